This design comes from an exercise in tuning for small area, a short achievable clock period and few clock cycles per item on the open sky130 flow, not from production work.
Where RTL was checked, it was by simulation tests only, not by an equivalence proof against the original.
The runs stand in the order in which they began. Some may have run side by side, so a run need not build on the results above it, and the first need not be the original design.
The series may have gaps, and a smaller design here may also do less where the tests do not look.
The RTL of runs 1, 2, 4, 5, 7 to 9, 13, 14, 16 and 20 was laid out without a check of its function.
Power and IR drop assume default switching activity.

==> design.v <==
module crc64_nvme_byte (
    input  wire [63:0] crc_in,
    input  wire [7:0]  data,
    input  wire        hold,
    output wire [63:0] crc_out
);
    localparam [63:0] POLY_R = 64'h9A6C9329AC4BC9B5;
    reg [63:0] c;
    integer i;
    always @(*) begin
        c = {56'd0, (crc_in[7:0] ^ data) & {8{~hold}}};
        for (i = 0; i < 8; i = i + 1)
            c = (c >> 1) ^ (POLY_R & {64{c[0]}});
        c = c ^ {8'd0, crc_in[63:8]};
    end
    assign crc_out = c;
endmodule
module frame_decoder (
    input  wire        clk,
    input  wire        rst,           
    input  wire        cmd_valid,
    output reg         cmd_ready,
    input  wire [2:0]  cmd_op,
    input  wire [63:0] cmd_arg,
    output reg         rsp_valid,
    output wire [7:0]  rsp_status,
    output wire [7:0]  rsp_cause,
    output wire [63:0] rsp_result,
    input  wire        in_valid,
    output reg         in_ready,
    input  wire [7:0]  in_data,
    output wire        out_valid,
    input  wire        out_ready,
    output wire [7:0]  out_data
);
    localparam [2:0] OP_INIT     = 3'd0;
    localparam [2:0] OP_GET_LCS  = 3'd1;
    localparam [2:0] OP_GET_OFF  = 3'd2;
    localparam [2:0] OP_RESET    = 3'd3;
    localparam [2:0] OP_FINALIZE = 3'd4;
    localparam [5:0] C_BAD_VERSION     = 6'h11;
    localparam [5:0] C_LENGTH_MISMATCH = 6'h12;
    localparam [5:0] C_BAD_FLAGS       = 6'h13;
    localparam [5:0] C_ZERO_SEGMENTS   = 6'h14;
    localparam [5:0] C_SEQUENCE        = 6'h15;
    localparam [5:0] C_CONTENT_OVERRUN = 6'h16;
    localparam [5:0] C_PAST_END        = 6'h17;
    localparam [5:0] C_FINAL_OFFSET    = 6'h18;
    localparam [5:0] C_SEGMENT_CRC     = 6'h20;
    localparam [5:0] C_MESSAGE_CRC     = 6'h21;
    reg        valid;             
    reg        fault;
    reg [5:0]  fcause;            
    reg r_hdr, r_shdr, r_cont, r_sftr, r_mftr, r_fread, r_done;
    reg [63:0] xlen;              
    reg        crc_on;            
    reg [15:0] seg_count;         
    reg [63:0] offset;
    reg [15:0] seg_num;
    reg [63:0] seg_rem;           
    reg [63:0] seg_crc;           
    reg [63:0] msg_crc;
    reg [63:0] boundary;
    reg        has_b;             
    reg [15:0] b_seg_num;
    reg [63:0] b_msg_crc;
    reg [3:0]  hcnt;              
    reg        lastb;             
    reg        rem1;              
    reg        last_s;            
    reg        perr;              
    reg        len_nz;            
    reg [7:0]  pb;                
    reg        pbw;               
    reg        ovf;               
    reg [7:0]  e0;                
    reg        ez;                
    reg [7:0]  ob0, ob1;
    reg        ov0, ov1;
    reg        go;                
    reg [2:0]  op_r;
    reg        pending;           
    reg        swapped;           
    reg [2:0]  st_r;
    reg [6:0]  ca_r;
    assign out_valid  = ov0;
    assign out_data   = ob0;
    assign rsp_status = {5'd0, st_r};
    assign rsp_cause  = {1'b0, ca_r};
    assign rsp_result = offset;
    wire take   = in_valid & in_ready;
    wire cmd_fire = cmd_valid & cmd_ready;
    wire footer = r_sftr | r_mftr;
    wire tl     = take & lastb;               
    wire tc     = take & r_cont;              
    reg [3:0] k;
    always @(*) begin
        case (1'b1)
            swap:    k = 4'd0;
            r_hdr:   k = 4'd13;
            r_shdr:  k = 4'd10;
            r_cont:  k = 4'd1;
            default: k = 4'd8;
        endcase
    end
    wire [63:0] off_k = offset + {60'd0, k};
    wire [15:0] snp1   = seg_num + 16'd1;
    wire        last_n = (snp1 == seg_count);
    wire        x_hi0  = (xlen[63:5] == 59'd0);
    wire        x_lt13 = x_hi0 & (xlen[4:0] < 5'd13);
    wire        x_lt23 = x_hi0 & (xlen[4:0] < 5'd23);
    wire e_lt8  = ez & (e0 < 8'd8);
    wire e_lt10 = ez & (e0 < 8'd10);
    wire e_lt16 = ez & (e0 < 8'd16);
    wire e_lt18 = ez & (e0 < 8'd18);
    wire e_eq0  = ez & (e0 == 8'd0);
    wire e_eq16 = ez & (e0 == 8'd16);
    wire [63:0] seg_crc_nx, msg_crc_nx;
    crc64_nvme_byte u_seg_crc (.crc_in(seg_crc), .data(in_data), .hold(footer), .crc_out(seg_crc_nx));
    crc64_nvme_byte u_msg_crc (.crc_in(msg_crc), .data(in_data), .hold(footer), .crc_out(msg_crc_nx));
    reg        berr;
    reg [5:0]  bcode;
    always @(*) begin
        berr  = 1'b0;
        bcode = C_BAD_VERSION;
        if (r_hdr) begin
            if (hcnt == 4'd0) begin
                berr = (in_data != 8'd1);  bcode = C_BAD_VERSION;
            end else if (hcnt <= 4'd8) begin
                berr = (in_data != pb);    bcode = C_LENGTH_MISMATCH;
            end else if (hcnt == 4'd9) begin
                berr = (in_data[7:1] != 7'd0); bcode = C_BAD_FLAGS;
            end else if (hcnt == 4'd10) begin
                berr = (in_data != 8'd0);  bcode = C_BAD_FLAGS;
            end
        end else if (r_shdr) begin
            bcode = C_SEQUENCE;
            if (hcnt == 4'd0)      berr = (in_data != snp1[7:0]);
            else if (hcnt == 4'd1) berr = (in_data != snp1[15:8]);
        end else begin
            bcode = r_sftr ? C_SEGMENT_CRC : C_MESSAGE_CRC;
            berr  = (in_data != pb);
        end
    end
    wire       ovf_nx = ovf ? (in_data >= pb) : (in_data > pb);
    wire [7:0] pbo    = pb - {7'd0, ovf};
    wire       e_byte0 = (in_data == pbo);
    wire [7:0] e_byte = pbo - in_data;
    wire       nz_nx  = len_nz | (in_data != 8'd0);
    wire       zero_c = (seg_count[7:0] == 8'd0) & (in_data == 8'd0);
    wire       ez_z   = ez & (pbo == 8'd0);
    wire       ez_lt8  = ez_z & (e0 < 8'd8);
    wire       ez_lt10 = ez_z & (e0 < 8'd10);
    wire       ez_eq0  = ez_z & (e0 == 8'd0);
    wire [2:0] pb_sel = r_hdr ? hcnt[2:0] : (hcnt[2:0] - 3'd1);
    wire [7:0] x_byte = xlen[8 * pb_sel +: 8];
    wire [7:0] o_byte = off_k[8 * pb_sel +: 8] & {8{~r_hdr}};
    wire       pbw_in = r_shdr & (hcnt != 4'd1) & pbw;
    wire [8:0] pb_sub = {1'b0, x_byte} - {1'b0, o_byte} - {8'd0, pbw_in};
    wire init_now = cmd_fire & (cmd_op == OP_INIT);
    wire slow_cmd = (cmd_op == OP_GET_LCS) | (cmd_op == OP_RESET);
    wire go_init  = go & (op_r == OP_INIT);
    wire go_ok    = go & valid & !fault;
    wire go_reset = go_ok & (op_r == OP_RESET);
    wire go_fin   = go_ok & (op_r == OP_FINALIZE) & (r_fread | r_done);
    wire go_lcs   = go & valid & (op_r == OP_GET_LCS);
    wire swap_bk  = swapped & rsp_valid;
    wire swap     = go_lcs | swap_bk;
    reg        n_fault;
    reg [5:0]  n_fcause;
    reg        n_hdr, n_shdr, n_cont, n_sftr, n_mftr, n_fread, n_done;
    reg        n_valid;
    always @(*) begin
        n_valid  = valid;
        n_fault  = fault;
        n_fcause = fcause;
        {n_hdr, n_shdr, n_cont, n_sftr, n_mftr, n_fread, n_done} =
            {r_hdr, r_shdr, r_cont, r_sftr, r_mftr, r_fread, r_done};
        if (go_init) begin
            n_valid = 1'b1;
            n_fault = 1'b0;
            {n_hdr, n_shdr, n_cont, n_sftr, n_mftr, n_fread, n_done} = 7'b1000000;
        end else if (go_reset) begin
            if (!has_b)
                {n_hdr, n_shdr, n_cont, n_sftr, n_mftr, n_fread, n_done} = 7'b1000000;
            else if (b_seg_num < seg_count)
                {n_hdr, n_shdr, n_cont, n_sftr, n_mftr, n_fread, n_done} = 7'b0100000;
            else if (crc_on)
                {n_hdr, n_shdr, n_cont, n_sftr, n_mftr, n_fread, n_done} = 7'b0000100;
            else
                {n_hdr, n_shdr, n_cont, n_sftr, n_mftr, n_fread, n_done} = 7'b0000010;
        end else if (go_fin) begin
            {n_hdr, n_shdr, n_cont, n_sftr, n_mftr, n_fread, n_done} = 7'b0000001;
        end else if (tc) begin
            if (rem1) begin
                n_cont = 1'b0;
                if (crc_on) begin
                    n_sftr = 1'b1;
                    if (e_lt8) begin n_fault = 1'b1; n_fcause = C_PAST_END; end
                end else if (last_s) begin
                    n_fread = 1'b1;
                    if (!e_eq0) begin n_fault = 1'b1; n_fcause = C_FINAL_OFFSET; end
                end else begin
                    n_shdr = 1'b1;
                    if (e_lt10) begin n_fault = 1'b1; n_fcause = C_PAST_END; end
                end
            end
        end else if (tl) begin
            if (r_hdr) begin
                n_hdr = 1'b0; n_shdr = 1'b1;
                if (perr | berr) begin
                    n_fault = 1'b1; n_fcause = perr ? fcause : bcode;
                end else if (zero_c) begin
                    n_fault = 1'b1; n_fcause = C_ZERO_SEGMENTS;
                end else if (x_lt23) begin
                    n_fault = 1'b1; n_fcause = C_PAST_END;
                end
            end else if (r_shdr) begin
                n_shdr = 1'b0;
                if (nz_nx)       n_cont  = 1'b1;
                else if (crc_on) n_sftr  = 1'b1;
                else if (last_n) n_fread = 1'b1;
                else             n_shdr  = 1'b1;
                if (perr) begin
                    n_fault = 1'b1; n_fcause = fcause;
                end else if (ovf_nx) begin
                    n_fault = 1'b1; n_fcause = C_CONTENT_OVERRUN;
                end else if (!nz_nx) begin
                    if (crc_on) begin
                        if (ez_lt8) begin n_fault = 1'b1; n_fcause = C_PAST_END; end
                    end else if (last_n) begin
                        if (!ez_eq0) begin n_fault = 1'b1; n_fcause = C_FINAL_OFFSET; end
                    end else begin
                        if (ez_lt10) begin n_fault = 1'b1; n_fcause = C_PAST_END; end
                    end
                end
            end else if (r_sftr) begin
                n_sftr = 1'b0;
                if (last_s) n_mftr = 1'b1;
                else        n_shdr = 1'b1;
                if (perr | berr) begin
                    n_fault = 1'b1; n_fcause = C_SEGMENT_CRC;
                end else if (last_s ? e_lt16 : e_lt18) begin
                    n_fault = 1'b1; n_fcause = C_PAST_END;
                end
            end else begin  
                n_mftr = 1'b0; n_fread = 1'b1;
                if (perr | berr) begin
                    n_fault = 1'b1; n_fcause = C_MESSAGE_CRC;
                end else if (!e_eq16) begin
                    n_fault = 1'b1; n_fcause = C_FINAL_OFFSET;
                end
            end
        end else if (take & berr & !perr) begin
            n_fcause = bcode;        
        end
    end
    wire n_takes = n_hdr | n_shdr | n_cont | n_sftr | n_mftr;
    wire step_ok = r_hdr  ? !(perr | berr | zero_c | x_lt13) :
                   r_shdr ? !(perr | ovf_nx) :
                            !(perr | berr);
    wire off_en = tc | (tl & step_ok);
    wire bnd_en = (tc & rem1 & !crc_on) |
                  (tl & step_ok & (r_sftr | (r_shdr & !nz_nx & !crc_on)));
    wire bsv_en = (tc & rem1 & !crc_on) |
                  (tl & (r_sftr | (r_shdr & !nz_nx & !crc_on)));
    wire push  = tc;
    wire pop   = ov0 & out_ready;
    wire n_ov0 = ov1 | push | (ov0 & !pop);
    wire n_ov1 = ov1 ? !pop : (push & ov0 & !pop);
    always @(posedge clk) begin
        if (rst) begin
            valid     <= 1'b0;
            fault     <= 1'b0;
            in_ready  <= 1'b0;
            ov0       <= 1'b0;
            ov1       <= 1'b0;
            cmd_ready <= 1'b1;
            go        <= 1'b0;
            pending   <= 1'b0;
            swapped   <= 1'b0;
            rsp_valid <= 1'b0;
        end else begin
            valid     <= n_valid;
            fault     <= n_fault;
            in_ready  <= n_valid & !n_fault & n_takes & !(n_ov0 & n_ov1);
            ov0       <= n_ov0;
            ov1       <= n_ov1;
            cmd_ready <= !cmd_fire;
            go        <= cmd_fire;
            pending   <= (cmd_fire & slow_cmd) | ((cmd_fire | pending) & n_ov0);
            rsp_valid <= ((cmd_fire & !slow_cmd) | pending) & !n_ov0;
            swapped   <= go_lcs | (swapped & !rsp_valid);
        end
    end
    always @(posedge clk) begin
        fcause <= n_fcause;
        {r_hdr, r_shdr, r_cont, r_sftr, r_mftr, r_fread, r_done} <=
            {n_hdr, n_shdr, n_cont, n_sftr, n_mftr, n_fread, n_done};
        if (!ov0 | pop) ob0 <= ov1 ? ob1 : in_data;
        if (push) ob1 <= in_data;
        if (cmd_fire) begin
            op_r <= cmd_op;
            st_r <= 3'd0;
            ca_r <= 7'd0;
            if (cmd_op == OP_INIT) xlen <= cmd_arg;
            if (cmd_op > OP_FINALIZE) begin
                st_r <= 3'd5; ca_r <= 7'h50;
            end else if (cmd_op == OP_INIT) begin
            end else if (!valid) begin
                st_r <= 3'd6; ca_r <= 7'h60;
            end else if (cmd_op == OP_GET_LCS || cmd_op == OP_GET_OFF) begin
            end else if (fault) begin
                st_r <= 3'd7; ca_r <= {1'b0, fcause};
            end else if (cmd_op == OP_FINALIZE && !(r_fread | r_done)) begin
                st_r <= 3'd3; ca_r <= 7'h30;
            end
        end
        if (init_now | go_reset | swap | off_en)
            offset <= init_now ? 64'd0 : (go_reset | swap) ? boundary : off_k;
        if (go_init | swap | bnd_en)
            boundary <= go_init ? 64'd0 : off_k;
        if (go_init | bsv_en)
            has_b <= !go_init;
        if (bsv_en) begin
            b_seg_num <= r_shdr ? snp1 : seg_num;
            b_msg_crc <= msg_crc;
        end
        if (go_reset | (take & (r_hdr | (r_shdr & lastb))))
            seg_num <= go_reset ? b_seg_num : r_hdr ? 16'd0 : snp1;
        if (take & r_hdr & (hcnt == 4'd9))  crc_on <= in_data[0];
        if (take & r_hdr & (hcnt == 4'd11)) seg_count[7:0] <= in_data;
        if (take & r_hdr & (hcnt == 4'd12)) seg_count[15:8] <= in_data;
        if (go_init | go_reset) begin
            hcnt  <= 4'd0;
            lastb <= 1'b0;
            perr  <= 1'b0;
        end else if (take) begin
            if (lastb | r_cont) begin
                hcnt  <= 4'd0;
                lastb <= 1'b0;
                perr  <= 1'b0;
            end else begin
                hcnt  <= hcnt + 4'd1;
                lastb <= (r_hdr & (hcnt == 4'd11)) | (r_shdr & (hcnt == 4'd8)) |
                         (footer & (hcnt == 4'd6));
                perr  <= perr | berr;
            end
        end
        if (take) begin
            seg_rem <= r_cont ? seg_rem - 64'd1 : {in_data, seg_rem[63:8]};
            rem1    <= r_cont ? (seg_rem == 64'd2) :
                       ((in_data == 8'd0) & (seg_rem[63:16] == 48'd0) & (seg_rem[15:8] == 8'd1));
            len_nz  <= (r_shdr & (hcnt >= 4'd2)) & nz_nx;
            ovf     <= (r_shdr & (hcnt >= 4'd2)) & ovf_nx;
            pbw     <= pb_sub[8];
        end
        if (go_reset)
            pb <= ~b_msg_crc[7:0];
        else if (take) begin
            if (r_hdr | (r_shdr & !lastb)) pb <= pb_sub[7:0];
            else if (r_shdr)               pb <= 8'h00;
            else if (r_cont | (r_sftr & !lastb)) pb <= ~seg_crc_nx[7:0];
            else if (r_sftr)               pb <= ~msg_crc[7:0];
            else                           pb <= ~msg_crc_nx[7:0];
        end
        if (go_reset)
            last_s <= (b_seg_num == seg_count);
        else if (take & r_shdr & lastb)
            last_s <= last_n;
        if (take & r_shdr & (hcnt == 4'd2)) e0 <= e_byte;
        if (take & r_shdr & (hcnt >= 4'd2))
            ez <= (ez | (hcnt == 4'd2)) & ((hcnt == 4'd2) | e_byte0);
        if (take & (r_shdr | r_cont | r_sftr))
            seg_crc <= r_shdr ? {64{1'b1}} : seg_crc_nx;
        if (go_reset | (take & (r_hdr | r_cont | r_mftr)))
            msg_crc <= go_reset ? b_msg_crc : r_hdr ? {64{1'b1}} : msg_crc_nx;
    end
endmodule
==> flow/run.sh <==
#!/bin/bash
# The standard layout, with timing repair aiming at a setup slack of 8.0 ns
# (a shorter achieved period) instead of 0. Each step's log is kept in
# orfs/logs by ORFS; the make output goes to the logs below.
set -euo pipefail
bash standard.sh synth > synth_make.log 2>&1
bash standard.sh SETUP_SLACK_MARGIN=8.0 finish > layout_make.log 2>&1
==> standard.sh <==
#!/bin/bash
# synth_recipe.tcl (not shown) runs the flow's synth.tcl, then flattens the netlist and writes it again
# the make line also repeats each setting of config.mk as NAME=value (left out here)
make -C /OpenROAD-flow-scripts/flow DESIGN_CONFIG=/design/flow/config.mk WORK_HOME=/design/flow/orfs CLKGATE_MAP_FILE= SYNTH_SCRIPT=/design/flow/synth_recipe.tcl "${@:-finish}"
==> config.mk <==
export PLATFORM = sky130hd
export DESIGN_NAME = frame_decoder
export DESIGN_NICKNAME = frame_decoder
export VERILOG_FILES = /design/flow/design.v
export SDC_FILE = /design/flow/constraint.sdc
export NUM_CORES = 4
export LEC_CHECK = 0
export CAP_MARGIN = 40
export CORE_MARGIN = 2
export CORE_UTILIZATION = 40
export SLEW_MARGIN = 40
==> constraint.sdc <==
create_clock -name core_clock -period 12.0 [get_ports {clk}]
set_input_delay 2.4000 -clock core_clock [delete_from_list [all_inputs] [get_ports {clk}]]
set_output_delay 2.4000 -clock core_clock [all_outputs]
set_load 0.01 [all_outputs]
==> results.json, run 1 <==
{
  "grt_pass1_vias": 24200,
  "diodes": 0,
  "start_util": 0.405,
  "hold_class": "flop to flop",
  "root_buffer": "clkbuf_16",
  "finalCriticalPeriod_ns": 5.16,
  "design.portCount": 172,
  "required_ns": 12.36,
  "pwr-share-comb": 0.261,
  "max_stage_delay_ns": 0.54,
  "holdWs_ns": 0.471,
  "cp_slowest_cell": "mux4_2",
  "worstSkewPairLatency_ns": 0.62,
  "start_kind": "flop",
  "netlist_area_sq_um": 31500,
  "cts_tree": "done",
  "drive_above_1_share": 0.266,
  "clock_path_buffers": 3,
  "drc": 0,
  "criticalPathCategory": "flop to flop",
  "vias": 24100,
  "setup_ws_ns": 6.84,
  "ant_nets": 0,
  "ctsHtreeMaxLevel": 3,
  "slew_viol_final": 0,
  "die_w_um": 284,
  "layout_common_cells": "555 x edfxtp_1, 347 x nor2_1, 200 x nand2_1, 195 x xnor2_1, 175 x buf_4",
  "p_seq_frac": 0.375,
  "crit_path_cell_trace": "nand3_2 > or3_4 > nand2_8 > nor2_4 > ha_4 > a21o_1 > a21oi_4 > o21bai_4 > and3_4 > nand3_4 > xor2_4 > mux4_2 > a2111oi_4 > ha_1 > inv_2 > ha_4 > buf_6 > a21oi_4 > o21ai_2 > a21o_1 > a21o_1 > a21oi_2 > xor2_1",
  "wl_um": 100000,
  "async_flop_share": 0,
  "antenna_found_initial": 1,
  "clock-sinks": 578,
  "endpoint_kind": "flop",
  "p_leak_nw": 15.5,
  "drtPass1Iterations": 5,
  "yosysTopAreaCell": "edfxtp_1",
  "synth_warnings": 2,
  "coreArea_sq_um": 77700,
  "grt_max_degree": 107,
  "port_buffers": 165,
  "crit_path_frequent_cell": "a21o_1",
  "power_density_nw_per_um2": 140,
  "final_nets": 3369,
  "synth_top_cell_area_share": 0.530,
  "seq_area_frac_synth": 0.544,
  "cp_data_arrival_time_ns": 5.52,
  "area_delta_synth_final_pct": 38.1,
  "num-fill-cells": 6260,
  "setup_viol": 0,
  "cpLargestDelayFamily": "compound AO/OA/AOI/OAI gates",
  "hpwl_um": 60400,
  "syn_inst": 2764,
  "die_y_um": 284,
  "maxSlewHeadroom": 0.383,
  "internal-power_mw": 4.43,
  "clk_pin_slew_worst_paths_ns": 0.06,
  "vdd_drop_max_mv": 0.0849,
  "rows": 102,
  "tightest_slew_ns": 0.918,
  "setup_tns_ns": 0,
  "viasPerCell": 5.59,
  "ys_top_cells_by_area": "edfxtp_1 53%, xnor2_1 8.0%, nor2_1 4.3%",
  "grt_pass1_wl_um": 149000,
  "synth_edf_count": 555,
  "max_freq_mhz": 194,
  "final_common_cell": "edfxtp_1",
  "routedWlPerCell_um": 23.2,
  "synth.avg_cell_area_sq_um": 11.4,
  "cap_violations": 0,
  "critPathMaxFanout": 5,
  "clock_skew_ns": 0.0260,
  "grt_setup_unrepaired": "true",
  "gp_congestion": 0.917,
  "grt_usage": 0.241,
  "globalRouteOverflowTotal": 0,
  "numCtsBuffers": 67,
  "status": "timing/DRC/antenna clean",
  "p_switching_mw": 1.67,
  "ys_ff_latch": 578,
  "ys_types": 93,
  "fin_crit_sh": 0.430,
  "swShare": 0.274,
  "place_worst_setup_slack_ns": 5.26,
  "hold_violations": 0,
  "dieArea_sq_um": 80900,
  "cp_num_buf_inv": 2,
  "drt-initial-drc-count": 2367,
  "power.share.clock": 0.364,
  "synth_ff_type": "edfxtp_1"
}
==> sequential cells by signal, indices dropped and copies added (netlist names), 3 cells and up <==
register	count
b_seg_num	16
seg_num	16
msg_crc	64
e0	8
st_r	3
ob1	8
fcause	6
xlen	64
op_r	3
offset	64
boundary	64
pb	8
ob0	8
seg_rem	64
seg_count	16
b_msg_crc	64
ca_r	7
seg_crc	64
hcnt	4
==> kinds of logic after synthesis <==
kind of cell	count (synthesis)	share of synthesized area
xor gates and xnor gates	469	0.147
AOI/OAI and AO/OA	419	0.0851
and+or+nand+nor	957	0.145
buffers and inverters	229	0.0298
DFF	578	0.544
other	1	0.000119
adders and majority gates	66	0.0271
muxes	45	0.0217
==> what timing repair did <==
| action | in CTS | in global routing |
|---|---|---|
| hold buffers | 0 | 0 |
| pin swaps | 156 | 137 |
| setup endpoints to repair | 560 | 379 |
| setup buffers | 235 | 63 |
| gates resized for setup | 415 | 170 |
| cloned | 35 | 2 |
==> metal layers <==
metal  global-route usage  vias up  part of all wire
li1                     -    10900                 -
met3               0.0406      234             0.067
met2                0.394      998              0.48
met5                    0        -          0.000090
met1                0.322    12000              0.42
met4               0.0887        2             0.037
==> power by group through the flow <==
stage	logic, mW	registers (mW)	clock network [mW]
6_report	1.59	2.29	2.22
5_1_grt	1.68	2.29	2.33
4_1_cts	1.40	2.29	2.25
3_5_place_dp	1.03	2.33	0
3_3_place_gp	1.02	2.33	0
2_1_floorplan	0.773	2.32	0
==> cell type report <==
cell class / instances / area (sq um) / area share
flip-flops and latches: 578 / 17100 / 0.395
repair buffers: 524 / 5980 / 0.138
multi-input cells: 1968 / 16300 / 0.375
well taps: 1040 / 1300 / 0.0299
inverters: 83 / 363 / 0.00835
repair inverters: 2 / 21.3 / 0.000490
clock buffers: 78 / 1780 / 0.0410
clock inverters: 43 / 574 / 0.0132
==> synth_stat cells, types with 7 or more instances <==
library cell / count
clkbuf_1: 109
buf_4: 15
nor2b_1: 15
or4_1: 16
a211oi_1: 66
nand2b_1: 25
and4_1: 12
inv_1: 80
o22a_1: 9
mux4_2: 18
buf_2: 11
a21oi_1: 151
or3_1: 17
and2_1: 19
nor4_1: 37
xnor3_1: 20
o211ai_1: 7
ha_1: 61
a21o_1: 10
xnor2_1: 286
xor2_1: 145
dfxtp_1: 23
o221ai_1: 13
nor2_1: 364
o21ai_0: 59
nand2_1: 217
nor3_1: 47
a31oi_1: 26
xor2_2: 9
o31ai_1: 15
nand4_1: 41
and3_1: 27
mux2i_1: 22
nand3_1: 70
edfxtp_1: 555
nand2_2: 8
buf_1: 10
or2_2: 9
==> final timing paths <==
| path | from | endpoint | slack, ns | depth (start not counted) |
|---|---|---|---|---|
| worst min register to register | msg_crc[41] | b_msg_crc[41] | 0.47 | 0 |
| worst min-delay path | msg_crc[41] | b_msg_crc[41] | 0.47 | 0 |
| worst max-delay path | op_r[0] | pbw | 6.84 | 23 |
| worst max register to register | op_r[0] | pbw | 6.84 | 23 |
==> metrics by stage <==
| step | total power, mW | util | cell area [sq um] | std cells |
|---|---|---|---|---|
| 3_3_place_gp | 3.35 | 0.450 | 35000 | 3852 |
| 5_1_grt | 6.30 | 0.559 | 43500 | 4316 |
| 4_1_cts | 5.94 | 0.540 | 42000 | 4250 |
| 3_5_place_dp | 3.36 | 0.453 | 35200 | 3859 |
| 6_report | 6.10 | 0.559 | 43500 | 4316 |
| 2_1_floorplan | 3.09 | - | 32600 | 2769 |
==> inputs of run 2 (changes only) <==
==> flow/run.sh (replaced) <==
#!/bin/bash
# The standard layout, with timing repair aiming at a setup slack of 7.0 ns
# (a shorter achieved period) instead of 0. Each step's log is kept in
# orfs/logs by ORFS; the make output goes to the logs below.
set -euo pipefail
bash standard.sh synth > synth_make.log 2>&1
bash standard.sh SETUP_SLACK_MARGIN=7.0 finish > layout_make.log 2>&1
==> results.json, run 2 <==
{
  "vias": 22800,
  "port_buffers": 165,
  "vdd_drop_max_mv": 0.0851,
  "power.share.clock": 0.371,
  "synth_comb_area_leader": "XOR/XNOR gates",
  "synth_top_cell_area_share": 0.530,
  "status": "timing/DRC/antenna clean",
  "grt_usage": 0.216,
  "use_met3": 0.0304,
  "design.portCount": 172,
  "hold_class": "flop to flop",
  "internal-power_mw": 3.86,
  "async_flop_share": 0,
  "globalRouteOverflowTotal": 0,
  "grt_max_degree": 123,
  "synthXorXnorAreaFrac": 0.147,
  "die_w_um": 284,
  "drive_above_1_share": 0.153,
  "register_area_sq_um": 17100,
  "endpoint_kind": "flop",
  "p_seq_frac": 0.426,
  "final_common_cell": "edfxtp_1",
  "setup_viol": 0,
  "gp_congestion": 0.912,
  "num-fill-cells": 6834,
  "synth_common_cells": "555 x edfxtp_1, 364 x nor2_1, 286 x xnor2_1, 217 x nand2_1, 151 x a21oi_1",
  "synth_edf_count": 555,
  "cap_violations": 0,
  "dieArea_sq_um": 80900,
  "die_y_um": 284,
  "hpwl_um": 58400,
  "required_ns": 12.43,
  "clock_path_buffers": 3,
  "wl_um": 89200,
  "clock_skew_ns": 0.0411,
  "finalCriticalPeriod_ns": 5.14,
  "syn_inst": 2764,
  "pwr-share-comb": 0.203,
  "cp_data_arrival_time_ns": 5.58,
  "grt_pass1_vias": 22700,
  "maxSlewHeadroom": 0.472,
  "start_kind": "flop",
  "multi_input_area_sq_um": 14400,
  "ys_ff_latch": 578,
  "p_leak_nw": 13.0,
  "max_freq_mhz": 194,
  "yosys.area_share.simple": 0.145,
  "synth.avg_cell_area_sq_um": 11.4,
  "hold_violations": 0,
  "final_nets": 3151,
  "top_usage_layer": "met2",
  "yosysTopAreaCell": "edfxtp_1",
  "setup_tns_ns": 0,
  "rows": 102,
  "clk_pin_slew_worst_paths_ns": 0.06,
  "worstSkewPairLatency_ns": 0.62,
  "seq_area_frac_synth": 0.544,
  "synth_compound_area_frac": 0.0851,
  "fin_crit_sh": 0.429,
  "synth_fa_ha_area_frac": 0.0271,
  "met1_usage": 0.300,
  "synth_ff_type": "edfxtp_1",
  "start_util": 0.405,
  "clock-sinks": 578,
  "holdWs_ns": 0.462,
  "cts_tree": "done",
  "ys_top_cells_by_area": "edfxtp_1 53%, xnor2_1 8.0%, nor2_1 4.3%",
  "area_delta_synth_final_pct": 22.1,
  "coreArea_sq_um": 77700,
  "met2_usage": 0.348,
  "power_density_nw_per_um2": 139,
  "synthMuxAreaShare": 0.0217,
  "grt_setup_unrepaired": "true",
  "drtPass1Iterations": 6,
  "p_switching_mw": 1.49,
  "routedWlPerCell_um": 21.8,
  "critPathMaxFanout": 5,
  "ctsHtreeMaxLevel": 3,
  "ant_nets": 0,
  "viasPerCell": 5.55,
  "synth_warnings": 2,
  "netlist_area_sq_um": 31500,
  "tightest_slew_ns": 0.783,
  "drc": 0,
  "criticalPathCategory": "flop to flop",
  "holdBufCountCts": 0,
  "grt_pass1_wl_um": 137000,
  "layout_common_cells": "555 x edfxtp_1, 355 x nor2_1, 269 x xnor2_1, 204 x nand2_1, 157 x clkdlybuf4s50_1",
  "slew_viol_final": 0,
  "swShare": 0.279,
  "antenna_found_initial": 2,
  "root_buffer": "clkbuf_16",
  "numCtsBuffers": 68,
  "drt-initial-drc-count": 2111,
  "ys_types": 93,
  "synth.most_common_cell": "edfxtp_1"
}
run 2: timing repair:
action	4_1_cts	5_1_grt
gates cloned	6	0
pin swaps	43	31
setup buffers	81	31
setup endpoints to repair	303	358
resized for setup	142	80
run 2: per-stage QoR:
| step | util | worst slack, ns | cells | total power, mW | instance area (sq um) |
|---|---|---|---|---|---|
| 5_1_grt | 0.494 | 6.67 | 4100 | 5.55 | 38400 |
| 3_5_place_dp | 0.441 | 5.10 | 3858 | 3.28 | 34300 |
| 2_1_floorplan | - | 6.32 | 2769 | 2.99 | 31600 |
| 3_3_place_gp | 0.440 | 5.01 | 3854 | 3.27 | 34200 |
| 4_1_cts | 0.486 | 6.74 | 4069 | 5.34 | 37800 |
| 6_report | 0.494 | 6.86 | 4101 | 5.35 | 38400 |
run 2: layout make-up:
class                      instances  area share
inverter                          83     0.00925
timing repair inverter             1    0.000130
antenna                            1   0.0000652
timing repair buffer             310      0.0803
multi-input combinational       1964       0.375
sequential                       578       0.446
tap                             1040      0.0339
clock buffer                      93      0.0489
clock inverter                    31     0.00573
run 2: kinds of logic (layout without fill, tap and decap cells):
logic type / Yosys count / after routing
multiplexers: 45 / 45
XOR/XNOR: 469 / 469
other: 1 / 7
flip-flops: 578 / 578
adder cells (fa/ha/maj): 66 / 66
buffers and inverters: 229 / 518
AO/OA/AOI/OAI: 419 / 420
AND/OR/NAND/NOR: 957 / 958
run 2: power by group through the flow:
stage	combinational (mW)	sequential (mW)	clock [mW]
5_1_grt	1.17	2.28	2.10
6_report	1.09	2.28	1.98
3_3_place_gp	0.952	2.32	0
4_1_cts	1.04	2.28	2.02
3_5_place_dp	0.961	2.32	0
2_1_floorplan	0.676	2.32	0
run 2: critical path, cell delays in order (launching register included):
cell and delay [ns]:
edfxtp_1 0.41, or3_4 0.45, nand2_8 0.10, nor2_4 0.04
ha_4 0.16, fa_2 0.35, a21o_1 0.22, a21oi_4 0.22
buf_4 0.15, nand2b_1 0.18, nor2_1 0.09, xnor2_1 0.17
o211ai_1 0.21, o21ai_2 0.11, a221oi_2 0.35, fa_2 0.26
inv_2 0.04, fa_2 0.34, nand2b_4 0.15, a21oi_2 0.14
o21ai_1 0.09, a21o_1 0.20, a21o_1 0.18, a21oi_2 0.16
xor2_2 0.20
run 2: per-layer routing:
| metal | up-vias | wire, um | share of wire |
|---|---|---|---|
| li1 | 10500 | - | - |
| met1 | 11200 | 38100 | 0.43 |
| met2 | 921 | 42600 | 0.48 |
| met3 | 182 | 5740 | 0.064 |
| met4 | 0 | 2860 | 0.032 |
| met5 | - | 0 | 0 |
run 2: worst paths after layout:
path	start	to	slack, ns	cells past startpoint
worst max-delay path	op_r[1]	pbw	6.86	24
worst min-delay path	msg_crc[54]	b_msg_crc[54]	0.46	0
worst max register to register	op_r[1]	pbw	6.86	24
worst min register to register	msg_crc[54]	b_msg_crc[54]	0.46	0
==> inputs of run 3 (changes only) <==
--- a/design.v
+++ b/design.v
@@ -64,14 +64,17 @@
     reg        has_b;             
     reg [15:0] b_seg_num;
     reg [63:0] b_msg_crc;
+    reg [3:0]  pend_k;            
+    reg        save;              
     reg [3:0]  hcnt;              
     reg        lastb;             
     reg        rem1;              
     reg        last_s;            
+    reg        last_n;            
     reg        perr;              
     reg        len_nz;            
     reg [7:0]  pb;                
-    reg        pbw;               
+    reg [1:0]  pbw;               
     reg        ovf;               
     reg [7:0]  e0;                
     reg        ez;                
@@ -88,24 +91,22 @@
     assign rsp_status = {5'd0, st_r};
     assign rsp_cause  = {1'b0, ca_r};
     assign rsp_result = offset;
-    wire take   = in_valid & in_ready;
+    wire take     = in_valid & in_ready;
     wire cmd_fire = cmd_valid & cmd_ready;
-    wire footer = r_sftr | r_mftr;
-    wire tl     = take & lastb;               
-    wire tc     = take & r_cont;              
-    reg [3:0] k;
-    always @(*) begin
-        case (1'b1)
-            swap:    k = 4'd0;
-            r_hdr:   k = 4'd13;
-            r_shdr:  k = 4'd10;
-            r_cont:  k = 4'd1;
-            default: k = 4'd8;
-        endcase
-    end
-    wire [63:0] off_k = offset + {60'd0, k};
+    wire footer   = r_sftr | r_mftr;
+    wire tl       = take & lastb;             
+    wire tc       = take & r_cont;            
+    wire init_now = cmd_fire & (cmd_op == OP_INIT);
+    wire slow_cmd = (cmd_op == OP_GET_LCS) | (cmd_op == OP_RESET);
+    wire go_init  = go & (op_r == OP_INIT);
+    wire go_ok    = go & valid & !fault;
+    wire go_reset = go_ok & (op_r == OP_RESET);
+    wire go_fin   = go_ok & (op_r == OP_FINALIZE) & (r_fread | r_done);
+    wire go_lcs   = go & valid & (op_r == OP_GET_LCS);
+    wire swap_bk  = swapped & rsp_valid;
+    wire swap     = go_lcs | swap_bk;
+    wire [63:0] off_k = offset + {60'd0, pend_k};
     wire [15:0] snp1   = seg_num + 16'd1;
-    wire        last_n = (snp1 == seg_count);
     wire        x_hi0  = (xlen[63:5] == 59'd0);
     wire        x_lt13 = x_hi0 & (xlen[4:0] < 5'd13);
     wire        x_lt23 = x_hi0 & (xlen[4:0] < 5'd23);
@@ -142,30 +143,23 @@
             berr  = (in_data != pb);
         end
     end
-    wire       ovf_nx = ovf ? (in_data >= pb) : (in_data > pb);
-    wire [7:0] pbo    = pb - {7'd0, ovf};
+    wire       ovf_nx  = ovf ? (in_data >= pb) : (in_data > pb);
+    wire [7:0] pbo     = pb - {7'd0, ovf};
     wire       e_byte0 = (in_data == pbo);
-    wire [7:0] e_byte = pbo - in_data;
-    wire       nz_nx  = len_nz | (in_data != 8'd0);
-    wire       zero_c = (seg_count[7:0] == 8'd0) & (in_data == 8'd0);
-    wire       ez_z   = ez & (pbo == 8'd0);
+    wire [7:0] e_byte  = pbo - in_data;
+    wire       nz_nx   = len_nz | (in_data != 8'd0);
+    wire       zero_c  = (seg_count[7:0] == 8'd0) & (in_data == 8'd0);
+    wire       ez_z    = ez & (pbo == 8'd0);
     wire       ez_lt8  = ez_z & (e0 < 8'd8);
     wire       ez_lt10 = ez_z & (e0 < 8'd10);
     wire       ez_eq0  = ez_z & (e0 == 8'd0);
-    wire [2:0] pb_sel = r_hdr ? hcnt[2:0] : (hcnt[2:0] - 3'd1);
-    wire [7:0] x_byte = xlen[8 * pb_sel +: 8];
-    wire [7:0] o_byte = off_k[8 * pb_sel +: 8] & {8{~r_hdr}};
-    wire       pbw_in = r_shdr & (hcnt != 4'd1) & pbw;
-    wire [8:0] pb_sub = {1'b0, x_byte} - {1'b0, o_byte} - {8'd0, pbw_in};
-    wire init_now = cmd_fire & (cmd_op == OP_INIT);
-    wire slow_cmd = (cmd_op == OP_GET_LCS) | (cmd_op == OP_RESET);
-    wire go_init  = go & (op_r == OP_INIT);
-    wire go_ok    = go & valid & !fault;
-    wire go_reset = go_ok & (op_r == OP_RESET);
-    wire go_fin   = go_ok & (op_r == OP_FINALIZE) & (r_fread | r_done);
-    wire go_lcs   = go & valid & (op_r == OP_GET_LCS);
-    wire swap_bk  = swapped & rsp_valid;
-    wire swap     = go_lcs | swap_bk;
+    wire [2:0] pb_sel  = r_hdr ? hcnt[2:0] : (hcnt[2:0] - 3'd1);
+    wire [7:0] x_byte  = xlen[8 * pb_sel +: 8];
+    wire [7:0] o_byte  = offset[8 * pb_sel +: 8] & {8{~r_hdr}};
+    wire       pb_first = r_shdr & (hcnt == 4'd1);
+    wire [1:0] pbw_in  = (r_shdr & !pb_first) ? pbw : 2'd0;
+    wire [9:0] pb_sub  = {2'd0, x_byte} - {2'd0, o_byte} - (pb_first ? 10'd10 : {8'd0, pbw_in});
+    wire [1:0] pbw_nx  = pb_sub[9] ? (pb_sub[8] ? 2'd1 : 2'd2) : 2'd0;
     reg        n_fault;
     reg [5:0]  n_fcause;
     reg        n_hdr, n_shdr, n_cont, n_sftr, n_mftr, n_fread, n_done;
@@ -208,8 +202,8 @@
         end else if (tl) begin
             if (r_hdr) begin
                 n_hdr = 1'b0; n_shdr = 1'b1;
-                if (perr | berr) begin
-                    n_fault = 1'b1; n_fcause = perr ? fcause : bcode;
+                if (perr) begin
+                    n_fault = 1'b1;
                 end else if (zero_c) begin
                     n_fault = 1'b1; n_fcause = C_ZERO_SEGMENTS;
                 end else if (x_lt23) begin
@@ -222,7 +216,7 @@
                 else if (last_n) n_fread = 1'b1;
                 else             n_shdr  = 1'b1;
                 if (perr) begin
-                    n_fault = 1'b1; n_fcause = fcause;
+                    n_fault = 1'b1;
                 end else if (ovf_nx) begin
                     n_fault = 1'b1; n_fcause = C_CONTENT_OVERRUN;
                 end else if (!nz_nx) begin
@@ -256,14 +250,11 @@
         end
     end
     wire n_takes = n_hdr | n_shdr | n_cont | n_sftr | n_mftr;
-    wire step_ok = r_hdr  ? !(perr | berr | zero_c | x_lt13) :
+    wire step_ok = r_hdr  ? !(perr | zero_c | x_lt13) :
                    r_shdr ? !(perr | ovf_nx) :
                             !(perr | berr);
-    wire off_en = tc | (tl & step_ok);
-    wire bnd_en = (tc & rem1 & !crc_on) |
-                  (tl & step_ok & (r_sftr | (r_shdr & !nz_nx & !crc_on)));
-    wire bsv_en = (tc & rem1 & !crc_on) |
-                  (tl & (r_sftr | (r_shdr & !nz_nx & !crc_on)));
+    wire n_save  = (tc & rem1 & !crc_on) |
+                   (tl & step_ok & (r_sftr | (r_shdr & !nz_nx & !crc_on)));
     wire push  = tc;
     wire pop   = ov0 & out_ready;
     wire n_ov0 = ov1 | push | (ov0 & !pop);
@@ -280,6 +271,8 @@
             pending   <= 1'b0;
             swapped   <= 1'b0;
             rsp_valid <= 1'b0;
+            pend_k    <= 4'd0;
+            save      <= 1'b0;
         end else begin
             valid     <= n_valid;
             fault     <= n_fault;
@@ -291,6 +284,9 @@
             pending   <= (cmd_fire & slow_cmd) | ((cmd_fire | pending) & n_ov0);
             rsp_valid <= ((cmd_fire & !slow_cmd) | pending) & !n_ov0;
             swapped   <= go_lcs | (swapped & !rsp_valid);
+            pend_k    <= tc ? 4'd1 : !(tl & step_ok) ? 4'd0 :
+                         r_hdr ? 4'd13 : r_shdr ? 4'd10 : 4'd8;
+            save      <= n_save;
         end
     end
     always @(posedge clk) begin
@@ -316,18 +312,22 @@
                 st_r <= 3'd3; ca_r <= 7'h30;
             end
         end
-        if (init_now | go_reset | swap | off_en)
-            offset <= init_now ? 64'd0 : (go_reset | swap) ? boundary : off_k;
-        if (go_init | swap | bnd_en)
+        offset <= init_now ? 64'd0 : (go_reset | swap) ? boundary : off_k;
+        if (go_init | swap | save)
             boundary <= go_init ? 64'd0 : off_k;
-        if (go_init | bsv_en)
+        if (go_init | save)
             has_b <= !go_init;
-        if (bsv_en) begin
-            b_seg_num <= r_shdr ? snp1 : seg_num;
+        if (save) begin
+            b_seg_num <= seg_num;
             b_msg_crc <= msg_crc;
         end
         if (go_reset | (take & (r_hdr | (r_shdr & lastb))))
             seg_num <= go_reset ? b_seg_num : r_hdr ? 16'd0 : snp1;
+        last_n <= (snp1 == seg_count);
+        if (go_reset)
+            last_s <= (b_seg_num == seg_count);
+        else if (take & r_shdr & lastb)
+            last_s <= last_n;
         if (take & r_hdr & (hcnt == 4'd9))  crc_on <= in_data[0];
         if (take & r_hdr & (hcnt == 4'd11)) seg_count[7:0] <= in_data;
         if (take & r_hdr & (hcnt == 4'd12)) seg_count[15:8] <= in_data;
@@ -353,21 +353,17 @@
                        ((in_data == 8'd0) & (seg_rem[63:16] == 48'd0) & (seg_rem[15:8] == 8'd1));
             len_nz  <= (r_shdr & (hcnt >= 4'd2)) & nz_nx;
             ovf     <= (r_shdr & (hcnt >= 4'd2)) & ovf_nx;
-            pbw     <= pb_sub[8];
+            pbw     <= pbw_nx;
         end
         if (go_reset)
             pb <= ~b_msg_crc[7:0];
         else if (take) begin
-            if (r_hdr | (r_shdr & !lastb)) pb <= pb_sub[7:0];
-            else if (r_shdr)               pb <= 8'h00;
+            if (r_hdr | (r_shdr & !lastb))       pb <= pb_sub[7:0];
+            else if (r_shdr)                     pb <= 8'h00;
             else if (r_cont | (r_sftr & !lastb)) pb <= ~seg_crc_nx[7:0];
-            else if (r_sftr)               pb <= ~msg_crc[7:0];
-            else                           pb <= ~msg_crc_nx[7:0];
+            else if (r_sftr)                     pb <= ~msg_crc[7:0];
+            else                                 pb <= ~msg_crc_nx[7:0];
         end
-        if (go_reset)
-            last_s <= (b_seg_num == seg_count);
-        else if (take & r_shdr & lastb)
-            last_s <= last_n;
         if (take & r_shdr & (hcnt == 4'd2)) e0 <= e_byte;
         if (take & r_shdr & (hcnt >= 4'd2))
             ez <= (ez | (hcnt == 4'd2)) & ((hcnt == 4'd2) | e_byte0);
==> flow/run.sh (replaced) <==
#!/bin/bash
# The standard layout, with timing repair aiming at a setup slack of 6.0 ns
# (a shorter achieved period) instead of 0. Each step's log is kept in
# orfs/logs by ORFS; the make output goes to the logs below.
set -euo pipefail
bash standard.sh synth > synth_make.log 2>&1
bash standard.sh SETUP_SLACK_MARGIN=6.0 finish > layout_make.log 2>&1
==> results.json, run 3 <==
{
  "root_buffer": "clkbuf_16",
  "cap_violations": 0,
  "max_stage_delay_ns": 0.76,
  "cp_data_arrival_time_ns": 6.23,
  "power_density_nw_per_um2": 161,
  "synth_top_cell_area_share": 0.481,
  "endpoint_kind": "flop",
  "tightest_slew_ns": 0.778,
  "cp_num_buf_inv": 1,
  "viasPerCell": 5.37,
  "p_leak_nw": 12.4,
  "vias": 21300,
  "hpwl_um": 56000,
  "required_ns": 12.45,
  "drive_above_1_share": 0.0859,
  "grt_pass1_wl_um": 126000,
  "port_buffers": 165,
  "holdBufCountCts": 0,
  "clock_path_buffers": 3,
  "cts_tree": "done",
  "gp_congestion": 0.887,
  "cp_slowest_cell": "clkdlybuf4s50_1",
  "cpLargestDelayFamily": "compound AO/OA/AOI/OAI gates",
  "grt_usage": 0.205,
  "vdd_drop_max_mv": 0.102,
  "coreArea_sq_um": 76100,
  "final_common_cell": "edfxtp_1",
  "syn_inst": 2735,
  "grt_pass1_vias": 21500,
  "numCtsBuffers": 68,
  "ys_types": 84,
  "ctsHtreeMaxLevel": 3,
  "slew_viol_final": 0,
  "die_w_um": 281,
  "clock-sinks": 585,
  "setup_tns_ns": 0,
  "yosysTopAreaCell": "edfxtp_1",
  "die_y_um": 281,
  "start_util": 0.404,
  "synth.most_common_cell": "edfxtp_1",
  "grt_max_degree": 92,
  "dieArea_sq_um": 79100,
  "status": "timing/DRC/antenna clean",
  "ant_nets": 0,
  "rows": 101,
  "synth_edf_count": 492,
  "seq_area_frac_synth": 0.541,
  "final_nets": 3022,
  "grt_setup_unrepaired": "true",
  "design.portCount": 172,
  "critPathMaxFanout": 11,
  "holdWs_ns": 0.460,
  "synth.avg_cell_area_sq_um": 11.2,
  "criticalPathCategory": "primary input to flop",
  "clk_pin_slew_worst_paths_ns": 0.06,
  "post_cts_buffers": 0,
  "drtPass1Iterations": 5,
  "max_freq_mhz": 173,
  "layout_common_cells": "492 x edfxtp_1, 354 x nor2_1, 276 x xnor2_1, 164 x a21oi_1, 164 x clkdlybuf4s50_1",
  "routedWlPerCell_um": 20.4,
  "clock_skew_ns": 0.0301,
  "antenna_found_initial": 3,
  "worstSkewPairLatency_ns": 0.61,
  "start_kind": "primary input",
  "globalRouteOverflowTotal": 0,
  "synth_warnings": 2,
  "synth_common_cells": "492 x edfxtp_1, 362 x nor2_1, 280 x xnor2_1, 164 x a21oi_1, 162 x nand2_1",
  "netlist_area_sq_um": 30700,
  "hold_class": "flop to flop",
  "drt-initial-drc-count": 1671,
  "maxSlewHeadroom": 0.476,
  "finalCriticalPeriod_ns": 5.78,
  "crit_path_cell_trace": "clkdlybuf4s50_1 > or4_1 > a211o_1 > a211oi_1 > a2bb2oi_1 > o211ai_1 > nor2_1 > ha_1 > nor2_1 > a31oi_1 > o21ai_0 > or2_2 > a31oi_1",
  "synth_ff_type": "edfxtp_1",
  "num-fill-cells": 6962,
  "async_flop_share": 0,
  "ys_ff_latch": 585,
  "hold_violations": 0,
  "area_delta_synth_final_pct": 16.6,
  "wl_um": 80900,
  "ys_top_cells_by_area": "edfxtp_1 48%, xnor2_1 8.0%, dfxtp_1 6.1%",
  "setup_viol": 0,
  "fin_crit_sh": 0.481,
  "drc": 0
}
run 3: cell types whose count changed after synthesis, sizes merged, moves of 13 or more:
cell and change:
nand2b +45, a21oi +13, nand3 -24, nand2 -64, dfxtp +70, edfxtp -63
o21ai +22, nor3 +25, xor2 -17
run 3: final timing paths:
check                                  from  cells past startpoint  slack (ns)       endpoint
worst max-delay path             in_data[4]                     13        6.22      fcause[1]
worst min-delay path            msg_crc[15]                      0        0.46  b_msg_crc[15]
worst max register to register      hcnt[0]                     17        6.39          pb[7]
worst min register to register  msg_crc[15]                      0        0.46  b_msg_crc[15]
run 3: cell families after synthesis:
group / count (synthesis) / synth area share
fa+ha+maj: 64 / 0.0270
other cells: 1 / 0.000122
buf+inv: 217 / 0.0284
simple gates: 933 / 0.147
flops: 585 / 0.541
compound gates: 427 / 0.0853
xor+xnor: 451 / 0.142
mux: 57 / 0.0290
run 3: metal layers:
metal,track usage,wire length (um)
met3,0.0298,3780
met4,0.0691,2260
met2,0.339,39000
met5,0,0
met1,0.274,35900
run 3: repair_timing:
| action | CTS | global route |
|---|---|---|
| gates resized for setup | 0 | 3 |
| hold endpoints to repair | 0 | 0 |
| endpoints found under the setup margin | 0 | 7 |
run 3: power by group:
part / switching [mW] / total, mW / internal (mW) / leakage, nW
combinational: 0.733 / 1.33 / 0.601 / 6.08
sequential: 0.0653 / 2.36 / 2.30 / 5.21
clock: 0.856 / 2.07 / 1.22 / 1.06
run 3: per-stage QoR:
step                instances  worst slack (ns)  utilization  instance area, sq um  power [mW]
floorplan                2740              6.04            -                 30800        3.31
global placement         3836              5.28        0.440                 33500        3.70
detailed placement       3838              5.44        0.442                 33600        3.73
CTS                      3962              6.03        0.471                 35800        5.82
global route             3965              6.00        0.471                 35900        6.02
finish                   3965              6.22        0.471                 35900        5.77
run 3: area by class of cell:
type,count,area (sq um),area share
clock buffers,86,1830,0.0511
flip-flops and latches,585,16600,0.464
multi-input cells,1938,13400,0.374
well taps,1030,1290,0.0359
inverters,84,318,0.00886
repair buffers,201,1970,0.0549
diodes,3,7.51,0.000209
clock inverters,38,382,0.0106
Testbench counts for the RTL of run 3, summed over its fixed seeds: cycles 55,012, items 54,500.
==> inputs of run 4 (changes only) <==
--- a/design.v
+++ b/design.v
@@ -80,8 +80,7 @@
     reg        ez;                
     reg [7:0]  ob0, ob1;
     reg        ov0, ov1;
-    reg        go;                
-    reg [2:0]  op_r;
+    reg        go_init, go_reset, go_fin, go_lcs;
     reg        pending;           
     reg        swapped;           
     reg [2:0]  st_r;
@@ -98,11 +97,6 @@
     wire tc       = take & r_cont;            
     wire init_now = cmd_fire & (cmd_op == OP_INIT);
     wire slow_cmd = (cmd_op == OP_GET_LCS) | (cmd_op == OP_RESET);
-    wire go_init  = go & (op_r == OP_INIT);
-    wire go_ok    = go & valid & !fault;
-    wire go_reset = go_ok & (op_r == OP_RESET);
-    wire go_fin   = go_ok & (op_r == OP_FINALIZE) & (r_fread | r_done);
-    wire go_lcs   = go & valid & (op_r == OP_GET_LCS);
     wire swap_bk  = swapped & rsp_valid;
     wire swap     = go_lcs | swap_bk;
     wire [63:0] off_k = offset + {60'd0, pend_k};
@@ -267,7 +261,10 @@
             ov0       <= 1'b0;
             ov1       <= 1'b0;
             cmd_ready <= 1'b1;
-            go        <= 1'b0;
+            go_init   <= 1'b0;
+            go_reset  <= 1'b0;
+            go_fin    <= 1'b0;
+            go_lcs    <= 1'b0;
             pending   <= 1'b0;
             swapped   <= 1'b0;
             rsp_valid <= 1'b0;
@@ -280,7 +277,10 @@
             ov0       <= n_ov0;
             ov1       <= n_ov1;
             cmd_ready <= !cmd_fire;
-            go        <= cmd_fire;
+            go_init   <= cmd_fire & (cmd_op == OP_INIT);
+            go_reset  <= cmd_fire & (cmd_op == OP_RESET) & valid & !fault;
+            go_fin    <= cmd_fire & (cmd_op == OP_FINALIZE) & valid & !fault & (r_fread | r_done);
+            go_lcs    <= cmd_fire & (cmd_op == OP_GET_LCS) & valid;
             pending   <= (cmd_fire & slow_cmd) | ((cmd_fire | pending) & n_ov0);
             rsp_valid <= ((cmd_fire & !slow_cmd) | pending) & !n_ov0;
             swapped   <= go_lcs | (swapped & !rsp_valid);
@@ -296,7 +296,6 @@
         if (!ov0 | pop) ob0 <= ov1 ? ob1 : in_data;
         if (push) ob1 <= in_data;
         if (cmd_fire) begin
-            op_r <= cmd_op;
             st_r <= 3'd0;
             ca_r <= 7'd0;
             if (cmd_op == OP_INIT) xlen <= cmd_arg;
==> flow/run.sh (replaced) <==
#!/bin/bash
# The standard layout (standard.sh, unchanged synthesis), with two
# settings changed: timing repair aims at a setup slack of 8.5 ns instead of 0,
# so the layout reaches a shorter period, and the buffer put on every port is
# a buf_4 instead of the delay cell the resizer picks by default. Each ORFS
# step writes its own log under orfs/logs; make's output goes to the logs
# named below.
set -euo pipefail
bash standard.sh synth > synth_make.log 2>&1
bash standard.sh SETUP_SLACK_MARGIN=8.5 "BUFFER_PORTS_ARGS=-buffer_cell sky130_fd_sc_hd__buf_4" finish > layout_make.log 2>&1
==> results.json, run 4 <==
{
  "clock_skew_ns": 0.0253,
  "grt_setup_unrepaired": "true",
  "die_y_um": 281,
  "final_common_cell": "edfxtp_1",
  "internal-power_mw": 4.76,
  "crit_path_cell_trace": "buf_16 > xnor2_4 > buf_12 > buf_6 > xnor3_1 > nand2_4 > xor2_4 > xnor3_2 > xnor2_4 > xnor2_2 > nand2_1",
  "finalCriticalPeriod_ns": 4.30,
  "async_flop_share": 0,
  "grt_pass1_vias": 22400,
  "rows": 101,
  "drtPass1Iterations": 5,
  "ctsHtreeMaxLevel": 3,
  "grt_usage": 0.221,
  "seq_area_frac_synth": 0.543,
  "area_delta_synth_final_pct": 35.4,
  "clock-sinks": 585,
  "setup_tns_ns": 0,
  "design.portCount": 172,
  "reg2reg_slack_ns": 7.94,
  "grt_pass1_wl_um": 135000,
  "ys_ff_latch": 585,
  "netlist_area_sq_um": 30600,
  "drc": 0,
  "crit_path_frequent_cell": "xnor2_4",
  "ys_top_cells_by_area": "edfxtp_1 48%, xnor2_1 7.5%, dfxtp_1 6.3%",
  "fin_crit_sh": 0.358,
  "holdBufCountCts": 0,
  "vias": 22700,
  "setup_viol": 0,
  "cap_violations": 0,
  "clk_pin_slew_worst_paths_ns": 0.06,
  "max_stage_delay_ns": 0.48,
  "drive_above_1_share": 0.332,
  "slew_viol_final": 0,
  "multi_input_area_sq_um": 16000,
  "yosysTopAreaCell": "edfxtp_1",
  "max_freq_mhz": 233,
  "clock_path_buffers": 3,
  "gp_congestion": 0.889,
  "num-fill-cells": 6185,
  "power.share.clock": 0.295,
  "root_buffer": "clkbuf_16",
  "diodes": 0,
  "pwr-share-comb": 0.359,
  "p_seq_frac": 0.346,
  "start_util": 0.404,
  "postLayoutCoreUtil": 0.547,
  "globalRouteOverflowTotal": 0,
  "p_leak_nw": 15.0,
  "final_nets": 3240,
  "maxSlewHeadroom": 0.444,
  "grt_max_degree": 101,
  "viasPerCell": 5.50,
  "synth_ff_type": "edfxtp_1",
  "coreArea_sq_um": 75800,
  "synth.most_common_cell": "edfxtp_1",
  "ys_types": 93,
  "status": "timing/DRC/antenna clean",
  "vdd_drop_max_mv": 0.102,
  "synth_common_cells": "489 x edfxtp_1, 322 x nor2_1, 263 x xnor2_1, 209 x nand2_1, 136 x xor2_1",
  "routedWlPerCell_um": 21.9,
  "required_ns": 12.32,
  "syn_inst": 2669,
  "drt-initial-drc-count": 1787,
  "synth_warnings": 2,
  "die_w_um": 281,
  "antenna_found_initial": 0,
  "dieArea_sq_um": 78700,
  "hold_class": "flop to flop",
  "layout_common_cells": "489 x edfxtp_1, 312 x nor2_1, 260 x buf_4, 189 x nand2_1, 179 x buf_6",
  "ant_nets": 0,
  "hold_violations": 0,
  "power_density_nw_per_um2": 164,
  "p_switching_mw": 2.04,
  "critPathMaxFanout": 5,
  "swShare": 0.300,
  "port_buffers": 165,
  "numCtsBuffers": 66,
  "worstSkewPairLatency_ns": 0.62,
  "endpoint_kind": "flop",
  "criticalPathCategory": "primary input to flop",
  "synth_top_cell_area_share": 0.480,
  "synth.avg_cell_area_sq_um": 11.5,
  "cp_slowest_cell": "xnor3_2",
  "register_area_sq_um": 16900,
  "wl_um": 90400,
  "synth_edf_count": 489,
  "cts_tree": "done",
  "cp_data_arrival_time_ns": 4.61,
  "tightest_slew_ns": 0.834,
  "hpwl_um": 54900,
  "start_kind": "primary input"
}
## run 4: cell types whose count changed after synthesis, moves of 7 or more
cell / delta
buf_2: +8
and2_1: +8
a211oi_1: +17
a21oi_1: -57
nand2b_1: -43
nor2_1: -40
nor3_1: -17
buf_1: -7
nand2_1: +47
o21ai_0: -10
xnor2_1: -17
a2bb2oi_1: +38
nor2b_1: +7
and3_1: -7
## run 4: power groups by stage
| stage | Clock (mW) | Combinational [mW] | Sequential [mW] |
|---|---|---|---|
| after floorplan | 0 | 1.08 | 2.39 |
| after global placement | 0 | 1.39 | 2.41 |
| after detailed placement | 0 | 1.42 | 2.41 |
| after CTS | 2.04 | 2.02 | 2.35 |
| after global routing | 2.12 | 2.57 | 2.36 |
| final | 2.01 | 2.44 | 2.36 |
## run 4: layout make-up
class,count,share of cell area
multi-input cells,1876,0.385
clock inverters,27,0.00688
well taps,978,0.0295
inverters,82,0.00872
clock buffers,93,0.0440
repair buffers,485,0.119
flip-flops and latches,585,0.407
## run 4: stage by stage
step	cells	setup WS (ns)	hold slack (ns)	area [sq um]	power (mW)
floorplan	2674	7.26	0.428	31800	3.47
global placement	3702	6.57	0.445	33700	3.80
detailed placement	3706	6.54	0.457	33700	3.83
CTS	4024	7.83	0.468	39600	6.42
global route	4126	7.66	0.481	41400	7.05
finish	4126	7.70	0.465	41400	6.80
## run 4: final timing paths
check                   start             to  cells after the start
setup / recovery   in_data[0]    seg_crc[11]                     11
hold / removal    msg_crc[13]  b_msg_crc[13]                      0
setup reg to reg        r_hdr          pb[7]                     16
hold reg to reg   msg_crc[13]  b_msg_crc[13]                      0
## run 4: metal layers
metal,wire [um],global-route usage
met5,0,0
met4,2530,0.0650
met3,5070,0.0392
met1,37700,0.290
met2,45100,0.372
## run 4: kinds of logic (layout without fill, tap and decap cells)
family | count (synthesis) | after routing | synth area share
AO/OA/AOI/OAI | 424 | 424 | 0.0933
XOR/XNOR | 437 | 438 | 0.140
adder cells (fa/ha/maj) | 64 | 64 | 0.0271
buffers and inverters | 216 | 687 | 0.0294
flip-flops | 585 | 585 | 0.543
multiplexers | 54 | 55 | 0.0283
other | 1 | 6 | 0.000123
AND/OR/NAND/NOR | 888 | 889 | 0.139
## run 4: worst max-delay path, delay by kind of cell
family	cells	cell delay, ns
AND/OR/NAND/NOR	2	0.18
XOR/XNOR	6	1.66
buffers and inverters	3	0.35
## run 4: what timing repair did
item,4_1_cts,5_1_grt
gates resized for setup,456,186
pin swaps,112,108
cloned,7,0
endpoints found under the setup margin,298,235
setup buffers,191,100
==> inputs of run 5 (changes only) <==
==> flow/run.sh (replaced) <==
#!/bin/bash
# The standard layout (standard.sh, unchanged synthesis), with two
# settings changed: timing repair aims at a setup slack of 8.0 ns instead of 0,
# so the layout reaches a shorter period, and the buffer put on every port is
# a buf_4 instead of the delay cell the resizer picks by default. Each ORFS
# step writes its own log under orfs/logs; make's output goes to the logs
# named below.
set -euo pipefail
bash standard.sh synth > synth_make.log 2>&1
bash standard.sh SETUP_SLACK_MARGIN=8.0 "BUFFER_PORTS_ARGS=-buffer_cell sky130_fd_sc_hd__buf_4" finish > layout_make.log 2>&1
==> results.json, run 5 <==
{
  "power_density_nw_per_um2": 169,
  "synth.avg_cell_area_sq_um": 11.5,
  "ctsHtreeMaxLevel": 3,
  "stdcell_count": 4026,
  "cp_data_arrival_time_ns": 4.67,
  "criticalPathCategory": "primary input to flop",
  "cp_slowest_cell": "a221oi_4",
  "gp_congestion": 0.871,
  "drt-initial-drc-count": 1974,
  "vdd_drop_max_mv": 0.106,
  "grt_max_degree": 120,
  "max_stage_delay_ns": 0.28,
  "cap_violations": 0,
  "netlist_area_sq_um": 30600,
  "endpoint_kind": "flop",
  "clock-sinks": 585,
  "die_w_um": 281,
  "synth_fa_ha_area_frac": 0.0271,
  "grt_pass1_wl_um": 133000,
  "async_flop_share": 0,
  "viasPerCell": 5.54,
  "ys_top_cells_by_area": "edfxtp_1 48%, xnor2_1 7.5%, dfxtp_1 6.3%",
  "crit_path_cell_trace": "buf_16 > ha_4 > and3_4 > a41oi_2 > a211oi_2 > a2bb2oi_2 > o311ai_4 > nor2_2 > ha_4 > a221oi_4 > o32ai_2",
  "place_worst_setup_slack_ns": 6.56,
  "setup_tns_ns": 0,
  "grt_pass1_vias": 22300,
  "antenna_found_initial": 3,
  "coreArea_sq_um": 75800,
  "port_buffers": 165,
  "postLayoutCoreUtil": 0.517,
  "dieArea_sq_um": 78700,
  "yosys.area_share.simple": 0.139,
  "slew_viol_final": 0,
  "synth.most_common_cell": "edfxtp_1",
  "layout_common_cells": "489 x edfxtp_1, 309 x nor2_1, 288 x buf_4, 204 x xnor2_1, 194 x nand2_1",
  "syn_inst": 2669,
  "maxSlewHeadroom": 0.457,
  "synth_common_cells": "489 x edfxtp_1, 322 x nor2_1, 263 x xnor2_1, 209 x nand2_1, 136 x xor2_1",
  "clock_skew_ns": 0.0295,
  "rows": 101,
  "hold_class": "flop to flop",
  "drive_above_1_share": 0.267,
  "place_area_sq_um": 33400,
  "hold_violations": 0,
  "seq_area_frac_synth": 0.543,
  "hpwl_um": 56400,
  "drc": 0,
  "setup_viol": 0,
  "status": "timing/DRC/antenna clean",
  "final_nets": 3134,
  "grt_setup_unrepaired": "true",
  "drtPass1Iterations": 6,
  "holdBufCountCts": 0,
  "postLayoutCellArea_sq_um": 39200,
  "ant_nets": 0,
  "p_total_mw": 6.64,
  "design.portCount": 172,
  "required_ns": 12.33,
  "synth_top_cell_area_share": 0.480,
  "grt_usage": 0.219,
  "synth_comb_area_leader": "XOR/XNOR gates",
  "wl_um": 89000,
  "finalCriticalPeriod_ns": 4.34,
  "area_delta_synth_final_pct": 28.2,
  "place_inst": 3704,
  "crit_path_frequent_cell": "ha_4",
  "p_leak_nw": 14.0,
  "ys_types": 93,
  "numCtsBuffers": 68,
  "start_util": 0.404,
  "synth_edf_count": 489,
  "synth_compound_area_frac": 0.0933,
  "die_y_um": 281,
  "start_kind": "primary input",
  "holdWs_ns": 0.457,
  "synth_warnings": 2,
  "synthXorXnorAreaFrac": 0.140,
  "fin_crit_sh": 0.362,
  "root_buffer": "clkbuf_16",
  "synth_ff_type": "edfxtp_1",
  "synthMuxAreaShare": 0.0283,
  "worstSkewPairLatency_ns": 0.63,
  "vias": 22300,
  "max_freq_mhz": 230,
  "critPathMaxFanout": 6,
  "globalRouteOverflowTotal": 0,
  "cts_tree": "done",
  "tightest_slew_ns": 0.814,
  "ys_ff_latch": 585,
  "routedWlPerCell_um": 22.1,
  "clock_path_buffers": 3,
  "setup_ws_ns": 7.66,
  "clk_pin_slew_worst_paths_ns": 0.06,
  "yosysTopAreaCell": "edfxtp_1",
  "final_common_cell": "edfxtp_1"
}
run 5: cell counts after synthesis:
Identical to the previous run, type by type.
run 5: final timing paths:
check | from | endpoint | slack, ns | cells past startpoint
setup / recovery | in_data[2] | fcause[0] | 7.66 | 11
hold / removal | msg_crc[13] | b_msg_crc[13] | 0.46 | 0
setup reg to reg | hcnt[0] | pb[7] | 7.78 | 17
hold reg to reg | msg_crc[13] | b_msg_crc[13] | 0.46 | 0
run 5: layout make-up:
class | count | area [sq um]
clock buffers | 92 | 1980
diodes | 2 | 5.00
clock inverters | 34 | 327
well taps | 978 | 1220
fillers | 6410 | 36600
multi-input cells | 1877 | 15200
flip-flops and latches | 585 | 16600
repair buffers | 376 | 3490
inverters | 82 | 342
run 5: report_power, final:
part | switching [mW] | internal, mW | total, mW
Sequential | 0.0677 | 2.29 | 2.36
Combinational | 1.03 | 1.11 | 2.14
Clock | 0.869 | 1.27 | 2.14
run 5: repair_timing:
item                                    CTS  global route
setup buffers                           112            73
cloned                                    7             1
pin swaps                                76            88
gates resized for setup                 176           137
endpoints found under the setup margin  175           139
run 5: cells by family after synthesis:
kind of cell	Yosys count
buffers and inverters	216
xor gates and xnor gates	437
and+or+nand+nor	888
muxes	54
adders and majority gates	64
AOI/OAI and AO/OA	424
DFF	585
other	1
run 5: routing by layer:
layer,share of wire,track usage,vias to the layer above,wire (um)
li1,-,-,10300,-
met1,0.42,0.290,11200,37800
met2,0.49,0.370,689,43700
met3,0.054,0.0327,162,4800
met4,0.031,0.0654,0,2720
met5,0,0,-,0
run 5: critical path: cells and delay by family:
| kind | cells | cell delay, ns |
|---|---|---|
| AO/OA/AOI/OAI | 6 | 1.21 |
| adder cells (fa/ha/maj) | 2 | 0.50 |
| buffers and inverters | 1 | 0.13 |
| AND/OR/NAND/NOR | 2 | 0.42 |
==> inputs of run 6 (changes only) <==
--- a/design.v
+++ b/design.v
@@ -80,7 +80,8 @@
     reg        ez;                
     reg [7:0]  ob0, ob1;
     reg        ov0, ov1;
-    reg        go_init, go_reset, go_fin, go_lcs;
+    reg        go;                
+    reg [2:0]  op_r;
     reg        pending;           
     reg        swapped;           
     reg [2:0]  st_r;
@@ -97,6 +98,11 @@
     wire tc       = take & r_cont;            
     wire init_now = cmd_fire & (cmd_op == OP_INIT);
     wire slow_cmd = (cmd_op == OP_GET_LCS) | (cmd_op == OP_RESET);
+    wire go_init  = go & (op_r == OP_INIT);
+    wire go_ok    = go & valid & !fault;
+    wire go_reset = go_ok & (op_r == OP_RESET);
+    wire go_fin   = go_ok & (op_r == OP_FINALIZE) & (r_fread | r_done);
+    wire go_lcs   = go & valid & (op_r == OP_GET_LCS);
     wire swap_bk  = swapped & rsp_valid;
     wire swap     = go_lcs | swap_bk;
     wire [63:0] off_k = offset + {60'd0, pend_k};
@@ -261,10 +267,7 @@
             ov0       <= 1'b0;
             ov1       <= 1'b0;
             cmd_ready <= 1'b1;
-            go_init   <= 1'b0;
-            go_reset  <= 1'b0;
-            go_fin    <= 1'b0;
-            go_lcs    <= 1'b0;
+            go        <= 1'b0;
             pending   <= 1'b0;
             swapped   <= 1'b0;
             rsp_valid <= 1'b0;
@@ -277,10 +280,7 @@
             ov0       <= n_ov0;
             ov1       <= n_ov1;
             cmd_ready <= !cmd_fire;
-            go_init   <= cmd_fire & (cmd_op == OP_INIT);
-            go_reset  <= cmd_fire & (cmd_op == OP_RESET) & valid & !fault;
-            go_fin    <= cmd_fire & (cmd_op == OP_FINALIZE) & valid & !fault & (r_fread | r_done);
-            go_lcs    <= cmd_fire & (cmd_op == OP_GET_LCS) & valid;
+            go        <= cmd_fire;
             pending   <= (cmd_fire & slow_cmd) | ((cmd_fire | pending) & n_ov0);
             rsp_valid <= ((cmd_fire & !slow_cmd) | pending) & !n_ov0;
             swapped   <= go_lcs | (swapped & !rsp_valid);
@@ -296,6 +296,7 @@
         if (!ov0 | pop) ob0 <= ov1 ? ob1 : in_data;
         if (push) ob1 <= in_data;
         if (cmd_fire) begin
+            op_r <= cmd_op;
             st_r <= 3'd0;
             ca_r <= 7'd0;
             if (cmd_op == OP_INIT) xlen <= cmd_arg;
==> flow/run.sh (replaced) <==
#!/bin/bash
# The standard layout, with timing repair aiming at a setup slack of 7.0 ns
# (a shorter achieved period) instead of 0. Each step's log is kept in
# orfs/logs by ORFS; the make output goes to the logs below.
set -euo pipefail
bash standard.sh synth > synth_make.log 2>&1
bash standard.sh SETUP_SLACK_MARGIN=7.0 finish > layout_make.log 2>&1
==> results.json, run 6 <==
{
  "finalCriticalPeriod_ns": 4.89,
  "max_freq_mhz": 205,
  "area_delta_synth_final_pct": 18.3,
  "clk_pin_slew_worst_paths_ns": 0.06,
  "ys_top_cells_by_area": "edfxtp_1 48%, xnor2_1 8.0%, dfxtp_1 6.1%",
  "required_ns": 12.37,
  "fin_crit_sh": 0.407,
  "grt_max_degree": 120,
  "numCtsBuffers": 68,
  "holdBufCountCts": 0,
  "syn_inst": 2735,
  "start_util": 0.404,
  "hold_class": "flop to flop",
  "clock_path_buffers": 3,
  "ant_nets": 0,
  "maxSlewHeadroom": 0.466,
  "grt_pass1_wl_um": 128000,
  "stdcell_count": 3993,
  "hold_violations": 0,
  "grt_pass1_vias": 21600,
  "root_buffer": "clkbuf_16",
  "rr_worst_depth": 16,
  "cp_slowest_cell": "xnor3_2",
  "grt_setup_unrepaired": "false",
  "setup_ws_ns": 7.11,
  "clock-sinks": 585,
  "seq_area_frac_synth": 0.541,
  "grt_usage": 0.209,
  "globalRouteOverflowTotal": 0,
  "synth_top_cell_area_share": 0.481,
  "dieArea_sq_um": 79100,
  "coreArea_sq_um": 76100,
  "netlist_area_sq_um": 30700,
  "synth_ff_type": "edfxtp_1",
  "synth.avg_cell_area_sq_um": 11.2,
  "reg2reg_from": "r_hdr",
  "postLayoutCoreUtil": 0.478,
  "yosysTopAreaCell": "edfxtp_1",
  "die_w_um": 281,
  "ctsHtreeMaxLevel": 3,
  "drc": 0,
  "endpoint_kind": "flop",
  "cp_data_arrival_time_ns": 5.26,
  "setup_tns_ns": 0,
  "worstSkewPairLatency_ns": 0.63,
  "vdd_drop_max_mv": 0.135,
  "synth_warnings": 2,
  "ys_ff_latch": 585,
  "endpoint": "seg_crc[5]",
  "clock_skew_ns": 0.0318,
  "r2r-end": "pb[6]",
  "layout_common_cells": "492 x edfxtp_1, 353 x nor2_1, 273 x xnor2_1, 162 x a21oi_1, 158 x nand2_1",
  "gp_congestion": 0.875,
  "async_flop_share": 0,
  "vias": 21600,
  "synth_edf_count": 492,
  "p_total_mw": 5.86,
  "ys_types": 84,
  "hpwl_um": 56900,
  "status": "timing/DRC/antenna clean",
  "cp_num_buf_inv": 5,
  "rows": 101,
  "drtPass1Iterations": 5,
  "synth.most_common_cell": "edfxtp_1",
  "place_inst": 3836,
  "routedWlPerCell_um": 20.8,
  "criticalPathCategory": "primary input to flop",
  "crit_path_cell_trace": "dlygate4sd2_1 > buf_12 > xor2_4 > buf_4 > buf_4 > or2_2 > mux2i_2 > xor2_2 > buf_6 > xnor3_2 > xor3_1 > or2_2",
  "power_density_nw_per_um2": 161,
  "place_worst_setup_slack_ns": 5.72,
  "antenna_found_initial": 4,
  "port_buffers": 165,
  "die_y_um": 281,
  "holdWs_ns": 0.458,
  "setup_viol": 0,
  "wl_um": 83200,
  "p_leak_nw": 12.6,
  "drt-initial-drc-count": 1753,
  "viasPerCell": 5.41,
  "cpLargestDelayFamily": "XOR/XNOR gates",
  "tightest_slew_ns": 0.794,
  "design.portCount": 172,
  "reg2reg_slack_ns": 7.28,
  "postLayoutCellArea_sq_um": 36400,
  "cap_violations": 0,
  "cts_tree": "done",
  "final_nets": 3051,
  "place_area_sq_um": 33700,
  "start_kind": "primary input",
  "final_common_cell": "edfxtp_1",
  "max_stage_delay_ns": 0.41,
  "slew_viol_final": 0,
  "critPathMaxFanout": 5,
  "synth_common_cells": "492 x edfxtp_1, 362 x nor2_1, 280 x xnor2_1, 164 x a21oi_1, 162 x nand2_1",
  "drive_above_1_share": 0.104,
  "cp_num_cells": 12,
  "startpoint": "in_data[0]"
}
run 6: cell count changes after synthesis, moves of 38 or more:
cell       previous run  this run
nand2_1             209       162
a21oi_1             107       164
a2bb2oi_1            43         5
nor2_1              322       362
nand2b_1             27        70
run 6: worst register-to-register path, stage by stage, from the launching register on:
cell and delay (ns):
dfxtp_1 0.33, buf_6 0.30, xor2_4 0.41, buf_8 0.32, mux4_2 0.56, mux2i_1 0.28, ha_1 0.23, inv_1 0.06
fa_1 0.39, a21o_1 0.18, a21oi_1 0.26, xnor2_1 0.18, a211o_1 0.34, a21oi_1 0.15, xor2_1 0.19, o21ai_0 0.10
a2bb2oi_1 0.17
run 6: power breakdown:
part / switching, mW / total, mW / internal [mW]
sequential: 0.0577 / 2.35 / 2.30
clock: 0.875 / 2.10 / 1.23
combinational: 0.749 / 1.40 / 0.651
run 6: cell families after synthesis:
family / synth area share
xor+xnor: 0.142
mux: 0.0290
other cells: 0.000122
fa+ha+maj: 0.0270
simple gates: 0.147
buf+inv: 0.0284
flops: 0.541
compound gates: 0.0853
run 6: layer usage:
layer / track usage / up-vias / part of all wire
met3: 0.0408 / 140 / 0.064
met4: 0.0659 / 0 / 0.027
met1: 0.281 / 10600 / 0.43
li1: - / 10100 / -
met5: 0 / - / 0
met2: 0.339 / 689 / 0.47
run 6: repair_timing:
action / 4_1_cts / 5_1_grt
pin swaps: 6 / 5
setup endpoints to repair: 110 / 69
hold endpoints to repair: 0 / 0
cloned: 0 / 1
setup buffers: 17 / 12
resized for setup: 38 / 23
run 6: worst min-delay path by stage:
stage,from,to,slack (ns),cells past startpoint
6_report,msg_crc[15],b_msg_crc[15],0.46,0
2_1_floorplan,seg_num[10],b_seg_num[10],0.42,0
4_1_cts,msg_crc[15],b_msg_crc[15],0.46,0
3_3_place_gp,msg_crc[15],b_msg_crc[15],0.44,0
3_5_place_dp,msg_crc[15],b_msg_crc[15],0.46,0
5_1_grt,msg_crc[15],b_msg_crc[15],0.47,0
run 6: cell type report:
type                    count  area (sq um)
clock inverters            35           388
well taps                1030          1290
fillers                  6882         39700
repair buffers            230          2270
multi-input cells        1938         13600
diodes                      3          7.51
inverters                  84           322
clock buffers              88          1850
flip-flops and latches    585         16600
Testbench counts for the RTL of run 6, summed over its fixed seeds: cycles 55,012, items 54,500.
==> inputs of run 7 (changes only) <==
--- a/design.v
+++ b/design.v
@@ -80,8 +80,7 @@
     reg        ez;                
     reg [7:0]  ob0, ob1;
     reg        ov0, ov1;
-    reg        go;                
-    reg [2:0]  op_r;
+    reg        go_init, go_reset, go_fin, go_lcs;
     reg        pending;           
     reg        swapped;           
     reg [2:0]  st_r;
@@ -98,11 +97,6 @@
     wire tc       = take & r_cont;            
     wire init_now = cmd_fire & (cmd_op == OP_INIT);
     wire slow_cmd = (cmd_op == OP_GET_LCS) | (cmd_op == OP_RESET);
-    wire go_init  = go & (op_r == OP_INIT);
-    wire go_ok    = go & valid & !fault;
-    wire go_reset = go_ok & (op_r == OP_RESET);
-    wire go_fin   = go_ok & (op_r == OP_FINALIZE) & (r_fread | r_done);
-    wire go_lcs   = go & valid & (op_r == OP_GET_LCS);
     wire swap_bk  = swapped & rsp_valid;
     wire swap     = go_lcs | swap_bk;
     wire [63:0] off_k = offset + {60'd0, pend_k};
@@ -267,7 +261,10 @@
             ov0       <= 1'b0;
             ov1       <= 1'b0;
             cmd_ready <= 1'b1;
-            go        <= 1'b0;
+            go_init   <= 1'b0;
+            go_reset  <= 1'b0;
+            go_fin    <= 1'b0;
+            go_lcs    <= 1'b0;
             pending   <= 1'b0;
             swapped   <= 1'b0;
             rsp_valid <= 1'b0;
@@ -280,7 +277,10 @@
             ov0       <= n_ov0;
             ov1       <= n_ov1;
             cmd_ready <= !cmd_fire;
-            go        <= cmd_fire;
+            go_init   <= cmd_fire & (cmd_op == OP_INIT);
+            go_reset  <= cmd_fire & (cmd_op == OP_RESET) & valid & !fault;
+            go_fin    <= cmd_fire & (cmd_op == OP_FINALIZE) & valid & !fault & (r_fread | r_done);
+            go_lcs    <= cmd_fire & (cmd_op == OP_GET_LCS) & valid;
             pending   <= (cmd_fire & slow_cmd) | ((cmd_fire | pending) & n_ov0);
             rsp_valid <= ((cmd_fire & !slow_cmd) | pending) & !n_ov0;
             swapped   <= go_lcs | (swapped & !rsp_valid);
@@ -296,7 +296,6 @@
         if (!ov0 | pop) ob0 <= ov1 ? ob1 : in_data;
         if (push) ob1 <= in_data;
         if (cmd_fire) begin
-            op_r <= cmd_op;
             st_r <= 3'd0;
             ca_r <= 7'd0;
             if (cmd_op == OP_INIT) xlen <= cmd_arg;
==> flow/run.sh (replaced) <==
#!/bin/bash
# The standard layout (standard.sh, unchanged synthesis), with two
# settings changed: timing repair aims at a setup slack of 8.0 ns instead of 0,
# so the layout reaches a shorter period, and the buffer put on every port is
# a buf_2 instead of the delay cell the resizer picks by default. Each ORFS
# step writes its own log under orfs/logs; make's output goes to the logs
# named below.
set -euo pipefail
bash standard.sh synth > synth_make.log 2>&1
bash standard.sh SETUP_SLACK_MARGIN=8.0 "BUFFER_PORTS_ARGS=-buffer_cell sky130_fd_sc_hd__buf_2" finish > layout_make.log 2>&1
--- a/config.mk
+++ b/config.mk
@@ -7,5 +7,7 @@
 export LEC_CHECK = 0
 export CAP_MARGIN = 40
 export CORE_MARGIN = 2
-export CORE_UTILIZATION = 40
+export CORE_UTILIZATION = 55
+export CTS_BUF_LIST = sky130_fd_sc_hd__clkbuf_8
+export PLACE_DENSITY = 0.65
 export SLEW_MARGIN = 40
==> results.json, run 7 <==
{
  "p_leak_nw": 13.2,
  "max_freq_mhz": 240,
  "viasPerCell": 5.73,
  "hpwl_um": 51700,
  "multi_input_area_sq_um": 14600,
  "max_stage_delay_ns": 0.58,
  "synth_comb_area_leader": "XOR/XNOR gates",
  "coreArea_sq_um": 55100,
  "drt-initial-drc-count": 1536,
  "yosys.area_share.simple": 0.139,
  "worstSkewPairLatency_ns": 0.71,
  "drc": 0,
  "synth_warnings": 2,
  "routedWlPerCell_um": 21.1,
  "synth.most_common_cell": "edfxtp_1",
  "port_buffers": 165,
  "synth_top_cell_area_share": 0.480,
  "postLayoutCoreUtil": 0.666,
  "start_util": 0.556,
  "clock-sinks": 585,
  "final_nets": 3082,
  "layout_common_cells": "489 x edfxtp_1, 314 x nor2_1, 224 x xnor2_1, 199 x nand2_1, 157 x buf_2",
  "required_ns": 12.44,
  "endpoint_kind": "flop",
  "internal-power_mw": 4.05,
  "cp_num_buf_inv": 3,
  "vdd_drop_max_mv": 0.109,
  "hold_violations": 0,
  "p_switching_mw": 1.79,
  "startpoint": "r_hdr",
  "drtPass1Iterations": 5,
  "p_seq_frac": 0.404,
  "ys_types": 93,
  "root_buffer": "clkbuf_8",
  "criticalPathCategory": "flop to flop",
  "power_density_nw_per_um2": 159,
  "ys_top_cells_by_area": "edfxtp_1 48%, xnor2_1 7.5%, dfxtp_1 6.3%",
  "hold_class": "flop to flop",
  "grt_usage": 0.273,
  "die_y_um": 240,
  "reg2reg_slack_ns": 7.83,
  "synth_edf_count": 489,
  "reg2reg_from": "r_hdr",
  "synthMuxAreaShare": 0.0283,
  "seq_area_frac_synth": 0.543,
  "setup_viol": 0,
  "p_total_mw": 5.85,
  "tightest_slew_ns": 0.816,
  "ant_nets": 0,
  "slew_viol_final": 0,
  "cpLargestDelayFamily": "adder cells",
  "setup_tns_ns": 0,
  "antenna_found_initial": 1,
  "crit_path_frequent_cell": "buf_12",
  "wl_um": 79600,
  "cap_violations": 0,
  "r2r-end": "pb[5]",
  "dieArea_sq_um": 57600,
  "globalRouteOverflowTotal": 0,
  "clock_path_buffers": 3,
  "area_delta_synth_final_pct": 19.9,
  "drive_above_1_share": 0.233,
  "ys_ff_latch": 585,
  "rr_worst_depth": 15,
  "pwr-share-comb": 0.297,
  "status": "timing/DRC/antenna clean",
  "synth.avg_cell_area_sq_um": 11.5,
  "grt_setup_unrepaired": "true",
  "vias": 21600,
  "ctsHtreeMaxLevel": 3,
  "crit_path_cell_trace": "buf_12 > xor2_4 > buf_12 > mux4_2 > mux2i_4 > ha_4 > inv_2 > fa_1 > ha_1 > nor2b_4 > o31a_1 > nor3_4 > xor2_2 > a221oi_2 > nand2_1",
  "final_common_cell": "edfxtp_1",
  "design.portCount": 172,
  "num-fill-cells": 4252,
  "register_area_sq_um": 16600,
  "holdBufCountCts": 0,
  "swShare": 0.307,
  "netlist_area_sq_um": 30600,
  "fin_crit_sh": 0.347,
  "synthXorXnorAreaFrac": 0.140,
  "die_w_um": 240,
  "syn_inst": 2669,
  "synth_ff_type": "edfxtp_1",
  "async_flop_share": 0,
  "cts_tree": "done",
  "grt_max_degree": 108,
  "clock_skew_ns": 0.0201,
  "finalCriticalPeriod_ns": 4.17,
  "clk_pin_slew_worst_paths_ns": 0.06,
  "grt_pass1_vias": 21600,
  "endpoint": "pb[5]",
  "rows": 86,
  "start_kind": "flop",
  "cp_data_arrival_time_ns": 4.61,
  "gp_congestion": 0.918,
  "critPathMaxFanout": 6,
  "cp_slowest_cell": "fa_1",
  "numCtsBuffers": 98,
  "yosysTopAreaCell": "edfxtp_1",
  "synth_compound_area_frac": 0.0933,
  "cp_num_cells": 15,
  "power.share.clock": 0.298,
  "grt_pass1_wl_um": 122000,
  "synth_common_cells": "489 x edfxtp_1, 322 x nor2_1, 263 x xnor2_1, 209 x nand2_1, 136 x xor2_1",
  "synth_fa_ha_area_frac": 0.0271,
  "maxSlewHeadroom": 0.456
}
==> run 7: cell count changes after synthesis, moves of 10 or more <==
cell and delta:
nand2_1 +47, a2bb2oi_1 +38, a211oi_1 +17, nor2_1 -40, a21oi_1 -57, xnor2_1 -17, nand2b_1 -43, nor3_1 -17
o21ai_0 -10
==> run 7: routing by layer <==
layer / share of wire / up-vias / track usage
met5: 0 / - / 0
met4: 0.031 / 0 / 0.0981
met3: 0.056 / 169 / 0.0498
met2: 0.49 / 704 / 0.458
met1: 0.42 / 10500 / 0.356
li1: - / 10200 / -
==> run 7: repair_timing <==
| action | in CTS | in global routing |
|---|---|---|
| endpoints found under the setup margin | 167 | 140 |
| gates resized for setup | 114 | 72 |
| pin swaps | 35 | 52 |
| setup buffers | 62 | 44 |
| cloned | 5 | 1 |
==> run 7: final cells by class <==
| cell class | count | share of cell area |
|---|---|---|
| Tap cell | 748 | 0.0255 |
| Antenna cell | 1 | 0.0000682 |
| Sequential cell | 585 | 0.453 |
| Clock buffer | 110 | 0.0413 |
| Inverter | 82 | 0.00958 |
| Clock inverter | 74 | 0.0112 |
| Timing Repair Buffer | 295 | 0.0603 |
| Multi-Input combinational cell | 1876 | 0.399 |
==> run 7: per-stage QoR <==
stage,worst slack (ns),instances,hold slack [ns],instance area [sq um]
after global placement,6.50,3473,0.443,32700
after global routing,7.75,3771,0.471,36700
final,7.83,3771,0.461,36700
after floorplan,7.26,2674,0.428,31500
after detailed placement,6.44,3473,0.445,32700
after CTS,7.87,3724,0.468,35900
==> run 7: cell families after synthesis <==
logic type / after synthesis
XOR/XNOR: 437
other: 1
AO/OA/AOI/OAI: 424
multiplexers: 54
adder cells (fa/ha/maj): 64
flip-flops: 585
buffers and inverters: 216
AND/OR/NAND/NOR: 888
==> run 7: worst min-delay path by stage <==
stage | cells after the start | slack (ns) | from | endpoint
2_1_floorplan | 0 | 0.43 | msg_crc[13] | b_msg_crc[13]
3_3_place_gp | 2 | 0.44 | pending | pending
3_5_place_dp | 0 | 0.44 | msg_crc[8] | b_msg_crc[8]
4_1_cts | 2 | 0.47 | pending | pending
5_1_grt | 0 | 0.47 | msg_crc[32] | b_msg_crc[32]
6_report | 2 | 0.46 | pending | pending
==> run 7: worst reg2reg max path, cell delays in order (launching register included) <==
cell,delay (ns)
dfxtp_4,0.40
buf_12,0.13
xor2_4,0.18
buf_12,0.16
mux4_2,0.55
mux2i_4,0.24
ha_4,0.18
inv_2,0.04
fa_1,0.58
ha_1,0.25
nor2b_4,0.13
o31a_1,0.29
nor3_4,0.22
xor2_2,0.12
a221oi_2,0.34
nand2_1,0.10
==> run 7: power groups by stage <==
stage | Clock, mW | Sequential [mW] | Combinational [mW]
after CTS | 1.78 | 2.36 | 1.56
after floorplan | 0 | 2.39 | 1.07
after global placement | 0 | 2.41 | 1.34
after global routing | 1.86 | 2.37 | 1.85
after detailed placement | 0 | 2.41 | 1.36
final | 1.75 | 2.36 | 1.74
==> inputs of run 8 (changes only) <==
--- a/config.mk
+++ b/config.mk
@@ -8,6 +8,6 @@
 export CAP_MARGIN = 40
 export CORE_MARGIN = 2
 export CORE_UTILIZATION = 55
-export CTS_BUF_LIST = sky130_fd_sc_hd__clkbuf_8
+export CTS_BUF_LIST = sky130_fd_sc_hd__clkbuf_4
 export PLACE_DENSITY = 0.65
 export SLEW_MARGIN = 40
==> results.json, run 8 <==
{
  "slew_viol_final": 0,
  "max_freq_mhz": 243,
  "area_delta_synth_final_pct": 18.8,
  "rr_worst_depth": 17,
  "maxSlewHeadroom": 0.466,
  "root_buffer": "clkbuf_4",
  "gp_congestion": 0.918,
  "synth.most_common_cell": "edfxtp_1",
  "die_w_um": 240,
  "wl_um": 79000,
  "synth_common_cells": "489 x edfxtp_1, 322 x nor2_1, 263 x xnor2_1, 209 x nand2_1, 136 x xor2_1",
  "globalRouteOverflowTotal": 0,
  "ant_nets": 0,
  "routedWlPerCell_um": 20.5,
  "layout_common_cells": "489 x edfxtp_1, 316 x nor2_1, 239 x clkbuf_4, 236 x xnor2_1, 201 x nand2_1",
  "endpoint_kind": "flop",
  "ys_types": 93,
  "internal-power_mw": 4.06,
  "p_leak_nw": 13.1,
  "ctsHtreeMaxLevel": 4,
  "min_path_cells": 2,
  "final_common_cell": "edfxtp_1",
  "power_density_nw_per_um2": 160,
  "fin_crit_sh": 0.343,
  "drt-initial-drc-count": 1552,
  "reg2reg_slack_ns": 7.88,
  "coreArea_sq_um": 55100,
  "die_y_um": 240,
  "p_switching_mw": 1.75,
  "vias": 21800,
  "clock-sinks": 585,
  "port_buffers": 165,
  "drtPass1Iterations": 5,
  "design.portCount": 172,
  "critPathMaxFanout": 7,
  "cp_data_arrival_time_ns": 4.84,
  "start_util": 0.556,
  "vdd_drop_max_mv": 0.119,
  "grt_pass1_wl_um": 122000,
  "grt_max_degree": 108,
  "p_seq_frac": 0.405,
  "hold_class": "flop to flop",
  "r2r-end": "pb[5]",
  "postLayoutCoreUtil": 0.660,
  "finalCriticalPeriod_ns": 4.12,
  "pwr-share-comb": 0.276,
  "numCtsBuffers": 159,
  "setup_viol": 0,
  "synth_top_cell_area_share": 0.480,
  "required_ns": 12.72,
  "grt_pass1_vias": 22100,
  "synth_ff_type": "edfxtp_1",
  "criticalPathCategory": "flop to flop",
  "start_kind": "flop",
  "setup_tns_ns": 0,
  "num-fill-cells": 4293,
  "hpwl_um": 51700,
  "ys_ff_latch": 585,
  "async_flop_share": 0,
  "synth.avg_cell_area_sq_um": 11.5,
  "grt_usage": 0.278,
  "hold_start": "pending",
  "synth_edf_count": 489,
  "clock_path_buffers": 3,
  "reg2reg_from": "hcnt[0]",
  "seq_area_frac_synth": 0.543,
  "drc": 0,
  "clock_skew_ns": 0.0393,
  "antenna_found_initial": 2,
  "rows": 86,
  "hold_violations": 0,
  "grt_setup_unrepaired": "true",
  "cap_violations": 0,
  "syn_inst": 2669,
  "synth_warnings": 2,
  "cts_tree": "done",
  "viasPerCell": 5.68,
  "ys_top_cells_by_area": "edfxtp_1 48%, xnor2_1 7.5%, dfxtp_1 6.3%",
  "drive_above_1_share": 0.270,
  "dieArea_sq_um": 57600,
  "status": "timing/DRC/antenna clean",
  "worstSkewPairLatency_ns": 1.00,
  "final_nets": 3120,
  "netlist_area_sq_um": 30600,
  "swShare": 0.302,
  "power.share.clock": 0.318,
  "hold_end": "pending",
  "yosysTopAreaCell": "edfxtp_1",
  "clk_pin_slew_worst_paths_ns": 0.06,
  "tightest_slew_ns": 0.799
}
## run 8: metal layers
layer	vias to the layer above	routed length, um	GRT usage
met4	0	2530	0.121
met5	-	0	0
met3	173	5360	0.0675
met1	10600	32900	0.353
met2	754	38200	0.456
li1	10400	-	-
## run 8: logic make-up (layout without fill, tap and decap cells)
logic type	Yosys count	in the layout	synth area share
flops	585	585	0.543
xor+xnor	437	438	0.140
buf+inv	216	639	0.0294
fa+ha+maj	64	64	0.0271
mux	54	54	0.0283
compound gates	424	424	0.0933
simple gates	888	888	0.139
other cells	1	9	0.000123
## run 8: metrics by stage
| stage | total power [mW] | setup slack (ns) | instance area [sq um] | cells | hold WS [ns] |
|---|---|---|---|---|---|
| after floorplan | 3.45 | 7.26 | 31500 | 2674 | 0.428 |
| after global placement | 3.74 | 6.50 | 32700 | 3473 | 0.443 |
| after detailed placement | 3.77 | 6.44 | 32700 | 3473 | 0.445 |
| after CTS | 5.77 | 7.89 | 35900 | 3819 | 0.460 |
| after global routing | 6.09 | 7.76 | 36400 | 3849 | 0.475 |
| final | 5.81 | 7.88 | 36400 | 3849 | 0.461 |
## run 8: worst max-delay path, stage by stage, from the launching register on
cell      delay [ns]
dfxtp_4         0.40
inv_8           0.05
ha_4            0.24
mux2i_4         0.17
buf_12          0.15
mux4_2          0.50
a21oi_1         0.16
nor2_1          0.06
ha_2            0.19
inv_2           0.06
fa_1            0.43
ha_1            0.31
nor2b_4         0.13
o31a_1          0.29
nor3_4          0.18
xor2_1          0.14
a221oi_2        0.32
nand2_1         0.08
## run 8: cell type report
| cell class | count | area, sq um | area share |
|---|---|---|---|
| inverter | 82 | 344 | 0.00946 |
| tap | 748 | 936 | 0.0257 |
| timing repair buffer | 274 | 1970 | 0.0543 |
| sequential | 585 | 16800 | 0.463 |
| clock inverter | 44 | 303 | 0.00833 |
| multi-input combinational | 1874 | 14200 | 0.390 |
| antenna | 3 | 7.51 | 0.000206 |
| clock buffer | 239 | 1790 | 0.0493 |
## run 8: power groups by stage
stage	sequential (mW)	combinational, mW	clock [mW]
finish	2.35	1.61	1.85
detailed placement	2.41	1.36	0
global route	2.36	1.72	2.01
CTS	2.35	1.52	1.90
floorplan	2.39	1.07	0
global placement	2.41	1.34	0
## run 8: worst max path at each step
| stage | start | endpoint | slack (ns) | cells after the start |
|---|---|---|---|---|
| after floorplan | in_data[1] | msg_crc[27] | 7.26 | 9 |
| after global placement | in_data[1] | msg_crc[27] | 6.50 | 8 |
| after detailed placement | in_data[1] | msg_crc[27] | 6.44 | 8 |
| after CTS | r_hdr | pb[7] | 7.89 | 15 |
| after global routing | hcnt[0] | pb[7] | 7.76 | 19 |
| final | hcnt[0] | pb[5] | 7.88 | 17 |
## run 8: what timing repair did
item | 4_1_cts | 5_1_grt
setup buffers | 60 | 25
endpoints found under the setup margin | 111 | 36
pin swaps | 23 | 15
resized for setup | 186 | 28
hold buffers | 0 | 0
gates cloned | 3 | 1
==> inputs of run 9 (changes only) <==
--- a/design.v
+++ b/design.v
@@ -59,7 +59,9 @@
     reg [15:0] seg_num;
     reg [63:0] seg_rem;           
     reg [63:0] seg_crc;           
-    reg [63:0] msg_crc;
+    reg [63:0] msg_crc;           
+    reg [7:0]  dr;                
+    reg        p_hdr, p_shdr, p_cont, p_sftr, p_mftr;    
     reg [63:0] boundary;
     reg        has_b;             
     reg [15:0] b_seg_num;
@@ -74,6 +76,7 @@
     reg        perr;              
     reg        len_nz;            
     reg [7:0]  pb;                
+    reg [7:0]  bsel;              
     reg [1:0]  pbw;               
     reg        ovf;               
     reg [7:0]  e0;                
@@ -99,6 +102,20 @@
     wire slow_cmd = (cmd_op == OP_GET_LCS) | (cmd_op == OP_RESET);
     wire swap_bk  = swapped & rsp_valid;
     wire swap     = go_lcs | swap_bk;
+    function gt8;
+        input [7:0] a, b;
+        reg g, e;
+        integer i;
+        begin
+            g = 1'b0;
+            e = 1'b1;
+            for (i = 7; i >= 0; i = i - 1) begin
+                g = g | (e & a[i] & ~b[i]);
+                e = e & ~(a[i] ^ b[i]);
+            end
+            gt8 = g;
+        end
+    endfunction
     wire [63:0] off_k = offset + {60'd0, pend_k};
     wire [15:0] snp1   = seg_num + 16'd1;
     wire        x_hi0  = (xlen[63:5] == 59'd0);
@@ -111,8 +128,10 @@
     wire e_eq0  = ez & (e0 == 8'd0);
     wire e_eq16 = ez & (e0 == 8'd16);
     wire [63:0] seg_crc_nx, msg_crc_nx;
-    crc64_nvme_byte u_seg_crc (.crc_in(seg_crc), .data(in_data), .hold(footer), .crc_out(seg_crc_nx));
-    crc64_nvme_byte u_msg_crc (.crc_in(msg_crc), .data(in_data), .hold(footer), .crc_out(msg_crc_nx));
+    crc64_nvme_byte u_seg_crc (.crc_in(seg_crc), .data(dr), .hold(p_sftr), .crc_out(seg_crc_nx));
+    crc64_nvme_byte u_msg_crc (.crc_in(msg_crc), .data(dr), .hold(p_mftr), .crc_out(msg_crc_nx));
+    wire [7:0]  seg_now = p_shdr ? 8'hff : (p_cont | p_sftr) ? seg_crc_nx[7:0] : seg_crc[7:0];
+    wire [7:0]  msg_now = p_hdr  ? 8'hff : (p_cont | p_mftr) ? msg_crc_nx[7:0] : msg_crc[7:0];
     reg        berr;
     reg [5:0]  bcode;
     always @(*) begin
@@ -134,10 +153,10 @@
             else if (hcnt == 4'd1) berr = (in_data != snp1[15:8]);
         end else begin
             bcode = r_sftr ? C_SEGMENT_CRC : C_MESSAGE_CRC;
-            berr  = (in_data != pb);
+            berr  = (in_data != ~(r_sftr ? seg_now : msg_now));
         end
     end
-    wire       ovf_nx  = ovf ? (in_data >= pb) : (in_data > pb);
+    wire       ovf_nx  = gt8(in_data, pb) | (ovf & (in_data == pb));
     wire [7:0] pbo     = pb - {7'd0, ovf};
     wire       e_byte0 = (in_data == pbo);
     wire [7:0] e_byte  = pbo - in_data;
@@ -147,26 +166,56 @@
     wire       ez_lt8  = ez_z & (e0 < 8'd8);
     wire       ez_lt10 = ez_z & (e0 < 8'd10);
     wire       ez_eq0  = ez_z & (e0 == 8'd0);
-    wire [2:0] pb_sel  = r_hdr ? hcnt[2:0] : (hcnt[2:0] - 3'd1);
-    wire [7:0] x_byte  = xlen[8 * pb_sel +: 8];
-    wire [7:0] o_byte  = offset[8 * pb_sel +: 8] & {8{~r_hdr}};
+    reg  [7:0] x_byte, o_byte;
+    integer bi;
+    always @(*) begin
+        x_byte = 8'd0;
+        o_byte = 8'd0;
+        for (bi = 0; bi < 8; bi = bi + 1) begin
+            x_byte = x_byte | (xlen[8 * bi +: 8] & {8{bsel[bi]}});
+            o_byte = o_byte | (offset[8 * bi +: 8] & {8{bsel[bi]}});
+        end
+        o_byte = o_byte & {8{~r_hdr}};
+    end
     wire       pb_first = r_shdr & (hcnt == 4'd1);
     wire [1:0] pbw_in  = (r_shdr & !pb_first) ? pbw : 2'd0;
     wire [9:0] pb_sub  = {2'd0, x_byte} - {2'd0, o_byte} - (pb_first ? 10'd10 : {8'd0, pbw_in});
     wire [1:0] pbw_nx  = pb_sub[9] ? (pb_sub[8] ? 2'd1 : 2'd2) : 2'd0;
-    reg        n_fault;
-    reg [5:0]  n_fcause;
-    reg        n_hdr, n_shdr, n_cont, n_sftr, n_mftr, n_fread, n_done;
-    reg        n_valid;
+    wire f_cont = rem1 & (crc_on ? e_lt8 : (last_s ? !e_eq0 : e_lt10));
+    wire f_hdr  = perr | zero_c | x_lt23;
+    wire f_shdr = perr | ovf_nx |
+                  (!nz_nx & (crc_on ? ez_lt8 : (last_n ? !ez_eq0 : ez_lt10)));
+    wire f_sftr = perr | berr | (last_s ? e_lt16 : e_lt18);
+    wire f_mftr = perr | berr | !e_eq16;
+    wire fault_now = (tc & f_cont) |
+                     (tl & ((r_hdr & f_hdr) | (r_shdr & f_shdr) |
+                            (r_sftr & f_sftr) | (r_mftr & f_mftr)));
+    wire n_fault = !go_init & (fault | fault_now);
+    wire n_valid = valid | go_init;
+    reg [5:0] n_fcause;
     always @(*) begin
-        n_valid  = valid;
-        n_fault  = fault;
         n_fcause = fcause;
+        if (tc)
+            n_fcause = (crc_on | !last_s) ? C_PAST_END : C_FINAL_OFFSET;
+        else if (take & !lastb) begin
+            if (!perr) n_fcause = bcode;
+        end else if (tl) begin
+            if (r_hdr)
+                n_fcause = perr ? fcause : zero_c ? C_ZERO_SEGMENTS : C_PAST_END;
+            else if (r_shdr)
+                n_fcause = perr ? fcause : ovf_nx ? C_CONTENT_OVERRUN :
+                           (crc_on | !last_n) ? C_PAST_END : C_FINAL_OFFSET;
+            else if (r_sftr)
+                n_fcause = (perr | berr) ? C_SEGMENT_CRC : C_PAST_END;
+            else
+                n_fcause = (perr | berr) ? C_MESSAGE_CRC : C_FINAL_OFFSET;
+        end
+    end
+    reg        n_hdr, n_shdr, n_cont, n_sftr, n_mftr, n_fread, n_done;
+    always @(*) begin
         {n_hdr, n_shdr, n_cont, n_sftr, n_mftr, n_fread, n_done} =
             {r_hdr, r_shdr, r_cont, r_sftr, r_mftr, r_fread, r_done};
         if (go_init) begin
-            n_valid = 1'b1;
-            n_fault = 1'b0;
             {n_hdr, n_shdr, n_cont, n_sftr, n_mftr, n_fread, n_done} = 7'b1000000;
         end else if (go_reset) begin
             if (!has_b)
@@ -182,65 +231,26 @@
         end else if (tc) begin
             if (rem1) begin
                 n_cont = 1'b0;
-                if (crc_on) begin
-                    n_sftr = 1'b1;
-                    if (e_lt8) begin n_fault = 1'b1; n_fcause = C_PAST_END; end
-                end else if (last_s) begin
-                    n_fread = 1'b1;
-                    if (!e_eq0) begin n_fault = 1'b1; n_fcause = C_FINAL_OFFSET; end
-                end else begin
-                    n_shdr = 1'b1;
-                    if (e_lt10) begin n_fault = 1'b1; n_fcause = C_PAST_END; end
-                end
+                if (crc_on)      n_sftr  = 1'b1;
+                else if (last_s) n_fread = 1'b1;
+                else             n_shdr  = 1'b1;
             end
         end else if (tl) begin
             if (r_hdr) begin
                 n_hdr = 1'b0; n_shdr = 1'b1;
-                if (perr) begin
-                    n_fault = 1'b1;
-                end else if (zero_c) begin
-                    n_fault = 1'b1; n_fcause = C_ZERO_SEGMENTS;
-                end else if (x_lt23) begin
-                    n_fault = 1'b1; n_fcause = C_PAST_END;
-                end
             end else if (r_shdr) begin
                 n_shdr = 1'b0;
                 if (nz_nx)       n_cont  = 1'b1;
                 else if (crc_on) n_sftr  = 1'b1;
                 else if (last_n) n_fread = 1'b1;
                 else             n_shdr  = 1'b1;
-                if (perr) begin
-                    n_fault = 1'b1;
-                end else if (ovf_nx) begin
-                    n_fault = 1'b1; n_fcause = C_CONTENT_OVERRUN;
-                end else if (!nz_nx) begin
-                    if (crc_on) begin
-                        if (ez_lt8) begin n_fault = 1'b1; n_fcause = C_PAST_END; end
-                    end else if (last_n) begin
-                        if (!ez_eq0) begin n_fault = 1'b1; n_fcause = C_FINAL_OFFSET; end
-                    end else begin
-                        if (ez_lt10) begin n_fault = 1'b1; n_fcause = C_PAST_END; end
-                    end
-                end
             end else if (r_sftr) begin
                 n_sftr = 1'b0;
                 if (last_s) n_mftr = 1'b1;
                 else        n_shdr = 1'b1;
-                if (perr | berr) begin
-                    n_fault = 1'b1; n_fcause = C_SEGMENT_CRC;
-                end else if (last_s ? e_lt16 : e_lt18) begin
-                    n_fault = 1'b1; n_fcause = C_PAST_END;
-                end
-            end else begin  
+            end else begin
                 n_mftr = 1'b0; n_fread = 1'b1;
-                if (perr | berr) begin
-                    n_fault = 1'b1; n_fcause = C_MESSAGE_CRC;
-                end else if (!e_eq16) begin
-                    n_fault = 1'b1; n_fcause = C_FINAL_OFFSET;
-                end
             end
-        end else if (take & berr & !perr) begin
-            n_fcause = bcode;        
         end
     end
     wire n_takes = n_hdr | n_shdr | n_cont | n_sftr | n_mftr;
@@ -354,21 +364,20 @@
             ovf     <= (r_shdr & (hcnt >= 4'd2)) & ovf_nx;
             pbw     <= pbw_nx;
         end
-        if (go_reset)
-            pb <= ~b_msg_crc[7:0];
-        else if (take) begin
-            if (r_hdr | (r_shdr & !lastb))       pb <= pb_sub[7:0];
-            else if (r_shdr)                     pb <= 8'h00;
-            else if (r_cont | (r_sftr & !lastb)) pb <= ~seg_crc_nx[7:0];
-            else if (r_sftr)                     pb <= ~msg_crc[7:0];
-            else                                 pb <= ~msg_crc_nx[7:0];
-        end
+        if (take) pb <= pb_sub[7:0];
+        if (go_init | go_reset)
+            bsel <= 8'd1;
+        else if (take)
+            bsel <= (r_shdr & (hcnt == 4'd0)) ? 8'd1 : {bsel[6:0], bsel[7]};
         if (take & r_shdr & (hcnt == 4'd2)) e0 <= e_byte;
         if (take & r_shdr & (hcnt >= 4'd2))
             ez <= (ez | (hcnt == 4'd2)) & ((hcnt == 4'd2) | e_byte0);
-        if (take & (r_shdr | r_cont | r_sftr))
-            seg_crc <= r_shdr ? {64{1'b1}} : seg_crc_nx;
-        if (go_reset | (take & (r_hdr | r_cont | r_mftr)))
-            msg_crc <= go_reset ? b_msg_crc : r_hdr ? {64{1'b1}} : msg_crc_nx;
+        if (take) dr <= in_data;
+        {p_hdr, p_shdr, p_cont, p_sftr, p_mftr} <=
+            {5{take}} & {r_hdr, r_shdr, r_cont, r_sftr, r_mftr};
+        if (p_shdr | p_cont | p_sftr)
+            seg_crc <= p_shdr ? {64{1'b1}} : seg_crc_nx;
+        if (go_reset | p_hdr | p_cont | p_mftr)
+            msg_crc <= go_reset ? b_msg_crc : p_hdr ? {64{1'b1}} : msg_crc_nx;
     end
 endmodule
--- a/config.mk
+++ b/config.mk
@@ -8,6 +8,6 @@
 export CAP_MARGIN = 40
 export CORE_MARGIN = 2
 export CORE_UTILIZATION = 55
-export CTS_BUF_LIST = sky130_fd_sc_hd__clkbuf_4
+export CTS_BUF_LIST = sky130_fd_sc_hd__clkbuf_8
 export PLACE_DENSITY = 0.65
 export SLEW_MARGIN = 40
==> results.json, run 9 <==
{
  "async_flop_share": 0,
  "area_delta_synth_final_pct": 14.9,
  "die_y_um": 242,
  "synth.avg_cell_area_sq_um": 11.1,
  "syn_inst": 2807,
  "startpoint": "in_data[3]",
  "grt_pass1_wl_um": 130000,
  "design.portCount": 172,
  "grt_max_degree": 101,
  "clk_pin_slew_worst_paths_ns": 0.06,
  "netlist_area_sq_um": 31200,
  "ant_nets": 0,
  "tightest_slew_ns": 0.900,
  "clock_skew_ns": 0.0377,
  "rr_worst_depth": 17,
  "synth_ff_type": "edfxtp_1",
  "coreArea_sq_um": 56300,
  "postLayoutCellArea_sq_um": 35900,
  "worstSkewPairLatency_ns": 0.70,
  "viasPerCell": 5.97,
  "pwr-share-comb": 0.123,
  "holdWs_ns": 0.468,
  "start_kind": "primary input",
  "maxSlewHeadroom": 0.399,
  "grt_setup_unrepaired": "true",
  "register_area_sq_um": 17100,
  "r2r-end": "fcause[1]",
  "internal-power_mw": 3.70,
  "ctsHtreeMaxLevel": 3,
  "finalCriticalPeriod_ns": 4.24,
  "p_seq_frac": 0.489,
  "hpwl_um": 55500,
  "hold_end": "b_msg_crc[62]",
  "seq_area_frac_synth": 0.548,
  "criticalPathCategory": "primary input to flop",
  "final_nets": 3141,
  "power_density_nw_per_um2": 140,
  "vias": 22900,
  "clock_path_buffers": 3,
  "power.share.clock": 0.387,
  "routedWlPerCell_um": 21.7,
  "synth.most_common_cell": "edfxtp_1",
  "final_common_cell": "edfxtp_1",
  "layout_common_cells": "497 x edfxtp_1, 337 x nor2_1, 279 x xnor2_1, 157 x buf_2, 147 x xor2_1",
  "gp_congestion": 0.931,
  "swShare": 0.263,
  "hold_start": "msg_crc[62]",
  "ys_types": 81,
  "drtPass1Iterations": 6,
  "drc": 0,
  "start_util": 0.555,
  "p_total_mw": 5.03,
  "grt_usage": 0.280,
  "ys_ff_latch": 606,
  "cp_data_arrival_time_ns": 4.76,
  "setup_ws_ns": 7.76,
  "multi_input_area_sq_um": 13800,
  "numCtsBuffers": 104,
  "rows": 87,
  "synth_warnings": 2,
  "endpoint_kind": "flop",
  "min_path_cells": 0,
  "synth_top_cell_area_share": 0.478,
  "p_leak_nw": 12.9,
  "synth_edf_count": 497,
  "reg2reg_from": "seg_crc[0]",
  "max_freq_mhz": 236,
  "critPathMaxFanout": 12,
  "setup_tns_ns": 0,
  "wl_um": 83300,
  "place_worst_setup_slack_ns": 6.12,
  "hold_class": "flop to flop",
  "globalRouteOverflowTotal": 0,
  "port_buffers": 165,
  "cap_violations": 0,
  "synth_common_cells": "497 x edfxtp_1, 344 x nor2_1, 295 x xnor2_1, 149 x xor2_1, 145 x nand2_1",
  "grt_pass1_vias": 22700,
  "antenna_found_initial": 1,
  "reg2reg_slack_ns": 7.86,
  "vdd_drop_max_mv": 0.126,
  "root_buffer": "clkbuf_8",
  "drive_above_1_share": 0.163,
  "required_ns": 12.53,
  "p_switching_mw": 1.32,
  "fin_crit_sh": 0.353,
  "cts_tree": "done",
  "num-fill-cells": 4546,
  "drt-initial-drc-count": 1908,
  "die_w_um": 242,
  "dieArea_sq_um": 58700,
  "setup_viol": 0,
  "place_area_sq_um": 32800,
  "slew_viol_final": 0,
  "hold_violations": 0,
  "yosysTopAreaCell": "edfxtp_1",
  "status": "timing/DRC/antenna clean",
  "ys_top_cells_by_area": "edfxtp_1 48%, xnor2_1 8.3%, dfxtp_1 7.0%",
  "clock-sinks": 606
}
[run 9: cell count changes in the layout (fill, tap and decap cells not counted), moves of 50 or more]
cell / change
a22oi_1: +64
buf_4: -50
clkbuf_4: -239
clkbuf_8: +112
dfxtp_1: +76
dfxtp_4: -54
nand2_1: -59
[run 9: how the worst max path moves through the flow]
| stage | endpoint | slack (ns) | depth (start not counted) |
|---|---|---|---|
| final | fcause[1] | 7.76 | 16 |
| after global placement | in_ready | 5.89 | 13 |
| after floorplan | fcause[0] | 7.26 | 11 |
| after CTS | in_ready | 7.82 | 14 |
| after detailed placement | in_ready | 6.12 | 13 |
| after global routing | fcause[1] | 7.64 | 16 |
[run 9: cells by family after synthesis]
group                    share of synthesized area
buffers and inverters                       0.0271
flip-flops                                   0.548
other                                     0.000120
multiplexers                               0.00597
adder cells (fa/ha/maj)                     0.0245
AND/OR/NAND/NOR                              0.144
XOR/XNOR                                     0.136
AO/OA/AOI/OAI                                0.114
[run 9: through the flow]
step | std cells | util
2_1_floorplan | 2812 | -
3_3_place_gp | 3618 | 0.582
3_5_place_dp | 3618 | 0.582
4_1_cts | 3830 | 0.633
5_1_grt | 3840 | 0.637
6_report | 3840 | 0.637
[run 9: critical path, cell delays in order]
cell and delay (ns):
buf_6 0.15, nor4_4 0.27, nand2_1 0.12, a21oi_1 0.12, or3_1 0.13, a21oi_1 0.08
o221ai_1 0.23, nand4b_1 0.14, buf_6 0.16, a21oi_4 0.12, buf_4 0.14, ha_2 0.17
nand2b_1 0.06, a21o_1 0.16, nand2b_1 0.13, a31oi_1 0.16
[run 9: final cells by class]
cell class,instances,share of cell area
inverters,79,0.00897
multi-input cells,1987,0.385
clock inverters,73,0.0163
clock buffers,112,0.0430
diodes,1,0.0000698
repair buffers,226,0.0424
flip-flops and latches,606,0.478
well taps,756,0.0264
[run 9: power groups by stage]
| stage | clock network [mW] | registers, mW | logic, mW |
|---|---|---|---|
| finish | 1.95 | 2.46 | 0.620 |
| detailed placement | 0 | 2.50 | 0.587 |
| floorplan | 0 | 2.46 | 0.428 |
| global placement | 0 | 2.50 | 0.570 |
| global route | 2.08 | 2.46 | 0.680 |
| CTS | 1.98 | 2.46 | 0.613 |
[run 9: routing by layer]
layer | vias up | wire, um | track usage
met4 | 0 | 2510 | 0.0960
li1 | 10600 | - | -
met2 | 969 | 40600 | 0.469
met5 | - | 0 | 0
met3 | 180 | 5560 | 0.0426
met1 | 11200 | 34700 | 0.374
[run 9: what timing repair did]
action / CTS / global route
gates cloned: 3 / 0
resized for setup: 77 / 31
hold buffers: 0 / 0
setup buffers: 24 / 9
setup endpoints to repair: 113 / 80
pin swaps: 14 / 16
==> inputs of run 10 (changes only) <==
--- a/design.v
+++ b/design.v
@@ -59,9 +59,7 @@
     reg [15:0] seg_num;
     reg [63:0] seg_rem;           
     reg [63:0] seg_crc;           
-    reg [63:0] msg_crc;           
-    reg [7:0]  dr;                
-    reg        p_hdr, p_shdr, p_cont, p_sftr, p_mftr;    
+    reg [63:0] msg_crc;
     reg [63:0] boundary;
     reg        has_b;             
     reg [15:0] b_seg_num;
@@ -128,10 +126,8 @@
     wire e_eq0  = ez & (e0 == 8'd0);
     wire e_eq16 = ez & (e0 == 8'd16);
     wire [63:0] seg_crc_nx, msg_crc_nx;
-    crc64_nvme_byte u_seg_crc (.crc_in(seg_crc), .data(dr), .hold(p_sftr), .crc_out(seg_crc_nx));
-    crc64_nvme_byte u_msg_crc (.crc_in(msg_crc), .data(dr), .hold(p_mftr), .crc_out(msg_crc_nx));
-    wire [7:0]  seg_now = p_shdr ? 8'hff : (p_cont | p_sftr) ? seg_crc_nx[7:0] : seg_crc[7:0];
-    wire [7:0]  msg_now = p_hdr  ? 8'hff : (p_cont | p_mftr) ? msg_crc_nx[7:0] : msg_crc[7:0];
+    crc64_nvme_byte u_seg_crc (.crc_in(seg_crc), .data(in_data), .hold(footer), .crc_out(seg_crc_nx));
+    crc64_nvme_byte u_msg_crc (.crc_in(msg_crc), .data(in_data), .hold(footer), .crc_out(msg_crc_nx));
     reg        berr;
     reg [5:0]  bcode;
     always @(*) begin
@@ -153,7 +149,7 @@
             else if (hcnt == 4'd1) berr = (in_data != snp1[15:8]);
         end else begin
             bcode = r_sftr ? C_SEGMENT_CRC : C_MESSAGE_CRC;
-            berr  = (in_data != ~(r_sftr ? seg_now : msg_now));
+            berr  = (in_data != pb);
         end
     end
     wire       ovf_nx  = gt8(in_data, pb) | (ovf & (in_data == pb));
@@ -364,7 +360,15 @@
             ovf     <= (r_shdr & (hcnt >= 4'd2)) & ovf_nx;
             pbw     <= pbw_nx;
         end
-        if (take) pb <= pb_sub[7:0];
+        if (go_reset)
+            pb <= ~b_msg_crc[7:0];
+        else if (take) begin
+            if (r_hdr | (r_shdr & !lastb))       pb <= pb_sub[7:0];
+            else if (r_shdr)                     pb <= 8'h00;
+            else if (r_cont | (r_sftr & !lastb)) pb <= ~seg_crc_nx[7:0];
+            else if (r_sftr)                     pb <= ~msg_crc[7:0];
+            else                                 pb <= ~msg_crc_nx[7:0];
+        end
         if (go_init | go_reset)
             bsel <= 8'd1;
         else if (take)
@@ -372,12 +376,9 @@
         if (take & r_shdr & (hcnt == 4'd2)) e0 <= e_byte;
         if (take & r_shdr & (hcnt >= 4'd2))
             ez <= (ez | (hcnt == 4'd2)) & ((hcnt == 4'd2) | e_byte0);
-        if (take) dr <= in_data;
-        {p_hdr, p_shdr, p_cont, p_sftr, p_mftr} <=
-            {5{take}} & {r_hdr, r_shdr, r_cont, r_sftr, r_mftr};
-        if (p_shdr | p_cont | p_sftr)
-            seg_crc <= p_shdr ? {64{1'b1}} : seg_crc_nx;
-        if (go_reset | p_hdr | p_cont | p_mftr)
-            msg_crc <= go_reset ? b_msg_crc : p_hdr ? {64{1'b1}} : msg_crc_nx;
+        if (take & (r_shdr | r_cont | r_sftr))
+            seg_crc <= r_shdr ? {64{1'b1}} : seg_crc_nx;
+        if (go_reset | (take & (r_hdr | r_cont | r_mftr)))
+            msg_crc <= go_reset ? b_msg_crc : r_hdr ? {64{1'b1}} : msg_crc_nx;
     end
 endmodule
==> results.json, run 10 <==
{
  "hold_start": "go_lcs",
  "reg2reg_slack_ns": 8.15,
  "ys_types": 85,
  "ant_nets": 0,
  "synth_warnings": 2,
  "power.share.clock": 0.325,
  "drtPass1Iterations": 8,
  "cts_tree": "done",
  "async_flop_share": 0,
  "cap_violations": 0,
  "pwr-share-comb": 0.233,
  "holdBufCountCts": 0,
  "setup_tns_ns": 0,
  "num-fill-cells": 4285,
  "criticalPathCategory": "primary input to flop",
  "cp_data_arrival_time_ns": 4.57,
  "yosys.area_share.simple": 0.143,
  "vdd_drop_max_mv": 0.0979,
  "clock_skew_ns": 0.0225,
  "dieArea_sq_um": 57600,
  "drt-initial-drc-count": 2078,
  "final_common_cell": "edfxtp_1",
  "max_freq_mhz": 242,
  "grt_max_degree": 112,
  "worstSkewPairLatency_ns": 0.70,
  "maxSlewHeadroom": 0.409,
  "place_area_sq_um": 32600,
  "ctsHtreeMaxLevel": 3,
  "critPathMaxFanout": 4,
  "hold_class": "flop to flop",
  "clock_path_buffers": 3,
  "design.portCount": 172,
  "synth.avg_cell_area_sq_um": 11.0,
  "clk_pin_slew_worst_paths_ns": 0.06,
  "drive_above_1_share": 0.194,
  "slew_viol_final": 0,
  "antenna_found_initial": 5,
  "synth.most_common_cell": "edfxtp_1",
  "rr_worst_depth": 13,
  "globalRouteOverflowTotal": 0,
  "hpwl_um": 54300,
  "p_seq_frac": 0.443,
  "root_buffer": "clkbuf_8",
  "coreArea_sq_um": 55100,
  "port_buffers": 165,
  "synth_comb_area_leader": "XOR/XNOR gates",
  "synthXorXnorAreaFrac": 0.145,
  "layout_common_cells": "489 x edfxtp_1, 293 x nor2_1, 236 x xnor2_1, 183 x nand2_1, 178 x a21oi_1",
  "stdcell_count": 3850,
  "postLayoutCellArea_sq_um": 36200,
  "routedWlPerCell_um": 21.6,
  "synth_ff_type": "edfxtp_1",
  "start_util": 0.556,
  "p_leak_nw": 13.2,
  "final_nets": 3157,
  "hold_violations": 0,
  "p_total_mw": 5.39,
  "place_inst": 3575,
  "seq_area_frac_synth": 0.547,
  "synth_top_cell_area_share": 0.479,
  "numCtsBuffers": 101,
  "min_path_cells": 2,
  "netlist_area_sq_um": 30700,
  "swShare": 0.293,
  "status": "timing/DRC/antenna clean",
  "gp_congestion": 0.920,
  "clock-sinks": 593,
  "start_kind": "primary input",
  "grt_setup_unrepaired": "true",
  "area_delta_synth_final_pct": 18.2,
  "ys_top_cells_by_area": "edfxtp_1 48%, xnor2_1 8.3%, dfxtp_1 6.8%",
  "synthMuxAreaShare": 0.00249,
  "required_ns": 12.44,
  "viasPerCell": 5.85,
  "setup_viol": 0,
  "internal-power_mw": 3.81,
  "tightest_slew_ns": 0.882,
  "synth_common_cells": "489 x edfxtp_1, 298 x nor2_1, 289 x xnor2_1, 193 x nand2_1, 182 x a21oi_1",
  "syn_inst": 2776,
  "die_w_um": 240,
  "r2r-end": "pb[7]",
  "synth_fa_ha_area_frac": 0.0246,
  "fin_crit_sh": 0.345,
  "yosysTopAreaCell": "edfxtp_1",
  "p_switching_mw": 1.58,
  "ys_ff_latch": 593,
  "die_y_um": 240,
  "power_density_nw_per_um2": 149,
  "endpoint_kind": "flop",
  "synth_edf_count": 489,
  "reg2reg_from": "bsel[1]",
  "wl_um": 83100,
  "grt_pass1_wl_um": 126000,
  "rows": 86,
  "grt_pass1_vias": 21900,
  "grt_usage": 0.285,
  "finalCriticalPeriod_ns": 4.13,
  "vias": 22500,
  "synth_compound_area_frac": 0.105,
  "hold_end": "swapped",
  "drc": 0
}
run 10: worst max-delay path: stages:
cell and delay (ns):
buf_16 0.13, xnor2_4 0.29, buf_6 0.16, xnor2_2 0.15, xor2_2 0.19, and2_4 0.20
xnor3_2 0.38, xnor2_2 0.16, o2111a_1 0.24, a211o_1 0.27
run 10: area by class of cell:
class / count / area (sq um) / share of cell area
clock inverter: 78 / 480 / 0.0133
clock buffer: 104 / 1430 / 0.0395
tap: 748 / 936 / 0.0258
sequential: 593 / 16800 / 0.463
timing repair inverter: 1 / 5.00 / 0.000138
timing repair buffer: 280 / 2060 / 0.0568
inverter: 98 / 400 / 0.0110
multi-input combinational: 1945 / 14100 / 0.390
antenna: 3 / 7.51 / 0.000207
run 10: through the flow:
step / util / setup slack [ns] / hold WS [ns]
after floorplan: - / 7.19 / 0.424
after global placement: 0.591 / 6.29 / 0.438
after detailed placement: 0.592 / 6.24 / 0.451
after CTS: 0.643 / 7.92 / 0.460
after global routing: 0.658 / 7.83 / 0.491
final: 0.658 / 7.87 / 0.455
run 10: per-layer routing:
metal  vias up  track usage  routed length [um]
met5         -            0                   9
met4         2       0.0902                2290
met3       175       0.0567                5940
met2       854        0.443               38600
met1     11000        0.405               36300
li1      10500            -                   -
run 10: kinds of logic (layout without fill, tap and decap cells):
kind of cell             Yosys count  in the layout
XOR/XNOR                         456            456
flip-flops                       593            593
AO/OA/AOI/OAI                    515            515
other                              1              9
AND/OR/NAND/NOR                  903            903
multiplexers                       7              7
adder cells (fa/ha/maj)           58             58
buffers and inverters            243            561
run 10: power groups by stage:
stage	clock (mW)	combinational [mW]	sequential, mW
6_report	1.75	1.25	2.39
5_1_grt	1.87	1.35	2.39
4_1_cts	1.79	1.13	2.38
3_5_place_dp	0	1.00	2.42
3_3_place_gp	0	0.981	2.42
2_1_floorplan	0	0.753	2.40
run 10: worst max-delay path by stage:
stage	startpoint	end	slack (ns)
6_report	in_data[0]	pb[2]	7.87
5_1_grt	in_data[0]	pb[2]	7.83
4_1_cts	in_data[2]	seg_crc[5]	7.92
3_5_place_dp	in_data[0]	pb[2]	6.24
3_3_place_gp	in_data[0]	pb[2]	6.29
2_1_floorplan	in_data[2]	pb[2]	7.19
run 10: what timing repair did:
item / CTS / global route
setup buffers: 53 / 33
gates cloned: 1 / 3
endpoints found under the setup margin: 172 / 118
pin swaps: 36 / 51
gates resized for setup: 80 / 78
Testbench counts for the RTL of run 10, summed over its fixed seeds: cycles 55,012, items 54,500.
==> inputs of run 11 (changes only) <==
--- a/design.v
+++ b/design.v
@@ -59,7 +59,9 @@
     reg [15:0] seg_num;
     reg [63:0] seg_rem;           
     reg [63:0] seg_crc;           
-    reg [63:0] msg_crc;
+    reg [63:0] msg_crc;           
+    reg [7:0]  dr;                
+    reg        p_hdr, p_shdr, p_cont, p_sftr, p_mftr;    
     reg [63:0] boundary;
     reg        has_b;             
     reg [15:0] b_seg_num;
@@ -126,8 +128,10 @@
     wire e_eq0  = ez & (e0 == 8'd0);
     wire e_eq16 = ez & (e0 == 8'd16);
     wire [63:0] seg_crc_nx, msg_crc_nx;
-    crc64_nvme_byte u_seg_crc (.crc_in(seg_crc), .data(in_data), .hold(footer), .crc_out(seg_crc_nx));
-    crc64_nvme_byte u_msg_crc (.crc_in(msg_crc), .data(in_data), .hold(footer), .crc_out(msg_crc_nx));
+    crc64_nvme_byte u_seg_crc (.crc_in(seg_crc), .data(dr), .hold(p_sftr), .crc_out(seg_crc_nx));
+    crc64_nvme_byte u_msg_crc (.crc_in(msg_crc), .data(dr), .hold(p_mftr), .crc_out(msg_crc_nx));
+    wire [7:0]  seg_now = p_shdr ? 8'hff : (p_cont | p_sftr) ? seg_crc_nx[7:0] : seg_crc[7:0];
+    wire [7:0]  msg_now = p_hdr  ? 8'hff : (p_cont | p_mftr) ? msg_crc_nx[7:0] : msg_crc[7:0];
     reg        berr;
     reg [5:0]  bcode;
     always @(*) begin
@@ -149,7 +153,7 @@
             else if (hcnt == 4'd1) berr = (in_data != snp1[15:8]);
         end else begin
             bcode = r_sftr ? C_SEGMENT_CRC : C_MESSAGE_CRC;
-            berr  = (in_data != pb);
+            berr  = (in_data != ~(r_sftr ? seg_now : msg_now));
         end
     end
     wire       ovf_nx  = gt8(in_data, pb) | (ovf & (in_data == pb));
@@ -177,36 +181,46 @@
     wire [1:0] pbw_in  = (r_shdr & !pb_first) ? pbw : 2'd0;
     wire [9:0] pb_sub  = {2'd0, x_byte} - {2'd0, o_byte} - (pb_first ? 10'd10 : {8'd0, pbw_in});
     wire [1:0] pbw_nx  = pb_sub[9] ? (pb_sub[8] ? 2'd1 : 2'd2) : 2'd0;
+    wire flag   = r_hdr ? zero_c : r_shdr ? ovf_nx : berr;
+    wire f_reg  = perr | (r_hdr ? x_lt23 : r_shdr ? 1'b0 :
+                          r_sftr ? (last_s ? e_lt16 : e_lt18) : !e_eq16);
+    wire f_ez   = r_shdr & (crc_on ? ez_lt8 : (last_n ? !ez_eq0 : ez_lt10));
     wire f_cont = rem1 & (crc_on ? e_lt8 : (last_s ? !e_eq0 : e_lt10));
-    wire f_hdr  = perr | zero_c | x_lt23;
-    wire f_shdr = perr | ovf_nx |
-                  (!nz_nx & (crc_on ? ez_lt8 : (last_n ? !ez_eq0 : ez_lt10)));
-    wire f_sftr = perr | berr | (last_s ? e_lt16 : e_lt18);
-    wire f_mftr = perr | berr | !e_eq16;
-    wire fault_now = (tc & f_cont) |
-                     (tl & ((r_hdr & f_hdr) | (r_shdr & f_shdr) |
-                            (r_sftr & f_sftr) | (r_mftr & f_mftr)));
+    wire fault_now = (tc & f_cont) | (tl & (f_reg | flag | (f_ez & !nz_nx)));
     wire n_fault = !go_init & (fault | fault_now);
     wire n_valid = valid | go_init;
-    reg [5:0] n_fcause;
+    reg [5:0] c_set, c_clr;       
     always @(*) begin
-        n_fcause = fcause;
-        if (tc)
-            n_fcause = (crc_on | !last_s) ? C_PAST_END : C_FINAL_OFFSET;
-        else if (take & !lastb) begin
-            if (!perr) n_fcause = bcode;
-        end else if (tl) begin
-            if (r_hdr)
-                n_fcause = perr ? fcause : zero_c ? C_ZERO_SEGMENTS : C_PAST_END;
-            else if (r_shdr)
-                n_fcause = perr ? fcause : ovf_nx ? C_CONTENT_OVERRUN :
-                           (crc_on | !last_n) ? C_PAST_END : C_FINAL_OFFSET;
-            else if (r_sftr)
-                n_fcause = (perr | berr) ? C_SEGMENT_CRC : C_PAST_END;
-            else
-                n_fcause = (perr | berr) ? C_MESSAGE_CRC : C_FINAL_OFFSET;
+        c_set = fcause;
+        c_clr = fcause;
+        if (r_cont) begin
+            c_set = (crc_on | !last_s) ? C_PAST_END : C_FINAL_OFFSET;
+            c_clr = c_set;
+        end else if (!lastb) begin
+            if (!perr) begin c_set = bcode; c_clr = bcode; end
+        end else if (r_hdr) begin
+            if (!perr) begin c_set = C_ZERO_SEGMENTS; c_clr = C_PAST_END; end
+        end else if (r_shdr) begin
+            if (!perr) begin
+                c_set = C_CONTENT_OVERRUN;
+                c_clr = (crc_on | !last_n) ? C_PAST_END : C_FINAL_OFFSET;
+            end
+        end else if (r_sftr) begin
+            c_set = C_SEGMENT_CRC;
+            c_clr = perr ? C_SEGMENT_CRC : C_PAST_END;
+        end else begin
+            c_set = C_MESSAGE_CRC;
+            c_clr = perr ? C_MESSAGE_CRC : C_FINAL_OFFSET;
         end
     end
+    wire [5:0] n_fcause = take ? (flag ? c_set : c_clr) : fcause;
+    reg  run;
+    wire b_lt_c   = (b_seg_num < seg_count);
+    wire stop_now = (tc & rem1 & !crc_on & last_s) |
+                    (tl & (r_mftr | (r_shdr & !crc_on & last_n & !nz_nx)));
+    wire n_run    = go_init ? 1'b1 :
+                    go_reset ? !(has_b & !b_lt_c & !crc_on) :
+                    run & !(fault_now | stop_now);
     reg        n_hdr, n_shdr, n_cont, n_sftr, n_mftr, n_fread, n_done;
     always @(*) begin
         {n_hdr, n_shdr, n_cont, n_sftr, n_mftr, n_fread, n_done} =
@@ -216,7 +230,7 @@
         end else if (go_reset) begin
             if (!has_b)
                 {n_hdr, n_shdr, n_cont, n_sftr, n_mftr, n_fread, n_done} = 7'b1000000;
-            else if (b_seg_num < seg_count)
+            else if (b_lt_c)
                 {n_hdr, n_shdr, n_cont, n_sftr, n_mftr, n_fread, n_done} = 7'b0100000;
             else if (crc_on)
                 {n_hdr, n_shdr, n_cont, n_sftr, n_mftr, n_fread, n_done} = 7'b0000100;
@@ -249,10 +263,7 @@
             end
         end
     end
-    wire n_takes = n_hdr | n_shdr | n_cont | n_sftr | n_mftr;
-    wire step_ok = r_hdr  ? !(perr | zero_c | x_lt13) :
-                   r_shdr ? !(perr | ovf_nx) :
-                            !(perr | berr);
+    wire step_ok = !(perr | flag | (r_hdr & x_lt13));
     wire n_save  = (tc & rem1 & !crc_on) |
                    (tl & step_ok & (r_sftr | (r_shdr & !nz_nx & !crc_on)));
     wire push  = tc;
@@ -264,6 +275,7 @@
             valid     <= 1'b0;
             fault     <= 1'b0;
             in_ready  <= 1'b0;
+            run       <= 1'b0;
             ov0       <= 1'b0;
             ov1       <= 1'b0;
             cmd_ready <= 1'b1;
@@ -279,7 +291,8 @@
         end else begin
             valid     <= n_valid;
             fault     <= n_fault;
-            in_ready  <= n_valid & !n_fault & n_takes & !(n_ov0 & n_ov1);
+            run       <= n_run;
+            in_ready  <= n_run & !(n_ov0 & n_ov1);
             ov0       <= n_ov0;
             ov1       <= n_ov1;
             cmd_ready <= !cmd_fire;
@@ -360,15 +373,7 @@
             ovf     <= (r_shdr & (hcnt >= 4'd2)) & ovf_nx;
             pbw     <= pbw_nx;
         end
-        if (go_reset)
-            pb <= ~b_msg_crc[7:0];
-        else if (take) begin
-            if (r_hdr | (r_shdr & !lastb))       pb <= pb_sub[7:0];
-            else if (r_shdr)                     pb <= 8'h00;
-            else if (r_cont | (r_sftr & !lastb)) pb <= ~seg_crc_nx[7:0];
-            else if (r_sftr)                     pb <= ~msg_crc[7:0];
-            else                                 pb <= ~msg_crc_nx[7:0];
-        end
+        if (take) pb <= pb_sub[7:0];
         if (go_init | go_reset)
             bsel <= 8'd1;
         else if (take)
@@ -376,9 +381,12 @@
         if (take & r_shdr & (hcnt == 4'd2)) e0 <= e_byte;
         if (take & r_shdr & (hcnt >= 4'd2))
             ez <= (ez | (hcnt == 4'd2)) & ((hcnt == 4'd2) | e_byte0);
-        if (take & (r_shdr | r_cont | r_sftr))
-            seg_crc <= r_shdr ? {64{1'b1}} : seg_crc_nx;
-        if (go_reset | (take & (r_hdr | r_cont | r_mftr)))
-            msg_crc <= go_reset ? b_msg_crc : r_hdr ? {64{1'b1}} : msg_crc_nx;
+        if (take) dr <= in_data;
+        {p_hdr, p_shdr, p_cont, p_sftr, p_mftr} <=
+            {5{take}} & {r_hdr, r_shdr, r_cont, r_sftr, r_mftr};
+        if (p_shdr | p_cont | p_sftr)
+            seg_crc <= p_shdr ? {64{1'b1}} : seg_crc_nx;
+        if (go_reset | p_hdr | p_cont | p_mftr)
+            msg_crc <= go_reset ? b_msg_crc : p_hdr ? {64{1'b1}} : msg_crc_nx;
     end
 endmodule
==> results.json, run 11 <==
{
  "grt_setup_unrepaired": "true",
  "hold_class": "flop to flop",
  "tightest_slew_ns": 0.861,
  "async_flop_share": 0,
  "vdd_drop_max_mv": 0.0978,
  "cpLargestDelayFamily": "flip-flops",
  "grt_pass1_wl_um": 126000,
  "setup_ws_ns": 8.05,
  "r2r-end": "fcause[0]",
  "die_w_um": 242,
  "holdBufCountCts": 0,
  "root_buffer": "clkbuf_8",
  "grt_pass1_vias": 21600,
  "crit_path_cell_trace": "buf_2",
  "endpoint_kind": "output port",
  "layout_common_cells": "497 x edfxtp_1, 342 x nor2_1, 281 x xnor2_1, 164 x a21oi_1, 159 x buf_2",
  "place_area_sq_um": 32700,
  "fin_crit_sh": 0.329,
  "ant_nets": 0,
  "cts_tree": "done",
  "slew_viol_final": 0,
  "antenna_found_initial": 3,
  "place_worst_setup_slack_ns": 7.18,
  "postLayoutCellArea_sq_um": 35500,
  "required_ns": 9.60,
  "ys_types": 87,
  "drtPass1Iterations": 6,
  "clock_skew_ns": 0.0356,
  "area_delta_synth_final_pct": 14.2,
  "globalRouteOverflowTotal": 0,
  "final_common_cell": "edfxtp_1",
  "cp_data_arrival_time_ns": 1.55,
  "netlist_area_sq_um": 31100,
  "rr_worst_depth": 13,
  "start_kind": "flop",
  "cp_slowest_cell": "dfxtp_1",
  "hold_violations": 0,
  "drt-initial-drc-count": 2094,
  "setup_viol": 0,
  "final_nets": 3132,
  "critPathMaxFanout": 5,
  "yosysTopAreaCell": "edfxtp_1",
  "postLayoutCoreUtil": 0.633,
  "synth_warnings": 2,
  "status": "timing/DRC/antenna clean",
  "numCtsBuffers": 102,
  "synth_top_cell_area_share": 0.481,
  "worstSkewPairLatency_ns": 0.72,
  "power_density_nw_per_um2": 148,
  "synth_edf_count": 497,
  "min_path_cells": 0,
  "reg2reg_from": "dr[6]",
  "maxSlewHeadroom": 0.424,
  "die_y_um": 242,
  "drive_above_1_share": 0.164,
  "syn_inst": 2779,
  "hold_start": "msg_crc[61]",
  "ctsHtreeMaxLevel": 3,
  "hpwl_um": 55600,
  "synth.avg_cell_area_sq_um": 11.2,
  "setup_tns_ns": 0,
  "cap_violations": 0,
  "synth_common_cells": "497 x edfxtp_1, 352 x nor2_1, 288 x xnor2_1, 164 x a21oi_1, 150 x xor2_1",
  "synth_ff_type": "edfxtp_1",
  "holdWs_ns": 0.468,
  "p_leak_nw": 12.8,
  "dieArea_sq_um": 58400,
  "gp_congestion": 0.884,
  "vias": 22300,
  "finalCriticalPeriod_ns": 3.95,
  "viasPerCell": 5.82,
  "port_buffers": 165,
  "ys_ff_latch": 607,
  "routedWlPerCell_um": 21.6,
  "seq_area_frac_synth": 0.552,
  "grt_usage": 0.276,
  "ys_top_cells_by_area": "edfxtp_1 48%, xnor2_1 8.1%, dfxtp_1 7.1%",
  "drc": 0,
  "rows": 87,
  "criticalPathCategory": "flop to output port",
  "hold_end": "b_msg_crc[61]",
  "wl_um": 82700,
  "max_stage_delay_ns": 0.60,
  "reg2reg_slack_ns": 8.12,
  "cp_num_buf_inv": 1,
  "synth.most_common_cell": "edfxtp_1",
  "clock-sinks": 607,
  "max_freq_mhz": 253,
  "clk_pin_slew_worst_paths_ns": 0.06,
  "grt_max_degree": 96,
  "coreArea_sq_um": 56100,
  "start_util": 0.554,
  "design.portCount": 172,
  "clock_path_buffers": 3
}
==> run 11: changes by cell type after synthesis, sizes merged, moves of 17 or more <==
cell    before  now
o21ai      106   65
nor2b       59   78
buf         33   16
nor2       299  357
inv         96   74
nand2b      30   73
a211oi      35   68
a21oi      183  164
nand2      196  124
==> run 11: how the worst max path moves through the flow <==
stage / cells after the start / endpoint / startpoint
after global routing: 11 / in_ready / dr[6]
after floorplan: 9 / fcause[3] / in_data[7]
final: 1 / in_ready / in_ready
after global placement: 7 / xlen[37] / cmd_op[1]
after CTS: 11 / fcause[3] / dr[2]
after detailed placement: 8 / in_ready / in_data[2]
==> run 11: power by group <==
part | leakage [nW] | switching, mW | total [mW] | internal [mW]
Combinational | 6.17 | 0.491 | 0.881 | 0.390
Sequential | 5.42 | 0.133 | 2.53 | 2.40
Clock | 1.18 | 0.866 | 1.83 | 0.966
==> run 11: stage by stage <==
stage | total power [mW] | std cells
floorplan | 3.16 | 2784
global placement | 3.40 | 3596
detailed placement | 3.43 | 3596
CTS | 5.26 | 3794
global route | 5.47 | 3836
finish | 5.24 | 3836
==> run 11: worst reg2reg max path: stages (launching register included) <==
cell	delay (ns)
edfxtp_1	0.50
xnor2_4	0.24
xnor2_1	0.44
nor2_1	0.19
mux2_4	0.42
xnor3_2	0.48
mux2i_1	0.23
o31ai_2	0.12
nor4_4	0.35
buf_4	0.18
buf_4	0.09
nand3_1	0.12
a21oi_1	0.16
a211oi_1	0.08
==> run 11: logic make-up (layout without fill, tap and decap cells) <==
family                     after synthesis  count (layout)  share of synthesized area
xor gates and xnor gates               461             461                      0.140
DFF                                    607             607                      0.552
buffers and inverters                  210             503                     0.0264
other                                    1               8                   0.000121
AOI/OAI and AO/OA                      494             494                      0.104
adders and majority gates               58              58                     0.0243
muxes                                    4               4                    0.00137
and+or+nand+nor                        944             945                      0.153
==> run 11: area by class of cell <==
type                            instances  area (sq um)
Sequential cell                       607         17100
Timing Repair inverter                  1          16.3
Timing Repair Buffer                  237          1440
Tap cell                              756           946
Multi-Input combinational cell       1968         13600
Fill cell                            4552         20600
Antenna cell                            2          5.00
Clock inverter                         68           374
Inverter                               78           332
Clock buffer                          119          1640
==> run 11: repair_timing <==
item                       4_1_cts  5_1_grt
pin swaps                        9       20
cloned                           1        1
resized for setup               22       45
setup endpoints to repair       20      100
setup buffers                   10       39
==> run 11: routing by layer <==
layer  global-route usage  vias up  share of wire
met4               0.0784        2          0.026
met2                0.437      816           0.47
met5                    0        -        0.00021
met3               0.0628      165          0.071
met1                0.384    10900           0.44
li1                     -    10400              -
Testbench counts for the RTL of run 11, summed over its fixed seeds: cycles 55,012, items 54,500.
==> inputs of run 12 (changes only) <==
--- a/config.mk
+++ b/config.mk
@@ -7,7 +7,7 @@
 export LEC_CHECK = 0
 export CAP_MARGIN = 40
 export CORE_MARGIN = 2
-export CORE_UTILIZATION = 55
+export CORE_UTILIZATION = 65
 export CTS_BUF_LIST = sky130_fd_sc_hd__clkbuf_8
-export PLACE_DENSITY = 0.65
+export PLACE_DENSITY = 0.72
 export SLEW_MARGIN = 40
==> results.json, run 12 <==
{
  "status": "timing/DRC/antenna clean",
  "cpLargestDelayFamily": "compound AO/OA/AOI/OAI gates",
  "grt_pass1_wl_um": 124000,
  "die_y_um": 223,
  "ant_nets": 0,
  "seq_area_frac_synth": 0.552,
  "synth_edf_count": 497,
  "cp_data_arrival_time_ns": 4.42,
  "layout_common_cells": "497 x edfxtp_1, 347 x nor2_1, 283 x xnor2_1, 164 x a21oi_1, 161 x buf_2",
  "coreArea_sq_um": 47400,
  "cp_num_buf_inv": 1,
  "yosysTopAreaCell": "edfxtp_1",
  "design.portCount": 172,
  "drt-initial-drc-count": 2297,
  "tightest_slew_ns": 0.818,
  "stdcell_count": 3677,
  "final_nets": 3112,
  "synth.most_common_cell": "edfxtp_1",
  "min_path_cells": 0,
  "slew_viol_final": 0,
  "start_kind": "primary input",
  "clock_skew_ns": 0.0457,
  "synth_top_cell_area_share": 0.481,
  "grt_pass1_vias": 21900,
  "syn_inst": 2779,
  "numCtsBuffers": 99,
  "grt_usage": 0.321,
  "vdd_drop_max_mv": 0.112,
  "wl_um": 80500,
  "r2r-end": "fcause[3]",
  "gp_congestion": 0.914,
  "p_leak_nw": 12.6,
  "max_stage_delay_ns": 0.34,
  "clock_path_buffers": 3,
  "rr_worst_depth": 11,
  "ys_ff_latch": 607,
  "hold_violations": 0,
  "clock-sinks": 607,
  "start_util": 0.654,
  "critPathMaxFanout": 15,
  "crit_path_cell_trace": "clkbuf_4 > nand2_1 > maj3_2 > o211ai_1 > a211oi_2 > a22o_1 > a31oi_4 > a2111oi_2 > a311o_1",
  "worstSkewPairLatency_ns": 0.72,
  "maxSlewHeadroom": 0.451,
  "endpoint_kind": "flop",
  "hpwl_um": 54700,
  "holdBufCountCts": 0,
  "rows": 80,
  "cts_tree": "done",
  "clk_pin_slew_worst_paths_ns": 0.07,
  "setup_viol": 0,
  "die_w_um": 223,
  "startpoint": "in_data[0]",
  "ys_types": 87,
  "ys_top_cells_by_area": "edfxtp_1 48%, xnor2_1 8.1%, dfxtp_1 7.1%",
  "final_common_cell": "edfxtp_1",
  "required_ns": 12.45,
  "antenna_found_initial": 5,
  "reg2reg_slack_ns": 8.07,
  "hold_class": "flop to flop",
  "netlist_area_sq_um": 31100,
  "globalRouteOverflowTotal": 0,
  "drive_above_1_share": 0.153,
  "synth_warnings": 2,
  "place_inst": 3457,
  "setup_tns_ns": 0,
  "port_buffers": 165,
  "power_density_nw_per_um2": 147,
  "drtPass1Iterations": 6,
  "p_total_mw": 5.14,
  "grt_setup_unrepaired": "true",
  "vias": 22600,
  "routedWlPerCell_um": 21.9,
  "synth_common_cells": "497 x edfxtp_1, 352 x nor2_1, 288 x xnor2_1, 164 x a21oi_1, 150 x xor2_1",
  "cp_slowest_cell": "a31oi_4",
  "grt_max_degree": 94,
  "hold_end": "b_msg_crc[61]",
  "criticalPathCategory": "primary input to flop",
  "fin_crit_sh": 0.330,
  "hold_start": "msg_crc[61]",
  "finalCriticalPeriod_ns": 3.97,
  "reg2reg_from": "dr[2]",
  "root_buffer": "clkbuf_8",
  "viasPerCell": 6.13,
  "drc": 0,
  "cap_violations": 0,
  "synth_ff_type": "edfxtp_1",
  "ctsHtreeMaxLevel": 3,
  "synth.avg_cell_area_sq_um": 11.2,
  "async_flop_share": 0,
  "num-fill-cells": 3346,
  "dieArea_sq_um": 49500,
  "postLayoutCoreUtil": 0.735,
  "max_freq_mhz": 252,
  "area_delta_synth_final_pct": 12.4,
  "setup_ws_ns": 8.03,
  "place_worst_setup_slack_ns": 7.23
}
run 12: cell counts after synthesis:
Identical to the previous run, type by type.
run 12: layout make-up:
type / count / area, sq um / share of cell area
clock buffers: 108 / 1490 / 0.0426
well taps: 615 / 769 / 0.0221
repair inverters: 1 / 11.3 / 0.000323
multi-input cells: 1967 / 13500 / 0.386
inverters: 78 / 332 / 0.00950
clock inverters: 76 / 392 / 0.0112
flip-flops and latches: 607 / 17100 / 0.491
diodes: 4 / 10.0 / 0.000287
repair buffers: 221 / 1290 / 0.0369
run 12: cells by family after synthesis:
| family | count (synthesis) | synth area share |
|---|---|---|
| other cells | 1 | 0.000121 |
| compound gates | 494 | 0.104 |
| mux | 4 | 0.00137 |
| xor+xnor | 461 | 0.140 |
| fa+ha+maj | 58 | 0.0243 |
| buf+inv | 210 | 0.0264 |
| simple gates | 944 | 0.153 |
| flops | 607 | 0.552 |
run 12: how the worst max path moves through the flow:
stage	endpoint	depth (start not counted)	slack (ns)
CTS	fcause[3]	11	7.97
finish	fcause[3]	9	8.03
global placement	xlen[22]	7	7.14
global route	fcause[3]	11	7.91
detailed placement	fcause[3]	9	7.23
floorplan	fcause[3]	9	7.77
run 12: metrics by stage:
step	hold WS (ns)	instance area, sq um
2_1_floorplan	0.437	31200
3_3_place_gp	0.447	32500
3_5_place_dp	0.457	32500
4_1_cts	0.460	34500
5_1_grt	0.468	34900
6_report	0.459	34900
run 12: worst reg2reg max path: cells and delay by family, from the launching register on:
kind / cells / cell delay [ns]
xor+xnor: 6 / 1.63
compound gates: 4 / 1.14
flops: 1 / 0.52
mux: 1 / 0.43
run 12: timing repair:
item,CTS,global route
pin swaps,5,10
gates cloned,0,1
setup buffers,7,23
gates resized for setup,13,32
setup endpoints to repair,19,96
run 12: power by group:
group | switching (mW) | total (mW) | internal [mW]
registers | 0.131 | 2.53 | 2.40
clock network | 0.849 | 1.72 | 0.874
logic | 0.501 | 0.889 | 0.388
total | 1.48 | 5.14 | 3.66
run 12: metal layers:
metal / up-vias / routed length [um] / GRT usage
li1: 10400 / - / -
met1: 11000 / 33000 / 0.435
met2: 994 / 38400 / 0.520
met3: 180 / 6620 / 0.0610
met4: 2 / 2480 / 0.118
met5: - / 13 / 0
==> inputs of run 13 (changes only) <==
--- a/design.v
+++ b/design.v
@@ -60,7 +60,6 @@
     reg [63:0] seg_rem;           
     reg [63:0] seg_crc;           
     reg [63:0] msg_crc;           
-    reg [7:0]  dr;                
     reg        p_hdr, p_shdr, p_cont, p_sftr, p_mftr;    
     reg [63:0] boundary;
     reg        has_b;             
@@ -128,8 +127,8 @@
     wire e_eq0  = ez & (e0 == 8'd0);
     wire e_eq16 = ez & (e0 == 8'd16);
     wire [63:0] seg_crc_nx, msg_crc_nx;
-    crc64_nvme_byte u_seg_crc (.crc_in(seg_crc), .data(dr), .hold(p_sftr), .crc_out(seg_crc_nx));
-    crc64_nvme_byte u_msg_crc (.crc_in(msg_crc), .data(dr), .hold(p_mftr), .crc_out(msg_crc_nx));
+    crc64_nvme_byte u_seg_crc (.crc_in(seg_crc), .data(ob1), .hold(p_sftr), .crc_out(seg_crc_nx));
+    crc64_nvme_byte u_msg_crc (.crc_in(msg_crc), .data(ob1), .hold(p_mftr), .crc_out(msg_crc_nx));
     wire [7:0]  seg_now = p_shdr ? 8'hff : (p_cont | p_sftr) ? seg_crc_nx[7:0] : seg_crc[7:0];
     wire [7:0]  msg_now = p_hdr  ? 8'hff : (p_cont | p_mftr) ? msg_crc_nx[7:0] : msg_crc[7:0];
     reg        berr;
@@ -381,7 +380,6 @@
         if (take & r_shdr & (hcnt == 4'd2)) e0 <= e_byte;
         if (take & r_shdr & (hcnt >= 4'd2))
             ez <= (ez | (hcnt == 4'd2)) & ((hcnt == 4'd2) | e_byte0);
-        if (take) dr <= in_data;
         {p_hdr, p_shdr, p_cont, p_sftr, p_mftr} <=
             {5{take}} & {r_hdr, r_shdr, r_cont, r_sftr, r_mftr};
         if (p_shdr | p_cont | p_sftr)
==> flow/run.sh (replaced) <==
#!/bin/bash
# The standard layout (standard.sh, unchanged synthesis), with two
# settings changed: timing repair aims at a setup slack of 8.2 ns instead of 0,
# so the layout reaches a shorter period, and the buffer put on every port is
# a buf_2 instead of the delay cell the resizer picks by default. Each ORFS
# step writes its own log under orfs/logs; make's output goes to the logs
# named below.
set -euo pipefail
bash standard.sh synth > synth_make.log 2>&1
bash standard.sh SETUP_SLACK_MARGIN=8.2 "BUFFER_PORTS_ARGS=-buffer_cell sky130_fd_sc_hd__buf_2" finish > layout_make.log 2>&1
==> results.json, run 13 <==
{
  "start_util": 0.661,
  "root_buffer": "clkbuf_8",
  "wl_um": 80900,
  "numCtsBuffers": 98,
  "antenna_found_initial": 5,
  "hold_violations": 0,
  "wl_met1_um": 32800,
  "coreArea_sq_um": 46800,
  "hold_end": "b_msg_crc[58]",
  "netlist_area_sq_um": 30900,
  "routed.top_layer": "met5",
  "status": "timing/DRC/antenna clean",
  "drive_above_1_share": 0.183,
  "max_freq_mhz": 250,
  "endpoint_kind": "flop",
  "synth_edf_count": 489,
  "tightest_slew_ns": 0.912,
  "reg2reg_slack_ns": 8.03,
  "rr_worst_depth": 14,
  "fin_crit_sh": 0.333,
  "clock_path_buffers": 3,
  "wl_met3_um": 7090,
  "wl_met2_um": 38300,
  "ant_nets": 0,
  "p_switching_mw": 1.18,
  "synth_ff_type": "edfxtp_1",
  "gp_congestion": 0.918,
  "clock_skew_ns": 0.0303,
  "die_w_um": 222,
  "port_buffers": 165,
  "drtPass1Iterations": 5,
  "min_path_cells": 0,
  "criticalPathCategory": "primary input to flop",
  "vdd_drop_max_mv": 0.118,
  "clk_pin_slew_worst_paths_ns": 0.07,
  "pwr-share-comb": 0.091,
  "grt_setup_unrepaired": "true",
  "ys_ff_latch": 599,
  "start_kind": "primary input",
  "p_total_mw": 4.73,
  "ys_top_cells_by_area": "edfxtp_1 47%, xnor2_1 8.1%, dfxtp_1 7.1%",
  "ys_types": 80,
  "synth_top_cell_area_share": 0.475,
  "p_seq_frac": 0.506,
  "design.portCount": 172,
  "hpwl_um": 52900,
  "grt_usage": 0.320,
  "hold_class": "flop to flop",
  "drc": 0,
  "worstSkewPairLatency_ns": 0.70,
  "syn_inst": 2828,
  "final_common_cell": "edfxtp_1",
  "die_y_um": 222,
  "slew_viol_final": 0,
  "power_density_nw_per_um2": 132,
  "async_flop_share": 0,
  "drt-initial-drc-count": 2443,
  "synth.avg_cell_area_sq_um": 10.9,
  "required_ns": 12.45,
  "cap_violations": 0,
  "setup_viol": 0,
  "seq_area_frac_synth": 0.546,
  "area_delta_synth_final_pct": 15.6,
  "critPathMaxFanout": 2,
  "grt_max_degree": 123,
  "cts_tree": "done",
  "routedWlPerCell_um": 21.6,
  "cp_data_arrival_time_ns": 4.45,
  "reg2reg_from": "ob1[6]",
  "r2r-end": "fcause[5]",
  "grt_pass1_wl_um": 125000,
  "yosysTopAreaCell": "edfxtp_1",
  "synth_warnings": 2,
  "synth.most_common_cell": "edfxtp_1",
  "rows": 79,
  "grt_pass1_vias": 22800,
  "clock-sinks": 599,
  "synth_common_cells": "489 x edfxtp_1, 360 x nor2_1, 287 x xnor2_1, 169 x a21oi_1, 151 x nand2_1",
  "finalCriticalPeriod_ns": 4.00,
  "postLayoutCoreUtil": 0.765,
  "dieArea_sq_um": 49300,
  "power.share.clock": 0.402,
  "globalRouteOverflowTotal": 0,
  "maxSlewHeadroom": 0.384,
  "setup_tns_ns": 0,
  "vias": 23300,
  "final_nets": 3190,
  "hold_start": "msg_crc[58]",
  "p_leak_nw": 13.1,
  "internal-power_mw": 3.54,
  "ctsHtreeMaxLevel": 3,
  "layout_common_cells": "489 x edfxtp_1, 356 x nor2_1, 264 x xnor2_1, 162 x a21oi_1, 157 x buf_2",
  "viasPerCell": 6.22,
  "swShare": 0.250
}
[run 13: cell types whose count changed after synthesis, moves of 9 or more]
cell,previous run,this run
nand2_1,124,151
o21ai_0,65,84
xor2_1,150,137
xnor3_1,2,11
[run 13: worst max path at each step]
| stage | slack, ns | endpoint | start | cells past startpoint |
|---|---|---|---|---|
| global placement | 7.08 | fcause[4] | in_data[7] | 12 |
| CTS | 8.09 | fcause[5] | ob1[6] | 13 |
| floorplan | 7.51 | fcause[5] | in_data[3] | 8 |
| finish | 8.00 | fcause[1] | in_data[7] | 13 |
| global route | 7.93 | fcause[1] | in_data[7] | 13 |
| detailed placement | 7.07 | fcause[4] | in_data[7] | 12 |
[run 13: power by group through the flow]
stage          logic, mW  registers, mW  clock network, mW
2_1_floorplan      0.281           2.40                  0
3_3_place_gp       0.392           2.43                  0
3_5_place_dp       0.404           2.43                  0
4_1_cts            0.420           2.39               1.92
5_1_grt            0.473           2.40               2.01
6_report           0.430           2.39               1.90
[run 13: per-layer routing]
layer  up-vias  global-route usage
met5         -                   0
met4         2               0.119
met3       219              0.0709
met2      1120               0.516
met1     11300               0.428
li1      10600                   -
[run 13: worst max-delay path: stages]
cell and delay [ns]:
buf_12 0.11, ha_4 0.25, and3_4 0.18, nand4b_1 0.14, nor4_4 0.19, nand2_1 0.12
and3_4 0.17, a21oi_2 0.13, or2_4 0.13, o31a_1 0.23, buf_4 0.15, nor2_2 0.03
o31a_1 0.23
[run 13: cell type report]
type	instances	area, sq um
flip-flops and latches	599	16900
multi-input cells	2020	14000
fillers	3085	11000
repair buffers	258	1640
clock buffers	112	1540
well taps	607	759
clock inverters	71	552
inverters	76	329
diodes	4	10.0
[run 13: repair_timing]
item	4_1_cts	5_1_grt
hold buffers	0	0
pin swaps	29	28
gates cloned	0	1
resized for setup	87	59
setup buffers	49	23
setup endpoints to repair	93	103
[run 13: cell families (layout without fill, tap and decap cells)]
family	count (synthesis)	after routing	synth area share
and+or+nand+nor	981	982	0.157
DFF	599	599	0.546
AOI/OAI and AO/OA	520	520	0.108
xor gates and xnor gates	446	446	0.135
buffers and inverters	215	517	0.0270
adders and majority gates	58	58	0.0244
muxes	8	8	0.00275
other	1	10	0.000121
[run 13: per-stage QoR]
step	cell area [sq um]	hold slack [ns]	setup slack, ns	instances
2_1_floorplan	31200	0.428	7.51	2833
3_3_place_gp	32300	0.453	7.08	3486
3_5_place_dp	32300	0.461	7.07	3486
4_1_cts	35300	0.477	8.09	3718
5_1_grt	35800	0.489	7.93	3747
6_report	35800	0.471	8.00	3747
==> inputs of run 14 (changes only) <==
==> flow/run.sh (replaced) <==
#!/bin/bash
# The standard layout (standard.sh, unchanged synthesis), with two
# settings changed: timing repair aims at a setup slack of 8.0 ns instead of 0,
# so the layout reaches a shorter period, and the buffer put on every port is
# a buf_2 instead of the delay cell the resizer picks by default. Each ORFS
# step writes its own log under orfs/logs; make's output goes to the logs
# named below.
set -euo pipefail
bash standard.sh synth > synth_make.log 2>&1
bash standard.sh SETUP_SLACK_MARGIN=8.0 "BUFFER_PORTS_ARGS=-buffer_cell sky130_fd_sc_hd__buf_2" finish > layout_make.log 2>&1
--- a/config.mk
+++ b/config.mk
@@ -7,7 +7,7 @@
 export LEC_CHECK = 0
 export CAP_MARGIN = 40
 export CORE_MARGIN = 2
-export CORE_UTILIZATION = 65
+export CORE_UTILIZATION = 75
 export CTS_BUF_LIST = sky130_fd_sc_hd__clkbuf_8
-export PLACE_DENSITY = 0.72
+export PLACE_DENSITY = 0.82
 export SLEW_MARGIN = 40
==> results.json, run 14 <==
{
  "critPathMaxFanout": 8,
  "vdd_drop_max_mv": 0.136,
  "antenna_found_initial": 6,
  "power_density_nw_per_um2": 132,
  "hpwl_um": 53900,
  "ys_top_cells_by_area": "edfxtp_1 47%, xnor2_1 8.1%, dfxtp_1 7.1%",
  "final_common_cell": "edfxtp_1",
  "hold_class": "flop to flop",
  "setup_viol": 0,
  "synth.most_common_cell": "edfxtp_1",
  "die_w_um": 207,
  "synth_ff_type": "edfxtp_1",
  "p_leak_nw": 12.8,
  "synthMuxAreaShare": 0.00275,
  "area_delta_synth_final_pct": 13.1,
  "clock_path_buffers": 3,
  "postLayoutCoreUtil": 0.859,
  "seq_area_frac_synth": 0.546,
  "drt-initial-drc-count": 3415,
  "rr_worst_depth": 11,
  "ys_ff_latch": 599,
  "start_util": 0.759,
  "numCtsBuffers": 96,
  "max_freq_mhz": 240,
  "synth_compound_area_frac": 0.108,
  "crit_path_frequent_cell": "nand4_1",
  "fin_crit_sh": 0.348,
  "use_met3": 0.0784,
  "drtPass1Iterations": 10,
  "hold_start": "msg_crc[22]",
  "cap_violations": 1,
  "vias": 24200,
  "synth_common_cells": "489 x edfxtp_1, 360 x nor2_1, 287 x xnor2_1, 169 x a21oi_1, 151 x nand2_1",
  "synth_warnings": 2,
  "final_nets": 3155,
  "design.portCount": 172,
  "dieArea_sq_um": 42900,
  "met1_usage": 0.487,
  "synth_top_cell_area_share": 0.475,
  "synth_comb_area_leader": "simple AND/OR/NAND/NOR gates",
  "netlist_area_sq_um": 30900,
  "ctsHtreeMaxLevel": 3,
  "worstSkewPairLatency_ns": 0.73,
  "yosysTopAreaCell": "edfxtp_1",
  "routedWlPerCell_um": 23.8,
  "cts_tree": "done",
  "ys_types": 80,
  "grt_max_degree": 123,
  "met2_usage": 0.613,
  "violatedChecks": "capacitance limit, slew limit",
  "ant_nets": 0,
  "async_flop_share": 0,
  "crit_path_cell_trace": "xor2_2 > xnor3_1 > or4_1 > nand4_1 > o21ai_1 > a2111oi_4 > nand4_1 > a2111o_1 > o31a_1 > nor2_4 > a211oi_2",
  "yosys.area_share.simple": 0.157,
  "reg2reg_from": "msg_crc[0]",
  "top_usage_layer": "met2",
  "syn_inst": 2828,
  "maxSlewHeadroom": -0.0570,
  "viasPerCell": 6.67,
  "required_ns": 12.44,
  "cp_slowest_cell": "edfxtp_1",
  "grt_setup_unrepaired": "true",
  "wl_um": 86600,
  "grt_pass1_wl_um": 127000,
  "globalRouteOverflowTotal": 0,
  "status": "complete, but fails checks",
  "hold_violations": 0,
  "gp_congestion": 0.948,
  "die_y_um": 207,
  "clk_pin_slew_worst_paths_ns": 0.06,
  "root_buffer": "clkbuf_8",
  "drc": 0,
  "rows": 74,
  "min_path_cells": 0,
  "endpoint_kind": "flop",
  "max_stage_delay_ns": 0.55,
  "holdWs_ns": 0.472,
  "clock_skew_ns": 0.0521,
  "slew_viol_final": 3,
  "tightest_slew_ns": 1.57,
  "synthXorXnorAreaFrac": 0.135,
  "grt_pass1_vias": 23400,
  "drive_above_1_share": 0.160,
  "setup_tns_ns": 0,
  "coreArea_sq_um": 40700,
  "cpLargestDelayFamily": "compound AO/OA/AOI/OAI gates",
  "criticalPathCategory": "flop to flop",
  "synth.avg_cell_area_sq_um": 10.9,
  "finalCriticalPeriod_ns": 4.17,
  "startpoint": "msg_crc[0]",
  "clock-sinks": 599,
  "port_buffers": 165,
  "start_kind": "flop",
  "synth_edf_count": 489,
  "grt_usage": 0.376,
  "cp_num_cells": 11,
  "synth_fa_ha_area_frac": 0.0244,
  "cp_data_arrival_time_ns": 4.61,
  "cp_num_buf_inv": 0,
  "layout_common_cells": "489 x edfxtp_1, 355 x nor2_1, 268 x xnor2_1, 166 x a21oi_1, 158 x buf_2"
}
-- run 14: cell counts after synthesis --
No cell type changed its count.
-- run 14: path summary, 6_finish.rpt --
| path | endpoint | slack [ns] |
|---|---|---|
| max | fcause[5] | 7.83 |
| min | b_msg_crc[22] | 0.47 |
| max reg2reg | fcause[5] | 7.83 |
| min reg2reg | b_msg_crc[22] | 0.47 |
-- run 14: kinds of logic after synthesis --
kind of cell / Yosys count
mux: 8
buf+inv: 215
other cells: 1
flops: 599
xor+xnor: 446
simple gates: 981
fa+ha+maj: 58
compound gates: 520
-- run 14: stage by stage --
stage               cell area, sq um  setup slack [ns]  std cells  total power, mW
finish                         35000              7.83       3634             4.61
global route                   35000              7.72       3634             4.73
CTS                            34400              7.96       3606             4.58
detailed placement             32100              7.05       3407             2.83
global placement               32100              7.10       3407             2.81
floorplan                      31100              7.51       2833             2.68
-- run 14: per-layer routing --
metal | up-vias | share of wire | routed length [um]
met5 | - | 0.00015 | 13
met1 | 11500 | 0.36 | 31500
met3 | 423 | 0.11 | 9120
met2 | 1728 | 0.48 | 41200
met4 | 2 | 0.055 | 4750
li1 | 10600 | - | -
-- run 14: area by class of cell --
| cell class | instances | area, sq um |
|---|---|---|
| tap | 532 | 666 |
| fill | 2017 | 5750 |
| antenna | 5 | 12.5 |
| inverter | 76 | 315 |
| clock inverter | 73 | 480 |
| timing repair buffer | 226 | 1370 |
| clock buffer | 104 | 1430 |
| multi-input combinational | 2019 | 13800 |
| sequential | 599 | 16900 |
-- run 14: power breakdown --
| group | internal, mW | total, mW | switching [mW] | leakage [nW] |
|---|---|---|---|---|
| logic | 0.181 | 0.428 | 0.247 | 6.34 |
| clock network | 0.918 | 1.79 | 0.872 | 1.10 |
| registers | 2.30 | 2.39 | 0.0907 | 5.35 |
-- run 14: what timing repair did --
| item | in CTS | in global routing |
|---|---|---|
| pin swaps | 8 | 22 |
| setup endpoints to repair | 95 | 95 |
| hold buffers | 0 | 0 |
| setup buffers | 22 | 23 |
| gates resized for setup | 33 | 63 |
==> inputs of run 15 (changes only) <==
--- a/design.v
+++ b/design.v
@@ -60,6 +60,7 @@
     reg [63:0] seg_rem;           
     reg [63:0] seg_crc;           
     reg [63:0] msg_crc;           
+    reg [7:0]  dr;                
     reg        p_hdr, p_shdr, p_cont, p_sftr, p_mftr;    
     reg [63:0] boundary;
     reg        has_b;             
@@ -127,8 +128,8 @@
     wire e_eq0  = ez & (e0 == 8'd0);
     wire e_eq16 = ez & (e0 == 8'd16);
     wire [63:0] seg_crc_nx, msg_crc_nx;
-    crc64_nvme_byte u_seg_crc (.crc_in(seg_crc), .data(ob1), .hold(p_sftr), .crc_out(seg_crc_nx));
-    crc64_nvme_byte u_msg_crc (.crc_in(msg_crc), .data(ob1), .hold(p_mftr), .crc_out(msg_crc_nx));
+    crc64_nvme_byte u_seg_crc (.crc_in(seg_crc), .data(dr), .hold(p_sftr), .crc_out(seg_crc_nx));
+    crc64_nvme_byte u_msg_crc (.crc_in(msg_crc), .data(dr), .hold(p_mftr), .crc_out(msg_crc_nx));
     wire [7:0]  seg_now = p_shdr ? 8'hff : (p_cont | p_sftr) ? seg_crc_nx[7:0] : seg_crc[7:0];
     wire [7:0]  msg_now = p_hdr  ? 8'hff : (p_cont | p_mftr) ? msg_crc_nx[7:0] : msg_crc[7:0];
     reg        berr;
@@ -380,6 +381,7 @@
         if (take & r_shdr & (hcnt == 4'd2)) e0 <= e_byte;
         if (take & r_shdr & (hcnt >= 4'd2))
             ez <= (ez | (hcnt == 4'd2)) & ((hcnt == 4'd2) | e_byte0);
+        if (take) dr <= in_data;
         {p_hdr, p_shdr, p_cont, p_sftr, p_mftr} <=
             {5{take}} & {r_hdr, r_shdr, r_cont, r_sftr, r_mftr};
         if (p_shdr | p_cont | p_sftr)
--- a/config.mk
+++ b/config.mk
@@ -5,9 +5,10 @@
 export SDC_FILE = /design/flow/constraint.sdc
 export NUM_CORES = 4
 export LEC_CHECK = 0
+export ABC_AREA = 1
 export CAP_MARGIN = 40
 export CORE_MARGIN = 2
-export CORE_UTILIZATION = 75
+export CORE_UTILIZATION = 65
 export CTS_BUF_LIST = sky130_fd_sc_hd__clkbuf_8
-export PLACE_DENSITY = 0.82
+export PLACE_DENSITY = 0.72
 export SLEW_MARGIN = 40
==> results.json, run 15 <==
{
  "status": "timing/DRC/antenna clean",
  "die_y_um": 229,
  "clock-sinks": 607,
  "fin_crit_sh": 0.326,
  "crit_path_cell_trace": "buf_2",
  "synth_common_cells": "625 x nand2_1, 543 x inv_1, 497 x edfxtp_1, 315 x nor2_1, 213 x xor2_1",
  "synth.avg_cell_area_sq_um": 9.09,
  "gp_congestion": 1.00,
  "final_nets": 4006,
  "dieArea_sq_um": 52600,
  "worstSkewPairLatency_ns": 0.74,
  "synth.most_common_cell": "nand2_1",
  "criticalPathCategory": "flop to output port",
  "numCtsBuffers": 100,
  "tightest_slew_ns": 0.846,
  "viasPerCell": 6.00,
  "power_density_nw_per_um2": 127,
  "synthMuxAreaShare": 0,
  "setup_viol": 0,
  "cp_data_arrival_time_ns": 1.52,
  "yosys.area_share.simple": 0.207,
  "die_w_um": 229,
  "cts_tree": "done",
  "clock_path_buffers": 3,
  "area_delta_synth_final_pct": 12.7,
  "clock_skew_ns": 0.0303,
  "diodes": 0,
  "required_ns": 9.60,
  "synth_ff_type": "edfxtp_1",
  "coreArea_sq_um": 50200,
  "grt_pass1_wl_um": 148000,
  "hold_class": "flop to flop",
  "holdBufCountCts": 0,
  "place_area_sq_um": 34600,
  "seq_area_frac_synth": 0.519,
  "wl_um": 95600,
  "postLayoutCellArea_sq_um": 37200,
  "ys_top_cells_by_area": "edfxtp_1 45%, nand2_1 7.1%, dfxtp_1 6.7%",
  "synth_fa_ha_area_frac": 0.0225,
  "drt-initial-drc-count": 3347,
  "cp_num_buf_inv": 1,
  "routedWlPerCell_um": 20.7,
  "yosysTopAreaCell": "edfxtp_1",
  "maxSlewHeadroom": 0.435,
  "ant_nets": 0,
  "place_worst_setup_slack_ns": 7.18,
  "ys_types": 68,
  "start_util": 0.658,
  "hpwl_um": 68700,
  "synth_compound_area_frac": 0.100,
  "grt_setup_unrepaired": "true",
  "rows": 82,
  "setup_ws_ns": 8.08,
  "synthXorXnorAreaFrac": 0.0738,
  "grt_max_degree": 78,
  "critPathMaxFanout": 6,
  "ys_ff_latch": 607,
  "grt_pass1_vias": 26900,
  "cpLargestDelayFamily": "flip-flops",
  "clk_pin_slew_worst_paths_ns": 0.06,
  "p_leak_nw": 15.7,
  "start_kind": "flop",
  "netlist_area_sq_um": 33000,
  "vias": 27700,
  "drc": 0,
  "synth_comb_area_leader": "simple AND/OR/NAND/NOR gates",
  "holdWs_ns": 0.455,
  "cap_violations": 0,
  "vdd_drop_max_mv": 0.139,
  "max_stage_delay_ns": 0.57,
  "ctsHtreeMaxLevel": 3,
  "globalRouteOverflowTotal": 0,
  "port_buffers": 165,
  "hold_violations": 0,
  "drive_above_1_share": 0.151,
  "layout_common_cells": "617 x nand2_1, 569 x inv_1, 497 x edfxtp_1, 303 x nor2_1, 209 x xor2_1",
  "synth_top_cell_area_share": 0.452,
  "synth_warnings": 2,
  "async_flop_share": 0,
  "root_buffer": "clkbuf_8",
  "synth_edf_count": 497,
  "p_total_mw": 4.74,
  "endpoint_kind": "output port",
  "max_freq_mhz": 255,
  "final_common_cell": "nand2_1",
  "finalCriticalPeriod_ns": 3.92,
  "antenna_found_initial": 0,
  "slew_viol_final": 0,
  "drtPass1Iterations": 6,
  "setup_tns_ns": 0,
  "cp_slowest_cell": "dfxtp_1",
  "design.portCount": 172,
  "grt_usage": 0.359,
  "syn_inst": 3632
}
==> run 15: changes by cell type in the layout (fill, tap and decap cells not counted), sizes merged, moves of 64 or more <==
cell and change:
nand2 +532, inv +496, xnor2 -239, nand3 +181, o21ai +86, nor2b -80, xor2 +78, a22oi -73
nand2b -65, o211ai +64, o22ai +64
==> run 15: metrics by stage <==
step,utilization,std cells
2_1_floorplan,-,3637
4_1_cts,0.731,4584
3_3_place_gp,0.689,4394
3_5_place_dp,0.690,4396
6_report,0.742,4622
5_1_grt,0.742,4622
==> run 15: final cells by class <==
cell class / count / area, sq um
sequential: 607 / 17100
clock buffer: 112 / 1540
multi-input combinational: 2360 / 13700
fill: 3619 / 13000
clock inverter: 71 / 418
timing repair buffer: 225 / 1340
tap: 672 / 841
inverter: 575 / 2210
==> run 15: worst paths after layout <==
check	startpoint	to	slack [ns]	cells after the start
worst max-delay path	offset[56]	rsp_result[56]	8.08	1
worst min-delay path	seg_num[4]	b_seg_num[4]	0.45	0
worst max register to register	dr[3]	fcause[5]	8.13	17
worst min register to register	seg_num[4]	b_seg_num[4]	0.45	0
==> run 15: cells by family after synthesis <==
group,Yosys count
simple gates,1474
buf+inv,670
flops,607
compound gates,551
xor+xnor,272
fa+ha+maj,57
other cells,1
==> run 15: metal layers <==
metal  wire (um)  vias up  global-route usage
met3        8420      248              0.0594
met4        3950        0               0.155
met1       39300    13200               0.499
li1            -    12800                   -
met2       43900     1494               0.563
met5           0        -                   0
==> run 15: power breakdown <==
group,internal [mW],switching [mW],leakage [nW],total (mW)
logic,0.181,0.328,9.12,0.508
registers,2.33,0.0984,5.45,2.43
clock network,0.926,0.873,1.16,1.80
total,3.44,1.30,15.7,4.74
==> run 15: what timing repair did <==
item | in CTS | in global routing
endpoints found under the hold margin | 0 | 0
endpoints found under the setup margin | 18 | 31
gates resized for setup | 14 | 48
setup buffers | 5 | 38
pin swaps | 2 | 20
Testbench counts for the RTL of run 15, summed over its fixed seeds: cycles 55,012, items 54,500.
==> inputs of run 16 (changes only) <==
--- a/design.v
+++ b/design.v
@@ -60,7 +60,6 @@
     reg [63:0] seg_rem;           
     reg [63:0] seg_crc;           
     reg [63:0] msg_crc;           
-    reg [7:0]  dr;                
     reg        p_hdr, p_shdr, p_cont, p_sftr, p_mftr;    
     reg [63:0] boundary;
     reg        has_b;             
@@ -128,8 +127,8 @@
     wire e_eq0  = ez & (e0 == 8'd0);
     wire e_eq16 = ez & (e0 == 8'd16);
     wire [63:0] seg_crc_nx, msg_crc_nx;
-    crc64_nvme_byte u_seg_crc (.crc_in(seg_crc), .data(dr), .hold(p_sftr), .crc_out(seg_crc_nx));
-    crc64_nvme_byte u_msg_crc (.crc_in(msg_crc), .data(dr), .hold(p_mftr), .crc_out(msg_crc_nx));
+    crc64_nvme_byte u_seg_crc (.crc_in(seg_crc), .data(ob1), .hold(p_sftr), .crc_out(seg_crc_nx));
+    crc64_nvme_byte u_msg_crc (.crc_in(msg_crc), .data(ob1), .hold(p_mftr), .crc_out(msg_crc_nx));
     wire [7:0]  seg_now = p_shdr ? 8'hff : (p_cont | p_sftr) ? seg_crc_nx[7:0] : seg_crc[7:0];
     wire [7:0]  msg_now = p_hdr  ? 8'hff : (p_cont | p_mftr) ? msg_crc_nx[7:0] : msg_crc[7:0];
     reg        berr;
@@ -381,7 +380,6 @@
         if (take & r_shdr & (hcnt == 4'd2)) e0 <= e_byte;
         if (take & r_shdr & (hcnt >= 4'd2))
             ez <= (ez | (hcnt == 4'd2)) & ((hcnt == 4'd2) | e_byte0);
-        if (take) dr <= in_data;
         {p_hdr, p_shdr, p_cont, p_sftr, p_mftr} <=
             {5{take}} & {r_hdr, r_shdr, r_cont, r_sftr, r_mftr};
         if (p_shdr | p_cont | p_sftr)
==> results.json, run 16 <==
{
  "synth_top_cell_area_share": 0.449,
  "routedWlPerCell_um": 20.6,
  "synth_common_cells": "594 x nand2_1, 520 x inv_1, 489 x edfxtp_1, 324 x nor2_1, 220 x xor2_1",
  "power.share.clock": 0.390,
  "synth_edf_count": 489,
  "layout_common_cells": "575 x nand2_1, 551 x inv_1, 489 x edfxtp_1, 314 x nor2_1, 218 x xor2_1",
  "clock_skew_ns": 0.0313,
  "swShare": 0.264,
  "crit_path_frequent_cell": "nand2_1",
  "root_buffer": "clkbuf_8",
  "internal-power_mw": 3.40,
  "vdd_drop_max_mv": 0.125,
  "reg2reg_from": "ob1[3]",
  "final_nets": 3937,
  "yosysTopAreaCell": "edfxtp_1",
  "final_common_cell": "nand2_1",
  "synthMuxAreaShare": 0,
  "slew_viol_final": 0,
  "ys_top_cells_by_area": "edfxtp_1 45%, nand2_1 6.8%, dfxtp_1 6.7%",
  "seq_area_frac_synth": 0.517,
  "ys_types": 78,
  "postLayoutCoreUtil": 0.740,
  "postLayoutCellArea_sq_um": 36900,
  "start_util": 0.656,
  "grt_pass1_vias": 26100,
  "synthXorXnorAreaFrac": 0.0802,
  "clk_pin_slew_worst_paths_ns": 0.06,
  "tightest_slew_ns": 0.891,
  "hold_violations": 0,
  "setup_tns_ns": 0,
  "setup_ws_ns": 8.02,
  "synth_ff_type": "edfxtp_1",
  "setup_viol": 0,
  "vias": 27300,
  "hold_class": "flop to flop",
  "p_leak_nw": 15.6,
  "routed.top_layer": "met4",
  "async_flop_share": 0,
  "port_buffers": 165,
  "coreArea_sq_um": 49900,
  "endpoint": "fcause[0]",
  "startpoint": "ob1[3]",
  "finalCriticalPeriod_ns": 3.98,
  "criticalPathCategory": "flop to flop",
  "die_y_um": 228,
  "area_delta_synth_final_pct": 12.9,
  "drc": 0,
  "synth_comb_area_leader": "simple AND/OR/NAND/NOR gates",
  "viasPerCell": 5.99,
  "ys_ff_latch": 599,
  "cap_violations": 0,
  "syn_inst": 3571,
  "rr_worst_depth": 28,
  "wl_met3_um": 8510,
  "cp_slowest_cell": "edfxtp_1",
  "reg2reg_slack_ns": 8.02,
  "grt_setup_unrepaired": "true",
  "drt-initial-drc-count": 2793,
  "synth.most_common_cell": "nand2_1",
  "grt_pass1_wl_um": 144000,
  "antenna_found_initial": 1,
  "max_stage_delay_ns": 0.55,
  "worstSkewPairLatency_ns": 0.71,
  "globalRouteOverflowTotal": 0,
  "die_w_um": 228,
  "place_worst_setup_slack_ns": 7.30,
  "synth_compound_area_frac": 0.100,
  "place_area_sq_um": 34200,
  "drtPass1Iterations": 6,
  "required_ns": 12.43,
  "p_total_mw": 4.62,
  "dieArea_sq_um": 52100,
  "wl_met2_um": 43300,
  "synth_fa_ha_area_frac": 0.0227,
  "power_density_nw_per_um2": 125,
  "gp_congestion": 0.978,
  "max_freq_mhz": 251,
  "hpwl_um": 66800,
  "fin_crit_sh": 0.332,
  "p_switching_mw": 1.22,
  "numCtsBuffers": 97,
  "pwr-share-comb": 0.094,
  "ctsHtreeMaxLevel": 3,
  "clock_path_buffers": 3,
  "wl_met1_um": 38600,
  "clock-sinks": 599,
  "rows": 82,
  "synth_warnings": 2,
  "p_seq_frac": 0.516,
  "critPathMaxFanout": 6,
  "design.portCount": 172,
  "start_kind": "flop",
  "yosys.area_share.simple": 0.204,
  "drive_above_1_share": 0.153,
  "grt_usage": 0.352,
  "synth.avg_cell_area_sq_um": 9.15,
  "endpoint_kind": "flop",
  "cp_data_arrival_time_ns": 4.41,
  "netlist_area_sq_um": 32700,
  "cts_tree": "done",
  "maxSlewHeadroom": 0.404,
  "grt_max_degree": 83,
  "r2r-end": "fcause[0]",
  "ant_nets": 0,
  "wl_um": 93700,
  "status": "timing/DRC/antenna clean"
}
-- run 16: metal layers --
metal  up-vias  track usage
met4         0        0.128
met2      1440        0.559
li1      12600            -
met1     13000        0.489
met5         -            0
met3       247       0.0604
-- run 16: critical path: cells and delay by family (launching register included) --
| family | cells | cell delay [ns] |
|---|---|---|
| and+or+nand+nor | 22 | 2.37 |
| DFF | 1 | 0.55 |
| AOI/OAI and AO/OA | 4 | 0.50 |
| buffers and inverters | 2 | 0.28 |
-- run 16: worst min path at each step --
stage                      from            end  slack, ns  depth (start not counted)
floorplan           msg_crc[26]  b_msg_crc[26]       0.44                          0
finish              msg_crc[35]  b_msg_crc[35]       0.47                          0
global route        msg_crc[37]  b_msg_crc[37]       0.48                          0
global placement    msg_crc[34]  b_msg_crc[34]       0.44                          0
CTS                 msg_crc[37]  b_msg_crc[37]       0.46                          0
detailed placement  msg_crc[34]  b_msg_crc[34]       0.46                          0
-- run 16: layout make-up --
class	count	area (sq um)
antenna	2	5.00
inverter	540	2060
timing repair buffer	222	1310
fill	3571	13000
tap	672	841
sequential	599	16900
multi-input combinational	2340	13800
clock inverter	72	464
clock buffer	108	1490
-- run 16: timing repair --
action | 4_1_cts | 5_1_grt
resized for setup | 14 | 78
hold buffers | 0 | 0
pin swaps | 1 | 19
setup buffers | 4 | 33
gates cloned | 0 | 1
endpoints found under the setup margin | 25 | 39
-- run 16: kinds of logic (layout without fill, tap and decap cells) --
kind of cell / count (synthesis) / in the layout
simple gates: 1443 / 1444
other cells: 1 / 8
buf+inv: 638 / 942
compound gates: 537 / 537
xor+xnor: 296 / 296
fa+ha+maj: 57 / 57
flops: 599 / 599
-- run 16: stage by stage --
step | hold WS, ns | instances
floorplan | 0.436 | 3576
global placement | 0.443 | 4333
detailed placement | 0.456 | 4335
CTS | 0.459 | 4519
global route | 0.475 | 4554
finish | 0.474 | 4555
-- run 16: power by group through the flow --
stage          Clock, mW  Combinational [mW]  Sequential [mW]
2_1_floorplan          0               0.299             2.37
3_3_place_gp           0               0.400             2.42
3_5_place_dp           0               0.414             2.42
4_1_cts             1.82               0.417             2.38
5_1_grt             1.91               0.478             2.39
6_report            1.80               0.433             2.39
==> inputs of run 17 (changes only) <==
--- a/design.v
+++ b/design.v
@@ -60,6 +60,7 @@
     reg [63:0] seg_rem;           
     reg [63:0] seg_crc;           
     reg [63:0] msg_crc;           
+    reg [7:0]  dr;                
     reg        p_hdr, p_shdr, p_cont, p_sftr, p_mftr;    
     reg [63:0] boundary;
     reg        has_b;             
@@ -127,8 +128,8 @@
     wire e_eq0  = ez & (e0 == 8'd0);
     wire e_eq16 = ez & (e0 == 8'd16);
     wire [63:0] seg_crc_nx, msg_crc_nx;
-    crc64_nvme_byte u_seg_crc (.crc_in(seg_crc), .data(ob1), .hold(p_sftr), .crc_out(seg_crc_nx));
-    crc64_nvme_byte u_msg_crc (.crc_in(msg_crc), .data(ob1), .hold(p_mftr), .crc_out(msg_crc_nx));
+    crc64_nvme_byte u_seg_crc (.crc_in(seg_crc), .data(dr), .hold(p_sftr), .crc_out(seg_crc_nx));
+    crc64_nvme_byte u_msg_crc (.crc_in(msg_crc), .data(dr), .hold(p_mftr), .crc_out(msg_crc_nx));
     wire [7:0]  seg_now = p_shdr ? 8'hff : (p_cont | p_sftr) ? seg_crc_nx[7:0] : seg_crc[7:0];
     wire [7:0]  msg_now = p_hdr  ? 8'hff : (p_cont | p_mftr) ? msg_crc_nx[7:0] : msg_crc[7:0];
     reg        berr;
@@ -380,6 +381,7 @@
         if (take & r_shdr & (hcnt == 4'd2)) e0 <= e_byte;
         if (take & r_shdr & (hcnt >= 4'd2))
             ez <= (ez | (hcnt == 4'd2)) & ((hcnt == 4'd2) | e_byte0);
+        if (take) dr <= in_data;
         {p_hdr, p_shdr, p_cont, p_sftr, p_mftr} <=
             {5{take}} & {r_hdr, r_shdr, r_cont, r_sftr, r_mftr};
         if (p_shdr | p_cont | p_sftr)
--- a/config.mk
+++ b/config.mk
@@ -5,10 +5,11 @@
 export SDC_FILE = /design/flow/constraint.sdc
 export NUM_CORES = 4
 export LEC_CHECK = 0
-export ABC_AREA = 1
 export CAP_MARGIN = 40
 export CORE_MARGIN = 2
 export CORE_UTILIZATION = 65
-export CTS_BUF_LIST = sky130_fd_sc_hd__clkbuf_8
+export CTS_BUF_LIST = sky130_fd_sc_hd__clkbuf_16
+export CTS_CLUSTER_DIAMETER = 80
+export CTS_CLUSTER_SIZE = 24
 export PLACE_DENSITY = 0.72
 export SLEW_MARGIN = 40
==> results.json, run 17 <==
{
  "min_path_cells": 0,
  "ctsHtreeMaxLevel": 2,
  "cpLargestDelayFamily": "XOR/XNOR gates",
  "grt_pass1_vias": 21300,
  "setup_ws_ns": 7.98,
  "drive_above_1_share": 0.139,
  "hold_start": "msg_crc[25]",
  "power_density_nw_per_um2": 139,
  "max_freq_mhz": 249,
  "r2r-end": "fault",
  "coreArea_sq_um": 47400,
  "holdBufCountCts": 0,
  "hold_class": "flop to flop",
  "clock-sinks": 607,
  "start_kind": "flop",
  "finalCriticalPeriod_ns": 4.02,
  "synth.avg_cell_area_sq_um": 11.2,
  "place_worst_setup_slack_ns": 7.23,
  "cts_tree": "done",
  "max_stage_delay_ns": 0.55,
  "hold_end": "b_msg_crc[25]",
  "viasPerCell": 6.21,
  "area_delta_synth_final_pct": 10.5,
  "synth_edf_count": 497,
  "numCtsBuffers": 37,
  "setup_viol": 0,
  "seq_area_frac_synth": 0.552,
  "die_w_um": 223,
  "cp_slowest_cell": "edfxtp_1",
  "grt_max_degree": 89,
  "drt-initial-drc-count": 2279,
  "required_ns": 12.46,
  "cp_num_buf_inv": 2,
  "stdcell_count": 3557,
  "final_common_cell": "edfxtp_1",
  "synth_warnings": 2,
  "reg2reg_from": "dr[0]",
  "crit_path_frequent_cell": "xnor2_4",
  "netlist_area_sq_um": 31100,
  "hold_violations": 0,
  "slew_viol_final": 0,
  "grt_setup_unrepaired": "true",
  "clock_path_buffers": 3,
  "gp_congestion": 0.914,
  "rows": 80,
  "register_area_sq_um": 17100,
  "place_inst": 3457,
  "p_total_mw": 4.78,
  "vdd_drop_max_mv": 0.185,
  "fin_crit_sh": 0.335,
  "globalRouteOverflowTotal": 0,
  "criticalPathCategory": "flop to flop",
  "yosysTopAreaCell": "edfxtp_1",
  "endpoint_kind": "flop",
  "hpwl_um": 54700,
  "dieArea_sq_um": 49500,
  "clk_pin_slew_worst_paths_ns": 0.09,
  "routedWlPerCell_um": 22.4,
  "setup_tns_ns": 0,
  "maxSlewHeadroom": 0.432,
  "ys_ff_latch": 607,
  "worstSkewPairLatency_ns": 0.59,
  "final_nets": 3055,
  "design.portCount": 172,
  "ys_top_cells_by_area": "edfxtp_1 48%, xnor2_1 8.1%, dfxtp_1 7.1%",
  "layout_common_cells": "497 x edfxtp_1, 346 x nor2_1, 281 x xnor2_1, 164 x a21oi_1, 159 x buf_2",
  "synth_top_cell_area_share": 0.481,
  "num-fill-cells": 3416,
  "tightest_slew_ns": 0.852,
  "grt_pass1_wl_um": 122000,
  "syn_inst": 2779,
  "vias": 22100,
  "die_y_um": 223,
  "antenna_found_initial": 4,
  "synth.most_common_cell": "edfxtp_1",
  "drc": 0,
  "ant_nets": 0,
  "drtPass1Iterations": 7,
  "start_util": 0.654,
  "p_leak_nw": 12.1,
  "async_flop_share": 0,
  "wl_um": 79600,
  "root_buffer": "clkbuf_16",
  "rr_worst_depth": 13,
  "ys_types": 87,
  "synth_ff_type": "edfxtp_1",
  "critPathMaxFanout": 9,
  "multi_input_area_sq_um": 13500,
  "cap_violations": 0,
  "grt_usage": 0.317,
  "reg2reg_slack_ns": 7.98,
  "crit_path_cell_trace": "xnor2_4 > buf_12 > xnor2_4 > xor2_1 > mux2_4 > xnor2_4 > xnor2_1 > a221oi_2 > xnor2_1 > a31oi_4 > buf_6 > nor4b_2 > a2111oi_2",
  "port_buffers": 165,
  "cp_data_arrival_time_ns": 4.49,
  "status": "timing/DRC/antenna clean",
  "clock_skew_ns": 0.0205,
  "synth_common_cells": "497 x edfxtp_1, 352 x nor2_1, 288 x xnor2_1, 164 x a21oi_1, 150 x xor2_1"
}
-- run 17: cell count changes in the layout (fill, tap and decap cells not counted), moves of 68 or more --
| cell | previous run | this run |
|---|---|---|
| inv_1 | 551 | 75 |
| nand2_1 | 575 | 120 |
| xnor2_1 | 73 | 281 |
| nand3_1 | 178 | 49 |
| clkbuf_8 | 108 | 0 |
| o21ai_0 | 162 | 63 |
| nor2b_1 | 0 | 76 |
| a22oi_1 | 1 | 74 |
| nand2b_1 | 0 | 72 |
| xor2_1 | 218 | 150 |
-- run 17: worst max-delay path by stage --
stage,startpoint,to,cells past startpoint
finish,dr[0],fault,13
floorplan,in_data[7],fcause[3],9
detailed placement,in_data[0],fcause[3],9
global route,dr[0],fault,13
CTS,bsel[6],pbw[0],14
global placement,cmd_op[1],xlen[22],7
-- run 17: where the power goes --
group	leakage [nW]	internal, mW	total (mW)	switching [mW]
Sequential	5.42	2.39	2.53	0.131
Clock	0.582	0.624	1.37	0.741
Combinational	6.11	0.390	0.892	0.502
-- run 17: cell families (layout without fill, tap and decap cells) --
family | Yosys count | count (layout) | synth area share
buf+inv | 210 | 364 | 0.0264
flops | 607 | 607 | 0.552
fa+ha+maj | 58 | 58 | 0.0243
other cells | 1 | 9 | 0.000121
mux | 4 | 4 | 0.00137
compound gates | 494 | 494 | 0.104
simple gates | 944 | 945 | 0.153
xor+xnor | 461 | 461 | 0.140
-- run 17: cell type report --
cell class,instances,area share
sequential,607,0.500
multi-input combinational,1968,0.393
timing repair buffer,224,0.0398
clock buffer,38,0.0277
tap,615,0.0224
inverter,78,0.00977
clock inverter,22,0.00620
timing repair inverter,2,0.000802
antenna,3,0.000219
-- run 17: timing repair --
item	4_1_cts	5_1_grt
cloned	1	2
setup endpoints to repair	85	103
gates resized for setup	26	40
setup buffers	13	20
pin swaps	8	17
-- run 17: layer usage --
| layer | track usage | wire, um | vias to the layer above |
|---|---|---|---|
| li1 | - | - | 10200 |
| met1 | 0.443 | 32800 | 10800 |
| met2 | 0.519 | 38500 | 905 |
| met3 | 0.0473 | 6040 | 128 |
| met4 | 0.0931 | 2150 | 2 |
| met5 | 0 | 13 | - |
-- run 17: worst register-to-register path, delay by kind of cell, from the launching register on --
kind,cells,cell delay (ns)
DFF,1,0.55
buffers and inverters,2,0.31
xor gates and xnor gates,6,1.46
muxes,1,0.44
and+or+nand+nor,1,0.05
AOI/OAI and AO/OA,3,1.10
-- run 17: per-stage QoR --
| step | area (sq um) | util | hold WS (ns) |
|---|---|---|---|
| 2_1_floorplan | 31200 | - | 0.437 |
| 3_3_place_gp | 32500 | 0.684 | 0.447 |
| 3_5_place_dp | 32500 | 0.685 | 0.457 |
| 4_1_cts | 33900 | 0.715 | 0.476 |
| 5_1_grt | 34300 | 0.723 | 0.477 |
| 6_report | 34300 | 0.723 | 0.478 |
Testbench counts for the RTL of run 17, summed over its fixed seeds: cycles 55,012, items 54,500.
==> inputs of run 18 (changes only) <==
--- a/config.mk
+++ b/config.mk
@@ -8,8 +8,8 @@
 export CAP_MARGIN = 40
 export CORE_MARGIN = 2
 export CORE_UTILIZATION = 65
-export CTS_BUF_LIST = sky130_fd_sc_hd__clkbuf_16
-export CTS_CLUSTER_DIAMETER = 80
-export CTS_CLUSTER_SIZE = 24
+export CTS_BUF_LIST = sky130_fd_sc_hd__clkbuf_8
+export CTS_CLUSTER_DIAMETER = 50
+export CTS_CLUSTER_SIZE = 16
 export PLACE_DENSITY = 0.72
 export SLEW_MARGIN = 40
==> results.json, run 18 <==
{
  "synth_edf_count": 497,
  "startpoint": "in_data[0]",
  "synth.most_common_cell": "edfxtp_1",
  "wl_met2_um": 37600,
  "clk_pin_slew_worst_paths_ns": 0.10,
  "max_stage_delay_ns": 0.35,
  "area_delta_synth_final_pct": 9.75,
  "port_buffers": 165,
  "fin_crit_sh": 0.330,
  "setup_viol": 0,
  "worstSkewPairLatency_ns": 0.72,
  "numCtsBuffers": 54,
  "critPathMaxFanout": 15,
  "register_area_sq_um": 17100,
  "routedWlPerCell_um": 22.1,
  "clock-sinks": 607,
  "place_inst": 3457,
  "stdcell_count": 3583,
  "die_w_um": 223,
  "reg2reg_slack_ns": 8.06,
  "r2r-end": "fcause[3]",
  "rows": 80,
  "hold_violations": 0,
  "wl_um": 79400,
  "setup_tns_ns": 0,
  "rr_worst_depth": 11,
  "vias": 22100,
  "netlist_area_sq_um": 31100,
  "dieArea_sq_um": 49500,
  "grt_pass1_wl_um": 122000,
  "cap_violations": 0,
  "start_util": 0.654,
  "cts_tree": "done",
  "drt-initial-drc-count": 2276,
  "finalCriticalPeriod_ns": 3.97,
  "power_density_nw_per_um2": 138,
  "endpoint_kind": "flop",
  "clock_skew_ns": 0.0301,
  "ys_types": 87,
  "vdd_drop_max_mv": 0.119,
  "hold_end": "b_msg_crc[54]",
  "start_kind": "primary input",
  "wl_met1_um": 32500,
  "ys_ff_latch": 607,
  "ys_top_cells_by_area": "edfxtp_1 48%, xnor2_1 8.1%, dfxtp_1 7.1%",
  "design.portCount": 172,
  "gp_congestion": 0.914,
  "clock_path_buffers": 3,
  "tightest_slew_ns": 0.837,
  "synth_top_cell_area_share": 0.481,
  "cp_slowest_cell": "a31oi_4",
  "maxSlewHeadroom": 0.442,
  "ctsHtreeMaxLevel": 2,
  "postLayoutCoreUtil": 0.718,
  "synth_warnings": 2,
  "globalRouteOverflowTotal": 0,
  "root_buffer": "clkbuf_8",
  "die_y_um": 223,
  "async_flop_share": 0,
  "multi_input_area_sq_um": 13400,
  "grt_setup_unrepaired": "true",
  "grt_usage": 0.316,
  "crit_path_cell_trace": "clkbuf_4 > nand2_1 > maj3_2 > o211ai_1 > a211oi_2 > a22o_1 > a31oi_4 > a2111oi_2 > a311o_1",
  "holdWs_ns": 0.478,
  "synth.avg_cell_area_sq_um": 11.2,
  "viasPerCell": 6.16,
  "layout_common_cells": "497 x edfxtp_1, 345 x nor2_1, 283 x xnor2_1, 164 x a21oi_1, 161 x buf_2",
  "max_freq_mhz": 252,
  "num-fill-cells": 3456,
  "required_ns": 12.45,
  "yosysTopAreaCell": "edfxtp_1",
  "seq_area_frac_synth": 0.552,
  "grt_pass1_vias": 21400,
  "final_nets": 3063,
  "hpwl_um": 54700,
  "grt_max_degree": 94,
  "wl_met3_um": 6810,
  "hold_class": "flop to flop",
  "coreArea_sq_um": 47400,
  "syn_inst": 2779,
  "hold_start": "msg_crc[54]",
  "min_path_cells": 0,
  "p_leak_nw": 12.0,
  "routed.top_layer": "met5",
  "antenna_found_initial": 6,
  "reg2reg_from": "dr[4]",
  "slew_viol_final": 0,
  "synth_common_cells": "497 x edfxtp_1, 352 x nor2_1, 288 x xnor2_1, 164 x a21oi_1, 150 x xor2_1",
  "synth_ff_type": "edfxtp_1",
  "drc": 0,
  "ant_nets": 0,
  "criticalPathCategory": "primary input to flop",
  "drtPass1Iterations": 6,
  "cp_data_arrival_time_ns": 4.42,
  "drive_above_1_share": 0.145,
  "final_common_cell": "edfxtp_1",
  "status": "timing/DRC/antenna clean"
}
## run 18: cell count changes in the layout (fill, tap and decap cells not counted), moves of 3 or more
cell,change
clkinv_4,+3
buf_6,-4
clkinvlp_4,+7
clkbuf_8,+56
inv_4,-3
clkbuf_16,-38
clkinv_2,+5
clkbuf_4,+3
buf_4,-5
## run 18: worst max-delay path by stage
stage,to
floorplan,fcause[3]
global placement,xlen[22]
detailed placement,fcause[3]
CTS,fcause[3]
global route,seg_rem[59]
finish,fcause[3]
## run 18: layout make-up
type,count,area share
multi-input cells,1967,0.394
flip-flops and latches,607,0.503
repair buffers,217,0.0369
diodes,4,0.000294
repair inverters,1,0.000330
inverters,78,0.00973
clock inverters,38,0.0100
well taps,615,0.0226
clock buffers,56,0.0226
## run 18: cell families after synthesis
family	synth area share
buf+inv	0.0264
compound gates	0.104
flops	0.552
mux	0.00137
fa+ha+maj	0.0243
xor+xnor	0.140
simple gates	0.153
other cells	0.000121
## run 18: worst max-delay path: cells and delay by family
family | cells | cell delay, ns
buffers and inverters | 1 | 0.29
adders and majority gates | 1 | 0.30
and+or+nand+nor | 1 | 0.10
AOI/OAI and AO/OA | 6 | 1.32
## run 18: what timing repair did
action / 4_1_cts / 5_1_grt
gates resized for setup: 13 / 34
setup endpoints to repair: 19 / 95
pin swaps: 6 / 8
hold buffers: 0 / 0
setup buffers: 9 / 17
cloned: 0 / 1
## run 18: per-layer routing
layer / up-vias / global-route usage
met3: 170 / 0.0647
met1: 10700 / 0.433
met4: 2 / 0.0992
li1: 10300 / -
met2: 979 / 0.510
met5: - / 0
## run 18: through the flow
| step | setup slack (ns) | power [mW] | instance area, sq um |
|---|---|---|---|
| 6_report | 8.03 | 4.70 | 34100 |
| 5_1_grt | 7.95 | 4.87 | 34100 |
| 4_1_cts | 7.99 | 4.70 | 33800 |
| 3_5_place_dp | 7.23 | 3.42 | 32500 |
| 3_3_place_gp | 7.14 | 3.40 | 32500 |
| 2_1_floorplan | 7.77 | 3.16 | 31200 |
## run 18: where the power goes
| group | leakage, nW | switching (mW) | total, mW | internal [mW] |
|---|---|---|---|---|
| clock network | 0.564 | 0.767 | 1.29 | 0.523 |
| registers | 5.42 | 0.129 | 2.52 | 2.39 |
| logic | 6.02 | 0.497 | 0.882 | 0.386 |
==> inputs of run 19 (changes only) <==
--- a/config.mk
+++ b/config.mk
@@ -10,6 +10,6 @@
 export CORE_UTILIZATION = 65
 export CTS_BUF_LIST = sky130_fd_sc_hd__clkbuf_8
 export CTS_CLUSTER_DIAMETER = 50
-export CTS_CLUSTER_SIZE = 16
+export CTS_CLUSTER_SIZE = 20
 export PLACE_DENSITY = 0.72
 export SLEW_MARGIN = 40
==> results.json, run 19 <==
{
  "hold_class": "flop to flop",
  "crit_path_frequent_cell": "xor2_1",
  "ctsHtreeMaxLevel": 2,
  "final_common_cell": "edfxtp_1",
  "wl_met3_um": 6420,
  "wl_met1_um": 33000,
  "required_ns": 12.59,
  "finalCriticalPeriod_ns": 3.98,
  "hpwl_um": 54700,
  "coreArea_sq_um": 47400,
  "synth_warnings": 2,
  "final_nets": 3066,
  "max_stage_delay_ns": 0.53,
  "globalRouteOverflowTotal": 0,
  "endpoint_kind": "flop",
  "critPathMaxFanout": 9,
  "routed.top_layer": "met5",
  "status": "timing/DRC/antenna clean",
  "maxSlewHeadroom": 0.443,
  "synth_top_cell_area_share": 0.481,
  "grt_pass1_vias": 21400,
  "fin_crit_sh": 0.332,
  "postLayoutCellArea_sq_um": 34300,
  "grt_setup_unrepaired": "true",
  "die_y_um": 223,
  "start_util": 0.654,
  "gp_congestion": 0.914,
  "area_delta_synth_final_pct": 10.4,
  "slew_viol_final": 0,
  "start_kind": "flop",
  "cts_tree": "done",
  "tightest_slew_ns": 0.829,
  "cp_data_arrival_time_ns": 4.57,
  "num-fill-cells": 3421,
  "clock-sinks": 607,
  "grt_usage": 0.316,
  "rr_worst_depth": 12,
  "vdd_drop_max_mv": 0.149,
  "drc": 0,
  "clock_path_buffers": 3,
  "setup_viol": 0,
  "drt-initial-drc-count": 2270,
  "min_path_cells": 0,
  "die_w_um": 223,
  "syn_inst": 2779,
  "ys_top_cells_by_area": "edfxtp_1 48%, xnor2_1 8.1%, dfxtp_1 7.1%",
  "grt_max_degree": 94,
  "synth.avg_cell_area_sq_um": 11.2,
  "grt_pass1_wl_um": 122000,
  "synth_edf_count": 497,
  "hold_violations": 0,
  "holdBufCountCts": 0,
  "dieArea_sq_um": 49500,
  "place_worst_setup_slack_ns": 7.23,
  "ys_ff_latch": 607,
  "cpLargestDelayFamily": "XOR/XNOR gates",
  "power_density_nw_per_um2": 140,
  "cp_num_buf_inv": 1,
  "crit_path_cell_trace": "xnor2_4 > xnor2_2 > xor2_1 > mux2_4 > xnor3_1 > xor2_1 > o31ai_2 > nor4_4 > a31oi_4 > buf_4 > nor4b_2 > a2111oi_2",
  "wl_met2_um": 38000,
  "reg2reg_slack_ns": 8.02,
  "netlist_area_sq_um": 31100,
  "yosysTopAreaCell": "edfxtp_1",
  "port_buffers": 165,
  "worstSkewPairLatency_ns": 0.71,
  "synth.most_common_cell": "edfxtp_1",
  "antenna_found_initial": 4,
  "seq_area_frac_synth": 0.552,
  "criticalPathCategory": "flop to flop",
  "drtPass1Iterations": 5,
  "numCtsBuffers": 52,
  "rows": 80,
  "p_leak_nw": 12.1,
  "wl_um": 79500,
  "vias": 22100,
  "cp_slowest_cell": "edfxtp_1",
  "cp_num_cells": 12,
  "async_flop_share": 0,
  "root_buffer": "clkbuf_8",
  "design.portCount": 172,
  "routedWlPerCell_um": 22.1,
  "setup_tns_ns": 0,
  "clock_skew_ns": 0.0367,
  "place_area_sq_um": 32500,
  "ys_types": 87,
  "synth_common_cells": "497 x edfxtp_1, 352 x nor2_1, 288 x xnor2_1, 164 x a21oi_1, 150 x xor2_1",
  "max_freq_mhz": 251,
  "ant_nets": 0,
  "layout_common_cells": "497 x edfxtp_1, 346 x nor2_1, 282 x xnor2_1, 164 x a21oi_1, 161 x buf_2",
  "synth_ff_type": "edfxtp_1",
  "viasPerCell": 6.15,
  "drive_above_1_share": 0.148,
  "setup_ws_ns": 8.02,
  "clk_pin_slew_worst_paths_ns": 0.11,
  "cap_violations": 0
}
==> run 19: cell counts after synthesis <==
Identical to the previous run, type by type.
==> run 19: worst paths after layout <==
check	start	to
hold / removal	msg_crc[62]	b_msg_crc[62]
setup / recovery	dr[2]	fault
setup reg to reg	dr[2]	fault
hold reg to reg	msg_crc[62]	b_msg_crc[62]
==> run 19: cell families (layout without fill, tap and decap cells) <==
| family | count (synthesis) | count (layout) | share of synthesized area |
|---|---|---|---|
| flip-flops | 607 | 607 | 0.552 |
| buffers and inverters | 210 | 397 | 0.0264 |
| AO/OA/AOI/OAI | 494 | 494 | 0.104 |
| other | 1 | 9 | 0.000121 |
| AND/OR/NAND/NOR | 944 | 944 | 0.153 |
| XOR/XNOR | 461 | 461 | 0.140 |
| adder cells (fa/ha/maj) | 58 | 58 | 0.0243 |
| multiplexers | 4 | 4 | 0.00137 |
==> run 19: cell type report <==
class | instances | area, sq um | area share
Antenna cell | 3 | 7.51 | 0.000219
Timing Repair inverter | 1 | 11.3 | 0.000328
Tap cell | 615 | 769 | 0.0224
Timing Repair Buffer | 222 | 1320 | 0.0384
Sequential cell | 607 | 17100 | 0.500
Inverter | 78 | 332 | 0.00967
Multi-Input combinational cell | 1967 | 13500 | 0.392
Clock inverter | 42 | 509 | 0.0148
Clock buffer | 54 | 743 | 0.0217
==> run 19: per-layer routing <==
layer | up-vias | track usage
li1 | 10300 | -
met3 | 146 | 0.0561
met4 | 2 | 0.0868
met5 | - | 0
met2 | 964 | 0.515
met1 | 10700 | 0.440
==> run 19: power by group <==
group	internal, mW	total, mW	switching, mW
Clock	0.580	1.40	0.819
Combinational	0.386	0.884	0.497
Sequential	2.39	2.52	0.130
Total	3.36	4.81	1.45
==> run 19: worst reg2reg max path, stage by stage, from the launching register on <==
cell and delay [ns]:
edfxtp_1 0.53, xnor2_4 0.26, xnor2_2 0.41, xor2_1 0.29, mux2_4 0.43, xnor3_1 0.50
xor2_1 0.26, o31ai_2 0.12, nor4_4 0.27, a31oi_4 0.24, buf_4 0.20, nor4b_2 0.31
a2111oi_2 0.08
==> run 19: per-stage QoR <==
stage | power, mW | std cells | util | hold slack (ns)
2_1_floorplan | 3.16 | 2784 | - | 0.437
3_3_place_gp | 3.40 | 3457 | 0.684 | 0.447
3_5_place_dp | 3.42 | 3457 | 0.685 | 0.457
4_1_cts | 4.81 | 3559 | 0.714 | 0.461
5_1_grt | 4.99 | 3589 | 0.723 | 0.458
6_report | 4.81 | 3589 | 0.723 | 0.469
==> run 19: what timing repair did <==
| action | 4_1_cts | 5_1_grt |
|---|---|---|
| pin swaps | 6 | 10 |
| setup buffers | 6 | 24 |
| gates resized for setup | 14 | 35 |
| endpoints found under the setup margin | 21 | 95 |
| gates cloned | 0 | 1 |
==> inputs of run 20 (changes only) <==
--- a/design.v
+++ b/design.v
@@ -60,7 +60,6 @@
     reg [63:0] seg_rem;           
     reg [63:0] seg_crc;           
     reg [63:0] msg_crc;           
-    reg [7:0]  dr;                
     reg        p_hdr, p_shdr, p_cont, p_sftr, p_mftr;    
     reg [63:0] boundary;
     reg        has_b;             
@@ -128,8 +127,8 @@
     wire e_eq0  = ez & (e0 == 8'd0);
     wire e_eq16 = ez & (e0 == 8'd16);
     wire [63:0] seg_crc_nx, msg_crc_nx;
-    crc64_nvme_byte u_seg_crc (.crc_in(seg_crc), .data(dr), .hold(p_sftr), .crc_out(seg_crc_nx));
-    crc64_nvme_byte u_msg_crc (.crc_in(msg_crc), .data(dr), .hold(p_mftr), .crc_out(msg_crc_nx));
+    crc64_nvme_byte u_seg_crc (.crc_in(seg_crc), .data(ob1), .hold(p_sftr), .crc_out(seg_crc_nx));
+    crc64_nvme_byte u_msg_crc (.crc_in(msg_crc), .data(ob1), .hold(p_mftr), .crc_out(msg_crc_nx));
     wire [7:0]  seg_now = p_shdr ? 8'hff : (p_cont | p_sftr) ? seg_crc_nx[7:0] : seg_crc[7:0];
     wire [7:0]  msg_now = p_hdr  ? 8'hff : (p_cont | p_mftr) ? msg_crc_nx[7:0] : msg_crc[7:0];
     reg        berr;
@@ -381,7 +380,6 @@
         if (take & r_shdr & (hcnt == 4'd2)) e0 <= e_byte;
         if (take & r_shdr & (hcnt >= 4'd2))
             ez <= (ez | (hcnt == 4'd2)) & ((hcnt == 4'd2) | e_byte0);
-        if (take) dr <= in_data;
         {p_hdr, p_shdr, p_cont, p_sftr, p_mftr} <=
             {5{take}} & {r_hdr, r_shdr, r_cont, r_sftr, r_mftr};
         if (p_shdr | p_cont | p_sftr)
--- a/config.mk
+++ b/config.mk
@@ -10,6 +10,6 @@
 export CORE_UTILIZATION = 65
 export CTS_BUF_LIST = sky130_fd_sc_hd__clkbuf_8
 export CTS_CLUSTER_DIAMETER = 50
-export CTS_CLUSTER_SIZE = 20
+export CTS_CLUSTER_SIZE = 16
 export PLACE_DENSITY = 0.72
 export SLEW_MARGIN = 40
==> results.json, run 20 <==
{
  "status": "timing/DRC/antenna clean",
  "tightest_slew_ns": 0.836,
  "holdBufCountCts": 0,
  "final_nets": 3123,
  "setup_ws_ns": 7.95,
  "max_stage_delay_ns": 0.52,
  "synth_fa_ha_area_frac": 0.0244,
  "rows": 79,
  "setup_viol": 0,
  "clk_pin_slew_worst_paths_ns": 0.09,
  "critPathMaxFanout": 7,
  "hold_start": "boundary[1]",
  "layout_common_cells": "489 x edfxtp_1, 357 x nor2_1, 271 x xnor2_1, 167 x a21oi_1, 158 x buf_2",
  "reg2reg_slack_ns": 7.95,
  "holdWs_ns": 0.487,
  "ctsHtreeMaxLevel": 2,
  "p_total_mw": 4.19,
  "synthMuxAreaShare": 0.00275,
  "viasPerCell": 6.19,
  "finalCriticalPeriod_ns": 4.05,
  "endpoint_kind": "flop",
  "hold_end": "offset[1]",
  "synth.most_common_cell": "edfxtp_1",
  "ys_types": 80,
  "internal-power_mw": 3.11,
  "synth_common_cells": "489 x edfxtp_1, 360 x nor2_1, 287 x xnor2_1, 169 x a21oi_1, 151 x nand2_1",
  "coreArea_sq_um": 46800,
  "synth.avg_cell_area_sq_um": 10.9,
  "reg2reg_from": "ob1[2]",
  "cp_data_arrival_time_ns": 4.46,
  "grt_setup_unrepaired": "true",
  "maxSlewHeadroom": 0.443,
  "antenna_found_initial": 8,
  "hold_violations": 0,
  "routedWlPerCell_um": 21.6,
  "slew_viol_final": 0,
  "criticalPathCategory": "flop to flop",
  "ys_top_cells_by_area": "edfxtp_1 47%, xnor2_1 8.1%, dfxtp_1 7.1%",
  "crit_path_frequent_cell": "xnor3_2",
  "clock_skew_ns": 0.0339,
  "p_switching_mw": 1.08,
  "ant_nets": 0,
  "grt_pass1_vias": 22000,
  "startpoint": "ob1[2]",
  "synth_compound_area_frac": 0.108,
  "synth_warnings": 2,
  "drt-initial-drc-count": 2181,
  "async_flop_share": 0,
  "area_delta_synth_final_pct": 11.3,
  "worstSkewPairLatency_ns": 0.69,
  "root_buffer": "clkbuf_8",
  "ys_ff_latch": 599,
  "power_density_nw_per_um2": 122,
  "seq_area_frac_synth": 0.546,
  "power.share.clock": 0.329,
  "cap_violations": 0,
  "gp_congestion": 0.916,
  "place_inst": 3486,
  "design.portCount": 172,
  "synth_ff_type": "edfxtp_1",
  "synth_edf_count": 489,
  "port_buffers": 165,
  "rr_worst_depth": 12,
  "place_worst_setup_slack_ns": 7.06,
  "fin_crit_sh": 0.338,
  "swShare": 0.257,
  "grt_max_degree": 123,
  "synth_top_cell_area_share": 0.475,
  "wl_um": 78700,
  "stdcell_count": 3644,
  "drive_above_1_share": 0.145,
  "dieArea_sq_um": 49300,
  "pwr-share-comb": 0.101,
  "p_seq_frac": 0.570,
  "num-fill-cells": 3328,
  "yosysTopAreaCell": "edfxtp_1",
  "min_path_cells": 2,
  "vdd_drop_max_mv": 0.149,
  "globalRouteOverflowTotal": 0,
  "crit_path_cell_trace": "buf_4 > xnor2_4 > xor3_2 > xnor3_2 > nor2_8 > xnor3_2 > xnor2_1 > o2bb2ai_1 > a2111o_1 > o31a_1 > nor2_4 > a211oi_2",
  "hold_class": "flop to flop",
  "cts_tree": "done",
  "grt_pass1_wl_um": 122000,
  "setup_tns_ns": 0,
  "max_freq_mhz": 247,
  "r2r-end": "fcause[5]",
  "drtPass1Iterations": 6,
  "grt_usage": 0.312,
  "synth_comb_area_leader": "simple AND/OR/NAND/NOR gates",
  "clock-sinks": 599,
  "drc": 0,
  "numCtsBuffers": 54,
  "syn_inst": 2828,
  "p_leak_nw": 12.4,
  "cp_slowest_cell": "xor3_2",
  "die_w_um": 222,
  "vias": 22600,
  "die_y_um": 222,
  "required_ns": 12.41,
  "yosys.area_share.simple": 0.157,
  "synthXorXnorAreaFrac": 0.135,
  "start_kind": "flop",
  "final_common_cell": "edfxtp_1",
  "start_util": 0.661,
  "clock_path_buffers": 3,
  "netlist_area_sq_um": 30900,
  "hpwl_um": 53200
}
[run 20: cell count changes in the layout (fill, tap and decap cells not counted), moves of 9 or more]
cell,previous run,this run
xor2_1,150,135
xnor2_1,282,271
buf_4,51,65
nand2b_1,72,63
o21ai_0,63,82
nand2_1,120,148
nor3_1,45,54
inv_1,73,84
nor2_1,346,357
xnor3_1,2,11
[run 20: through the flow]
step	util	area [sq um]
final	0.736	34400
after floorplan	-	31100
after global routing	0.736	34400
after CTS	0.724	33800
after detailed placement	0.690	32300
after global placement	0.689	32200
[run 20: timing repair]
action	CTS	global route
setup buffers	13	35
pin swaps	7	19
resized for setup	28	46
setup endpoints to repair	84	42
cloned	0	2
[run 20: per-layer routing]
| metal | vias up | GRT usage | part of all wire |
|---|---|---|---|
| li1 | 10500 | - | - |
| met1 | 11000 | 0.431 | 0.41 |
| met2 | 948 | 0.506 | 0.48 |
| met3 | 173 | 0.0516 | 0.075 |
| met4 | 4 | 0.109 | 0.032 |
| met5 | - | 0 | 0.00034 |
[run 20: power by group through the flow]
| stage | clock (mW) | sequential (mW) | combinational [mW] |
|---|---|---|---|
| 2_1_floorplan | 0 | 2.40 | 0.279 |
| 3_3_place_gp | 0 | 2.43 | 0.392 |
| 3_5_place_dp | 0 | 2.43 | 0.405 |
| 4_1_cts | 1.40 | 2.38 | 0.409 |
| 5_1_grt | 1.47 | 2.39 | 0.466 |
| 6_report | 1.38 | 2.39 | 0.423 |
[run 20: final cells by class]
type | instances | area (sq um) | area share
Multi-Input combinational cell | 2019 | 13700 | 0.398
Clock inverter | 42 | 439 | 0.0128
Tap cell | 607 | 759 | 0.0221
Timing Repair Buffer | 236 | 1480 | 0.0430
Clock buffer | 59 | 812 | 0.0236
Inverter | 76 | 315 | 0.00916
Antenna cell | 6 | 15.0 | 0.000436
Sequential cell | 599 | 16900 | 0.491
[run 20: cells by family (layout without fill, tap and decap cells)]
logic type,count (synthesis),after routing
DFF,599,599
muxes,8,8
and+or+nand+nor,981,981
other,1,12
buffers and inverters,215,413
xor gates and xnor gates,446,446
AOI/OAI and AO/OA,520,520
adders and majority gates,58,58
[run 20: how the worst max path moves through the flow]
stage                endpoint  cells past startpoint
floorplan           fcause[5]                      8
global placement    fcause[4]                     12
detailed placement   xlen[22]                      5
CTS                 fcause[5]                      8
global route        fcause[5]                     12
finish              fcause[5]                     12
[run 20: critical path: cells and delay by family, from the launching register on]
kind | cells | cell delay, ns
xor+xnor | 5 | 1.68
buf+inv | 1 | 0.18
compound gates | 4 | 1.16
flops | 1 | 0.41
simple gates | 2 | 0.36

[what the ideal ports hide]
The flow's constraints put no driver on any port. The routed layouts listed below were extracted and timed again, unchanged, in two steps.
Step 1: set_driving_cell puts a clkbuf_16 on clk and a buf_2 on each other input, an assumption about the parent block.
Step 2 also shifts input and output timing later by t, the mid clock arrival at the registers, as if the neighbouring blocks saw the same clock.
a / b / c = ideal ports / drivers / drivers and shift; a / b = the first two.
| run | t (ns) | setup WS [ns] | hold WS [ns] | latest minus earliest clock arrival (ns) | cell pins on the clock port's net |
|---|---|---|---|---|---|
| run 1 | 0.669 | 6.843 / 6.843 / 6.641 | 0.471 / 0.471 / 0.471 | 0.032 / 0.032 | 1 |
| run 2 | 0.664 | 6.857 / 6.857 / 6.370 | 0.462 / 0.462 / 0.462 | 0.046 / 0.046 | 1 |
| run 3 | 0.665 | 6.225 / 6.265 / 5.601 | 0.460 / 0.460 / 0.460 | 0.033 / 0.033 | 1 |
| run 4 | 0.673 | 7.705 / 7.686 / 7.013 | 0.465 / 0.465 / 0.465 | 0.029 / 0.029 | 1 |
| run 5 | 0.681 | 7.660 / 7.646 / 6.964 | 0.457 / 0.457 / 0.457 | 0.030 / 0.031 | 1 |
| run 6 | 0.679 | 7.111 / 7.155 / 6.475 | 0.458 / 0.458 / 0.458 | 0.033 / 0.033 | 1 |
| run 7 | 0.760 | 7.833 / 7.833 / 7.078 | 0.461 / 0.461 / 0.461 | 0.023 / 0.023 | 1 |
| run 8 | 1.046 | 7.881 / 7.881 / 6.920 | 0.461 / 0.461 / 0.461 | 0.040 / 0.040 | 1 |
| run 9 | 0.738 | 7.764 / 7.710 / 6.973 | 0.468 / 0.468 / 0.468 | 0.038 / 0.039 | 1 |
| run 10 | 0.752 | 7.866 / 7.733 / 6.981 | 0.455 / 0.455 / 0.455 | 0.022 / 0.022 | 1 |
| run 11 | 0.765 | 8.050 / 7.987 / 7.326 | 0.468 / 0.468 / 0.468 | 0.036 / 0.036 | 1 |
| run 12 | 0.746 | 8.035 / 8.065 / 7.318 | 0.459 / 0.459 / 0.459 | 0.053 / 0.053 | 1 |
| run 13 | 0.744 | 7.999 / 7.998 / 7.253 | 0.471 / 0.471 / 0.471 | 0.030 / 0.031 | 1 |
| run 14 | 0.762 | 7.828 / 7.828 / 7.269 | 0.472 / 0.472 / 0.472 | 0.054 / 0.054 | 1 |
| run 15 | 0.784 | 8.084 / 8.025 / 7.358 | 0.455 / 0.455 / 0.455 | 0.032 / 0.032 | 1 |
| run 16 | 0.754 | 8.019 / 8.019 / 7.356 | 0.474 / 0.474 / 0.474 | 0.033 / 0.033 | 1 |
| run 17 | 0.635 | 7.979 / 7.979 / 7.420 | 0.478 / 0.478 / 0.478 | 0.020 / 0.021 | 1 |
| run 18 | 0.752 | 8.035 / 8.061 / 7.312 | 0.478 / 0.478 / 0.478 | 0.039 / 0.039 | 1 |
| run 19 | 0.750 | 8.016 / 8.016 / 7.310 | 0.469 / 0.469 / 0.469 | 0.038 / 0.037 | 1 |
| run 20 | 0.730 | 7.946 / 7.939 / 7.209 | 0.487 / 0.487 / 0.487 | 0.035 / 0.035 | 1 |
The setup slack of run 8, which loses most, moves by 0.000 ns with the drivers and by -0.961 ns with both steps.
